Background: an optimization exercise with open tools, aiming at a short achievable clock period and few clock cycles. Do not read the settings as production practice.
At most, simulation tests tie the RTL to the original design; equivalence was not proved.
The runs stand in the order in which they began. Some may have run side by side, so a run need not build on the results above it, and the first need not be the original design.
Not every run is shown, and edits may drop behaviour that the tests do not exercise.
No functional check of the RTL was part of runs 1 and 2.
No activity file was given, so power comes from the tool's default toggle rates.

### design.v
module lzdec (
    input  wire        clk,
    input  wire        rst,
    input  wire        start,
    input  wire [2:0]  fmt,
    input  wire [15:0] in_len,
    input  wire [15:0] max_out,
    output reg         in_re,
    output reg  [15:0] in_addr,
    input  wire [7:0]  in_rdata,
    output reg         out_re,
    output reg  [15:0] out_raddr,
    input  wire [7:0]  out_rdata,
    output reg         out_we,
    output reg  [15:0] out_waddr,
    output reg  [7:0]  out_wdata,
    output reg  [1:0]  state,
    output reg  [2:0]  err,
    output reg  [15:0] out_len
);
    localparam ST_IDLE  = 2'd0;
    localparam ST_BUSY  = 2'd1;
    localparam ST_DONE  = 2'd2;
    localparam ST_ERROR = 2'd3;
    localparam E_TRUNC   = 3'd1;
    localparam E_BACKREF = 3'd2;
    localparam E_HUFFTAB = 3'd3;
    localparam E_OUTSIZE = 3'd5;
    localparam E_CMDINV  = 3'd6;
    localparam S_IDLE   = 5'd0;
    localparam S_BADFMT = 5'd1;
    localparam S_FRD    = 5'd2;    
    localparam S_FWT    = 5'd3;    
    localparam S_CRD    = 5'd4;    
    localparam S_CWR    = 5'd5;    
    localparam N_CHUNK  = 5'd6;
    localparam N_HDR    = 5'd7;
    localparam N_RAW    = 5'd8;
    localparam N_RAWW   = 5'd9;
    localparam N_TOK    = 5'd10;
    localparam N_FLAG   = 5'd11;
    localparam N_LIT    = 5'd12;
    localparam N_PAIR   = 5'd13;
    localparam P_TOK    = 5'd14;
    localparam P_IND    = 5'd15;
    localparam P_LIT    = 5'd16;
    localparam P_M      = 5'd17;
    localparam P_X8     = 5'd18;
    localparam P_X32    = 5'd19;
    localparam P_CHK    = 5'd20;
    localparam H_START  = 5'd21;
    localparam H_TAB    = 5'd22;
    localparam H_CHK    = 5'd23;
    localparam H_OFFS   = 5'd24;
    localparam H_SORT   = 5'd25;
    localparam H_SYM    = 5'd26;
    localparam H_BIT    = 5'd27;
    localparam H_WORD   = 5'd28;
    localparam H_OUT    = 5'd29;
    reg [4:0]  es;
    reg [15:0] e_in_len;
    reg [15:0] e_max;
    reg [15:0] ip;
    reg [15:0] olen;
    reg [31:0] fbuf;
    reg [2:0]  fcnt;
    reg [2:0]  fidx;
    reg [4:0]  fret;
    reg [13:0] cdist;
    reg [32:0] clen;
    reg [4:0]  cret;
    reg [15:0] chunk_base;
    reg [16:0] chunk_end;
    reg [12:0] raw_left;
    reg [7:0]  flags;
    reg [3:0]  nflags;
    reg [31:0] ind;
    reg [5:0]  nind;
    reg [3:0]  hl     [0:255];    
    reg [7:0]  sorted [0:255];    
    reg [8:0]  blc    [1:15];     
    reg [8:0]  offs   [1:15];     
    reg [22:0] kraft;
    reg [6:0]  hj;
    reg [7:0]  hs;
    reg [3:0]  hn;
    reg [8:0]  acc;
    reg [15:0] bitbuf;
    reg [4:0]  nbits;
    reg [16:0] hcode;
    reg [16:0] hfirst;
    reg [8:0]  hindex;
    reg [8:0]  hidx;
    integer i;
    wire [16:0] ip17   = {1'b0, ip};
    wire [16:0] len17  = {1'b0, e_in_len};
    wire [16:0] climit = (chunk_end < len17) ? chunk_end : len17;
    wire [15:0] praw = fbuf[31:16];
    wire [15:0] p16  = olen - chunk_base;
    wire [12:0] p    = p16[12:0];
    wire [11:0] q    = (p == 13'd0) ? 12'd0 : (p[11:0] - 12'd1);
    reg  [3:0]  lbits;
    always @* begin
        if      (q[11]) lbits = 4'd4;
        else if (q[10]) lbits = 4'd5;
        else if (q[9])  lbits = 4'd6;
        else if (q[8])  lbits = 4'd7;
        else if (q[7])  lbits = 4'd8;
        else if (q[6])  lbits = 4'd9;
        else if (q[5])  lbits = 4'd10;
        else if (q[4])  lbits = 4'd11;
        else            lbits = 4'd12;
    end
    wire [15:0] lmask   = (16'd1 << lbits) - 16'd1;
    wire [15:0] pofield = praw >> lbits;            
    wire [15:0] plfield = praw & lmask;             
    wire [13:0] poffset = {2'b00, pofield[11:0]} + 14'd1;
    wire [13:0] plength = {2'b00, plfield[11:0]} + 14'd3;
    wire [3:0]  tlo = fbuf[27:24];
    wire [3:0]  thi = fbuf[31:28];
    wire [3:0]  sl  = hl[hs];
    wire [16:0] hc    = hcode | {16'd0, bitbuf[15]};
    wire [8:0]  hcnt  = blc[hn];
    always @* begin
        in_re     = (es == S_FRD);
        in_addr   = ip;
        out_re    = (es == S_CRD) && (clen != 33'd0) && (olen != e_max);
        out_raddr = olen - {2'b00, cdist};
        out_waddr = olen;
        out_we    = 1'b0;
        out_wdata = fbuf[31:24];
        case (es)
            N_RAWW, N_LIT, P_LIT: out_we = (olen != e_max);
            S_CWR: begin
                out_we    = 1'b1;
                out_wdata = out_rdata;
            end
            H_OUT: begin
                out_we    = 1'b1;
                out_wdata = sorted[hidx[7:0]];
            end
            default: ;
        endcase
    end
    task fetch(input [2:0] n, input [4:0] ret);
        begin
            fcnt <= n;
            fidx <= 3'd0;
            fret <= ret;
            es   <= S_FRD;
        end
    endtask
    task finish_ok;
        begin
            state   <= ST_DONE;
            err     <= 3'd0;
            out_len <= olen;
            es      <= S_IDLE;
        end
    endtask
    task finish_err(input [2:0] code);
        begin
            state   <= ST_ERROR;
            err     <= code;
            out_len <= 16'd0;
            es      <= S_IDLE;
        end
    endtask
    always @(posedge clk) begin
        if (rst) begin
            es      <= S_IDLE;
            state   <= ST_IDLE;
            err     <= 3'd0;
            out_len <= 16'd0;
        end else begin
            case (es)
                S_IDLE: if (start) begin
                    e_in_len <= in_len;
                    e_max    <= max_out;
                    ip       <= 16'd0;
                    olen     <= 16'd0;
                    state    <= ST_BUSY;
                    err      <= 3'd0;
                    case (fmt)
                        3'd0: es <= N_CHUNK;
                        3'd1: begin nind <= 6'd0; es <= P_TOK; end
                        3'd2: es <= H_START;
                        default: es <= S_BADFMT;
                    endcase
                end
                S_BADFMT: finish_err(E_CMDINV);
                S_FRD: es <= S_FWT;
                S_FWT: begin
                    fbuf <= {in_rdata, fbuf[31:8]};
                    ip   <= ip + 16'd1;
                    fidx <= fidx + 3'd1;
                    if (fidx + 3'd1 == fcnt) es <= fret;
                    else                     es <= S_FRD;
                end
                S_CRD: begin
                    if (clen == 33'd0)      es <= cret;
                    else if (olen == e_max) finish_err(E_OUTSIZE);
                    else                    es <= S_CWR;
                end
                S_CWR: begin
                    olen <= olen + 16'd1;
                    clen <= clen - 33'd1;
                    es   <= S_CRD;
                end
                N_CHUNK: begin
                    if (ip == e_in_len)          finish_ok;
                    else if (ip17 + 17'd2 > len17) finish_err(E_TRUNC);
                    else                         fetch(3'd2, N_HDR);
                end
                N_HDR: begin
                    if (praw == 16'd0) finish_ok;
                    else if (!praw[15]) begin
                        raw_left <= {1'b0, praw[11:0]} + 13'd1;
                        es       <= N_RAW;
                    end else begin
                        chunk_base <= olen;
                        chunk_end  <= ip17 + {5'd0, praw[11:0]} + 17'd1;
                        nflags     <= 4'd0;
                        es         <= N_TOK;
                    end
                end
                N_RAW: begin
                    if (raw_left == 13'd0)         es <= N_CHUNK;
                    else if (ip17 + 17'd1 > len17) finish_err(E_TRUNC);
                    else                           fetch(3'd1, N_RAWW);
                end
                N_RAWW: begin
                    if (olen == e_max) finish_err(E_OUTSIZE);
                    else begin
                        olen     <= olen + 16'd1;
                        raw_left <= raw_left - 13'd1;
                        es       <= N_RAW;
                    end
                end
                N_TOK: begin
                    if (ip17 == chunk_end) es <= N_CHUNK;
                    else if (p16 == 16'd4096) begin
                        if (chunk_end > len17) finish_err(E_TRUNC);
                        else begin
                            ip <= chunk_end[15:0];
                            es <= N_CHUNK;
                        end
                    end else if (nflags == 4'd0) begin
                        if (ip17 + 17'd1 > climit) finish_err(E_TRUNC);
                        else                       fetch(3'd1, N_FLAG);
                    end else begin
                        flags  <= flags >> 1;
                        nflags <= nflags - 4'd1;
                        if (!flags[0]) begin
                            if (ip17 + 17'd1 > climit) finish_err(E_TRUNC);
                            else                       fetch(3'd1, N_LIT);
                        end else begin
                            if (ip17 + 17'd2 > climit) finish_err(E_TRUNC);
                            else                       fetch(3'd2, N_PAIR);
                        end
                    end
                end
                N_FLAG: begin
                    flags  <= fbuf[31:24];
                    nflags <= 4'd8;
                    es     <= N_TOK;
                end
                N_LIT: begin
                    if (olen == e_max) finish_err(E_OUTSIZE);
                    else begin
                        olen <= olen + 16'd1;
                        es   <= N_TOK;
                    end
                end
                N_PAIR: begin
                    if (poffset > {1'b0, p})                   finish_err(E_BACKREF);
                    else if ({1'b0, p} + plength > 14'd4096)   finish_err(E_BACKREF);
                    else begin
                        cdist <= poffset;
                        clen  <= {20'd0, plength[12:0]};
                        cret  <= N_TOK;
                        es    <= S_CRD;
                    end
                end
                P_TOK: begin
                    if (olen == e_max)         finish_ok;
                    else if (ip == e_in_len)   finish_ok;
                    else if (nind == 6'd0) begin
                        if (ip17 + 17'd4 > len17) finish_err(E_TRUNC);
                        else                      fetch(3'd4, P_IND);
                    end else begin
                        ind  <= ind >> 1;
                        nind <= nind - 6'd1;
                        if (!ind[0]) fetch(3'd1, P_LIT);
                        else if (ip17 + 17'd2 > len17) finish_err(E_TRUNC);
                        else fetch(3'd2, P_M);
                    end
                end
                P_IND: begin
                    ind  <= fbuf;
                    nind <= 6'd32;
                    es   <= P_TOK;
                end
                P_LIT: begin
                    olen <= olen + 16'd1;
                    es   <= P_TOK;
                end
                P_M: begin
                    cdist <= {1'b0, praw[12:0]} + 14'd1;
                    if (praw[15:13] != 3'd7) begin
                        clen <= {30'd0, praw[15:13]} + 33'd3;
                        es   <= P_CHK;
                    end else if (ip17 + 17'd1 > len17) finish_err(E_TRUNC);
                    else fetch(3'd1, P_X8);
                end
                P_X8: begin
                    if (fbuf[31:24] != 8'hFF) begin
                        clen <= {25'd0, fbuf[31:24]} + 33'd10;
                        es   <= P_CHK;
                    end else if (ip17 + 17'd4 > len17) finish_err(E_TRUNC);
                    else fetch(3'd4, P_X32);
                end
                P_X32: begin
                    clen <= {1'b0, fbuf} + 33'd3;
                    es   <= P_CHK;
                end
                P_CHK: begin
                    if ({2'b00, cdist} > olen) finish_err(E_BACKREF);
                    else begin
                        cret <= P_TOK;
                        es   <= S_CRD;
                    end
                end
                H_START: begin
                    if (olen == e_max)              finish_ok;
                    else if (ip17 + 17'd128 > len17) finish_err(E_TRUNC);
                    else begin
                        hj    <= 7'd0;
                        kraft <= 23'd0;
                        for (i = 1; i <= 15; i = i + 1) blc[i] <= 9'd0;
                        fetch(3'd1, H_TAB);
                    end
                end
                H_TAB: begin
                    hl[{hj, 1'b0}] <= tlo;
                    hl[{hj, 1'b1}] <= thi;
                    for (i = 1; i <= 15; i = i + 1)
                        blc[i] <= blc[i] + {8'd0, (tlo == i[3:0])} + {8'd0, (thi == i[3:0])};
                    kraft <= kraft
                           + ((tlo != 4'd0) ? (23'd1 << (5'd15 - {1'b0, tlo})) : 23'd0)
                           + ((thi != 4'd0) ? (23'd1 << (5'd15 - {1'b0, thi})) : 23'd0);
                    hj <= hj + 7'd1;
                    if (hj == 7'd127) es <= H_CHK;
                    else              fetch(3'd1, H_TAB);
                end
                H_CHK: begin
                    if (kraft != 23'h8000) finish_err(E_HUFFTAB);
                    else begin
                        hn  <= 4'd1;
                        acc <= 9'd0;
                        es  <= H_OFFS;
                    end
                end
                H_OFFS: begin
                    offs[hn] <= acc;
                    acc      <= acc + blc[hn];
                    hn       <= hn + 4'd1;
                    if (hn == 4'd15) begin
                        hs <= 8'd0;
                        es <= H_SORT;
                    end
                end
                H_SORT: begin
                    if (sl != 4'd0) begin
                        sorted[offs[sl][7:0]] <= hs;
                        offs[sl]              <= offs[sl] + 9'd1;
                    end
                    hs <= hs + 8'd1;
                    if (hs == 8'd255) begin
                        nbits <= 5'd0;
                        es    <= H_SYM;
                    end
                end
                H_SYM: begin
                    if (olen == e_max) finish_ok;
                    else begin
                        hcode  <= 17'd0;
                        hfirst <= 17'd0;
                        hindex <= 9'd0;
                        hn     <= 4'd1;
                        es     <= H_BIT;
                    end
                end
                H_BIT: begin
                    if (nbits == 5'd0) begin
                        if (ip17 + 17'd2 > len17) finish_err(E_TRUNC);
                        else                      fetch(3'd2, H_WORD);
                    end else begin
                        bitbuf <= bitbuf << 1;
                        nbits  <= nbits - 5'd1;
                        if (hc >= hfirst && hc < hfirst + {8'd0, hcnt}) begin
                            hidx <= hindex + hc[8:0] - hfirst[8:0];
                            es   <= H_OUT;
                        end else begin
                            hindex <= hindex + hcnt;
                            hfirst <= (hfirst + {8'd0, hcnt}) << 1;
                            hcode  <= hc << 1;
                            hn     <= hn + 4'd1;
                        end
                    end
                end
                H_WORD: begin
                    bitbuf <= fbuf[31:16];
                    nbits  <= 5'd16;
                    es     <= H_BIT;
                end
                H_OUT: begin
                    olen <= olen + 16'd1;
                    es   <= H_SYM;
                end
                default: es <= S_IDLE;
            endcase
        end
    end
endmodule
### run.sh
#!/bin/bash
# synth_recipe.tcl (not shown) runs the flow's synth.tcl, then flattens the netlist and writes it again
# the make line also repeats each setting of config.mk as NAME=value (left out here)
make -C /OpenROAD-flow-scripts/flow DESIGN_CONFIG=/design/flow/config.mk WORK_HOME=/design/flow/orfs CLKGATE_MAP_FILE= SYNTH_SCRIPT=/design/flow/synth_recipe.tcl finish
### config.mk
export PLATFORM = sky130hd
export DESIGN_NAME = lzdec
export DESIGN_NICKNAME = lzdec
export VERILOG_FILES = /design/flow/design.v
export SDC_FILE = /design/flow/constraint.sdc
export NUM_CORES = 4
export LEC_CHECK = 0
export CAP_MARGIN = 20
export CORE_MARGIN = 2
export CORE_UTILIZATION = 40
export SLEW_MARGIN = 20
### constraint.sdc
create_clock -name core_clock -period 11.0 [get_ports {clk}]
set_input_delay 2.2000 -clock core_clock [delete_from_list [all_inputs] [get_ports {clk}]]
set_output_delay 2.2000 -clock core_clock [all_outputs]
set_load 0.01 [all_outputs]
==> summary.txt, run 1 <==
GRT
  • Initial antenna violation count: 17
  • Largest net degree at the start of global routing: 200
  • Total track usage: 0.206
  • First-pass GRT wire length: ~640000 um
  • Vias in the first global route: 90723
  • GRT overflow: 0

Clock tree
  • Post-cts gate resize count: 0
  • Postcts setup bufs: 0
  • Reg clk slew, reported paths: around 0.060 ns
  • Root buffer cell: clkbuf_16
  • Clock sinks: 3747
  • CTS buffer count: 382
  • CTS tree: built
  • Worst skew pair latency: 1.00 ns
  • CTS max path bufs: 4
  • CTS HTree Levels: 5
  • Hold Buf Count CTS: 0

Layout
  • Final net count: between 10000 and 15000
  • Share of layout cells above drive strength 1: 0.190
  • Layout fillers: between 30000 and 40000
  • Commonest non-fill, non-tap cell in the layout: edfxtp_1
  • Final Non-Filler Cells: between 15000 and 20000
  • Area Overhead vs Synth: 12.3%
  • Core Util, Final: 0.452
  • Most frequent cells in the layout: edfxtp_1 (3705), mux4_2 (887), nor2_1 (808)

Timing
  • Fmax: 0.111 GHz
  • Final Max Tran Viols: 0
  • Tmin final: between 8 and 9 ns
  • Setup violators final: 0
  • Endpoints failing hold: 0
  • Setup_tns: 0 ns
  • Worst slew margin: 0.206
  • Clock skew: 0.132 ns
  • Unrepaired setup endpoints after global routing: false
  • Worst-margin pin slew: 1.19 ns
  • Crit share post-route: 0.817

Critical path
  • Worst path slowest cell: o41a_1
  • Crit-path max cell delay: 0.75 ns
  • Max Fanout on Critical Path: 16
  • Crit path kind: reg2reg
  • Crit. End Element: flop
  • CP arrival: 9.86 ns
  • Startpoint types: flop
  • WP data required: 11.87 ns

Yosys
  • Main combinational cell family by area after synthesis: multiplexers
  • Async set-or-reset flop fraction in the synthesized netlist: 0
  • Post-synthesis xor/xnor area fraction: 0.0226
  • Post-synth top area share: 0.680
  • EDFF count, synth: 3705
  • Seq/Total Area, Yosys: 0.685
  • Top cells by area, synth: edfxtp_1 (68%), mux4_2 (12%), ha_1 (2.3%)
  • Mux share of post-synthesis cell area: 0.135
  • Synth cell types: between 100 and 150
  • Adder-cell area share of the yosys netlist: 0.0286
  • Simple logic cell fraction of the synthesized area: 0.0634
  • Yosys warns: 12
  • Commonest register cell after synthesis: edfxtp_1
  • Post-synthesis cell area: around 0.16 mm^2
  • Yosys top cell by area: edfxtp_1
  • Mean post-synth cell area: 17.2 um^2
  • Yosys reg bits: 3747
  • Post-Synthesis Cells: 9515
  • Compound-Gate Fraction of Synth Area: 0.0430

Floorplan
  • I/O pin count: 134
  • Core Box Area: 0.407 mm^2
  • Row Count: 234
  • DIE AREA: 0.414 mm^2
  • Width of the die: 644 um
  • Die height: 644 um
  • Initial Util: 0.402

Placement
  • IO buf count: 133
  • Dpl cells: roughly 15000
  • Gpl congestion: about 0.9
  • HPWL Detailed: 277000 um

Power and ir drop
  • Peak VDD IR: 0.000136 V
  • LEAKAGE: 58.9 nW
  • Pwr dens: around 160 mW/mm^2

Hold path
  • HP Class: reg2reg

Routing
  • WL/cell: 28.0 um
  • DRT Wirelength: approximately 430000 um
  • DRT Pass-1 Iters: 6
  • DR vias/cell: 5.82
  • Initial drt markers: ~10000
  • DR vias: around 90000
  • Antenna-violating nets left: 0
  • DRC: 0

Run status
  • Status: complete, no violations

Run
  • Max Cap Violations: 0
Yosys cell counts, drive strengths merged (143+ instances only):
library cell,n
a21oi,195
buf,212
clkbuf,280
edfxtp,3705
ha,302
inv,271
mux4,896
nand2,414
nand3,160
nor2,880
nor3,143
o21ai,166
xnor2,245
xor2,178
state kept, by name, summed over array words and instances, names as in the netlist, 17 cells and up, named ones only:
| signal | flops |
|---|---|
| sorted | 2048 |
| hl | 1024 |
| blc | 135 |
| offs | 128 |
| clen | 33 |
| fbuf | 32 |
| ind | 32 |
| kraft | 23 |
| chunk_end | 17 |
per-layer routing:
metal / routed length [um] / track usage / up-vias
met5: 69 / 0 / -
met4: 12700 / 0.0568 / 10
met3: 31500 / 0.0325 / 661
met2: 207000 / 0.331 / 3611
met1: 183000 / 0.291 / 47434
li1: - / - / 38458
metrics by stage:
| step | hold slack [ns] | worst slack [ns] | power (mW) | cell area, um^2 |
|---|---|---|---|---|
| 6_report | 0.391 | 2.01 | 30.2 | 184000 |
| 3_3_place_gp | 0.460 | 1.79 | 17.8 | 171000 |
| 5_1_grt | 0.406 | 1.46 | 31.1 | 184000 |
| 4_1_cts | 0.390 | 1.89 | 30.4 | 184000 |
| 2_1_floorplan | 0.449 | 1.02 | 17.1 | 164000 |
| 3_5_place_dp | 0.467 | 1.93 | 17.8 | 171000 |
path summary, 6_finish.rpt:
path / startpoint / end / slack (ns) / cells after the start
setup / recovery: olen[0]$_SDFFCE_PN0P_ / out_len[12]$_SDFFE_PP0P_ / 2.01 / 30
hold / removal: hidx[4]$_DFFE_PP_ / flop / 0.39 / 1
setup reg to reg: olen[0]$_SDFFCE_PN0P_ / out_len[12]$_SDFFE_PP0P_ / 2.01 / 30
hold reg to reg: hidx[4]$_DFFE_PP_ / flop / 0.39 / 1
critical path, delay by kind of cell (launching register included):
family	cells	cell delay, ns
AOI/OAI and AO/OA	16	4.58
and+or+nand+nor	5	1.25
adders and majority gates	4	1.24
DFF	1	0.55
xor gates and xnor gates	1	0.47
buffers and inverters	3	0.42
muxes	1	0.40
area by class of cell:
type	instances	area [um^2]	area share
multi-input cells	5006	48300	0.263
clock buffers	470	10100	0.0551
clock inverters	220	2060	0.0112
well taps	5428	6790	0.0370
repair buffers	352	3310	0.0180
inverters	274	1030	0.00560
diodes	7	17.5	0.0000953
flip-flops and latches	3747	112000	0.610
power by group:
part	switching (mW)	internal [mW]
Combinational	1.14	0.711
Clock	5.56	7.13
Sequential	0.118	15.6
Total	6.81	23.4
cell families (layout without fill, tap and decap cells):
| family | Yosys count | after routing |
|---|---|---|
| AO/OA/AOI/OAI | 1022 | 1022 |
| XOR/XNOR | 423 | 423 |
| flip-flops | 3747 | 3747 |
| AND/OR/NAND/NOR | 2132 | 2132 |
| buffers and inverters | 766 | 1316 |
| multiplexers | 1076 | 1076 |
| adder cells (fa/ha/maj) | 347 | 347 |
| other | 2 | 13 |
==> run 2: changes to the inputs <==
==> design.v (replaced) <==
module lzdec (
    input  wire        clk,
    input  wire        rst,
    input  wire        start,
    input  wire [2:0]  fmt,
    input  wire [15:0] in_len,
    input  wire [15:0] max_out,
    output reg         in_re,
    output reg  [15:0] in_addr,
    input  wire [7:0]  in_rdata,
    output reg         out_re,
    output reg  [15:0] out_raddr,
    input  wire [7:0]  out_rdata,
    output reg         out_we,
    output reg  [15:0] out_waddr,
    output reg  [7:0]  out_wdata,
    output reg  [1:0]  state,
    output reg  [2:0]  err,
    output reg  [15:0] out_len
);
    localparam ST_IDLE  = 2'd0;
    localparam ST_BUSY  = 2'd1;
    localparam ST_DONE  = 2'd2;
    localparam ST_ERROR = 2'd3;
    localparam E_TRUNC   = 3'd1;
    localparam E_BACKREF = 3'd2;
    localparam E_HUFFTAB = 3'd3;
    localparam E_OUTSIZE = 3'd5;
    localparam E_CMDINV  = 3'd6;
    localparam PS_STOP = 5'd0;
    localparam PS_BAD  = 5'd1;
    localparam N_HDR   = 5'd2;
    localparam N_RAW   = 5'd3;
    localparam N_TOK   = 5'd4;
    localparam N_PAIR  = 5'd5;
    localparam N_PAIR2 = 5'd6;
    localparam P_TOK   = 5'd7;
    localparam P_X8    = 5'd8;
    localparam P_X32   = 5'd9;
    localparam P_CHK   = 5'd10;
    localparam H_INIT  = 5'd11;
    localparam H_TAB   = 5'd12;
    localparam H_KR    = 5'd13;
    localparam H_LIM   = 5'd14;
    localparam H_DEC   = 5'd15;
    localparam K_LIT  = 2'd0;
    localparam K_COPY = 2'd1;
    localparam K_END  = 2'd2;
    localparam SRC_LIT = 2'd0;
    localparam SRC_MEM = 2'd1;
    localparam SRC_H0  = 2'd2;    
    localparam SRC_H1  = 2'd3;    
    integer i;
    reg        go;
    reg [2:0]  c_fmt;
    reg [15:0] c_len;
    reg [15:0] c_max;
    reg [15:0] rp;           
    reg        v1;           
    reg        v2;           
    reg [7:0]  in_q;
    reg [7:0]  fb [0:7];     
    reg [3:0]  fcnt;
    reg        pf_on;
    reg [4:0]  pst;
    reg [15:0] ip;
    reg [15:0] rem_in;       
    reg [16:0] vout;         
    reg [12:0] rem_ch;       
    reg [12:0] pcnt;         
    reg [12:0] raw_left;
    reg [7:0]  flags;
    reg [3:0]  nfl;
    reg [15:0] praw;
    reg [13:0] poff;
    reg [16:0] plen;
    reg [31:0] ind;
    reg [5:0]  nind;
    reg [3:0]  hL [0:255];    
    reg [7:0]  hR [0:255];    
    reg [8:0]  cnt [0:15];
    reg [22:0] kraft;
    reg [6:0]  hj;
    reg [3:0]  hstep;
    reg [15:0] hcode;
    reg [15:0] ulim [1:15];   
    reg [7:0]  fc8 [1:15];    
    reg [47:0] bb;            
    reg [5:0]  nb;
    reg [15:0] hleft;
    reg        d2v, d2e;
    reg [2:0]  d2c;
    reg [3:0]  d2n;
    reg [14:0] d2w;
    reg        d3v, d3e;
    reg [2:0]  d3c;
    reg [3:0]  d3n;
    reg [7:0]  d3r;
    reg [1:0]  qk   [0:3];
    reg [7:0]  qlit [0:3];
    reg [15:0] qsrc [0:3];
    reg [16:0] qlen [0:3];
    reg [1:0]  qsel [0:3];
    reg [2:0]  qcode[0:3];
    reg [2:0]  qn;
    wire       qfull = qn[2];
    reg        a_run;
    reg [16:0] cur_rem;
    reg [1:0]  cur_sel;
    reg [15:0] room;
    reg [15:0] apos;
    reg        b_v, b_f;
    reg [1:0]  b_sel;
    reg [7:0]  b_lit;
    reg [15:0] b_pos;
    reg [2:0]  b_code;
    reg        c_v, c_f;
    reg [1:0]  c_sel;
    reg [7:0]  c_lit;
    reg [15:0] c_pos;
    reg [2:0]  c_code;
    reg [7:0]  h1;
    reg [2:0]  k;             
    reg        push;
    reg [1:0]  pk;
    reg [7:0]  plit;
    reg [15:0] psrc;
    reg [16:0] plen_o;
    reg [1:0]  psel;
    reg [2:0]  pcode;
    reg        flush;
    reg [15:0] ftarget;
    reg [4:0]  n_pst;
    reg [16:0] n_vout;
    reg [12:0] n_rem_ch;
    reg [12:0] n_pcnt;
    reg [12:0] n_raw_left;
    reg [7:0]  n_flags;
    reg [3:0]  n_nfl;
    reg [15:0] n_praw;
    reg [13:0] n_poff;
    reg [16:0] n_plen;
    reg [31:0] n_ind;
    reg [5:0]  n_nind;
    wire [15:0] w16 = {fb[1], fb[0]};
    wire [31:0] w32 = {fb[3], fb[2], fb[1], fb[0]};
    wire in0  = (rem_in == 16'd0);
    wire inlt2 = (rem_in < 16'd2);
    wire inlt4 = (rem_in < 16'd4);
    wire chlt1 = (rem_ch == 13'd0);
    wire chlt2 = (rem_ch < 13'd2);
    wire [11:0] q12 = (pcnt == 13'd0) ? 12'd0 : (pcnt[11:0] - 12'd1);
    reg  [3:0]  lbits;
    always @* begin
        if      (q12[11]) lbits = 4'd4;
        else if (q12[10]) lbits = 4'd5;
        else if (q12[9])  lbits = 4'd6;
        else if (q12[8])  lbits = 4'd7;
        else if (q12[7])  lbits = 4'd8;
        else if (q12[6])  lbits = 4'd9;
        else if (q12[5])  lbits = 4'd10;
        else if (q12[4])  lbits = 4'd11;
        else              lbits = 4'd12;
    end
    wire [15:0] lmask   = (16'd1 << lbits) - 16'd1;
    wire [15:0] pofield = praw >> lbits;
    wire [15:0] plfield = praw & lmask;
    wire [16:0] x32len = (|w32[31:17]) ? 17'h1FFFF :
                         (({1'b0, w32[16:0]} + 18'd3) > 18'h1FFFF) ? 17'h1FFFF :
                         (w32[16:0] + 17'd3);
    wire [3:0]  ta = fb[0][3:0];
    wire [3:0]  tb = fb[0][7:4];
    wire [22:0] kwa = (ta != 4'd0) ? (23'd1 << (5'd15 - {1'b0, ta})) : 23'd0;
    wire [22:0] kwb = (tb != 4'd0) ? (23'd1 << (5'd15 - {1'b0, tb})) : 23'd0;
    wire [7:0]  rank_a = cnt[ta][7:0];
    wire [7:0]  rank_b = cnt[tb][7:0] + {7'd0, (ta == tb)};
    wire [15:0] hlim = hcode + {7'd0, cnt[hstep]};
    wire [14:0] win = bb[47:33];
    reg  [14:0] tge;       
    reg  [15:1] oh;
    reg  [3:0]  dn;
    reg         dvalid;
    always @* begin
        for (i = 1; i <= 15; i = i + 1)
            tge[i-1] = ({1'b0, win} >= ulim[i]);
        oh[1] = ~tge[0];
        for (i = 2; i <= 15; i = i + 1)
            oh[i] = tge[i-2] & ~tge[i-1];
        dn = 4'd0;
        dvalid = 1'b0;
        for (i = 1; i <= 15; i = i + 1)
            if (oh[i]) begin
                dn = dn | i[3:0];
                dvalid = dvalid | ({2'b00, i[3:0]} <= nb);
            end
    end
    wire        hspace = ({1'b0, qn} + {2'd0, d2v} + {2'd0, d3v}) <= 4'd3;
    wire        hrefill = (pst == H_DEC) && (nb <= 6'd32) && (fcnt >= 4'd2) && !inlt2;
    wire [47:0] bb_ins = hrefill ? (bb | ({w16, 32'd0} >> nb)) : bb;
    always @* begin
        k = 3'd0;
        push = 1'b0;
        pk = K_LIT;
        plit = fb[0];
        psrc = vout[15:0] - {2'b00, poff};
        plen_o = plen;
        psel = (poff == 14'd1) ? SRC_H0 : (poff == 14'd2) ? SRC_H1 : SRC_MEM;
        pcode = 3'd0;
        flush = 1'b0;
        ftarget = ip + {3'd0, rem_ch};
        n_pst = pst;
        n_vout = vout;
        n_rem_ch = rem_ch;
        n_pcnt = pcnt;
        n_raw_left = raw_left;
        n_flags = flags;
        n_nfl = nfl;
        n_praw = praw;
        n_poff = poff;
        n_plen = plen;
        n_ind = ind;
        n_nind = nind;
        case (pst)
            PS_BAD: if (!qfull) begin
                push = 1'b1; pk = K_END; pcode = E_CMDINV; n_pst = PS_STOP;
            end
            N_HDR: if (!qfull) begin
                if (in0) begin
                    push = 1'b1; pk = K_END; pcode = 3'd0; n_pst = PS_STOP;
                end else if (inlt2) begin
                    push = 1'b1; pk = K_END; pcode = E_TRUNC; n_pst = PS_STOP;
                end else if (fcnt >= 4'd2) begin
                    k = 3'd2;
                    if (w16 == 16'd0) begin
                        push = 1'b1; pk = K_END; pcode = 3'd0; n_pst = PS_STOP;
                    end else if (!w16[15]) begin
                        n_raw_left = {1'b0, w16[11:0]} + 13'd1;
                        n_pst = N_RAW;
                    end else begin
                        n_rem_ch = {1'b0, w16[11:0]} + 13'd1;
                        n_pcnt = 13'd0;
                        n_nfl = 4'd0;
                        n_pst = N_TOK;
                    end
                end
            end
            N_RAW: if (!qfull) begin
                if (in0) begin
                    push = 1'b1; pk = K_END; pcode = E_TRUNC; n_pst = PS_STOP;
                end else if (fcnt != 4'd0) begin
                    k = 3'd1;
                    push = 1'b1; pk = K_LIT; plen_o = 17'd1; psel = SRC_LIT;
                    n_vout = vout + 17'd1;
                    n_raw_left = raw_left - 13'd1;
                    if (raw_left == 13'd1) n_pst = N_HDR;
                end
            end
            N_TOK: if (!qfull) begin
                if (chlt1) n_pst = N_HDR;
                else if (pcnt == 13'd4096) begin
                    if ({3'd0, rem_ch} > rem_in) begin
                        push = 1'b1; pk = K_END; pcode = E_TRUNC; n_pst = PS_STOP;
                    end else begin
                        flush = 1'b1;
                        n_pst = N_HDR;
                    end
                end else if (nfl == 4'd0) begin
                    if (in0) begin
                        push = 1'b1; pk = K_END; pcode = E_TRUNC; n_pst = PS_STOP;
                    end else if (fcnt != 4'd0) begin
                        k = 3'd1;
                        n_rem_ch = rem_ch - 13'd1;
                        n_flags = fb[0];
                        n_nfl = 4'd8;
                    end
                end else if (!flags[0]) begin
                    if (in0) begin
                        push = 1'b1; pk = K_END; pcode = E_TRUNC; n_pst = PS_STOP;
                    end else if (fcnt != 4'd0) begin
                        k = 3'd1;
                        n_rem_ch = rem_ch - 13'd1;
                        push = 1'b1; pk = K_LIT; plen_o = 17'd1; psel = SRC_LIT;
                        n_vout = vout + 17'd1;
                        n_pcnt = pcnt + 13'd1;
                        n_flags = flags >> 1;
                        n_nfl = nfl - 4'd1;
                    end
                end else begin
                    if (inlt2 || chlt2) begin
                        push = 1'b1; pk = K_END; pcode = E_TRUNC; n_pst = PS_STOP;
                    end else if (fcnt >= 4'd2) begin
                        k = 3'd2;
                        n_rem_ch = rem_ch - 13'd2;
                        n_praw = w16;
                        n_flags = flags >> 1;
                        n_nfl = nfl - 4'd1;
                        n_pst = N_PAIR;
                    end
                end
            end
            N_PAIR: begin
                n_poff = {2'b00, pofield[11:0]} + 14'd1;
                n_plen = {5'd0, plfield[11:0]} + 17'd3;
                n_pst = N_PAIR2;
            end
            N_PAIR2: if (!qfull) begin
                if ((poff > {1'b0, pcnt}) || ({4'd0, pcnt} + plen > 17'd4096)) begin
                    push = 1'b1; pk = K_END; pcode = E_BACKREF; n_pst = PS_STOP;
                end else begin
                    push = 1'b1; pk = K_COPY;
                    n_vout = vout + plen;
                    n_pcnt = pcnt + plen[12:0];
                    n_pst = N_TOK;
                end
            end
            P_TOK: if (!qfull) begin
                if (vout == {1'b0, c_max}) begin
                    push = 1'b1; pk = K_END; pcode = 3'd0; n_pst = PS_STOP;
                end else if (in0) begin
                    push = 1'b1; pk = K_END; pcode = 3'd0; n_pst = PS_STOP;
                end else if (nind == 6'd0) begin
                    if (inlt4) begin
                        push = 1'b1; pk = K_END; pcode = E_TRUNC; n_pst = PS_STOP;
                    end else if (fcnt >= 4'd4) begin
                        k = 3'd4;
                        n_ind = w32;
                        n_nind = 6'd32;
                        if (rem_in == 16'd4) begin
                            push = 1'b1; pk = K_END; pcode = 3'd0; n_pst = PS_STOP;
                        end
                    end
                end else if (!ind[0]) begin
                    if (fcnt != 4'd0) begin
                        k = 3'd1;
                        push = 1'b1; pk = K_LIT; plen_o = 17'd1; psel = SRC_LIT;
                        n_vout = vout + 17'd1;
                        n_ind = ind >> 1;
                        n_nind = nind - 6'd1;
                    end
                end else begin
                    if (inlt2) begin
                        push = 1'b1; pk = K_END; pcode = E_TRUNC; n_pst = PS_STOP;
                    end else if (fcnt >= 4'd2) begin
                        k = 3'd2;
                        n_ind = ind >> 1;
                        n_nind = nind - 6'd1;
                        n_poff = {1'b0, w16[12:0]} + 14'd1;
                        n_plen = {14'd0, w16[15:13]} + 17'd3;
                        n_pst = (w16[15:13] == 3'd7) ? P_X8 : P_CHK;
                    end
                end
            end
            P_X8: if (!qfull) begin
                if (in0) begin
                    push = 1'b1; pk = K_END; pcode = E_TRUNC; n_pst = PS_STOP;
                end else if (fcnt != 4'd0) begin
                    k = 3'd1;
                    n_plen = {9'd0, fb[0]} + 17'd10;
                    n_pst = (fb[0] == 8'hFF) ? P_X32 : P_CHK;
                end
            end
            P_X32: if (!qfull) begin
                if (inlt4) begin
                    push = 1'b1; pk = K_END; pcode = E_TRUNC; n_pst = PS_STOP;
                end else if (fcnt >= 4'd4) begin
                    k = 3'd4;
                    n_plen = x32len;
                    n_pst = P_CHK;
                end
            end
            P_CHK: if (!qfull) begin
                if ({3'd0, poff} > vout) begin
                    push = 1'b1; pk = K_END; pcode = E_BACKREF; n_pst = PS_STOP;
                end else begin
                    push = 1'b1; pk = K_COPY;
                    n_vout = vout + plen;
                    n_pst = P_TOK;
                end
            end
            H_INIT: if (!qfull) begin
                if (c_max == 16'd0) begin
                    push = 1'b1; pk = K_END; pcode = 3'd0; n_pst = PS_STOP;
                end else if (rem_in < 16'd128) begin
                    push = 1'b1; pk = K_END; pcode = E_TRUNC; n_pst = PS_STOP;
                end else
                    n_pst = H_TAB;
            end
            H_TAB: if (fcnt != 4'd0) begin
                k = 3'd1;
                if (hj == 7'd127) n_pst = H_KR;
            end
            H_KR: if (!qfull) begin
                if (kraft != 23'h8000) begin
                    push = 1'b1; pk = K_END; pcode = E_HUFFTAB; n_pst = PS_STOP;
                end else
                    n_pst = H_LIM;
            end
            H_LIM: if (hstep == 4'd15) n_pst = H_DEC;
            H_DEC: begin
                if (hrefill) k = 3'd2;
            end
            default: ;
        endcase
    end
    wire d1_go   = (pst == H_DEC) && hspace;
    wire d1_end  = d1_go && (hleft == 16'd0);
    wire d1_sym  = d1_go && !d1_end && dvalid;
    wire d1_trn  = d1_go && !d1_end && !dvalid && inlt2;
    reg [7:0] d2c8, d2f8;
    always @* begin
        d2c8 = 8'd0;
        d2f8 = 8'd0;
        for (i = 1; i <= 15; i = i + 1)
            if (d2n == i[3:0]) begin
                d2c8 = d2w >> (15 - i);
                d2f8 = fc8[i];
            end
    end
    reg [7:0] d3sym;
    always @* begin
        d3sym = 8'd0;
        for (i = 0; i < 256; i = i + 1)
            if (hL[i] == d3n && hR[i] == d3r)
                d3sym = d3sym | i[7:0];
    end
    wire       hpush = d3v;
    wire       qpush = push | hpush;
    wire [1:0] qi_k    = hpush ? (d3e ? K_END : K_LIT) : pk;
    wire [7:0] qi_lit  = hpush ? d3sym : plit;
    wire [2:0] qi_code = hpush ? d3c : pcode;
    wire a_cont  = a_run && (cur_rem != 17'd0);
    wire a_take  = a_run && (cur_rem == 17'd0) && (qn != 3'd0);
    wire a_byte  = a_cont || (a_take && qk[0] != K_END);
    wire a_ovf   = a_byte && (room == 16'd0);
    wire a_emit  = a_byte && !a_ovf;
    wire a_fin   = a_ovf || (a_take && qk[0] == K_END);
    wire [1:0] a_sel = a_cont ? cur_sel : (qk[0] == K_LIT ? SRC_LIT : qsel[0]);
    wire pop = a_take && !a_ovf;
    reg [3:0] fpos;
    always @(posedge clk) begin
        if (rst) begin
            state   <= ST_IDLE;
            err     <= 3'd0;
            out_len <= 16'd0;
            go      <= 1'b0;
            in_re   <= 1'b0;
            v1      <= 1'b0;
            v2      <= 1'b0;
            pf_on   <= 1'b0;
            fcnt    <= 4'd0;
            pst     <= PS_STOP;
            qn      <= 3'd0;
            a_run   <= 1'b0;
            b_v     <= 1'b0;
            b_f     <= 1'b0;
            c_v     <= 1'b0;
            c_f     <= 1'b0;
            out_re  <= 1'b0;
            out_we  <= 1'b0;
            d2v     <= 1'b0;
            d3v     <= 1'b0;
        end else begin
            go <= 1'b0;
            if (state != ST_BUSY && start) begin
                state <= ST_BUSY;
                err   <= 3'd0;
                c_fmt <= fmt;
                c_len <= in_len;
                c_max <= max_out;
                go    <= 1'b1;
            end else if (c_f) begin
                state   <= (c_code == 3'd0) ? ST_DONE : ST_ERROR;
                err     <= c_code;
                out_len <= (c_code == 3'd0) ? c_pos : 16'd0;
                pf_on   <= 1'b0;
            end
            v1   <= in_re && !flush && !go;
            v2   <= v1 && !flush && !go;
            in_q <= in_rdata;
            if (go || flush) begin
                fcnt <= 4'd0;
                if (go) pf_on <= 1'b1;
                in_re   <= 1'b1;
                in_addr <= go ? 16'd0 : ftarget;
                rp      <= (go ? 16'd0 : ftarget) + 16'd1;
            end else begin
                fpos = fcnt - {1'b0, k};
                for (i = 0; i < 8; i = i + 1) begin
                    if (i + k < 8) fb[i] <= fb[i + k];
                    if (v2 && fpos == i[3:0]) fb[i] <= in_q;
                end
                fcnt <= fpos + {3'd0, v2};
                if (pf_on && ({1'b0, fcnt} + {4'd0, v2} + {4'd0, v1} + {4'd0, in_re} <= 5'd7)) begin
                    in_re   <= 1'b1;
                    in_addr <= rp;
                    rp      <= rp + 16'd1;
                end else
                    in_re <= 1'b0;
            end
            if (go) begin
                ip     <= 16'd0;
                rem_in <= c_len;
                vout   <= 17'd0;
                nind   <= 6'd0;
                case (c_fmt)
                    3'd0: pst <= N_HDR;
                    3'd1: pst <= P_TOK;
                    3'd2: pst <= H_INIT;
                    default: pst <= PS_BAD;
                endcase
            end else if (c_f) begin
                pst      <= PS_STOP;
            end else begin
                pst      <= n_pst;
                vout     <= n_vout;
                rem_ch   <= n_rem_ch;
                pcnt     <= n_pcnt;
                raw_left <= n_raw_left;
                flags    <= n_flags;
                nfl      <= n_nfl;
                praw     <= n_praw;
                poff     <= n_poff;
                plen     <= n_plen;
                ind      <= n_ind;
                nind     <= n_nind;
                if (flush) begin
                    ip     <= ftarget;
                    rem_in <= rem_in - {3'd0, rem_ch};
                end else begin
                    ip     <= ip + {13'd0, k};
                    rem_in <= rem_in - {13'd0, k};
                end
            end
            if (pst == H_INIT) begin
                for (i = 0; i < 16; i = i + 1) cnt[i] <= 9'd0;
                kraft <= 23'd0;
                hj    <= 7'd0;
                hstep <= 4'd1;
                hcode <= 16'd0;
                nb    <= 6'd0;
                bb    <= 48'd0;
                hleft <= c_max;
            end
            if (pst == H_TAB && fcnt != 4'd0) begin
                for (i = 0; i < 254; i = i + 1) begin
                    hL[i] <= hL[i + 2];
                    hR[i] <= hR[i + 2];
                end
                hL[254] <= ta;
                hL[255] <= tb;
                hR[254] <= rank_a;
                hR[255] <= rank_b;
                for (i = 1; i < 16; i = i + 1)
                    cnt[i] <= cnt[i] + {8'd0, (ta == i[3:0])} + {8'd0, (tb == i[3:0])};
                kraft <= kraft + kwa + kwb;
                hj    <= hj + 7'd1;
            end
            if (pst == H_LIM) begin
                for (i = 1; i <= 15; i = i + 1)
                    if (hstep == i[3:0]) begin
                        ulim[i] <= hlim << (15 - i);
                        fc8[i]  <= hcode[7:0];
                    end
                hcode <= hlim << 1;
                hstep <= hstep + 4'd1;
            end
            if (go) begin
                d2v <= 1'b0;
                d3v <= 1'b0;
            end else begin
                d2v <= d1_end || d1_sym || d1_trn;
                d2e <= d1_end || d1_trn;
                d2c <= d1_trn ? E_TRUNC : 3'd0;
                d2n <= dn;
                d2w <= win;
                if (d1_end || d1_trn) pst <= PS_STOP;    
                if (pst == H_DEC) begin
                    if (d1_sym) begin
                        bb    <= bb_ins << dn;
                        nb    <= nb + (hrefill ? 6'd16 : 6'd0) - {2'd0, dn};
                        hleft <= hleft - 16'd1;
                    end else begin
                        bb <= bb_ins;
                        nb <= nb + (hrefill ? 6'd16 : 6'd0);
                    end
                end
                d3v <= d2v;
                d3e <= d2e;
                d3c <= d2c;
                d3n <= d2n;
                d3r <= d2c8 - d2f8;
            end
            if (go) begin
                qn <= 3'd0;
            end else begin
                for (i = 0; i < 4; i = i + 1) begin
                    if (pop && i < 3) begin
                        qk[i]    <= qk[i + 1];
                        qlit[i]  <= qlit[i + 1];
                        qsrc[i]  <= qsrc[i + 1];
                        qlen[i]  <= qlen[i + 1];
                        qsel[i]  <= qsel[i + 1];
                        qcode[i] <= qcode[i + 1];
                    end
                    if (qpush && (qn - {2'd0, pop}) == i[2:0]) begin
                        qk[i]    <= qi_k;
                        qlit[i]  <= qi_lit;
                        qsrc[i]  <= psrc;
                        qlen[i]  <= plen_o;
                        qsel[i]  <= psel;
                        qcode[i] <= qi_code;
                    end
                end
                qn <= qn + {2'd0, qpush} - {2'd0, pop};
            end
            if (go) begin
                a_run   <= 1'b1;
                cur_rem <= 17'd0;
                room    <= c_max;
                apos    <= 16'd0;
                b_v     <= 1'b0;
                b_f     <= 1'b0;
                out_re  <= 1'b0;
            end else begin
                if (a_fin) a_run <= 1'b0;
                if (a_cont)
                    cur_rem <= cur_rem - 17'd1;
                else if (pop && qk[0] == K_COPY)
                    cur_rem <= qlen[0] - 17'd1;
                if (pop) cur_sel <= qsel[0];
                if (a_emit) begin
                    room <= room - 16'd1;
                    apos <= apos + 16'd1;
                end
                out_re    <= a_emit && (a_sel == SRC_MEM);
                out_raddr <= a_cont ? out_raddr + 16'd1 : qsrc[0];
                b_v    <= a_emit;
                b_f    <= a_fin;
                b_sel  <= a_sel;
                b_lit  <= qlit[0];
                b_pos  <= apos;
                b_code <= a_ovf ? E_OUTSIZE : qcode[0];
            end
            c_v    <= b_v;
            c_f    <= b_f;
            c_sel  <= b_sel;
            c_lit  <= b_lit;
            c_pos  <= b_pos;
            c_code <= b_code;
            out_we <= c_v;
            if (c_v) begin
                out_waddr <= c_pos;
                case (c_sel)
                    SRC_LIT: out_wdata <= c_lit;
                    SRC_MEM: out_wdata <= out_rdata;
                    SRC_H0:  out_wdata <= out_wdata;
                    default: out_wdata <= h1;
                endcase
                h1 <= out_wdata;
            end
        end
    end
endmodule
==> run 2 against run 1 <==
Setup slack gained 2.3 ns. Flip-flop and latch count grew 562. Clock power grew 19%. Design area grew 25%. Total power grew 29%. Sequential power grew 17%. Clock-buffer cell count grew 64. Final cell count grew 44%. Critical path type unchanged. Largest cell class unchanged. Largest power group unchanged. Highest routed layer unchanged.
==> summary.txt, run 2 <==
Run status
  • Status: complete, no violations

Routing
  • Initial drt markers: 12508 (+23%)
  • M1 wire length: 251000 um (+37%)
  • Routed length on met3: 34100 um (+8.3%)
  • DR WL met2: 272000 um (+31%)
  • DRC: 0 (unchanged)
  • Antenna-violating nets left: 0 (unchanged)
  • DRT Wirelength: 578000 um (+33%)
  • Top routing layer used: met5
  • DRT Pass-1 Iters: 9 (+3)
  • WL/cell: 25.9 um (-7.5%)
  • DR vias: 125199 (+39%)
  • DR vias/cell: 5.61 (-3.5%)

GRT
  • Initial antenna violation count: 19 (+2)
  • First-pass GRT wire length: 848000 um (+33%)
  • Largest net degree at the start of global routing: 189 (-5.5%)
  • Total track usage: 0.217 (+0.0110)
  • GRT overflow: 0 (unchanged)
  • Vias in the first global route: 124212 (+37%)

Layout
  • Final net count: 15677 (+54%)
  • Commonest non-fill, non-tap cell in the layout: edfxtp_1
  • Max reg flops: 2040 (-0.39%)
  • Most frequent cells in the layout: edfxtp_1 (4262), xnor2_1 (1758), xor2_1 (1712)
  • Share of layout cells above drive strength 1: 0.0837 (-0.107)
  • Layout fillers: 45449 (+31%)
  • Area Overhead vs Synth: 11.8%

Floorplan
  • Row Count: 262 (+12%)
  • Core Box Area: 0.509 mm^2 (+25%)
  • Width of the die: 719 um (+12%)
  • DIE AREA: 0.517 mm^2 (+25%)
  • I/O pin count: 134 (unchanged)
  • Die height: 719 um (+12%)
  • Initial Util: 0.402 (-0.000852)

Yosys
  • Async set-or-reset flop fraction in the synthesized netlist: 0 (unchanged)
  • Post-Synthesis Cells: 15113 (+59%)
  • Mean post-synth cell area: 13.5 um^2 (-21%)
  • Top cells by area, synth: edfxtp_1 (63%), xnor2_1 (7.5%), xor2_1 (7.3%)
  • Yosys reg bits: 4309 (+15%)
  • Cell with the most instances after synthesis: edfxtp_1
  • Synth cell types: 107 (-9.3%)
  • Commonest register cell after synthesis: edfxtp_1
  • EDFF count, synth: 4262 (+15%)
  • Yosys top cell by area: edfxtp_1
  • Seq/Total Area, Yosys: 0.630 (-0.0547)
  • Post-synthesis cell area: 0.205 mm^2 (+25%)
  • Yosys warns: 13 (+1)
  • Post-synth top area share: 0.626 (-0.0542)
  • Commonest cells in the synthesized netlist: edfxtp_1 (4262), xnor2_1 (1763), xor2_1 (1714)

Timing
  • Crit share post-route: 0.604 (-0.213)
  • Tmin final: 6.64 ns (-2.35 ns)
  • Unrepaired setup endpoints after global routing: false
  • Hold slack final: 0.386 ns (-0.00472 ns)
  • Worst-margin pin slew: 1.20 ns (+0.0145 ns)
  • Final Max Tran Viols: 0 (unchanged)
  • Endpoints failing hold: 0 (unchanged)
  • Fmax: 0.151 GHz (+35%)
  • Worst slew margin: 0.191 (-0.0154)
  • Clock skew: 0.0656 ns (-0.0668 ns)
  • Setup violators final: 0 (unchanged)
  • Setup_tns: 0 ns (unchanged)

Critical path
  • Reg2reg start: d3r[7]$_DFFE_PP_
  • Crit path kind: reg2reg
  • Crit. End Element: flop
  • R2R depth: 13 (-57%)
  • Critical path startpoint: d3r[7]$_DFFE_PP_
  • Startpoint types: flop
  • Worst R2R Setup Slack: 4.36 ns (+2.35 ns)
  • Max Fanout on Critical Path: 65 (+49)
  • WP data required: 11.79 ns (-0.08 ns)
  • FF-to-FF End: qlit[2][3]$_DFFE_PP_
  • CP arrival: 7.43 ns (-2.43 ns)
  • Critical path endpoint: qlit[2][3]$_DFFE_PP_

Clock tree
  • Hold Buf Count CTS: 0 (unchanged)
  • Root buffer cell: clkbuf_16
  • Worst skew pair latency: 1.06 ns (+0.06 ns)
  • Clock sinks: 4309 (+15%)
  • Postcts setup bufs: 0 (unchanged)
  • CTS tree: built
  • Reg clk slew, reported paths: 0.06 ns (about the same)
  • CTS HTree Levels: 5 (unchanged)
  • Post-cts gate resize count: 0 (unchanged)
  • CTS buffer count: 436 (+14%)
  • CTS max path bufs: 4 (unchanged)

Hold path
  • Hold path depth: 0 (-1)
  • HP Class: reg2reg

Run
  • Max Cap Violations: 0 (unchanged)

Placement
  • Gpl congestion: 0.931 (+3.0%)
  • IO buf count: 133 (unchanged)
  • HPWL Detailed: 385000 um (+39%)

Power and ir drop
  • Peak VDD IR: 0.000155 V (+14%)
  • Pwr dens: 171 mW/mm^2 (+4.0%)
  • LEAKAGE: 75.5 nW (+28%)
## run 2: cell count changes after synthesis, moves of 120 or more
cell	change
nand2_1	+243
nor3_1	+127
nand3_1	+163
a21oi_1	+267
xor2_1	+1536
edfxtp_1	+557
nor4_1	+406
xnor2_1	+1518
o21ai_0	+238
nor2_1	-120
buf_2	+303
nand4_1	+394
inv_1	+126
mux4_2	-880
## run 2: how the worst min path moves through the flow
stage                         start             endpoint  slack (ns)
6_report         b_lit[6]$_DFFE_PP_   c_lit[6]$_DFFE_PN_        0.39
4_1_cts          b_lit[6]$_DFFE_PP_   c_lit[6]$_DFFE_PN_        0.40
3_3_place_gp          d2e$_DFFE_PP_        d3e$_DFFE_PP_        0.40
2_1_floorplan  qlit[0][0]$_DFFE_PP_   b_lit[0]$_DFFE_PP_        0.40
5_1_grt          b_lit[0]$_DFFE_PP_   c_lit[0]$_DFFE_PN_        0.41
3_5_place_dp    b_pos[14]$_DFFE_PP_  c_pos[14]$_DFFE_PN_        0.41
## run 2: cells by family (layout without fill, tap and decap cells)
family / count (synthesis) / count (layout) / synth area share
other cells: 2 / 11 / 0.0000367
flops: 4309 / 4309 / 0.630
compound gates: 1915 / 1915 / 0.0626
buf+inv: 1183 / 1644 / 0.0240
mux: 390 / 390 / 0.0212
simple gates: 3427 / 3427 / 0.0863
xor+xnor: 3478 / 3478 / 0.149
fa+ha+maj: 409 / 409 / 0.0267
## run 2: worst max-delay path, stage by stage, from the launching register on
cell,delay (ns)
edfxtp_1,0.89
buf_12,0.39
buf_12,0.47
buf_4,0.64
xnor2_1,0.15
nand4_1,0.11
nor3_1,0.08
a31oi_1,0.63
nor3b_1,0.51
nand4_1,0.44
nor4_1,0.88
nand4_1,0.18
o32a_1,0.53
mux2_4,0.32
## run 2: report_power, final
group / total [mW] / switching [mW] / internal, mW
Clock: 15.1 / 6.53 / 8.59
Sequential: 18.4 / 0.274 / 18.1
Combinational: 5.62 / 3.52 / 2.11
## run 2: final cells by class
type | instances | area, um^2 | area share
timing repair buffer | 437 | 4160 | 0.0182
multi-input combinational | 9623 | 71400 | 0.312
tap | 6732 | 8420 | 0.0368
antenna | 7 | 17.5 | 0.0000766
inverter | 407 | 1540 | 0.00671
clock buffer | 534 | 11500 | 0.0503
clock inverter | 266 | 2750 | 0.0120
sequential | 4309 | 129000 | 0.564
## run 2: per-stage QoR
stage	total power, mW	area [um^2]	std cells	worst slack (ns)	util
floorplan	22.7	205000	15115	-37.08	-
global placement	24.3	214000	21501	4.38	0.421
detailed placement	24.3	214000	21505	4.37	0.421
CTS	39.4	229000	22305	4.41	0.449
global route	40.5	229000	22309	4.21	0.449
finish	39.1	229000	22315	4.36	0.449
## run 2: layer usage
layer / track usage / vias up
met2: 0.353 / 4466
met5: 0 / -
met1: 0.300 / 63397
li1: - / 56236
met3: 0.0277 / 1096
met4: 0.0727 / 4
==> run 3: changes to the inputs <==
==> design.v (replaced) <==
module lzdec (
    input  wire        clk,
    input  wire        rst,
    input  wire        start,
    input  wire [2:0]  fmt,
    input  wire [15:0] in_len,
    input  wire [15:0] max_out,
    output reg         in_re,
    output reg  [15:0] in_addr,
    input  wire [7:0]  in_rdata,
    output reg         out_re,
    output reg  [15:0] out_raddr,
    input  wire [7:0]  out_rdata,
    output reg         out_we,
    output reg  [15:0] out_waddr,
    output reg  [7:0]  out_wdata,
    output reg  [1:0]  state,
    output reg  [2:0]  err,
    output reg  [15:0] out_len
);
    localparam ST_IDLE  = 2'd0;
    localparam ST_BUSY  = 2'd1;
    localparam ST_DONE  = 2'd2;
    localparam ST_ERROR = 2'd3;
    localparam E_TRUNC   = 3'd1;
    localparam E_BACKREF = 3'd2;
    localparam E_HUFFTAB = 3'd3;
    localparam E_OUTSIZE = 3'd5;
    localparam E_CMDINV  = 3'd6;
    localparam S_BAD   = 0;
    localparam N_HDR   = 1;
    localparam N_RAW   = 2;
    localparam N_TOK   = 3;
    localparam N_PAIR  = 4;
    localparam N_PAIR2 = 5;
    localparam N_J1    = 6;
    localparam N_J2    = 7;
    localparam P_TOK   = 8;
    localparam P_X8    = 9;
    localparam P_X32   = 10;
    localparam P_CHK   = 11;
    localparam H_INIT  = 12;
    localparam H_TAB   = 13;
    localparam H_TW    = 14;
    localparam H_LIM   = 15;
    localparam H_KR    = 16;
    localparam H_DEC   = 17;
    localparam NPS     = 18;
    localparam K_LIT  = 2'd0;
    localparam K_COPY = 2'd1;
    localparam K_END  = 2'd2;
    localparam SRC_LIT = 2'd0;
    localparam SRC_MEM = 2'd1;
    localparam SRC_H0  = 2'd2;    
    localparam SRC_H1  = 2'd3;    
    integer i, j;
    reg        go;
    reg [2:0]  c_fmt;
    reg [15:0] c_len;
    reg [15:0] c_max;
    wire       start_acc = (state != ST_BUSY) && start;
    reg [15:0] rp;           
    reg        v1;           
    reg        v2;           
    reg [7:0]  in_q;
    reg [7:0]  fb [0:7];     
    reg [3:0]  fcnt;
    reg        fge1, fge2, fge4;
    reg        pf_on;
    reg [NPS-1:0] ps;
    reg [15:0] rem_in;       
    reg        in0, inlt2, inlt4, in4;
    reg [16:0] vout;         
    reg [16:0] vrem;         
    reg        vmax;         
    reg [12:0] rem_ch;       
    reg        chz, chlt2;
    reg [12:0] pcnt;         
    reg        pfull4k;
    reg [3:0]  lb_r;         
    reg        jt;           
    reg [15:0] jtarget;      
    reg        flush_r;
    reg [12:0] raw_left;
    reg        raw1;
    reg [7:0]  flags;
    reg [3:0]  nfl;
    reg        nfl0;
    reg [15:0] praw;
    reg [13:0] poff;
    reg [16:0] plen;
    reg [31:0] ind;
    reg [5:0]  nind;
    reg        nind0;
    reg [3:0]  hL [0:255];    
    reg [7:0]  hR [0:255];    
    reg [8:0]  cnt [1:15];
    reg [6:0]  hj;
    reg        hj127;
    reg        tabv;
    reg [7:0]  tabbyte;
    reg [3:0]  hstep;
    reg [15:0] hcode;
    reg        hovf;
    reg [15:0] lim [1:15];    
    reg [7:0]  fc8 [1:15];    
    reg [63:0] bb;            
    reg [6:0]  nb;            
    reg [6:0]  nbc;           
    reg [15:1] hoh;           
    reg        hrf;           
    reg [15:0] hleft;
    reg        hzero;
    reg        d2v, d2e;
    reg [2:0]  d2c;
    reg [15:1] d2oh;
    reg [14:0] d2w;
    reg        d3v, d3e;
    reg [2:0]  d3c;
    reg [3:0]  d3n;
    reg [7:0]  d3r;
    reg        d4v, d4e;
    reg [2:0]  d4c;
    reg [15:0] d4hit;
    reg [3:0]  d4lo [0:15];
    reg        sv;
    reg [1:0]  s_k;
    reg [7:0]  s_lit;
    reg [15:0] s_src;
    reg [16:0] s_len;
    reg [1:0]  s_sel;
    reg [2:0]  s_code;
    reg [1:0]  qk   [0:7];
    reg [7:0]  qlit [0:7];
    reg [15:0] qsrc [0:7];
    reg [16:0] qlen [0:7];
    reg [1:0]  qsel [0:7];
    reg [2:0]  qcode[0:7];
    reg [2:0]  qhead, qtail;
    reg        qne;           
    reg [3:0]  qn;
    reg [3:0]  occ;           
    wire       ofull = occ[3];
    reg        a_run;
    reg        cur_v;
    reg [1:0]  cur_k;
    reg [7:0]  cur_lit;
    reg [1:0]  cur_sel;
    reg [15:0] cur_raddr;
    reg [16:0] cur_rem;
    reg        cur_last;
    reg [2:0]  cur_code;
    reg [15:0] room;
    reg        room0;
    reg [15:0] apos;
    reg        b_v, b_f;
    reg [1:0]  b_sel;
    reg [7:0]  b_lit;
    reg [15:0] b_pos;
    reg [2:0]  b_code;
    reg        c_v, c_f;
    reg [1:0]  c_sel;
    reg [7:0]  c_lit;
    reg [15:0] c_pos;
    reg [2:0]  c_code;
    reg [7:0]  h1;
    wire [15:0] w16 = {fb[1], fb[0]};
    wire [31:0] w32 = {fb[3], fb[2], fb[1], fb[0]};
    wire [15:0] psrc = vout[15:0] - {2'b00, poff};
    wire [1:0]  psel = (poff == 14'd1) ? SRC_H0 : (poff == 14'd2) ? SRC_H1 : SRC_MEM;
    wire [11:0] q12 = (pcnt == 13'd0) ? 12'd0 : (pcnt[11:0] - 12'd1);
    reg  [3:0]  lbits;
    always @* begin
        if      (q12[11]) lbits = 4'd4;
        else if (q12[10]) lbits = 4'd5;
        else if (q12[9])  lbits = 4'd6;
        else if (q12[8])  lbits = 4'd7;
        else if (q12[7])  lbits = 4'd8;
        else if (q12[6])  lbits = 4'd9;
        else if (q12[5])  lbits = 4'd10;
        else if (q12[4])  lbits = 4'd11;
        else              lbits = 4'd12;
    end
    wire [15:0] lmask   = (16'd1 << lb_r) - 16'd1;
    wire [15:0] pofield = praw >> lb_r;
    wire [15:0] plfield = praw & lmask;
    wire [16:0] x32len = (|w32[31:17]) ? 17'h1FFFF :
                         (({1'b0, w32[16:0]} + 18'd3) > 18'h1FFFF) ? 17'h1FFFF :
                         (w32[16:0] + 17'd3);
    wire nh_go   = ps[N_HDR] && !ofull;
    wire a_h0    = nh_go && in0;                             
    wire a_htr   = nh_go && !in0 && inlt2;                   
    wire a_hrd   = nh_go && !inlt2 && fge2;                  
    wire h_zero  = (w16 == 16'd0);
    wire a_hend  = a_hrd && h_zero;                          
    wire a_hraw  = a_hrd && !h_zero && !w16[15];
    wire a_hcmp  = a_hrd && !h_zero && w16[15];
    wire nr_go   = ps[N_RAW] && !ofull;
    wire a_rtr   = nr_go && in0;
    wire a_rlit  = nr_go && !in0 && fge1;
    wire nt_go   = ps[N_TOK] && !ofull;
    wire a_tch   = nt_go && chz;
    wire a_tj    = nt_go && !chz && pfull4k;
    wire nt_t    = nt_go && !chz && !pfull4k;
    wire a_ftr   = nt_t && nfl0 && in0;
    wire a_flag  = nt_t && nfl0 && !in0 && fge1;
    wire a_ltr   = nt_t && !nfl0 && !flags[0] && in0;
    wire a_lit   = nt_t && !nfl0 && !flags[0] && !in0 && fge1;
    wire a_ptr   = nt_t && !nfl0 && flags[0] && (inlt2 || chlt2);
    wire a_pair  = nt_t && !nfl0 && flags[0] && !inlt2 && !chlt2 && fge2;
    wire a_jtr   = ps[N_J1] && !ofull && jt;
    wire a_jmp   = ps[N_J1] && !ofull && !jt;
    wire n2_go   = ps[N_PAIR2] && !ofull;
    wire pbad    = (poff > {1'b0, pcnt}) || ({4'd0, pcnt} + plen > 17'd4096);
    wire a_pbad  = n2_go && pbad;
    wire a_pcpy  = n2_go && !pbad;
    wire pt_go   = ps[P_TOK] && !ofull;
    wire a_pdone = pt_go && (vmax || in0);
    wire pt_t    = pt_go && !vmax && !in0;
    wire a_itr   = pt_t && nind0 && inlt4;
    wire a_ind   = pt_t && nind0 && !inlt4 && fge4;
    wire a_iend  = a_ind && in4;
    wire a_plit  = pt_t && !nind0 && !ind[0] && fge1;
    wire a_mtr   = pt_t && !nind0 && ind[0] && inlt2;
    wire a_m     = pt_t && !nind0 && ind[0] && !inlt2 && fge2;
    wire m_lc7   = (w16[15:13] == 3'd7);
    wire x8_go   = ps[P_X8] && !ofull;
    wire a_x8tr  = x8_go && in0;
    wire a_x8    = x8_go && !in0 && fge1;
    wire x8_ff   = (fb[0] == 8'hFF);
    wire x32_go  = ps[P_X32] && !ofull;
    wire a_x32tr = x32_go && inlt4;
    wire a_x32   = x32_go && !inlt4 && fge4;
    wire pc_go   = ps[P_CHK] && !ofull;
    wire pcbad   = ({3'd0, poff} > vout);
    wire a_pcbad = pc_go && pcbad;
    wire a_pccpy = pc_go && !pcbad;
    wire hi_go   = ps[H_INIT] && !ofull;
    wire a_hi0   = hi_go && (c_max == 16'd0);
    wire a_hitr  = hi_go && (c_max != 16'd0) && (rem_in < 16'd128);
    wire a_hiok  = hi_go && (c_max != 16'd0) && (rem_in >= 16'd128);
    wire a_tab   = ps[H_TAB] && fge1;
    wire kbad    = hovf || (hcode != 16'h8000);
    wire a_kbad  = ps[H_KR] && !ofull && kbad;
    wire a_kok   = ps[H_KR] && !ofull && !kbad;
    wire a_bad   = ps[S_BAD] && !ofull;
    wire        hrefill = ps[H_DEC] && hrf && fge2 && !inlt2;
    wire        d1_ok   = ps[H_DEC] && !ofull;
    wire        d1_end  = d1_ok && hzero;
    wire        d1_try  = d1_ok && !hzero;
    reg  [15:1] hsel;
    reg         dvalid;
    always @* begin
        dvalid = 1'b0;
        for (i = 1; i <= 15; i = i + 1) begin
            hsel[i] = d1_try && hoh[i] && ({3'd0, i[3:0]} <= nbc);
            if (hoh[i] && ({3'd0, i[3:0]} <= nbc)) dvalid = 1'b1;
        end
    end
    wire        d1_sym  = d1_try && dvalid;
    wire        d1_trn  = d1_try && !dvalid && inlt2 && (nbc == nb);
    wire        hissue  = d1_end || d1_sym || d1_trn;
    wire        hnosel  = !(|hsel);
    reg  [15:1] cand [0:15];
    reg  [15:0] ctge;
    reg  [14:0] cwin;
    always @* begin
        for (j = 0; j < 16; j = j + 1) begin
            cwin = bb[63-j -: 15];
            ctge[0] = 1'b1;
            for (i = 1; i <= 14; i = i + 1)
                ctge[i] = (({1'b0, cwin} >> (15 - i)) >= (lim[i] & ((17'd1 << (i + 1)) - 17'd1)));
            ctge[15] = 1'b0;
            for (i = 1; i <= 15; i = i + 1)
                cand[j][i] = ctge[i-1] & ~ctge[i];
        end
    end
    wire [63:0] bb_ins = hrefill ? (bb | ({w16, 48'd0} >> nb)) : bb;
    wire [6:0]  nb_ins = hrefill ? (nb + 7'd16) : nb;
    reg  [63:0] bb_nx;
    reg  [6:0]  nb_nx, nbc_nx;
    reg  [15:1] hoh_nx;
    reg         hrf_nx;
    always @* begin
        bb_nx  = hnosel ? bb_ins : 64'd0;
        nb_nx  = hnosel ? nb_ins : 7'd0;
        nbc_nx = hnosel ? nb : 7'd0;
        hoh_nx = hnosel ? cand[0] : 15'd0;
        hrf_nx = hnosel ? (nb_ins <= 7'd48) : 1'b0;
        for (i = 1; i <= 15; i = i + 1)
            if (hsel[i]) begin
                bb_nx  = bb_nx  | (bb_ins << i);
                nb_nx  = nb_nx  | (nb_ins - i[6:0]);
                nbc_nx = nbc_nx | (nb - i[6:0]);
                hoh_nx = hoh_nx | cand[i];
                hrf_nx = hrf_nx | ((nb_ins - i[6:0]) <= 7'd48);
            end
    end
    wire k1 = a_rlit | a_flag | a_lit | a_plit | a_x8 | a_tab;
    wire k2 = a_hrd | a_pair | a_m | hrefill;
    wire k4 = a_ind | a_x32;
    wire push_lit  = a_rlit | a_lit | a_plit;
    wire push_copy = a_pcpy | a_pccpy;
    wire push_end  = a_h0 | a_htr | a_hend | a_rtr | a_ftr | a_ltr | a_ptr | a_jtr |
                     a_pbad | a_pdone | a_itr | a_iend | a_mtr | a_x8tr | a_x32tr |
                     a_pcbad | a_hi0 | a_hitr | a_kbad | a_bad;
    wire push      = push_lit | push_copy | push_end;
    wire [2:0] pcode =
        ({3{a_htr | a_rtr | a_ftr | a_ltr | a_ptr | a_jtr | a_itr | a_mtr | a_x8tr |
            a_x32tr | a_hitr}} & E_TRUNC) |
        ({3{a_pbad | a_pcbad}} & E_BACKREF) |
        ({3{a_kbad}} & E_HUFFTAB) |
        ({3{a_bad}} & E_CMDINV);
    wire [1:0] pk = push_lit ? K_LIT : push_copy ? K_COPY : K_END;
    reg [NPS-1:0] n_ps;
    always @* begin
        n_ps[S_BAD]   = ps[S_BAD] && ofull;
        n_ps[N_HDR]   = (ps[N_HDR] && !(a_h0 | a_htr | a_hrd)) ||
                        (a_rlit && raw1) || a_tch || ps[N_J2];
        n_ps[N_RAW]   = (ps[N_RAW] && !(a_rtr | (a_rlit && raw1))) || a_hraw;
        n_ps[N_TOK]   = (ps[N_TOK] && !(a_tch | a_tj | a_ftr | a_ltr | a_ptr | a_pair)) ||
                        a_hcmp || a_pcpy;
        n_ps[N_PAIR]  = a_pair;
        n_ps[N_PAIR2] = ps[N_PAIR] || (ps[N_PAIR2] && ofull);
        n_ps[N_J1]    = (ps[N_J1] && ofull) || a_tj;
        n_ps[N_J2]    = a_jmp;
        n_ps[P_TOK]   = (ps[P_TOK] && !(a_pdone | a_itr | a_iend | a_mtr | a_m)) || a_pccpy;
        n_ps[P_X8]    = (ps[P_X8] && !(a_x8tr | a_x8)) || (a_m && m_lc7);
        n_ps[P_X32]   = (ps[P_X32] && !(a_x32tr | a_x32)) || (a_x8 && x8_ff);
        n_ps[P_CHK]   = (ps[P_CHK] && ofull) || (a_m && !m_lc7) || (a_x8 && !x8_ff) || a_x32;
        n_ps[H_INIT]  = ps[H_INIT] && ofull;
        n_ps[H_TAB]   = (ps[H_TAB] && !(a_tab && hj127)) || a_hiok;
        n_ps[H_TW]    = a_tab && hj127;
        n_ps[H_LIM]   = ps[H_TW] || (ps[H_LIM] && (hstep != 4'd15));
        n_ps[H_KR]    = (ps[H_LIM] && (hstep == 4'd15)) || (ps[H_KR] && ofull);
        n_ps[H_DEC]   = (ps[H_DEC] && !(d1_end | d1_trn)) || a_kok;
    end
    wire [16:0] vout_inc  = vout + {16'd0, push_lit};
    wire [16:0] vout_nx   = push_copy ? (vout + plen) : vout_inc;
    wire        vmax_nx   = push_copy ? (vrem == plen) : push_lit ? (vrem == 17'd1) : vmax;
    wire [16:0] vrem_nx   = push_copy ? (vrem - plen) : (vrem - {16'd0, push_lit});
    reg [15:0] rem_nx;
    reg        in0_nx, inlt2_nx, inlt4_nx, in4_nx;
    always @* begin
        rem_nx = rem_in; in0_nx = in0; inlt2_nx = inlt2; inlt4_nx = inlt4; in4_nx = in4;
        if (k1) begin
            rem_nx = rem_in - 16'd1;
            in0_nx = (rem_in == 16'd1); inlt2_nx = (rem_in < 16'd3);
            inlt4_nx = (rem_in < 16'd5); in4_nx = (rem_in == 16'd5);
        end
        if (k2) begin
            rem_nx = rem_in - 16'd2;
            in0_nx = (rem_in == 16'd2); inlt2_nx = (rem_in < 16'd4);
            inlt4_nx = (rem_in < 16'd6); in4_nx = (rem_in == 16'd6);
        end
        if (k4) begin
            rem_nx = rem_in - 16'd4;
            in0_nx = (rem_in == 16'd4); inlt2_nx = (rem_in < 16'd6);
            inlt4_nx = (rem_in < 16'd8); in4_nx = (rem_in == 16'd8);
        end
    end
    wire [15:0] rem_jmp = rem_in - {3'd0, rem_ch};
    reg [7:0] fb_nx [0:7];
    always @* begin
        for (i = 0; i < 8; i = i + 1) begin
            fb_nx[i] = (i < fcnt) ? fb[i] : in_q;
            if (k1) fb_nx[i] = (i + 1 < fcnt) ? fb[(i + 1) & 7] : in_q;
            if (k2) fb_nx[i] = (i + 2 < fcnt) ? fb[(i + 2) & 7] : in_q;
            if (k4) fb_nx[i] = (i + 4 < fcnt) ? fb[(i + 4) & 7] : in_q;
        end
    end
    wire [3:0] fv0 = fcnt + {3'd0, v2};
    wire [3:0] fv1 = fv0 - 4'd1;
    wire [3:0] fv2 = fv0 - 4'd2;
    wire [3:0] fv4 = fv0 - 4'd4;
    wire [3:0] fcnt_nx = k1 ? fv1 : k2 ? fv2 : k4 ? fv4 : fv0;
    wire fge1_nx = k1 ? (fv0 >= 4'd2) : k2 ? (fv0 >= 4'd3) : k4 ? (fv0 >= 4'd5) : (fv0 >= 4'd1);
    wire fge2_nx = k1 ? (fv0 >= 4'd3) : k2 ? (fv0 >= 4'd4) : k4 ? (fv0 >= 4'd6) : (fv0 >= 4'd2);
    wire fge4_nx = k1 ? (fv0 >= 4'd5) : k2 ? (fv0 >= 4'd6) : k4 ? (fv0 >= 4'd8) : (fv0 >= 4'd4);
    wire issue_rd = pf_on && ({1'b0, fcnt} + {4'd0, v2} + {4'd0, v1} + {4'd0, in_re} <= 5'd7);
    wire [3:0]  ta = tabbyte[3:0];
    wire [3:0]  tb = tabbyte[7:4];
    reg  [7:0]  rank_a, rank_b;
    always @* begin
        rank_a = 8'd0;
        rank_b = 8'd0;
        for (i = 1; i <= 15; i = i + 1) begin
            if (ta == i[3:0]) rank_a = cnt[i][7:0];
            if (tb == i[3:0]) rank_b = cnt[i][7:0];
        end
        if (ta == tb) rank_b = rank_b + 8'd1;
    end
    wire [16:0] hlim = {1'b0, hcode} + {8'd0, cnt[1]};
    reg [7:0] d2c8, d2f8;
    reg [3:0] d2n;
    always @* begin
        d2c8 = 8'd0;
        d2f8 = 8'd0;
        d2n  = 4'd0;
        for (i = 1; i <= 15; i = i + 1)
            if (d2oh[i]) begin
                d2c8 = d2c8 | (d2w >> (15 - i));
                d2f8 = d2f8 | fc8[i];
                d2n  = d2n | i[3:0];
            end
    end
    reg [15:0] d3hit;
    reg [3:0]  d3lo [0:15];
    always @* begin
        for (j = 0; j < 16; j = j + 1) begin
            d3hit[j] = 1'b0;
            d3lo[j]  = 4'd0;
            for (i = 0; i < 16; i = i + 1)
                if (hL[16*j+i] == d3n && hR[16*j+i] == d3r) begin
                    d3hit[j] = 1'b1;
                    d3lo[j]  = d3lo[j] | i[3:0];
                end
        end
    end
    reg [7:0] d4sym;
    always @* begin
        d4sym = 8'd0;
        for (j = 0; j < 16; j = j + 1)
            if (d4hit[j]) d4sym = d4sym | {j[3:0], d4lo[j]};
    end
    wire a_act  = a_run && cur_v;
    wire a_byte = a_act && (cur_k != K_END);
    wire a_emit = a_byte && !room0;
    wire a_ovf  = a_byte && room0;
    wire a_fin  = a_act && ((cur_k == K_END) || room0);
    wire a_free = !cur_v || (a_emit && cur_last);
    wire a_load = a_run && !a_fin && a_free && qne;
    always @(posedge clk) begin
        if (rst) begin
            state   <= ST_IDLE;
            err     <= 3'd0;
            out_len <= 16'd0;
            go      <= 1'b0;
            in_re   <= 1'b0;
            v1      <= 1'b0;
            v2      <= 1'b0;
            pf_on   <= 1'b0;
            ps      <= {NPS{1'b0}};
            sv      <= 1'b0;
            qn      <= 4'd0;
            qne     <= 1'b0;
            occ     <= 4'd0;
            a_run   <= 1'b0;
            cur_v   <= 1'b0;
            b_v     <= 1'b0;
            b_f     <= 1'b0;
            c_v     <= 1'b0;
            c_f     <= 1'b0;
            out_re  <= 1'b0;
            out_we  <= 1'b0;
            d2v     <= 1'b0;
            d3v     <= 1'b0;
            d4v     <= 1'b0;
        end else begin
            go <= start_acc;
            if (start_acc) begin
                state <= ST_BUSY;
                err   <= 3'd0;
            end else if (c_f) begin
                state   <= (c_code == 3'd0) ? ST_DONE : ST_ERROR;
                err     <= c_code;
                out_len <= (c_code == 3'd0) ? c_pos : 16'd0;
            end
            v1 <= in_re && !flush_r && !start_acc;
            v2 <= v1 && !flush_r && !start_acc;
            if (go) pf_on <= 1'b1;
            else if (c_f) pf_on <= 1'b0;
            in_re <= start_acc || go || flush_r || issue_rd;
            if (go) begin
                ps <= {NPS{1'b0}};
                case (c_fmt)
                    3'd0: ps[N_HDR]  <= 1'b1;
                    3'd1: ps[P_TOK]  <= 1'b1;
                    3'd2: ps[H_INIT] <= 1'b1;
                    default: ps[S_BAD] <= 1'b1;
                endcase
            end else if (c_f)
                ps <= {NPS{1'b0}};
            else
                ps <= n_ps;
            d2v <= !go && hissue;
            d3v <= !go && d2v;
            d4v <= !go && d3v;
            if (go) begin
                sv  <= 1'b0;
                qn  <= 4'd0;
                qne <= 1'b0;
                occ <= 4'd0;
            end else begin
                sv  <= push || d4v;
                qn  <= qn + {3'd0, sv} - {3'd0, a_load};
                qne <= (qn + {3'd0, sv} - {3'd0, a_load}) != 4'd0;
                occ <= occ + {3'd0, push || hissue} - {3'd0, a_load};
            end
            if (go) begin
                a_run <= 1'b1;
                cur_v <= 1'b0;
                b_v   <= 1'b0;
                b_f   <= 1'b0;
                out_re <= 1'b0;
            end else begin
                if (a_fin) a_run <= 1'b0;
                if (a_load) cur_v <= 1'b1;
                else if (a_free) cur_v <= 1'b0;
                out_re <= a_emit && (cur_k == K_COPY) && (cur_sel == SRC_MEM);
                b_v <= a_emit;
                b_f <= a_fin;
            end
            c_v    <= b_v;
            c_f    <= b_f;
            out_we <= c_v;
        end
    end
    always @(posedge clk) begin
        if (state != ST_BUSY) begin
            c_fmt <= fmt;
            c_len <= in_len;
            c_max <= max_out;
        end
        in_q <= in_rdata;
        if (state != ST_BUSY) begin
            in_addr <= 16'd0;
            rp      <= 16'd1;
        end else if (flush_r) begin
            in_addr <= jtarget;
            rp      <= jtarget + 16'd1;
        end else if (go || issue_rd) begin
            in_addr <= rp;
            rp      <= rp + 16'd1;
        end
        for (i = 0; i < 8; i = i + 1) fb[i] <= fb_nx[i];
        if (go || flush_r) begin
            fcnt <= 4'd0;
            fge1 <= 1'b0;
            fge2 <= 1'b0;
            fge4 <= 1'b0;
        end else begin
            fcnt <= fcnt_nx;
            fge1 <= fge1_nx;
            fge2 <= fge2_nx;
            fge4 <= fge4_nx;
        end
        if (go) begin
            rem_in <= c_len;
            in0    <= (c_len == 16'd0);
            inlt2  <= (c_len < 16'd2);
            inlt4  <= (c_len < 16'd4);
            in4    <= (c_len == 16'd4);
            vout   <= 17'd0;
            vrem   <= {1'b0, c_max};
            vmax   <= (c_max == 16'd0);
            nind   <= 6'd0;
            nind0  <= 1'b1;
            flush_r <= 1'b0;
        end else begin
            vout    <= vout_nx;
            vrem    <= vrem_nx;
            vmax    <= vmax_nx;
            flush_r <= a_jmp;
            if (a_jmp) begin
                rem_in <= rem_jmp;
                in0    <= (rem_jmp == 16'd0);
                inlt2  <= (rem_jmp < 16'd2);
                inlt4  <= (rem_jmp < 16'd4);
                in4    <= (rem_jmp == 16'd4);
            end else begin
                rem_in <= rem_nx;
                in0    <= in0_nx;
                inlt2  <= inlt2_nx;
                inlt4  <= inlt4_nx;
                in4    <= in4_nx;
            end
            if (a_ind) begin
                ind   <= w32;
                nind  <= 6'd32;
                nind0 <= 1'b0;
            end else if (a_plit || a_m) begin
                ind   <= ind >> 1;
                nind  <= nind - 6'd1;
                nind0 <= (nind == 6'd1);
            end
        end
        if (a_hraw) begin
            raw_left <= {1'b0, w16[11:0]} + 13'd1;
            raw1     <= (w16[11:0] == 12'd0);
        end else if (a_rlit) begin
            raw_left <= raw_left - 13'd1;
            raw1     <= (raw_left == 13'd2);
        end
        if (a_hcmp) begin
            rem_ch  <= {1'b0, w16[11:0]} + 13'd1;
            chz     <= 1'b0;
            chlt2   <= (w16[11:0] == 12'd0);
            pcnt    <= 13'd0;
            pfull4k <= 1'b0;
            nfl     <= 4'd0;
            nfl0    <= 1'b1;
        end else begin
            if (a_flag || a_lit) begin
                rem_ch <= rem_ch - 13'd1;
                chz    <= (rem_ch == 13'd1);
                chlt2  <= (rem_ch < 13'd3);
            end else if (a_pair) begin
                rem_ch <= rem_ch - 13'd2;
                chz    <= (rem_ch == 13'd2);
                chlt2  <= (rem_ch < 13'd4);
            end
            if (a_lit) begin
                pcnt    <= pcnt + 13'd1;
                pfull4k <= (pcnt == 13'd4095);
            end else if (a_pcpy) begin
                pcnt    <= pcnt + plen[12:0];
                pfull4k <= (pcnt + plen[12:0] == 13'd4096);
            end
            if (a_flag) begin
                flags <= fb[0];
                nfl   <= 4'd8;
                nfl0  <= 1'b0;
            end else if (a_lit || a_pair) begin
                flags <= flags >> 1;
                nfl   <= nfl - 4'd1;
                nfl0  <= (nfl == 4'd1);
            end
        end
        lb_r    <= lbits;
        jt      <= ({3'd0, rem_ch} > rem_in);
        jtarget <= c_len - rem_in + {3'd0, rem_ch};
        if (a_pair) praw <= w16;
        if (ps[N_PAIR]) begin
            poff <= {2'b00, pofield[11:0]} + 14'd1;
            plen <= {5'd0, plfield[11:0]} + 17'd3;
        end else if (a_m) begin
            poff <= {1'b0, w16[12:0]} + 14'd1;
            plen <= {14'd0, w16[15:13]} + 17'd3;
        end else if (a_x8) begin
            plen <= {9'd0, fb[0]} + 17'd10;
        end else if (a_x32) begin
            plen <= x32len;
        end
        if (d4v) begin
            s_k    <= d4e ? K_END : K_LIT;
            s_lit  <= d4sym;
            s_code <= d4c;
        end else begin
            s_k    <= pk;
            s_lit  <= fb[0];
            s_code <= pcode;
        end
        s_src <= psrc;
        s_len <= push_copy ? plen : 17'd1;
        s_sel <= psel;
        if (sv) begin
            qk[qtail]    <= s_k;
            qlit[qtail]  <= s_lit;
            qsrc[qtail]  <= s_src;
            qlen[qtail]  <= s_len;
            qsel[qtail]  <= s_sel;
            qcode[qtail] <= s_code;
        end
        if (go) begin
            qhead <= 3'd0;
            qtail <= 3'd0;
        end else begin
            if (sv) qtail <= qtail + 3'd1;
            if (a_load) qhead <= qhead + 3'd1;
        end
        if (ps[H_INIT]) begin
            for (i = 1; i < 16; i = i + 1) cnt[i] <= 9'd0;
            hj    <= 7'd0;
            hj127 <= 1'b0;
            hstep <= 4'd1;
            hcode <= 16'd0;
            hovf  <= 1'b0;
            hleft <= c_max;
            hzero <= (c_max == 16'd0);
        end
        tabv    <= a_tab;
        tabbyte <= fb[0];
        if (tabv) begin
            for (i = 0; i < 254; i = i + 1) begin
                hL[i] <= hL[i + 2];
                hR[i] <= hR[i + 2];
            end
            hL[254] <= ta;
            hL[255] <= tb;
            hR[254] <= rank_a;
            hR[255] <= rank_b;
            for (i = 1; i < 16; i = i + 1)
                cnt[i] <= cnt[i] + {8'd0, (ta == i[3:0])} + {8'd0, (tb == i[3:0])};
        end
        if (a_tab) begin
            hj    <= hj + 7'd1;
            hj127 <= (hj == 7'd126);
        end
        if (ps[H_LIM]) begin
            for (i = 1; i < 15; i = i + 1) begin
                cnt[i] <= cnt[i + 1];
                lim[i] <= lim[i + 1];
                fc8[i] <= fc8[i + 1];
            end
            lim[15] <= hlim[15:0];
            fc8[15] <= hcode[7:0];
            if (hstep == 4'd15) begin
                hcode <= hlim[15:0];
                hovf  <= hovf | hlim[16];
            end else begin
                hcode <= {hlim[14:0], 1'b0};
                hovf  <= hovf | hlim[16] | hlim[15];
            end
            hstep <= hstep + 4'd1;
        end
        if (ps[H_KR]) begin
            bb  <= 64'd0;
            nb  <= 7'd0;
            nbc <= 7'd0;
            hrf <= 1'b1;
            hoh <= 15'd0;
        end else if (ps[H_DEC]) begin
            bb  <= bb_nx;
            nb  <= nb_nx;
            nbc <= nbc_nx;
            hoh <= hoh_nx;
            hrf <= hrf_nx;
        end
        if (d1_sym) begin
            hleft <= hleft - 16'd1;
            hzero <= (hleft == 16'd1);
        end
        d2e  <= d1_end || d1_trn;
        d2c  <= d1_trn ? E_TRUNC : 3'd0;
        d2oh <= hoh;
        d2w  <= bb[63:49];
        d3e <= d2e;
        d3c <= d2c;
        d3n <= d2n;
        d3r <= d2c8 - d2f8;
        d4e <= d3e;
        d4c <= d3c;
        d4hit <= d3hit;
        for (j = 0; j < 16; j = j + 1) d4lo[j] <= d3lo[j];
        if (a_load) begin
            cur_k     <= qk[qhead];
            cur_lit   <= qlit[qhead];
            cur_sel   <= qsel[qhead];
            cur_raddr <= qsrc[qhead];
            cur_rem   <= qlen[qhead];
            cur_last  <= (qk[qhead] != K_COPY);
            cur_code  <= qcode[qhead];
        end else if (a_emit) begin
            cur_raddr <= cur_raddr + 16'd1;
            cur_rem   <= cur_rem - 17'd1;
            cur_last  <= (cur_rem == 17'd2);
        end
        if (go) begin
            room  <= c_max;
            room0 <= (c_max == 16'd0);
            apos  <= 16'd0;
        end else if (a_emit) begin
            room  <= room - 16'd1;
            room0 <= (room == 16'd1);
            apos  <= apos + 16'd1;
        end
        out_raddr <= cur_raddr;
        b_sel  <= (cur_k == K_LIT) ? SRC_LIT : cur_sel;
        b_lit  <= cur_lit;
        b_pos  <= apos;
        b_code <= a_ovf ? E_OUTSIZE : cur_code;
        c_sel  <= b_sel;
        c_lit  <= b_lit;
        c_pos  <= b_pos;
        c_code <= b_code;
        if (c_v) begin
            out_waddr <= c_pos;
            case (c_sel)
                SRC_LIT: out_wdata <= c_lit;
                SRC_MEM: out_wdata <= out_rdata;
                SRC_H0:  out_wdata <= out_wdata;
                default: out_wdata <= h1;
            endcase
            h1 <= out_wdata;
        end
    end
endmodule
--- a/config.mk
+++ b/config.mk
@@ -6,6 +6,8 @@
 export NUM_CORES = 4
 export LEC_CHECK = 0
+export ABC_CLOCK_PERIOD_IN_PS = 3500
 export CAP_MARGIN = 20
 export CORE_MARGIN = 2
 export CORE_UTILIZATION = 40
+export SETUP_SLACK_MARGIN = 5
 export SLEW_MARGIN = 20
==> run 3 against run 2 <==
Design area is 23% higher. Sequential share of layout area shrank 7.5 points. Largest power group unchanged. Clock power rose by 18%. Via count rose by 38%. Final cell count increased by 32%. Critical path depth up 13.
==> summary.txt, run 3 <==
Routing
  • Antenna-violating nets left: 0 (unchanged)
  • DRC: 0 (unchanged)
  • Initial drt markers: 19197 (+53%)
  • DR vias: 172501 (+38%)
  • DRT Wirelength: 749000 um (+30%)
  • WL/cell: 25.5 um (-1.8%)
  • DR vias/cell: 5.86 (+4.5%)
  • DRT Pass-1 Iters: 10 (+1)

Layout
  • Layout fillers: 56752 (+25%)
  • Area Overhead vs Synth: 11.7% (about the same)
  • Most frequent cells in the layout: edfxtp_1 (4168), xnor2_1 (1987), ha_1 (1926)
  • Commonest non-fill, non-tap cell in the layout: edfxtp_1
  • Share of layout cells above drive strength 1: 0.0750 (-0.00869)
  • Multi-input combinational cell area: 0.110 mm^2 (+54%)
  • Max reg flops: 2048 (+0.39%)
  • Final net count: 22650 (+44%)
  • FF/Latch Area: 0.138 mm^2 (+6.9%)

Power and ir drop
  • LEAKAGE: 91.6 nW (+21%)
  • Pwr dens: 178 mW/mm^2 (+4.1%)
  • Sw Share: 0.312 (+0.0484)
  • Cell-internal power: 34.5 mW (+20%)
  • Clock share of power: 0.355 (-0.031)
  • Psw: 15.7 mW (+52%)
  • Register share of total power: 0.412 (-0.058)
  • Gate power share: 0.233 (+0.089)
  • Peak VDD IR: 0.000225 V (+46%)

Yosys
  • Mean post-synth cell area: 12.3 um^2 (-9.2%)
  • Async set-or-reset flop fraction in the synthesized netlist: 0 (unchanged)
  • Commonest cells in the synthesized netlist: edfxtp_1 (4168), xnor2_1 (1988), ha_1 (1927)
  • Post-Synthesis Cells: 20548 (+36%)
  • Cell with the most instances after synthesis: edfxtp_1
  • Commonest register cell after synthesis: edfxtp_1
  • Top cells by area, synth: edfxtp_1 (50%), ha_1 (9.5%), xnor2_1 (6.9%)
  • Post-synthesis cell area: 0.253 mm^2 (+23%)
  • Seq/Total Area, Yosys: 0.545 (-0.0850)
  • Synth cell types: 100 (-6.5%)
  • Yosys reg bits: 4793 (+11%)
  • Post-synth top area share: 0.496 (-0.130)
  • Yosys warns: 11 (-2)
  • EDFF count, synth: 4168 (-2.2%)
  • Yosys top cell by area: edfxtp_1

Hold path
  • HP Class: reg2reg
  • Hold path depth: 0 (unchanged)

Critical path
  • R2R depth: 26 (+13)
  • Crit-path max cell delay: 0.42 ns (-0.47 ns)
  • CP arrival: 6.65 ns (-0.78 ns)
  • CP bufs+invs: 3 (unchanged)
  • CP top delay family: compound AO/OA/AOI/OAI gates
  • Worst path slowest cell: or3b_4
  • Crit. End Element: flop
  • Crit path kind: reg2reg
  • Cell count along the critical path: 26 (+13)
  • Startpoint types: flop
  • Max Fanout on Critical Path: 4 (-94%)
  • WP data required: 11.96 ns (+0.17 ns)

GRT
  • Total track usage: 0.226 (+0.00946)
  • GRT overflow: 0 (unchanged)
  • Largest net degree at the start of global routing: 188 (-0.53%)
  • Initial antenna violation count: 37 (+18)
  • Vias in the first global route: 169945 (+37%)
  • First-pass GRT wire length: 1110000 um (+31%)

Floorplan
  • Core Box Area: 0.628 mm^2 (+23%)
  • Row Count: 291 (+11%)
  • I/O pin count: 134 (unchanged)
  • DIE AREA: 0.638 mm^2 (+23%)
  • Initial Util: 0.402 (about the same)
  • Die height: 799 um (+11%)
  • Width of the die: 799 um (+11%)

Placement
  • HPWL Detailed: 481000 um (+25%)
  • IO buf count: 133 (unchanged)
  • Gpl congestion: 0.910 (-2.3%)
  • Place WS: 4.23 ns (-0.139 ns)

Timing
  • Endpoints failing hold: 0 (unchanged)
  • Worst Setup Slack, final: 5.31 ns (+0.956 ns)
  • Crit share post-route: 0.517 (-0.0869)
  • Final Max Tran Viols: 0 (unchanged)
  • Worst-margin pin slew: 1.31 ns (+0.110 ns)
  • Setup violators final: 0 (unchanged)
  • Unrepaired setup endpoints after global routing: false
  • Worst slew margin: 0.112 (-0.0791)
  • Clock skew: 0.0934 ns (+0.0278 ns)
  • Fmax: 0.176 GHz (+17%)
  • Tmin final: 5.69 ns (-0.956 ns)
  • Hold slack final: 0.322 ns (-0.0640 ns)
  • Setup_tns: 0 ns (unchanged)

Clock tree
  • CTS HTree Levels: 6 (+1)
  • CTS max path bufs: 4 (unchanged)
  • Worst skew pair latency: 1.08 ns (+0.02 ns)
  • CTS tree: built
  • CTS buffer count: 532 (+22%)
  • Reg clk slew, reported paths: 0.06 ns (about the same)
  • Hold Buf Count CTS: 0 (unchanged)
  • Clock sinks: 4793 (+11%)
  • Root buffer cell: clkbuf_16

Run status
  • Status: complete, no violations

Run
  • Max Cap Violations: 0 (unchanged)
run 3: worst paths after layout:
path | slack [ns] | end | startpoint
worst max register to register | 5.31 | vout[16]$_SDFF_PP0_ | plen[0]$_DFFE_PP_
worst min register to register | 0.32 | c_pos[1]$_DFF_P_ | b_pos[1]$_DFF_P_
worst max-delay path | 5.31 | vout[16]$_SDFF_PP0_ | plen[0]$_DFFE_PP_
worst min-delay path | 0.32 | c_pos[1]$_DFF_P_ | b_pos[1]$_DFF_P_
run 3: layer usage:
metal | global-route usage | share of wire | routed length (um)
met2 | 0.344 | 0.44 | 326000
met3 | 0.0451 | 0.082 | 61400
met1 | 0.318 | 0.44 | 328000
met5 | 0 | 0.00037 | 278
met4 | 0.0875 | 0.043 | 32500
run 3: kinds of logic (layout without fill, tap and decap cells):
| kind of cell | after synthesis | after routing | synth area share |
|---|---|---|---|
| flip-flops | 4793 | 4793 | 0.545 |
| other | 0 | 21 | 0 |
| XOR/XNOR | 3502 | 3502 | 0.121 |
| adder cells (fa/ha/maj) | 1967 | 1967 | 0.0986 |
| AO/OA/AOI/OAI | 3763 | 3763 | 0.0979 |
| multiplexers | 356 | 356 | 0.0207 |
| buffers and inverters | 1448 | 1962 | 0.0218 |
| AND/OR/NAND/NOR | 4719 | 4719 | 0.0944 |
run 3: through the flow:
stage / power, mW / area, um^2 / std cells / utilization
3_5_place_dp: 32.5 / 264000 / 28425 / 0.421
3_3_place_gp: 32.3 / 264000 / 28424 / 0.421
2_1_floorplan: 28.8 / 253000 / 20548 / -
6_report: 50.2 / 282000 / 29433 / 0.449
4_1_cts: 50.4 / 282000 / 29405 / 0.449
5_1_grt: 52.3 / 282000 / 29415 / 0.449
run 3: timing repair:
item | in CTS | in global routing
cloned | 2 | 0
gates resized for setup | 19 | 18
pin swaps | 9 | 14
endpoints found under the setup margin | 6 | 4
setup buffers | 12 | 5
run 3: power by group through the flow:
stage | Clock [mW] | Combinational (mW) | Sequential (mW)
after floorplan | 0 | 8.15 | 20.7
after global placement | 0 | 11.3 | 21.0
after detailed placement | 0 | 11.5 | 21.0
after CTS | 18.2 | 11.6 | 20.7
after global routing | 18.9 | 12.7 | 20.7
final | 17.8 | 11.7 | 20.7
run 3: area by class of cell:
class                      instances  area share
sequential                      4793       0.488
tap                             8350      0.0370
inverter                         441     0.00587
timing repair buffer             555      0.0174
multi-input combinational      14307       0.390
clock buffer                     711      0.0512
antenna                           21    0.000186
clock inverter                   255      0.0102
Testbench counts for the RTL of run 3, summed over its fixed seeds: cycles 314,023.
==> run 4: changes to the inputs <==
--- a/design.v
+++ b/design.v
@@ -56,4 +56,5 @@
     integer i, j;
     reg        go;
+    reg        rst_q;        
     reg [2:0]  c_fmt;
     reg [15:0] c_len;
@@ -301,9 +302,10 @@
     wire k4 = a_ind | a_x32;
     wire push_lit  = a_rlit | a_lit | a_plit;
+    wire copy_go   = n2_go | pc_go;
     wire push_copy = a_pcpy | a_pccpy;
     wire push_end  = a_h0 | a_htr | a_hend | a_rtr | a_ftr | a_ltr | a_ptr | a_jtr |
-                     a_pbad | a_pdone | a_itr | a_iend | a_mtr | a_x8tr | a_x32tr |
-                     a_pcbad | a_hi0 | a_hitr | a_kbad | a_bad;
-    wire push      = push_lit | push_copy | push_end;
+                     a_pdone | a_itr | a_iend | a_mtr | a_x8tr | a_x32tr |
+                     a_hi0 | a_hitr | a_kbad | a_bad;
+    wire push      = push_lit | copy_go | push_end;
     wire [2:0] pcode =
         ({3{a_htr | a_rtr | a_ftr | a_ltr | a_ptr | a_jtr | a_itr | a_mtr | a_x8tr |
@@ -337,7 +339,7 @@
     end
     wire [16:0] vout_inc  = vout + {16'd0, push_lit};
-    wire [16:0] vout_nx   = push_copy ? (vout + plen) : vout_inc;
-    wire        vmax_nx   = push_copy ? (vrem == plen) : push_lit ? (vrem == 17'd1) : vmax;
-    wire [16:0] vrem_nx   = push_copy ? (vrem - plen) : (vrem - {16'd0, push_lit});
+    wire [16:0] vout_nx   = copy_go ? (vout + plen) : vout_inc;
+    wire        vmax_nx   = copy_go ? (vrem == plen) : push_lit ? (vrem == 17'd1) : vmax;
+    wire [16:0] vrem_nx   = copy_go ? (vrem - plen) : (vrem - {16'd0, push_lit});
     reg [15:0] rem_nx;
     reg        in0_nx, inlt2_nx, inlt4_nx, in4_nx;
@@ -432,4 +434,5 @@
     wire a_load = a_run && !a_fin && a_free && qne;
     always @(posedge clk) begin
+        rst_q <= rst;
         if (rst) begin
             state   <= ST_IDLE;
@@ -437,24 +440,9 @@
             out_len <= 16'd0;
             go      <= 1'b0;
-            in_re   <= 1'b0;
-            v1      <= 1'b0;
-            v2      <= 1'b0;
-            pf_on   <= 1'b0;
-            ps      <= {NPS{1'b0}};
-            sv      <= 1'b0;
-            qn      <= 4'd0;
-            qne     <= 1'b0;
-            occ     <= 4'd0;
-            a_run   <= 1'b0;
-            cur_v   <= 1'b0;
             b_v     <= 1'b0;
             b_f     <= 1'b0;
             c_v     <= 1'b0;
             c_f     <= 1'b0;
-            out_re  <= 1'b0;
             out_we  <= 1'b0;
-            d2v     <= 1'b0;
-            d3v     <= 1'b0;
-            d4v     <= 1'b0;
         end else begin
             go <= start_acc;
@@ -465,6 +453,39 @@
                 state   <= (c_code == 3'd0) ? ST_DONE : ST_ERROR;
                 err     <= c_code;
+            end
+            if (c_f)
                 out_len <= (c_code == 3'd0) ? c_pos : 16'd0;
+            if (rst_q || go) begin
+                b_v <= 1'b0;
+                b_f <= 1'b0;
+                c_v <= 1'b0;
+                c_f <= 1'b0;
+            end else begin
+                b_v <= a_emit;
+                b_f <= a_fin;
+                c_v <= b_v;
+                c_f <= b_f;
             end
+            out_we <= c_v;
+        end
+    end
+    always @(posedge clk) begin
+        if (rst_q) begin
+            in_re   <= start_acc;
+            v1      <= 1'b0;
+            v2      <= 1'b0;
+            pf_on   <= 1'b0;
+            ps      <= {NPS{1'b0}};
+            sv      <= 1'b0;
+            qn      <= 4'd0;
+            qne     <= 1'b0;
+            occ     <= 4'd0;
+            a_run   <= 1'b0;
+            cur_v   <= 1'b0;
+            out_re  <= 1'b0;
+            d2v     <= 1'b0;
+            d3v     <= 1'b0;
+            d4v     <= 1'b0;
+        end else begin
             v1 <= in_re && !flush_r && !start_acc;
             v2 <= v1 && !flush_r && !start_acc;
@@ -501,6 +522,4 @@
                 a_run <= 1'b1;
                 cur_v <= 1'b0;
-                b_v   <= 1'b0;
-                b_f   <= 1'b0;
                 out_re <= 1'b0;
             end else begin
@@ -509,10 +528,5 @@
                 else if (a_free) cur_v <= 1'b0;
                 out_re <= a_emit && (cur_k == K_COPY) && (cur_sel == SRC_MEM);
-                b_v <= a_emit;
-                b_f <= a_fin;
             end
-            c_v    <= b_v;
-            c_f    <= b_f;
-            out_we <= c_v;
         end
     end
@@ -614,5 +628,5 @@
                 pcnt    <= pcnt + 13'd1;
                 pfull4k <= (pcnt == 13'd4095);
-            end else if (a_pcpy) begin
+            end else if (n2_go) begin
                 pcnt    <= pcnt + plen[12:0];
                 pfull4k <= (pcnt + plen[12:0] == 13'd4096);
@@ -653,5 +667,5 @@
         end
         s_src <= psrc;
-        s_len <= push_copy ? plen : 17'd1;
+        s_len <= copy_go ? plen : 17'd1;
         s_sel <= psel;
         if (sv) begin
@@ -721,5 +735,5 @@
             hrf <= 1'b1;
             hoh <= 15'd0;
-        end else if (ps[H_DEC]) begin
+        end else begin
             bb  <= bb_nx;
             nb  <= nb_nx;
==> flow/run.sh (new file) <==
#!/bin/bash
# Layout flow: the standard ORFS layout (standard.sh, unchanged synthesis,
# floorplan, placement, CTS, routing) with a larger setup margin for ORFS's
# repair_timing, so that it keeps sizing and buffering paths well below the
# 11 ns clock. The clock period and all constraints stay the design's.
set -euo pipefail
bash standard.sh SETUP_SLACK_MARGIN=7.5 finish > standard_flow.log 2>&1
==> standard.sh (new file) <==
#!/bin/bash
# synth_recipe.tcl (not shown) runs the flow's synth.tcl, then flattens the netlist and writes it again
# the make line also repeats each setting of config.mk as NAME=value (left out here)
make -C /OpenROAD-flow-scripts/flow DESIGN_CONFIG=/design/flow/config.mk WORK_HOME=/design/flow/orfs CLKGATE_MAP_FILE= SYNTH_SCRIPT=/design/flow/synth_recipe.tcl "${@:-finish}"
removed: run.sh
==> run 4 against run 3 <==
Critical endpoint is now out_wdata[1]. Design area up 2.2%. Final cell count increased by 1.5%. Via count grew 1.4%. Total power down 3.1%. Clock power about the same. Clock skew is 0.0097 ns higher. First-iteration DRC count is 1.5% lower.
==> summary.txt, run 4 <==
Run status
  • Status: complete, no violations

Timing
  • Setup violators final: 0 (unchanged)
  • Unrepaired setup endpoints after global routing: true
  • Clock skew: 0.103 ns (+0.00973 ns)
  • Worst slew margin: 0.178 (+0.0664)
  • Endpoints failing hold: 0 (unchanged)
  • Worst-margin pin slew: 1.23 ns (-0.0837 ns)
  • Tmin final: 3.76 ns (-1.92 ns)
  • Crit share post-route: 0.342 (-0.175)
  • Setup_tns: 0 ns (unchanged)
  • Final Max Tran Viols: 0 (unchanged)
  • Hold slack final: 0.285 ns (-0.0376 ns)
  • Fmax: 0.266 GHz (+51%)

Placement
  • HPWL Detailed: 506000 um (+5.1%)
  • Gpl congestion: 0.935 (+2.8%)
  • Placed cell areas: 0.265 mm^2 (+0.17%)
  • IO buf count: 133 (unchanged)

Critical path
  • WP data required: 8.80 ns (-3.16 ns)
  • Crit path kind: reg2out
  • CP cell instances: buf_6
  • Worst R2R Setup Slack: 7.29 ns (+1.98 ns)
  • Startpoint types: flop
  • Reg2reg start: nbc[1]$_SDFF_PP0_
  • Crit. End Element: primary output
  • CP bufs+invs: 1 (-2)
  • CP arrival: 1.56 ns (-5.09 ns)
  • R2R depth: 12 (-54%)
  • Worst path slowest cell: edfxtp_1
  • FF-to-FF End: bb[53]$_SDFF_PP0_
  • Crit-path max cell delay: 0.41 ns (about the same)
  • Max Fanout on Critical Path: 2 (-2)
  • CP top delay family: flip-flops

GRT
  • Initial antenna violation count: 50 (+35%)
  • Largest net degree at the start of global routing: 196 (+4.3%)
  • First-pass GRT wire length: 1150000 um (+3.9%)
  • Total track usage: 0.238 (+0.0118)
  • GRT overflow: 0 (unchanged)
  • Vias in the first global route: 171314 (+0.81%)

Layout
  • Most frequent cells in the layout: edfxtp_1 (4168), xnor2_1 (2091), ha_1 (1910)
  • Commonest non-fill, non-tap cell in the layout: edfxtp_1
  • Cell area after layout: 0.288 mm^2 (+2.2%)
  • Share of layout cells above drive strength 1: 0.107 (+0.0323)
  • FF/Latch Area: 0.138 mm^2 (about the same)
  • Max reg flops: 2048 (unchanged)
  • Final net count: 23048 (+1.8%)
  • Multi-input combinational cell area: 0.111 mm^2 (+1.2%)
  • Layout fillers: 56429 (-0.57%)
  • Area Overhead vs Synth: 14.0%

Yosys
  • Top cells by area, synth: edfxtp_1 (49%), ha_1 (9.5%), xnor2_1 (7.2%)
  • Post-Synthesis Cells: 20587 (+0.19%)
  • Post-synthesis cell area: 0.253 mm^2 (+0.17%)
  • Mean post-synth cell area: 12.3 um^2 (about the same)
  • Post-synth top area share: 0.495 (-0.000848)
  • Synth cell types: 109 (+9.0%)
  • Commonest cells in the synthesized netlist: edfxtp_1 (4168), xnor2_1 (2092), ha_1 (1927)
  • Yosys warns: 11 (unchanged)
  • Cell with the most instances after synthesis: edfxtp_1
  • Yosys top cell by area: edfxtp_1
  • Yosys reg bits: 4794 (+0.021%)
  • Commonest register cell after synthesis: edfxtp_1
  • EDFF count, synth: 4168 (unchanged)
  • Async set-or-reset flop fraction in the synthesized netlist: 0 (unchanged)
  • Seq/Total Area, Yosys: 0.544 (-0.000854)

Routing
  • DRC: 0 (unchanged)
  • WL/cell: 26.6 um (+4.4%)
  • DR vias: 174864 (+1.4%)
  • Initial drt markers: 18905 (-1.5%)
  • DRT Wirelength: 793000 um (+5.9%)
  • Antenna-violating nets left: 0 (unchanged)
  • DRT Pass-1 Iters: 10 (unchanged)
  • DR vias/cell: 5.86 (about the same)

Floorplan
  • Core Box Area: 0.631 mm^2 (+0.46%)
  • Initial Util: 0.401 (-0.00115)
  • Die height: 799 um (about the same)
  • I/O pin count: 134 (unchanged)
  • Row Count: 292 (+0.34%)
  • DIE AREA: 0.639 mm^2 (+0.17%)
  • Width of the die: 799 um (about the same)

Clock tree
  • Clock sinks: 4794 (+0.021%)
  • CTS buffer count: 527 (-0.94%)
  • CTS max path bufs: 4 (unchanged)
  • Worst skew pair latency: 1.09 ns (about the same)
  • CTS tree: built
  • Reg clk slew, reported paths: 0.06 ns (about the same)
  • Root buffer cell: clkbuf_16
  • Hold Buf Count CTS: 0 (unchanged)
  • CTS HTree Levels: 6 (unchanged)

Power and ir drop
  • Peak VDD IR: 0.000160 V (-29%)
  • Pwr dens: 169 mW/mm^2 (-5.3%)
  • Final Power: 48.6 mW (-3.1%)
  • LEAKAGE: 95.1 nW (+3.8%)

Hold path
  • Hold path endpoint: c_pos[12]$_DFF_P_
  • Min-delay src: b_pos[12]$_DFF_P_
  • HP Class: reg2reg
  • Hold path depth: 0 (unchanged)

Run
  • Max Cap Violations: 0 (unchanged)
==> run 4: changes by cell type in the layout (fill, tap and decap cells not counted), sizes merged, moves of 52 or more <==
| cell | previous run | this run |
|---|---|---|
| buf | 420 | 844 |
| xor2 | 1514 | 1399 |
| xnor2 | 1988 | 2094 |
| o22ai | 348 | 265 |
| clkdlybuf4s50 | 133 | 53 |
| nand2 | 992 | 1046 |
| a21o | 306 | 254 |
==> run 4: what timing repair did <==
action	4_1_cts	5_1_grt
gates cloned	6	8
hold endpoints to repair	0	0
endpoints found under the setup margin	1594	1142
setup buffers	190	163
pin swaps	47	51
resized for setup	799	242
==> run 4: layout make-up <==
cell class | count | share of cell area
sequential | 4794 | 0.478
multi-input combinational | 14345 | 0.386
clock buffer | 711 | 0.0505
tap | 8379 | 0.0363
timing repair buffer | 912 | 0.0326
clock inverter | 249 | 0.00971
inverter | 448 | 0.00646
antenna | 23 | 0.000200
==> run 4: layer usage <==
layer / part of all wire / vias up / GRT usage
li1: - / 78400 / -
met1: 0.42 / 86801 / 0.320
met2: 0.45 / 7582 / 0.375
met3: 0.083 / 2043 / 0.0491
met4: 0.050 / 38 / 0.101
met5: 0.00032 / - / 0
==> run 4: per-stage QoR <==
step,utilization,std cells,worst slack [ns]
final,0.457,29861,7.24
after global routing,0.457,29846,7.15
after CTS,0.453,29666,7.14
after detailed placement,0.419,28510,5.41
after global placement,0.419,28505,5.31
after floorplan,-,20587,-11.67
==> run 4: cell families (layout without fill, tap and decap cells) <==
| group | after synthesis | in the layout | synth area share |
|---|---|---|---|
| xor+xnor | 3493 | 3493 | 0.121 |
| buf+inv | 1450 | 2320 | 0.0223 |
| mux | 364 | 364 | 0.0212 |
| flops | 4794 | 4794 | 0.544 |
| simple gates | 4799 | 4799 | 0.0960 |
| fa+ha+maj | 1966 | 1966 | 0.0984 |
| other cells | 0 | 23 | 0 |
| compound gates | 3721 | 3723 | 0.0967 |
==> run 4: power by group <==
part	switching (mW)	internal, mW	total, mW	leakage [nW]
logic	6.34	4.03	10.4	50.4
registers	0.492	19.8	20.3	36.2
clock network	7.67	10.3	18.0	8.48
==> run 4: worst max path at each step <==
stage / startpoint / end / slack, ns / cells after the start
finish: out_wdata[1]$_DFFE_PP_ / out_wdata[1] / 7.24 / 1
global route: out_wdata[4]$_DFFE_PP_ / out_wdata[4] / 7.15 / 1
CTS: out_wdata[0]$_DFFE_PP_ / out_wdata[0] / 7.14 / 1
detailed placement: nbc[2]$_SDFF_PP0_ / occ[2]$_SDFF_PP0_ / 5.41 / 18
global placement: nbc[2]$_SDFF_PP0_ / occ[2]$_SDFF_PP0_ / 5.31 / 18
floorplan: tabv$_DFF_P_ / cnt[10][0]$_DFFE_PP_ / -11.67 / 2
Testbench counts for the RTL of run 4, summed over its fixed seeds: cycles 314,023.
==> run 5: changes to the inputs <==
--- a/design.v
+++ b/design.v
@@ -43,8 +43,10 @@
     localparam H_TAB   = 13;
     localparam H_TW    = 14;
-    localparam H_LIM   = 15;
+    localparam H_LIM   = 15;    
     localparam H_KR    = 16;
     localparam H_DEC   = 17;
-    localparam NPS     = 18;
+    localparam N_PAIRC = 18;
+    localparam P_PC    = 19;
+    localparam NPS     = 20;
     localparam K_LIT  = 2'd0;
     localparam K_COPY = 2'd1;
@@ -99,18 +101,18 @@
     reg [6:0]  hj;
     reg        hj127;
-    reg        tabv;
+    reg        tabv, tabv2;
+    reg [15:0] ladd_r [1:14];
+    reg [22:0] ladd15_r;
     reg [7:0]  tabbyte;
-    reg [3:0]  hstep;
-    reg [15:0] hcode;
-    reg        hovf;
-    reg [15:0] lim [1:15];    
-    reg [7:0]  fc8 [1:15];    
+    reg [22:0] lim15;         
+    reg [15:0] lim [1:14];    
     reg [63:0] bb;            
     reg [6:0]  nb;            
     reg [6:0]  nbc;           
+    reg [15:1] nbcge;         
     reg [15:1] hoh;           
     reg        hrf;           
-    reg [15:0] hleft;
-    reg        hzero;
+    reg [15:0] hleft;        
+    reg        hz, hone;     
     reg        d2v, d2e;
     reg [2:0]  d2c;
@@ -123,6 +125,5 @@
     reg        d4v, d4e;
     reg [2:0]  d4c;
-    reg [15:0] d4hit;
-    reg [3:0]  d4lo [0:15];
+    reg [255:0] d4m;
     reg        sv;
     reg [1:0]  s_k;
@@ -165,5 +166,5 @@
     reg [15:0] c_pos;
     reg [2:0]  c_code;
-    reg [7:0]  h1;
+    reg [7:0]  h0, h1;       
     wire [15:0] w16 = {fb[1], fb[0]};
     wire [31:0] w32 = {fb[3], fb[2], fb[1], fb[0]};
@@ -213,5 +214,5 @@
     wire a_jmp   = ps[N_J1] && !ofull && !jt;
     wire n2_go   = ps[N_PAIR2] && !ofull;
-    wire pbad    = (poff > {1'b0, pcnt}) || ({4'd0, pcnt} + plen > 17'd4096);
+    reg  pbad;              
     wire a_pbad  = n2_go && pbad;
     wire a_pcpy  = n2_go && !pbad;
@@ -234,5 +235,5 @@
     wire a_x32   = x32_go && !inlt4 && fge4;
     wire pc_go   = ps[P_CHK] && !ofull;
-    wire pcbad   = ({3'd0, poff} > vout);
+    reg  pcbad;             
     wire a_pcbad = pc_go && pcbad;
     wire a_pccpy = pc_go && !pcbad;
@@ -242,5 +243,5 @@
     wire a_hiok  = hi_go && (c_max != 16'd0) && (rem_in >= 16'd128);
     wire a_tab   = ps[H_TAB] && fge1;
-    wire kbad    = hovf || (hcode != 16'h8000);
+    wire kbad    = (lim15 != 23'h8000);
     wire a_kbad  = ps[H_KR] && !ofull && kbad;
     wire a_kok   = ps[H_KR] && !ofull && !kbad;
@@ -248,4 +249,6 @@
     wire        hrefill = ps[H_DEC] && hrf && fge2 && !inlt2;
     wire        d1_ok   = ps[H_DEC] && !ofull;
+    wire        d2sym   = d2v && !d2e;
+    wire        hzero   = hz || (hone && d2sym);
     wire        d1_end  = d1_ok && hzero;
     wire        d1_try  = d1_ok && !hzero;
@@ -255,6 +258,6 @@
         dvalid = 1'b0;
         for (i = 1; i <= 15; i = i + 1) begin
-            hsel[i] = d1_try && hoh[i] && ({3'd0, i[3:0]} <= nbc);
-            if (hoh[i] && ({3'd0, i[3:0]} <= nbc)) dvalid = 1'b1;
+            hsel[i] = d1_try && hoh[i] && nbcge[i];
+            if (hoh[i] && nbcge[i]) dvalid = 1'b1;
         end
     end
@@ -281,4 +284,10 @@
     reg  [63:0] bb_nx;
     reg  [6:0]  nb_nx, nbc_nx;
+    reg  [15:1] nbcge_nx;
+    reg  [30:1] nbge;         
+    always @* begin
+        for (i = 1; i <= 30; i = i + 1)
+            nbge[i] = (nb >= i);
+    end
     reg  [15:1] hoh_nx;
     reg         hrf_nx;
@@ -287,4 +296,5 @@
         nb_nx  = hnosel ? nb_ins : 7'd0;
         nbc_nx = hnosel ? nb : 7'd0;
+        nbcge_nx = hnosel ? nbge[15:1] : 15'd0;
         hoh_nx = hnosel ? cand[0] : 15'd0;
         hrf_nx = hnosel ? (nb_ins <= 7'd48) : 1'b0;
@@ -294,4 +304,5 @@
                 nb_nx  = nb_nx  | (nb_ins - i[6:0]);
                 nbc_nx = nbc_nx | (nb - i[6:0]);
+                nbcge_nx = nbcge_nx | nbge[i + 1 +: 15];
                 hoh_nx = hoh_nx | cand[i];
                 hrf_nx = hrf_nx | ((nb_ins - i[6:0]) <= 7'd48);
@@ -324,5 +335,6 @@
                         a_hcmp || a_pcpy;
         n_ps[N_PAIR]  = a_pair;
-        n_ps[N_PAIR2] = ps[N_PAIR] || (ps[N_PAIR2] && ofull);
+        n_ps[N_PAIRC] = ps[N_PAIR];
+        n_ps[N_PAIR2] = ps[N_PAIRC] || (ps[N_PAIR2] && ofull);
         n_ps[N_J1]    = (ps[N_J1] && ofull) || a_tj;
         n_ps[N_J2]    = a_jmp;
@@ -330,10 +342,11 @@
         n_ps[P_X8]    = (ps[P_X8] && !(a_x8tr | a_x8)) || (a_m && m_lc7);
         n_ps[P_X32]   = (ps[P_X32] && !(a_x32tr | a_x32)) || (a_x8 && x8_ff);
-        n_ps[P_CHK]   = (ps[P_CHK] && ofull) || (a_m && !m_lc7) || (a_x8 && !x8_ff) || a_x32;
+        n_ps[P_PC]    = (a_m && !m_lc7) || (a_x8 && !x8_ff) || a_x32;
+        n_ps[P_CHK]   = (ps[P_CHK] && ofull) || ps[P_PC];
         n_ps[H_INIT]  = ps[H_INIT] && ofull;
         n_ps[H_TAB]   = (ps[H_TAB] && !(a_tab && hj127)) || a_hiok;
         n_ps[H_TW]    = a_tab && hj127;
-        n_ps[H_LIM]   = ps[H_TW] || (ps[H_LIM] && (hstep != 4'd15));
-        n_ps[H_KR]    = (ps[H_LIM] && (hstep == 4'd15)) || (ps[H_KR] && ofull);
+        n_ps[H_LIM]   = ps[H_TW];
+        n_ps[H_KR]    = ps[H_LIM] || (ps[H_KR] && ofull);
         n_ps[H_DEC]   = (ps[H_DEC] && !(d1_end | d1_trn)) || a_kok;
     end
@@ -393,5 +406,19 @@
         if (ta == tb) rank_b = rank_b + 8'd1;
     end
-    wire [16:0] hlim = {1'b0, hcode} + {8'd0, cnt[1]};
+    reg [15:0] ladd [1:14];
+    reg [22:0] ladd15;
+    always @* begin
+        for (i = 1; i <= 14; i = i + 1)
+            if (ta == tb)
+                ladd[i] = (ta != 4'd0 && ta <= i) ? (16'd1 << (i - ta + 1)) : 16'd0;
+            else
+                ladd[i] = ((ta != 4'd0 && ta <= i) ? (16'd1 << (i - ta)) : 16'd0) |
+                          ((tb != 4'd0 && tb <= i) ? (16'd1 << (i - tb)) : 16'd0);
+        if (ta == tb)
+            ladd15 = (ta != 4'd0) ? (23'd1 << (16 - ta)) : 23'd0;
+        else
+            ladd15 = ((ta != 4'd0) ? (23'd1 << (15 - ta)) : 23'd0) |
+                     ((tb != 4'd0) ? (23'd1 << (15 - tb)) : 23'd0);
+    end
     reg [7:0] d2c8, d2f8;
     reg [3:0] d2n;
@@ -403,26 +430,27 @@
             if (d2oh[i]) begin
                 d2c8 = d2c8 | (d2w >> (15 - i));
-                d2f8 = d2f8 | fc8[i];
+                if (i > 1) d2f8 = d2f8 | {lim[i-1][6:0], 1'b0};
                 d2n  = d2n | i[3:0];
             end
     end
-    reg [15:0] d3hit;
-    reg [3:0]  d3lo [0:15];
+    reg [255:0] d3m;
     always @* begin
-        for (j = 0; j < 16; j = j + 1) begin
-            d3hit[j] = 1'b0;
-            d3lo[j]  = 4'd0;
-            for (i = 0; i < 16; i = i + 1)
-                if (hL[16*j+i] == d3n && hR[16*j+i] == d3r) begin
-                    d3hit[j] = 1'b1;
-                    d3lo[j]  = d3lo[j] | i[3:0];
-                end
-        end
+        for (i = 0; i < 256; i = i + 1)
+            d3m[i] = (hL[i] == d3n) && (hR[i] == d3r);
     end
     reg [7:0] d4sym;
     always @* begin
         d4sym = 8'd0;
-        for (j = 0; j < 16; j = j + 1)
-            if (d4hit[j]) d4sym = d4sym | {j[3:0], d4lo[j]};
+        for (i = 0; i < 256; i = i + 1)
+            if (d4m[i]) d4sym = d4sym | i[7:0];
+    end
+    reg [7:0] c_val;
+    always @* begin
+        case (c_sel)
+            SRC_LIT: c_val = c_lit;
+            SRC_MEM: c_val = out_rdata;
+            SRC_H0:  c_val = h0;
+            default: c_val = h1;
+        endcase
     end
     wire a_act  = a_run && cur_v;
@@ -516,5 +544,5 @@
                 sv  <= push || d4v;
                 qn  <= qn + {3'd0, sv} - {3'd0, a_load};
-                qne <= (qn + {3'd0, sv} - {3'd0, a_load}) != 4'd0;
+                qne <= sv || (qne && !(a_load && (qn == 4'd1)));
                 occ <= occ + {3'd0, push || hissue} - {3'd0, a_load};
             end
@@ -576,11 +604,12 @@
             vrem    <= vrem_nx;
             vmax    <= vmax_nx;
-            flush_r <= a_jmp;
+            flush_r <= a_jmp && !rst_q;
             if (a_jmp) begin
                 rem_in <= rem_jmp;
-                in0    <= (rem_jmp == 16'd0);
-                inlt2  <= (rem_jmp < 16'd2);
-                inlt4  <= (rem_jmp < 16'd4);
-                in4    <= (rem_jmp == 16'd4);
+            end else if (ps[N_J2]) begin
+                in0    <= (rem_in == 16'd0);
+                inlt2  <= (rem_in < 16'd2);
+                inlt4  <= (rem_in < 16'd4);
+                in4    <= (rem_in == 16'd4);
             end else begin
                 rem_in <= rem_nx;
@@ -646,4 +675,6 @@
         jtarget <= c_len - rem_in + {3'd0, rem_ch};
         if (a_pair) praw <= w16;
+        pbad  <= (poff > {1'b0, pcnt}) || ({4'd0, pcnt} + plen > 17'd4096);
+        pcbad <= ({3'd0, poff} > vout);
         if (ps[N_PAIR]) begin
             poff <= {2'b00, pofield[11:0]} + 14'd1;
@@ -688,9 +719,9 @@
             hj    <= 7'd0;
             hj127 <= 1'b0;
-            hstep <= 4'd1;
-            hcode <= 16'd0;
-            hovf  <= 1'b0;
+            for (i = 1; i < 15; i = i + 1) lim[i] <= 16'd0;
+            lim15 <= 23'd0;
             hleft <= c_max;
-            hzero <= (c_max == 16'd0);
+            hz    <= (c_max == 16'd0);
+            hone  <= (c_max == 16'd1);
         end
         tabv    <= a_tab;
@@ -707,4 +738,13 @@
             for (i = 1; i < 16; i = i + 1)
                 cnt[i] <= cnt[i] + {8'd0, (ta == i[3:0])} + {8'd0, (tb == i[3:0])};
+            for (i = 1; i < 15; i = i + 1)
+                ladd_r[i] <= ladd[i];
+            ladd15_r <= ladd15;
+        end
+        tabv2 <= tabv && !go;
+        if (tabv2) begin
+            for (i = 1; i < 15; i = i + 1)
+                lim[i] <= lim[i] + ladd_r[i];
+            lim15 <= lim15 + ladd15_r;
         end
         if (a_tab) begin
@@ -712,25 +752,9 @@
             hj127 <= (hj == 7'd126);
         end
-        if (ps[H_LIM]) begin
-            for (i = 1; i < 15; i = i + 1) begin
-                cnt[i] <= cnt[i + 1];
-                lim[i] <= lim[i + 1];
-                fc8[i] <= fc8[i + 1];
-            end
-            lim[15] <= hlim[15:0];
-            fc8[15] <= hcode[7:0];
-            if (hstep == 4'd15) begin
-                hcode <= hlim[15:0];
-                hovf  <= hovf | hlim[16];
-            end else begin
-                hcode <= {hlim[14:0], 1'b0};
-                hovf  <= hovf | hlim[16] | hlim[15];
-            end
-            hstep <= hstep + 4'd1;
-        end
         if (ps[H_KR]) begin
             bb  <= 64'd0;
             nb  <= 7'd0;
             nbc <= 7'd0;
+            nbcge <= 15'd0;
             hrf <= 1'b1;
             hoh <= 15'd0;
@@ -739,10 +763,12 @@
             nb  <= nb_nx;
             nbc <= nbc_nx;
+            nbcge <= nbcge_nx;
             hoh <= hoh_nx;
             hrf <= hrf_nx;
         end
-        if (d1_sym) begin
+        if (d2sym) begin
             hleft <= hleft - 16'd1;
-            hzero <= (hleft == 16'd1);
+            hz    <= (hleft == 16'd1);
+            hone  <= (hleft == 16'd2);
         end
         d2e  <= d1_end || d1_trn;
@@ -756,6 +782,5 @@
         d4e <= d3e;
         d4c <= d3c;
-        d4hit <= d3hit;
-        for (j = 0; j < 16; j = j + 1) d4lo[j] <= d3lo[j];
+        d4m <= d3m;
         if (a_load) begin
             cur_k     <= qk[qhead];
@@ -789,13 +814,9 @@
         c_pos  <= b_pos;
         c_code <= b_code;
+        out_waddr <= c_pos;
+        out_wdata <= c_val;
         if (c_v) begin
-            out_waddr <= c_pos;
-            case (c_sel)
-                SRC_LIT: out_wdata <= c_lit;
-                SRC_MEM: out_wdata <= out_rdata;
-                SRC_H0:  out_wdata <= out_wdata;
-                default: out_wdata <= h1;
-            endcase
-            h1 <= out_wdata;
+            h0 <= c_val;
+            h1 <= h0;
         end
     end
==> flow/run.sh (replaced) <==
#!/bin/bash
# Layout flow: the standard ORFS layout (standard.sh: unchanged synthesis,
# floorplan, placement, CTS, routing). Synthesis and floorplan run with the
# settings of config.mk; placement, CTS and routing then run with a larger
# setup margin for ORFS's repair_timing, so that it keeps sizing and
# buffering paths well below the 11 ns clock. The clock period and all
# constraints stay the design's. Each step's output goes to its own log.
set -euo pipefail
bash standard.sh floorplan > standard_floorplan.log 2>&1
bash standard.sh SETUP_SLACK_MARGIN=7.5 finish > standard_finish.log 2>&1
==> run 5 against run 4 <==
Critical endpoint is now in_re. Total power rose by 1.9%. Largest cell class unchanged. Sequential power is 4% higher. Still clean on timing, DRC and antenna. Critical path depth stayed put. Global-route usage rose by 0.49 points.
==> summary.txt, run 5 <==
Yosys
  • Post-Synthesis Cells: 22652 (+10%)
  • Synth cell types: 105 (-3.7%)
  • Seq/Total Area, Yosys: 0.527 (-0.0175)
  • Yosys top cell by area: edfxtp_1
  • Yosys reg bits: 5010 (+4.5%)
  • Commonest register cell after synthesis: edfxtp_1
  • Mean post-synth cell area: 11.9 um^2 (-3.2%)
  • EDFF count, synth: 4165 (-0.072%)
  • Post-synth top area share: 0.464 (-0.0307)
  • Commonest cells in the synthesized netlist: edfxtp_1 (4165), xnor2_1 (3404), ha_1 (2182)
  • Mux share of post-synthesis cell area: 0.0215 (+0.000274)
  • Adder-cell area share of the yosys netlist: 0.105 (+0.00691)
  • Post-synthesis cell area: 0.270 mm^2 (+6.5%)
  • Post-synthesis xor/xnor area fraction: 0.117 (-0.00443)
  • Top cells by area, synth: edfxtp_1 (46%), xnor2_1 (11%), ha_1 (10%)
  • Compound-Gate Fraction of Synth Area: 0.0983 (+0.00166)
  • Simple logic cell fraction of the synthesized area: 0.108 (+0.0121)
  • Yosys warns: 10 (-1)
  • Main combinational cell family by area after synthesis: XOR/XNOR gates
  • Cell with the most instances after synthesis: edfxtp_1
  • Async set-or-reset flop fraction in the synthesized netlist: 0 (unchanged)

Critical path
  • Max Fanout on Critical Path: 2 (unchanged)
  • CP arrival: 1.57 ns (about the same)
  • Crit. End Element: primary output
  • WP data required: 8.80 ns (about the same)
  • Crit path kind: reg2out
  • CP cell instances: buf_6
  • Startpoint types: flop
  • Crit-path max cell delay: 0.41 ns (about the same)
  • Worst path slowest cell: dfxtp_4
  • CP top delay family: flip-flops
  • CP bufs+invs: 1 (unchanged)

Layout
  • Final net count: 25429 (+10%)
  • Commonest non-fill, non-tap cell in the layout: edfxtp_1
  • Share of layout cells above drive strength 1: 0.111 (+0.00336)
  • Most frequent cells in the layout: edfxtp_1 (4165), xnor2_1 (3397), ha_1 (2144)
  • Max reg flops: 2040 (-0.39%)
  • Area Overhead vs Synth: 14.3%

Routing
  • DR vias: 193214 (+10%)
  • DRC: 0 (unchanged)
  • M1 wire length: 360000 um (+8.4%)
  • DRT Wirelength: 866000 um (+9.1%)
  • DR vias/cell: 5.94 (+1.4%)
  • Antenna-violating nets left: 0 (unchanged)
  • Routed length on met3: 74700 um (+14%)
  • DR WL met2: 387000 um (+9.0%)
  • Initial drt markers: 22325 (+18%)
  • DRT Pass-1 Iters: 9 (-1)
  • Top routing layer used: met5
  • WL/cell: 26.6 um (+0.11%)

Timing
  • Worst slew margin: 0.175 (-0.00349)
  • Setup violators final: 0 (unchanged)
  • Tmin final: 3.77 ns (+0.00348 ns)
  • Crit share post-route: 0.343 (about the same)
  • Fmax: 0.265 GHz (about the same)
  • Worst-margin pin slew: 1.23 ns (+0.00204 ns)
  • Unrepaired setup endpoints after global routing: true
  • Endpoints failing hold: 0 (unchanged)
  • Clock skew: 0.0571 ns (-0.0460 ns)
  • Final Max Tran Viols: 0 (unchanged)
  • Setup_tns: 0 ns (unchanged)

Clock tree
  • Clock sinks: 5010 (+4.5%)
  • Worst skew pair latency: 1.07 ns (-0.02 ns)
  • CTS max path bufs: 4 (unchanged)
  • Hold Buf Count CTS: 0 (unchanged)
  • CTS buffer count: 535 (+1.5%)
  • CTS HTree Levels: 6 (unchanged)
  • Reg clk slew, reported paths: 0.06 ns (about the same)
  • CTS tree: built
  • Root buffer cell: clkbuf_16

Placement
  • IO buf count: 133 (unchanged)
  • HPWL Detailed: 558000 um (+10%)
  • Gpl congestion: 0.939 (+0.47%)

GRT
  • Vias in the first global route: 188141 (+9.8%)
  • First-pass GRT wire length: 1260000 um (+9.0%)
  • Largest net degree at the start of global routing: 182 (-7.1%)
  • Initial antenna violation count: 42 (-16%)
  • GRT overflow: 0 (unchanged)
  • Total track usage: 0.243 (+0.00494)

Hold path
  • HP Class: reg2reg

Floorplan
  • DIE AREA: 0.680 mm^2 (+6.5%)
  • I/O pin count: 134 (unchanged)
  • Row Count: 301 (+3.1%)
  • Core Box Area: 0.671 mm^2 (+6.4%)
  • Width of the die: 825 um (+3.2%)
  • Initial Util: 0.401 (+0.000690)
  • Die height: 825 um (+3.2%)

Power and ir drop
  • Pwr dens: 161 mW/mm^2 (-4.6%)
  • Final Power: 49.6 mW (+1.9%)
  • LEAKAGE: 101 nW (+6.2%)
  • Peak VDD IR: 0.000175 V (+9.5%)

Run status
  • Status: complete, no violations

Run
  • Max Cap Violations: 0 (unchanged)
[run 5: cell types whose count changed in the layout (fill, tap and decap cells not counted), sizes merged, moves of 106 or more]
cell and delta:
and2 +125, xnor2 +1311, xor2 -1213, nand4 +336, nor4 -201, a21oi +118
ha +255, nor3 +210, nand3 +113, nor2 +255, dfxtp +219, o22ai +233
buf +106
[run 5: cell type report]
cell class                      count  area (um^2)
Tap cell                         8938        11200
Antenna cell                       21         52.6
Fill cell                       60174       363000
Clock inverter                    218         2580
Clock buffer                      771        15400
Multi-Input combinational cell  16008       124000
Timing Repair Buffer             1032        10300
Inverter                          552         2300
Sequential cell                  5010       142000
[run 5: report_power, final]
part	switching, mW	internal (mW)	total (mW)
Sequential	0.479	20.6	21.1
Clock	7.82	10.7	18.5
Combinational	6.21	3.73	9.94
[run 5: cell families (layout without fill, tap and decap cells)]
group | Yosys count | in the layout
multiplexers | 410 | 410
adder cells (fa/ha/maj) | 2236 | 2236
AO/OA/AOI/OAI | 4057 | 4057
AND/OR/NAND/NOR | 5697 | 5707
XOR/XNOR | 3590 | 3591
other | 1 | 28
flip-flops | 5010 | 5010
buffers and inverters | 1651 | 2573
[run 5: stage by stage]
stage / setup WS (ns) / std cells / area, um^2 / hold slack [ns] / utilization
global route: 7.17 / 32533 / 308000 / 0.317 / 0.459
finish: 7.23 / 32550 / 308000 / 0.309 / 0.459
global placement: 5.62 / 31091 / 282000 / 0.312 / 0.420
floorplan: -12.60 / 22658 / 270000 / 0.310 / -
detailed placement: 5.67 / 31093 / 282000 / 0.312 / 0.420
CTS: 7.14 / 32296 / 304000 / 0.311 / 0.453
[run 5: final timing paths]
path / from / end / slack, ns / depth (start not counted)
min: b_lit[7]$_DFF_P_ / c_lit[7]$_DFF_P_ / 0.31 / 0
min reg2reg: b_lit[7]$_DFF_P_ / c_lit[7]$_DFF_P_ / 0.31 / 0
max reg2reg: nbc[1]$_SDFF_PP0_ / bb[48]$_SDFF_PP0_ / 7.43 / 11
max: in_re$_DFF_P_ / in_re / 7.23 / 1
[run 5: what timing repair did]
item	4_1_cts	5_1_grt
resized for setup	988	331
pin swaps	40	81
setup endpoints to repair	2033	1135
setup buffers	193	217
cloned	21	16
[run 5: layer usage]
layer | up-vias | track usage
met5 | - | 0.000847
met4 | 12 | 0.102
met3 | 2400 | 0.0505
met2 | 9039 | 0.382
met1 | 95642 | 0.327
li1 | 86121 | -
Testbench counts for the RTL of run 5, summed over its fixed seeds: cycles 313,753.
==> run 6: changes to the inputs <==
--- a/design.v
+++ b/design.v
@@ -572,7 +572,7 @@
             in_addr <= jtarget;
             rp      <= jtarget + 16'd1;
-        end else if (go || issue_rd) begin
+        end else begin
             in_addr <= rp;
-            rp      <= rp + 16'd1;
+            if (go || issue_rd) rp <= rp + 16'd1;
         end
         for (i = 0; i < 8; i = i + 1) fb[i] <= fb_nx[i];
--- a/config.mk
+++ b/config.mk
@@ -9,5 +9,6 @@
 export CAP_MARGIN = 20
 export CORE_MARGIN = 2
-export CORE_UTILIZATION = 40
+export CORE_UTILIZATION = 50
+export PLACE_DENSITY = 0.65
 export SETUP_SLACK_MARGIN = 5
 export SLEW_MARGIN = 20
==> run 6 against run 5 <==
Still clean on timing, DRC and antenna. Setup slack worse by 0.054 ns. First-iteration DRC count grew 8.1%. Flip-flop and latch count did not move. Critical endpoint is now out_re. Highest routed layer unchanged.
==> summary.txt, run 6 <==
Routing
  • Initial drt markers: 24127 (+8.1%)
  • DRT Wirelength: 837000 um (-3.4%)
  • Antenna-violating nets left: 0 (unchanged)
  • DRT Pass-1 Iters: 17 (+8)
  • DR vias: 193826 (+0.32%)
  • WL/cell: 27.1 um (+1.9%)
  • DR vias/cell: 6.28 (+5.8%)
  • DRC: 0 (unchanged)

Floorplan
  • Die height: 738 um (-11%)
  • Row Count: 269 (-11%)
  • DIE AREA: 0.545 mm^2 (-20%)
  • I/O pin count: 134 (unchanged)
  • Initial Util: 0.502 (+0.101)
  • Core Box Area: 0.537 mm^2 (-20%)
  • Width of the die: 738 um (-11%)

Timing
  • Final Max Tran Viols: 0 (unchanged)
  • Hold slack final: 0.304 ns (-0.00545 ns)
  • Clock skew: 0.0717 ns (+0.0146 ns)
  • Worst Setup Slack, final: 7.18 ns (-0.0539 ns)
  • Worst slew margin: 0.105 (-0.0701)
  • Worst-margin pin slew: 1.33 ns (+0.0974 ns)
  • Endpoints failing hold: 0 (unchanged)
  • Unrepaired setup endpoints after global routing: true
  • Setup violators final: 0 (unchanged)
  • Crit share post-route: 0.347 (+0.00490)
  • Fmax: 0.262 GHz (-1.4%)
  • Tmin final: 3.82 ns (+0.0539 ns)
  • Setup_tns: 0 ns (unchanged)

Clock tree
  • CTS max path bufs: 4 (unchanged)
  • Worst skew pair latency: 1.10 ns (+0.03 ns)
  • Clock sinks: 5010 (unchanged)
  • CTS buffer count: 538 (+0.56%)
  • Reg clk slew, reported paths: 0.06 ns (about the same)
  • CTS tree: built
  • Hold Buf Count CTS: 0 (unchanged)
  • CTS HTree Levels: 6 (unchanged)
  • Root buffer cell: clkbuf_16

Critical path
  • Reg2reg start: hoh[1]$_SDFF_PP0_
  • Max Fanout on Critical Path: 1 (-1)
  • WP data required: 8.80 ns (about the same)
  • Cell count along the critical path: 1 (unchanged)
  • Startpoint types: flop
  • Crit-path max cell delay: 0.42 ns (about the same)
  • CP cell instances: buf_6
  • Crit path kind: reg2out
  • R2R depth: 15 (+4)
  • Worst path slowest cell: dfxtp_4
  • Critical path startpoint: out_re$_SDFF_PP0_
  • Critical path endpoint: out_re
  • Worst R2R Setup Slack: 7.40 ns (-0.03 ns)
  • CP top delay family: flip-flops
  • FF-to-FF End: occ[3]$_SDFF_PP0_
  • CP arrival: 1.62 ns (+0.05 ns)
  • Crit. End Element: primary output
  • CP bufs+invs: 1 (unchanged)

Yosys
  • Top cells by area, synth: edfxtp_1 (46%), xnor2_1 (11%), ha_1 (10%)
  • Post-Synthesis Cells: 22730 (+0.34%)
  • Yosys warns: 10 (unchanged)
  • Mux share of post-synthesis cell area: 0.0193 (-0.00216)
  • Post-synth top area share: 0.464 (about the same)
  • Synth cell types: 107 (+1.9%)
  • Async set-or-reset flop fraction in the synthesized netlist: 0 (unchanged)
  • Seq/Total Area, Yosys: 0.527 (about the same)
  • Post-synthesis cell area: 0.269 mm^2 (about the same)
  • Post-synthesis xor/xnor area fraction: 0.117 (+0.000120)
  • Main combinational cell family by area after synthesis: XOR/XNOR gates
  • Compound-Gate Fraction of Synth Area: 0.0974 (-0.000908)
  • Cell with the most instances after synthesis: edfxtp_1
  • Yosys top cell by area: edfxtp_1
  • Yosys reg bits: 5010 (unchanged)
  • Commonest register cell after synthesis: edfxtp_1
  • Adder-cell area share of the yosys netlist: 0.105 (+0.000176)
  • EDFF count, synth: 4165 (unchanged)
  • Simple logic cell fraction of the synthesized area: 0.111 (+0.00251)
  • Mean post-synth cell area: 11.9 um^2 (-0.38%)
  • Commonest cells in the synthesized netlist: edfxtp_1 (4165), xnor2_1 (3411), ha_1 (2185)

Hold path
  • Min-delay src: cur_lit[4]$_DFFE_PP_
  • HP Class: reg2reg
  • Hold path depth: 0 (unchanged)

Layout
  • Core Util, Final: 0.569 (+0.110)
  • Max reg flops: 2040 (unchanged)
  • Final Non-Filler Cells: 30876 (-5.1%)
  • Commonest non-fill, non-tap cell in the layout: edfxtp_1
  • Area Overhead vs Synth: 13.3%
  • Share of layout cells above drive strength 1: 0.111 (+0.000762)
  • Most frequent cells in the layout: edfxtp_1 (4165), xnor2_1 (3403), ha_1 (2149)
  • Final net count: 25513 (+0.33%)
  • Cell area after layout: 0.305 mm^2 (-0.87%)

Power and ir drop
  • Final Power: 49.3 mW (-0.42%)
  • Pwr dens: 162 mW/mm^2 (+0.46%)
  • LEAKAGE: 101 nW (about the same)
  • Peak VDD IR: 0.000186 V (+6.4%)

GRT
  • Vias in the first global route: 187813 (-0.17%)
  • GRT overflow: 0 (unchanged)
  • Initial antenna violation count: 39 (-7.1%)
  • Total track usage: 0.295 (+0.0523)
  • First-pass GRT wire length: 1220000 um (-3.0%)
  • Largest net degree at the start of global routing: 191 (+4.9%)

Placement
  • Gpl congestion: 0.948 (+0.87%)
  • HPWL Detailed: 541000 um (-3.0%)
  • Placed cell areas: 0.280 mm^2 (-0.90%)
  • IO buf count: 133 (unchanged)
  • Dpl cells: 29375 (-5.5%)
  • Place WS: 5.46 ns (-0.215 ns)

Run
  • Max Cap Violations: 0 (unchanged)

Run status
  • Status: complete, no violations
## run 6: cell types whose count changed after synthesis, moves of 27 or more
cell and delta:
nand2_1 +178, nor3_1 +27, nor2_1 -27, nand3_1 -29
o21a_1 -27, mux2i_1 -64, a311oi_1 +68, o21ai_0 +31
o211ai_1 -34
## run 6: worst min-delay path by stage
stage,end
2_1_floorplan,c_code[0]$_DFF_P_
3_3_place_gp,c_pos[0]$_DFF_P_
3_5_place_dp,c_pos[11]$_DFF_P_
4_1_cts,b_lit[4]$_DFF_P_
5_1_grt,b_lit[4]$_DFF_P_
6_report,b_lit[4]$_DFF_P_
## run 6: power breakdown
| part | internal, mW | switching (mW) | leakage, nW | total, mW |
|---|---|---|---|---|
| Combinational | 3.88 | 6.14 | 53.9 | 10.0 |
| Clock | 10.4 | 7.81 | 8.68 | 18.2 |
| Sequential | 20.6 | 0.491 | 38.5 | 21.1 |
## run 6: kinds of logic (layout without fill, tap and decap cells)
family          count (synthesis)  count (layout)
simple gates                 5865            5869
flops                        5010            5010
compound gates               4020            4020
xor+xnor                     3590            3590
fa+ha+maj                    2239            2239
buf+inv                      1650            2582
mux                           355             355
other cells                     1              30
## run 6: cell type report
| cell class | count | area (um^2) |
|---|---|---|
| fillers | 43692 | 232000 |
| multi-input cells | 16080 | 124000 |
| flip-flops and latches | 5010 | 142000 |
| repair buffers | 1039 | 10200 |
| well taps | 7181 | 8980 |
| clock buffers | 733 | 15000 |
| inverters | 550 | 2330 |
| clock inverters | 259 | 2780 |
| repair inverters | 1 | 5.00 |
| diodes | 23 | 57.6 |
## run 6: what timing repair did
item | 4_1_cts | 5_1_grt
setup buffers | 210 | 246
setup endpoints to repair | 1932 | 1699
pin swaps | 60 | 104
gates resized for setup | 814 | 409
gates cloned | 10 | 18
## run 6: layer usage
| layer | wire length (um) | up-vias | track usage |
|---|---|---|---|
| met5 | 128 | - | 0 |
| met4 | 47800 | 18 | 0.141 |
| met3 | 78100 | 2580 | 0.0604 |
| met2 | 369000 | 9740 | 0.454 |
| met1 | 342000 | 95238 | 0.401 |
| li1 | - | 86250 | - |
Testbench counts for the RTL of run 6, summed over its fixed seeds: cycles 313,753.
==> run 7: changes to the inputs <==
--- a/design.v
+++ b/design.v
@@ -62,5 +62,7 @@
     reg [15:0] c_len;
     reg [15:0] c_max;
-    wire       start_acc = (state != ST_BUSY) && start;
+    reg        busy;         
+    reg        in_re_i;      
+    wire       start_acc = !busy && start;
     reg [15:0] rp;           
     reg        v1;           
@@ -393,5 +395,5 @@
     wire fge2_nx = k1 ? (fv0 >= 4'd3) : k2 ? (fv0 >= 4'd4) : k4 ? (fv0 >= 4'd6) : (fv0 >= 4'd2);
     wire fge4_nx = k1 ? (fv0 >= 4'd5) : k2 ? (fv0 >= 4'd6) : k4 ? (fv0 >= 4'd8) : (fv0 >= 4'd4);
-    wire issue_rd = pf_on && ({1'b0, fcnt} + {4'd0, v2} + {4'd0, v1} + {4'd0, in_re} <= 5'd7);
+    wire issue_rd = pf_on && ({1'b0, fcnt} + {4'd0, v2} + {4'd0, v1} + {4'd0, in_re_i} <= 5'd7);
     wire [3:0]  ta = tabbyte[3:0];
     wire [3:0]  tb = tabbyte[7:4];
@@ -465,4 +467,5 @@
         if (rst) begin
             state   <= ST_IDLE;
+            busy    <= 1'b0;
             err     <= 3'd0;
             out_len <= 16'd0;
@@ -477,7 +480,9 @@
             if (start_acc) begin
                 state <= ST_BUSY;
+                busy  <= 1'b1;
                 err   <= 3'd0;
             end else if (c_f) begin
                 state   <= (c_code == 3'd0) ? ST_DONE : ST_ERROR;
+                busy    <= 1'b0;
                 err     <= c_code;
             end
@@ -516,5 +521,5 @@
             d4v     <= 1'b0;
         end else begin
-            v1 <= in_re && !flush_r && !start_acc;
+            v1 <= in_re_i && !flush_r && !start_acc;
             v2 <= v1 && !flush_r && !start_acc;
             if (go) pf_on <= 1'b1;
@@ -560,5 +565,5 @@
     end
     always @(posedge clk) begin
-        if (state != ST_BUSY) begin
+        if (!busy) begin
             c_fmt <= fmt;
             c_len <= in_len;
@@ -566,5 +571,6 @@
         end
         in_q <= in_rdata;
-        if (state != ST_BUSY) begin
+        in_re_i <= start_acc || go || flush_r || issue_rd;
+        if (!busy) begin
             in_addr <= 16'd0;
             rp      <= 16'd1;
--- a/config.mk
+++ b/config.mk
@@ -9,6 +9,5 @@
 export CAP_MARGIN = 20
 export CORE_MARGIN = 2
-export CORE_UTILIZATION = 50
-export PLACE_DENSITY = 0.65
+export CORE_UTILIZATION = 40
 export SETUP_SLACK_MARGIN = 5
 export SLEW_MARGIN = 20
==> run 7 against run 6 <==
Register-to-register slack got worse by 0.17 ns. Flip-flop and latch count rose by 2. Sequential power barely moved. Design area rose by 0.76%. Critical path type is now reg2reg. Critical endpoint is now vout[14]$_SDFF_PP0_.
==> summary.txt, run 7 <==
Layout
  • Share of layout cells above drive strength 1: 0.114 (+0.00228)
  • Commonest non-fill, non-tap cell in the layout: edfxtp_1
  • Layout fillers: 60440 (+38%)
  • Max reg flops: 2040 (unchanged)
  • Most frequent cells in the layout: edfxtp_1 (4165), xnor2_1 (3389), ha_1 (2149)
  • Area Overhead vs Synth: 14.3%
  • Final net count: 25336 (-0.69%)

Routing
  • DRT Wirelength: 869000 um (+3.9%)
  • WL/cell: 26.8 um (-1.2%)
  • Antenna-violating nets left: 0 (unchanged)
  • Initial drt markers: 23008 (-4.6%)
  • DR vias/cell: 5.94 (-5.3%)
  • DRC: 0 (unchanged)
  • DRT Pass-1 Iters: 12 (-5)
  • DR vias: 193004 (-0.42%)

Yosys
  • Synth cell types: 112 (+4.7%)
  • Cell with the most instances after synthesis: edfxtp_1
  • Post-synthesis cell area: 0.269 mm^2 (about the same)
  • Yosys warns: 10 (unchanged)
  • Post-synth top area share: 0.464 (about the same)
  • Yosys top cell by area: edfxtp_1
  • Mean post-synth cell area: 11.9 um^2 (+0.69%)
  • Post-Synthesis Cells: 22558 (-0.76%)
  • Top cells by area, synth: edfxtp_1 (46%), xnor2_1 (11%), ha_1 (10%)
  • Seq/Total Area, Yosys: 0.527 (about the same)
  • Commonest cells in the synthesized netlist: edfxtp_1 (4165), xnor2_1 (3397), ha_1 (2179)
  • Async set-or-reset flop fraction in the synthesized netlist: 0 (unchanged)
  • Commonest register cell after synthesis: edfxtp_1
  • EDFF count, synth: 4165 (unchanged)
  • Yosys reg bits: 5012 (+0.040%)

Critical path
  • Crit. End Element: flop
  • FF-to-FF End: vout[14]$_SDFF_PP0_
  • Max Fanout on Critical Path: 3 (+2)
  • Critical path endpoint: vout[14]$_SDFF_PP0_
  • WP data required: 11.92 ns (+3.12 ns)
  • Critical path startpoint: pfull4k$_SDFFE_PP0P_
  • Crit path kind: reg2reg
  • CP arrival: 4.69 ns (+3.07 ns)
  • Reg2reg start: pfull4k$_SDFFE_PP0P_
  • R2R depth: 18 (+3)
  • Startpoint types: flop
  • Worst R2R Setup Slack: 7.23 ns (-0.17 ns)

Placement
  • Gpl congestion: 0.935 (-1.4%)
  • HPWL Detailed: 555000 um (+2.5%)
  • IO buf count: 133 (unchanged)

Clock tree
  • Clock sinks: 5012 (+0.040%)
  • CTS max path bufs: 4 (unchanged)
  • CTS tree: built
  • Reg clk slew, reported paths: 0.07 ns (about the same)
  • CTS buffer count: 551 (+2.4%)
  • CTS HTree Levels: 6 (unchanged)
  • Root buffer cell: clkbuf_16
  • Worst skew pair latency: 1.12 ns (+0.02 ns)
  • Hold Buf Count CTS: 0 (unchanged)

Timing
  • Crit share post-route: 0.343 (-0.00458)
  • Setup_tns: 0 ns (unchanged)
  • Final Max Tran Viols: 0 (unchanged)
  • Unrepaired setup endpoints after global routing: true
  • Clock skew: 0.102 ns (+0.0301 ns)
  • Worst slew margin: 0.214 (+0.109)
  • Worst-margin pin slew: 1.17 ns (-0.162 ns)
  • Hold slack final: 0.310 ns (+0.00659 ns)
  • Endpoints failing hold: 0 (unchanged)
  • Tmin final: 3.77 ns (-0.0504 ns)
  • Fmax: 0.265 GHz (+1.3%)
  • Setup violators final: 0 (unchanged)

Power and ir drop
  • Pwr dens: 160 mW/mm^2 (-1.2%)
  • Clock share of power: 0.384 (+0.014)
  • Register share of total power: 0.428 (about the same)
  • LEAKAGE: 102 nW (+0.52%)
  • Psw: 14.2 mW (-1.9%)
  • Sw Share: 0.289 (-0.00408)
  • Cell-internal power: 34.9 mW (about the same)
  • Gate power share: 0.188 (-0.015)
  • Peak VDD IR: 0.000179 V (-3.9%)

GRT
  • GRT overflow: 0 (unchanged)
  • Initial antenna violation count: 43 (+10%)
  • Vias in the first global route: 188069 (+0.14%)
  • First-pass GRT wire length: 1270000 um (+3.8%)
  • Total track usage: 0.245 (-0.0505)
  • Largest net degree at the start of global routing: 216 (+13%)

Floorplan
  • DIE AREA: 0.680 mm^2 (+25%)
  • I/O pin count: 134 (unchanged)
  • Initial Util: 0.401 (-0.101)
  • Core Box Area: 0.671 mm^2 (+25%)
  • Width of the die: 824 um (+12%)
  • Die height: 824 um (+12%)
  • Row Count: 301 (+12%)

Run
  • Max Cap Violations: 0 (unchanged)

Hold path
  • HP Class: reg2reg

Run status
  • Status: complete, no violations
run 7: per-layer routing:
layer | share of wire | up-vias | track usage
met2 | 0.45 | 9260 | 0.386
li1 | - | 85874 | -
met5 | 0.00016 | - | 0
met4 | 0.051 | 20 | 0.104
met3 | 0.085 | 2334 | 0.0447
met1 | 0.42 | 95516 | 0.332
run 7: cell families (layout without fill, tap and decap cells):
| group | after synthesis | count (layout) | synth area share |
|---|---|---|---|
| XOR/XNOR | 3585 | 3585 | 0.117 |
| flip-flops | 5012 | 5012 | 0.527 |
| AND/OR/NAND/NOR | 5572 | 5581 | 0.106 |
| other | 1 | 28 | 0.0000139 |
| AO/OA/AOI/OAI | 4107 | 4107 | 0.100 |
| adder cells (fa/ha/maj) | 2233 | 2233 | 0.105 |
| buffers and inverters | 1660 | 2601 | 0.0234 |
| multiplexers | 388 | 388 | 0.0209 |
run 7: worst min path at each step:
stage / cells after the start / to / from
6_report: 0 / b_lit[1]$_DFF_P_ / cur_lit[1]$_DFFE_PP_
2_1_floorplan: 0 / c_code[0]$_DFF_P_ / b_code[0]$_SDFF_PP1_
5_1_grt: 0 / b_lit[1]$_DFF_P_ / cur_lit[1]$_DFFE_PP_
3_5_place_dp: 0 / c_pos[4]$_DFF_P_ / b_pos[4]$_DFF_P_
3_3_place_gp: 0 / c_pos[9]$_DFF_P_ / b_pos[9]$_DFF_P_
4_1_cts: 0 / b_lit[1]$_DFF_P_ / cur_lit[1]$_DFFE_PP_
run 7: stage by stage:
step                area (um^2)  power (mW)  std cells  setup slack (ns)   util
finish                   308000        49.1      32473              7.23  0.458
global route             308000        50.8      32457              7.09  0.458
CTS                      304000        48.9      32227              7.14  0.453
global placement         282000        29.6      30980              5.61  0.420
detailed placement       282000        29.7      30982              5.53  0.420
floorplan                269000        27.0      22564            -12.60      -
run 7: final cells by class:
type	instances	area, um^2	area share
antenna	21	52.6	0.000171
clock buffer	765	15300	0.0498
clock inverter	253	2990	0.00972
inverter	564	2370	0.00772
multi-input combinational	15901	123000	0.401
sequential	5012	142000	0.463
tap	8938	11200	0.0364
timing repair buffer	1017	9960	0.0324
timing repair inverter	2	10.0	0.0000325
run 7: what timing repair did:
action	4_1_cts	5_1_grt
endpoints found under the setup margin	1012	1020
gates resized for setup	877	337
setup buffers	205	216
endpoints found under the hold margin	0	0
pin swaps	67	73
gates cloned	22	9
run 7: critical path, stage by stage, from the launching register on:
cell	delay (ns)
dfxtp_4	0.35
or4b_4	0.55
or4_4	0.46
buf_12	0.15
nand3_4	0.09
nor2_4	0.06
nor2_2	0.08
ha_2	0.19
inv_2	0.05
fa_2	0.36
nor2b_2	0.15
o21ai_2	0.08
a21oi_2	0.22
o41ai_2	0.10
o21ai_1	0.23
o41ai_2	0.11
o21ai_2	0.19
xnor2_1	0.14
nor2_1	0.05
run 7: power groups by stage:
stage,Combinational (mW),Clock (mW),Sequential (mW)
global route,9.84,19.9,21.0
CTS,8.74,19.2,21.0
finish,9.22,18.8,21.0
floorplan,5.71,0,21.3
global placement,8.21,0,21.4
detailed placement,8.27,0,21.4
Testbench counts for the RTL of run 7, summed over its fixed seeds: cycles 313,753.

## static timing again, ports no longer ideal
Ports are ideal in the flow. The routed layouts listed here were re-timed in OpenROAD.
Step 1 sets driving cells, clkbuf_16 on the clock port and buf_2 on the other inputs (assumed; they add their load-dependent delay and slew).
Step 2, shift: input delay + t, output delay - t, t = (earliest + latest rising clock arrival at the registers) / 2. This alone moves slack from input paths to output paths.
a / b / c = no drivers / after step 1 / after step 2; a / b = the first two.
run	shift t [ns]	slack for setup (ns)	pins driven straight from the clock port
run 1	1.044	2.009 / 2.009 / 2.009	1
run 2	1.148	4.356 / 4.356 / 4.356	1
run 3	1.179	5.313 / 5.313 / 5.313	1
run 4	1.186	7.236 / 7.089 / 6.968	1
run 5	1.173	7.232 / 7.096 / 6.954	1
run 6	1.187	7.179 / 7.055 / 6.753	1
run 7	1.210	7.229 / 7.089 / 6.988	1
After both steps setup and hold are still met in every run listed. The setup slack of run 6, which loses most, moves by -0.124 ns with the drivers and by -0.426 ns with both steps.
